Background: an optimization exercise with open tools, aiming at small area. Do not read the settings as production practice. At most, simulation tests tie the RTL to the original design; equivalence was not proved. Order is by start time. A run may have started before the one above it ended, and the first run may already hold edits. The series may have gaps, and a smaller design here may also do less where the tests do not look. The RTL of runs 1 to 3 was laid out without a check of its function. Power is estimated from default activity; no workload was simulated.

==> flow/design.v <==
module bms_ham_enc (
    input  wire [10:0] d,
    output wire [15:0] c
);
    wire p1 = d[10] ^ d[9] ^ d[7] ^ d[6] ^ d[4] ^ d[2] ^ d[0];
    wire p2 = d[10] ^ d[8] ^ d[7] ^ d[5] ^ d[4] ^ d[1] ^ d[0];
    wire p4 = d[9]  ^ d[8] ^ d[7] ^ d[3] ^ d[2] ^ d[1] ^ d[0];
    wire p8 = d[6]  ^ d[5] ^ d[4] ^ d[3] ^ d[2] ^ d[1] ^ d[0];
    wire q  = p1 ^ p2 ^ p4 ^ p8 ^ (^d);
    assign c = {q, d[0], d[1], d[2], d[3], d[4], d[5], d[6], p8,
                d[7], d[8], d[9], p4, d[10], p2, p1};
endmodule
module bms_ham_dec (
    input  wire [15:0] c,
    output wire [10:0] d,
    output wire        err
);
    wire [3:0] s;
    assign s[0] = ^(c & 16'h5555);
    assign s[1] = ^(c & 16'h6666);
    assign s[2] = ^(c & 16'h7878);
    assign s[3] = ^(c & 16'h7F80);
    wire p = ^c;
    reg [15:0] fixed;
    always @(*) begin
        fixed = c;
        if (s != 4'd0)
            fixed[s - 4'd1] = ~c[s - 4'd1];
    end
    assign err = (s == 4'd0) ? p : ~p;
    assign d = {fixed[2], fixed[4], fixed[5], fixed[6], fixed[8], fixed[9],
                fixed[10], fixed[11], fixed[12], fixed[13], fixed[14]};
endmodule
module bms_crc_byte (
    input  wire [15:0] crc_in,
    input  wire [7:0]  b,
    output reg  [15:0] crc_out
);
    integer i;
    always @(*) begin
        crc_out = crc_in ^ {b, 8'h00};
        for (i = 0; i < 8; i = i + 1)
            crc_out = crc_out[15] ? ((crc_out << 1) ^ 16'h1021) : (crc_out << 1);
    end
endmodule
module bms_module (
    input  wire        clk,
    input  wire        rst,           
    input  wire        line_in,       
    output reg         line_out,      
    output reg         line_oe,
    input  wire [15:0] meas0,
    input  wire [15:0] meas1,
    input  wire [15:0] meas2,
    input  wire [15:0] meas3,
    input  wire [15:0] meas4,
    input  wire [31:0] ver_sw,
    input  wire [15:0] ver_hw,
    input  wire [31:0] ver_sn,
    output reg  [7:0]  my_addr,
    output reg         cmd_valid,
    output reg  [7:0]  cmd_addr,
    output reg  [2:0]  cmd_op,
    output reg  [10:0] cmd_arg,
    output reg         cmd_bcast
);
    localparam BIT_TICKS  = 16;
    localparam TURNAROUND = 2;
    localparam SETTLE     = 64;      
    localparam BCAST      = 8'hAA;
    localparam OP_GETDATA = 3'd0;
    localparam OP_SETADDR = 3'd1;
    localparam OP_SHUNTON = 3'd2;
    localparam OP_VERSION = 3'd3;
    localparam OP_RESV    = 3'd4;
    localparam OP_ADDRMODE= 3'd5;
    localparam RX_WAIT_EDGE = 2'd0;
    localparam RX_WAIT_START= 2'd1;
    localparam RX_RECEIVING = 2'd2;
    localparam H_IDLE   = 2'd0;
    localparam H_CRC    = 2'd1;
    localparam H_SETTLE = 2'd2;
    localparam H_SEND   = 2'd3;
    reg        pol;                   
    reg        line_prev;             
    wire       lvl = (line_in == pol);
    reg  [1:0] rx_fsm;
    reg  [4:0] clk_cnt;
    reg        clk_run;
    reg        tx_busy;
    reg  [1:0] hstate;
    wire tick     = clk_run && (clk_cnt == 5'd1);
    wire rx_tick  = tick && !tx_busy;
    wire tx_tick  = tick && tx_busy;
    wire send_now = (hstate == H_SEND) && !tx_busy && (rx_fsm == RX_WAIT_EDGE);
    wire edge_evt = line_prev && !lvl && (rx_fsm == RX_WAIT_EDGE) && !tx_busy && !send_now;
    reg  [7:0] rx_acc;
    reg  [3:0] rx_bitcnt;
    reg  [7:0] rxbuf [0:3];
    reg  [2:0] rx_count;
    reg  [2:0] rx_len;
    reg        frame_complete;
    reg  [7:0] txbuf [0:12];
    reg  [3:0] tx_len;
    reg  [3:0] tx_byte;
    reg  [3:0] tx_bit;
    wire [7:0] tx_cur = txbuf[tx_byte];
    reg        tx_bitval;
    always @(*) begin
        if (tx_bit == 4'd0)      tx_bitval = 1'b0;             
        else if (tx_bit == 4'd9) tx_bitval = 1'b1;             
        else                     tx_bitval = tx_cur[tx_bit - 4'd1];
    end
    wire [10:0] d0, d1;
    wire        err0, err1;
    bms_ham_dec u_dec0 (.c({rxbuf[1], rxbuf[0]}), .d(d0), .err(err0));
    bms_ham_dec u_dec1 (.c({rxbuf[3], rxbuf[2]}), .d(d1), .err(err1));
    wire [7:0]  c_addr = d0[10:3];
    wire [2:0]  c_op   = d0[2:0];
    wire        c_wide = (c_op == OP_SETADDR) || (c_op == OP_SHUNTON);
    wire [10:0] c_arg  = c_wide ? d1 : 11'd0;
    wire recv_cond = (hstate == H_IDLE) && !tx_busy && !rx_tick && (rx_count >= 3'd2) &&
                     !((rx_len == 3'd2) && !frame_complete);
    wire need_more = !err0 && c_wide && (rx_count < 3'd4);
    wire dec_ok    = !err0 && (!c_wide || (rx_count >= 3'd4 && !err1));
    wire c_bcast   = (c_addr == BCAST);
    wire c_match   = (c_op != OP_RESV) && (c_bcast || (c_addr != 8'd0 && c_addr == my_addr));
    wire deliver   = recv_cond && dec_ok && c_match;
    wire [15:0] fwd_w0, fwd_w1;
    bms_ham_enc u_enc0 (.d({BCAST, OP_SETADDR}), .c(fwd_w0));
    bms_ham_enc u_enc1 (.d(c_arg + 11'd1), .c(fwd_w1));
    reg  [15:0] crc;
    reg  [3:0]  crc_idx;
    reg  [3:0]  body_len;
    reg  [6:0]  settle_cnt;
    wire [15:0] crc_next;
    bms_crc_byte u_crc (.crc_in(crc), .b(txbuf[crc_idx]), .crc_out(crc_next));
    integer k;
    always @(posedge clk) begin
        if (rst) begin
            pol            <= line_in;
            line_prev      <= 1'b1;
            rx_fsm         <= RX_WAIT_EDGE;
            clk_cnt        <= 5'd0;
            clk_run        <= 1'b0;
            tx_busy        <= 1'b0;
            hstate         <= H_IDLE;
            rx_acc         <= 8'd0;
            rx_bitcnt      <= 4'd0;
            rx_count       <= 3'd0;
            rx_len         <= 3'd2;
            frame_complete <= 1'b0;
            tx_len         <= 4'd0;
            tx_byte        <= 4'd0;
            tx_bit         <= 4'd0;
            line_out       <= 1'b0;
            line_oe        <= 1'b0;
            my_addr        <= 8'd0;
            cmd_valid      <= 1'b0;
            cmd_addr       <= 8'd0;
            cmd_op         <= 3'd0;
            cmd_arg        <= 11'd0;
            cmd_bcast      <= 1'b0;
            crc            <= 16'd0;
            crc_idx        <= 4'd0;
            body_len       <= 4'd0;
            settle_cnt     <= 7'd0;
            for (k = 0; k < 4; k = k + 1)  rxbuf[k] <= 8'd0;
            for (k = 0; k < 13; k = k + 1) txbuf[k] <= 8'd0;
        end else begin
            line_prev <= lvl;
            cmd_valid <= 1'b0;
            if (edge_evt) begin
                rx_fsm  <= RX_WAIT_START;
                clk_cnt <= BIT_TICKS / 2;
                clk_run <= 1'b1;
            end else if (send_now) begin
                tx_busy <= 1'b1;
                tx_byte <= 4'd0;
                tx_bit  <= 4'd0;
                clk_cnt <= BIT_TICKS;
                clk_run <= 1'b1;
            end else if (clk_run) begin
                if (tick) clk_cnt <= BIT_TICKS;
                else      clk_cnt <= clk_cnt - 5'd1;
            end
            if (rx_tick) begin
                case (rx_fsm)
                    RX_WAIT_START: begin
                        rx_acc    <= 8'd0;
                        rx_bitcnt <= 4'd0;
                        rx_fsm    <= RX_RECEIVING;
                    end
                    RX_RECEIVING: begin
                        if (rx_bitcnt < 4'd8) begin
                            rx_acc[rx_bitcnt[2:0]] <= lvl;
                            rx_bitcnt <= rx_bitcnt + 4'd1;
                        end else begin
                            if (rx_acc == 8'd0 && !lvl) begin
                                rx_count       <= 3'd0;
                                frame_complete <= 1'b0;
                            end else if (rx_count < 3'd4) begin
                                rxbuf[rx_count[1:0]] <= rx_acc;
                                rx_count <= rx_count + 3'd1;
                                if (rx_count + 3'd1 == rx_len)
                                    frame_complete <= 1'b1;
                            end
                            rx_fsm  <= RX_WAIT_EDGE;
                            clk_run <= 1'b0;
                        end
                    end
                    default: ;
                endcase
            end
            if (tx_tick) begin
                if (tx_byte < tx_len) begin
                    line_oe  <= 1'b1;
                    line_out <= tx_bitval ? pol : ~pol;
                    if (tx_bit == 4'd9) begin
                        tx_bit  <= 4'd0;
                        tx_byte <= tx_byte + 4'd1;
                    end else begin
                        tx_bit <= tx_bit + 4'd1;
                    end
                end else if (tx_bit < TURNAROUND - 1) begin
                    line_oe  <= 1'b1;
                    line_out <= pol;
                    tx_bit   <= tx_bit + 4'd1;
                end else begin
                    line_oe  <= 1'b0;
                    tx_busy  <= 1'b0;
                    clk_run  <= 1'b0;
                end
            end
            case (hstate)
                H_IDLE: begin
                    if (recv_cond) begin
                        frame_complete <= 1'b0;
                        rx_len         <= need_more ? 3'd4 : 3'd2;
                        if (deliver) begin
                            cmd_valid <= 1'b1;
                            cmd_addr  <= c_addr;
                            cmd_op    <= c_op;
                            cmd_arg   <= c_arg;
                            cmd_bcast <= c_bcast;
                            case (c_op)
                                OP_GETDATA: begin
                                    txbuf[0]  <= my_addr;
                                    txbuf[1]  <= meas0[7:0];  txbuf[2]  <= meas0[15:8];
                                    txbuf[3]  <= meas1[7:0];  txbuf[4]  <= meas1[15:8];
                                    txbuf[5]  <= meas2[7:0];  txbuf[6]  <= meas2[15:8];
                                    txbuf[7]  <= meas3[7:0];  txbuf[8]  <= meas3[15:8];
                                    txbuf[9]  <= meas4[7:0];  txbuf[10] <= meas4[15:8];
                                    body_len <= 4'd11;
                                    tx_len   <= 4'd13;
                                    crc      <= 16'd0;
                                    crc_idx  <= 4'd0;
                                    hstate   <= H_CRC;
                                end
                                OP_VERSION: begin
                                    txbuf[0] <= ver_sw[7:0];   txbuf[1] <= ver_sw[15:8];
                                    txbuf[2] <= ver_sw[23:16]; txbuf[3] <= ver_sw[31:24];
                                    txbuf[4] <= ver_hw[7:0];   txbuf[5] <= ver_hw[15:8];
                                    txbuf[6] <= ver_sn[7:0];   txbuf[7] <= ver_sn[15:8];
                                    txbuf[8] <= ver_sn[23:16]; txbuf[9] <= ver_sn[31:24];
                                    body_len <= 4'd10;
                                    tx_len   <= 4'd12;
                                    crc      <= 16'd0;
                                    crc_idx  <= 4'd0;
                                    hstate   <= H_CRC;
                                end
                                OP_SETADDR: begin
                                    if (my_addr == 8'd0 && c_arg >= 11'd1 && c_arg <= 11'd63) begin
                                        my_addr    <= c_arg[7:0];
                                        txbuf[0]   <= fwd_w0[7:0];
                                        txbuf[1]   <= fwd_w0[15:8];
                                        txbuf[2]   <= fwd_w1[7:0];
                                        txbuf[3]   <= fwd_w1[15:8];
                                        tx_len     <= 4'd4;
                                        settle_cnt <= 7'd0;
                                        hstate     <= H_SETTLE;
                                    end
                                end
                                OP_ADDRMODE: my_addr <= 8'd0;
                                default: ;
                            endcase
                        end
                    end
                end
                H_CRC: begin
                    crc     <= crc_next;
                    crc_idx <= crc_idx + 4'd1;
                    if (crc_idx == body_len - 4'd1) begin
                        txbuf[body_len]         <= crc_next[7:0];
                        txbuf[body_len + 4'd1]  <= crc_next[15:8];
                        hstate <= H_SEND;
                    end
                end
                H_SETTLE: begin
                    settle_cnt <= settle_cnt + 7'd1;
                    if (settle_cnt == SETTLE - 1)
                        hstate <= H_SEND;
                end
                H_SEND: begin
                    if (send_now)
                        hstate <= H_IDLE;
                end
            endcase
        end
    end
endmodule
==> flow/run.sh <==
#!/bin/bash
# synth_recipe.tcl (not shown) runs the flow's synth.tcl, then flattens the netlist and writes it again
# the make line also repeats each setting of config.mk as NAME=value (left out here)
make -C /OpenROAD-flow-scripts/flow DESIGN_CONFIG=/design/flow/config.mk WORK_HOME=/design/flow/orfs CLKGATE_MAP_FILE= SYNTH_SCRIPT=/design/flow/synth_recipe.tcl finish
==> flow/config.mk <==
export PLATFORM = sky130hd
export DESIGN_NAME = bms_module
export DESIGN_NICKNAME = bms_module
export VERILOG_FILES = /design/flow/design.v
export SDC_FILE = /design/flow/constraint.sdc
export NUM_CORES = 4
export LEC_CHECK = 0
export CAP_MARGIN = 20
export CORE_MARGIN = 2
export CORE_UTILIZATION = 40
export PLACE_DENSITY = 0.6
export SLEW_MARGIN = 20
==> flow/constraint.sdc <==
create_clock -name core_clock -period 10.0 [get_ports {clk}]
set_input_delay 2.0000 -clock core_clock [delete_from_list [all_inputs] [get_ports {clk}]]
set_output_delay 2.0000 -clock core_clock [all_outputs]
set_load 0.01 [all_outputs]
==> run summary, run 1 <==
- From bottom edge to top edge, the die measures ~220 um.
- The number of H-tree levels is 2.
- The worst IR drop on VDD is approximately 0.00013 V.
- In this run the most critical hold path is launched from cmd_arg[4].
- The first detailed-routing pass ran for 6 iterations.
- The later pin in the worst-skew pair is clocked with a latency of ~550 ps.
- By startpoint and endpoint, the worst setup path is classified as reg -> reg.
- Dividing total power by cell area gives a power density of roughly 160 nW/um^2.
- The die width is ~220 um.
- The final-report hold violation count was 0.
- The proportion of layout cells with a drive suffix above 1 is 0.114.
- The pin count of the biggest net entering global routing is 52.
- The number of enable flip-flop cells after synthesis is 161.
- The beginning of the worst register-to-register path is rxbuf[3][4].
- STA puts the critical path data required time at just over 10000 ps.
- In this run the standard cell core region covers 46300 um^2.
- The root buffer cell chosen for the clock tree is clkbuf_16.
- The number of design-rule violations left by the first detailed-router iteration is 1848.
- Clock skew on the completed layout was measured at ~20 ps.
- The first-pass GRT wire length is roughly 100000 um.
- The number of global-route vias before repair is ~16k.
- The final layout contains 2213 nets.
- The number of setup violations in the final report is 0.
- In this run the number of cells on the critical path is 21.
- The class of the worst hold path is reg -> reg.
- The routed wirelength normalized by instance count is roughly 26 um.
- The cell row count is a little under 80.
- Leaving out fill and tap cells, the most frequent cells in the layout are clkdlybuf4s50_1 (195), nand2_1 (185), edfxtp_1 (161), nor2_1 (154), a21oi_1 (123).
- Clock-pin slew was measured on the worst setup and hold paths at about 60 ps.
- Before CTS, the worst setup slack after placement is 2810 ps.
- The number of antenna violations at the first check in global routing is 0.
- Setup slack on the worst reg-to-reg path comes out at 2610 ps.
- The worst path needs between 7000 and 8000 ps of the cycle, external delays included.
- The part of the Yosys area used for sequential elements is 0.376.
- The number of nets still failing antenna checks after routing is 0.
- The total overflow left after global routing is 0.
- Of the post-synthesis cell area, the dominant cell type holds 0.260.
- The starting density of the core is 0.403.
- The critical path contains buffers and inverters numbering 2 combined.
- After synthesis, the netlist uses between 90 and 100 different library cells.
- The startpoint type of the worst setup path is a flop.
- The flop and latch count out of synthesis is 269.
- The type of destination of the critical path is a flop.
- The worst register-to-register path has a depth of 21.
- The quantity of gates resized following cts is 0.
- The endpoint of the lowest-slack register-to-register path is txbuf[1][1].
- 0 antenna diodes ended up in the layout.
- Buffers added to address setup during post-CTS repair amount to 0.
- The area of the mapped netlist is approximately 19000 um^2.
- TritonCTS built the clock tree.
- After clock tree synthesis, the flow added hold-fix buffers numbering 0.
- For this run, the top clock speed supported by timing is 135 MHz.
- Across the run, the number of max-cap violations was 0.
- Following the worst setup path forward leads to its endpoint at txbuf[1][1].
- The via count normalized by instance count is ~6.2.
- On the final layout, the worst hold slack is between 400 and 500 ps.
- The number of instances in the synthesized netlist is about 1.9k.
- Counting the buffers created by CTS gives 34.
- The count of boundary I/O pins is ~200.
- The highest fanout seen on the critical path is 10.
- The maximum single-stage delay on the critical path is between 700 and 800 ps.
- Counting flops with an async set or reset pin after synthesis yields a share of 0.
- Counting along the longest clock path gives a buffer depth of 3.
- The data arrival time of the critical path is 7560 ps.
- The final count of pins violating max slew is 0.
- In the routed design, unresolved DRC markers number 0.
- The most frequent standard cell in the layout excluding fill and tap cells is clkdlybuf4s50_1.
- Walking the worst path, the cells encountered are xnor2_1 -> xnor2_2 -> xor2_4 -> inv_2 -> ha_1 -> inv_1 -> xnor3_1 -> xnor2_4 -> and4_1 -> a21oi_1 -> o41ai_1 -> o41ai_4 -> and3_1 -> ha_1 -> nand3_1 -> nor2b_1 -> nor4bb_1 -> or3_1 -> nor4_4 -> nor2b_1 -> nand3_1.
- The die covers 48300 um^2.
- In this run the worst setup path begins at rxbuf[3][4].
- The flow ran to the end and the layout has no timing, DRC or antenna violations.
- The most area-hungry cell type in the Yosys netlist is edfxtp_1.
- Detailed placement ended at an HPWL of between 50000 and 60000 um.
- Of the available clock period, the critical path in the final layout requires 0.739.
- The final layout contains routed wiring with a total length of approximately 68000 um.
- The setup TNS after final layout is 0 ps.
- Broken down by cell family, the worst path's largest delay share belongs to simple AND/OR/NAND/NOR gates.
- The worst-path cell with the longest stage delay is o41ai_1.
- The aggregate global-route resource usage is 0.281.
- In this run the mean area of a mapped cell was ~10 um^2.
- The number of sinks handled by clock tree synthesis is around 270.
- The detailed router placed around 16k vias in this run.
- The number of inserted filler cells in the final layout is around 4.3k.
- Setup slack closes at roughly 2600 ps.
- Buffers placed on the I/O ports in this run total approximately 200.
- The commonest register cell after synthesis is edfxtp_1.
- Sorting the synthesized cells by area gives the leading types as edfxtp_1 (26%), dfxtp_1 (12%), mux4_2 (11%), mux2i_1 (5.1%), xnor2_1 (4.0%).
- The area added between synthesis and finish is 19.7%.
- The slew at the pin closest to its max-slew limit is approximately 1100 ps.
- The normalized max-slew margin is 0.224.
- Setup repair after global routing left no endpoint under its margin.
- At the end of routability-driven placement, the weighted congestion stood at around 1.0.
- The leakage power is roughly 8 nW.
- The warning count from the yosys run is 3.
[synthesized netlist by cell type, types with 44 or more instances]
master,instances
nand2_1,185
xnor2_1,85
and2_1,44
ha_1,44
nand3_1,61
clkbuf_1,85
nor2_1,157
mux2i_1,95
edfxtp_1,161
dfxtp_1,108
o21ai_0,84
a21oi_1,123
mux4_2,90
[how the worst min path moves through the flow]
stage	to	cells after the start
floorplan	tx_len[2]	2
global placement	cmd_addr[3]	2
detailed placement	cmd_arg[1]	2
CTS	cmd_arg[4]	2
global route	crc[15]	2
finish	cmd_arg[4]	2
[metrics by stage]
step	area, um^2	total power, W	util	instances
after global placement	21100	0.00232	0.457	2576
after floorplan	18600	0.00200	-	1863
after CTS	22300	0.00357	0.482	2639
after global routing	22300	0.00372	0.482	2639
final	22300	0.00358	0.482	2639
after detailed placement	21200	0.00232	0.458	2577
[cell type report]
| type | count | area, um^2 | area share |
|---|---|---|---|
| clock inverters | 16 | 146 | 0.00656 |
| repair buffers | 226 | 2180 | 0.0980 |
| clock buffers | 46 | 980 | 0.0439 |
| flip-flops and latches | 269 | 7000 | 0.314 |
| inverters | 45 | 169 | 0.00757 |
| multi-input cells | 1430 | 11100 | 0.496 |
| well taps | 607 | 759 | 0.0341 |
[logic make-up (layout without fill, tap and decap cells)]
group	count (synthesis)	count (layout)	synth area share
mux	193	193	0.165
flops	269	269	0.376
compound gates	420	420	0.151
fa+ha+maj	44	44	0.0296
xor+xnor	140	140	0.0751
buf+inv	164	333	0.0343
simple gates	633	633	0.169
[registers in the layout (all words and copies together) (netlist names), 5 cells and up, named ones only]
register,cells
txbuf,128
rxbuf,32
crc,16
cmd_arg,11
cmd_addr,8
my_addr,8
rx_acc,8
settle_cnt,7
clk_cnt,5
[per-layer routing]
metal / share of wire / GRT usage / wire [um]
met1: 0.39 / 0.351 / 26500
met2: 0.47 / 0.455 / 31800
met3: 0.088 / 0.0596 / 6020
met4: 0.059 / 0.153 / 4010
met5: 0 / 0 / 0
[where the power goes]
part / internal (W) / switching, W
combinational: 0.000422 / 0.000667
sequential: 0.00120 / 0.0000300
clock: 0.000743 / 0.000509
total: 0.00237 / 0.00121
[worst min-delay path: stages, from the launching register on]
cell	delay (ps)
dfxtp_1	300
nand2_1	50
a21oi_1	50
==> inputs of run 2 (changes only) <==
==> flow/design.v (replaced) <==
module bms_aoi222 (
    input  wire [2:0] a,
    input  wire [2:0] b,
    output wire       y
);
    assign y = ~|(a & b);
endmodule
module bms_module (
    input  wire        clk,
    input  wire        rst,           
    input  wire        line_in,       
    output reg         line_out,      
    output reg         line_oe,
    input  wire [15:0] meas0,
    input  wire [15:0] meas1,
    input  wire [15:0] meas2,
    input  wire [15:0] meas3,
    input  wire [15:0] meas4,
    input  wire [31:0] ver_sw,
    input  wire [15:0] ver_hw,
    input  wire [31:0] ver_sn,
    output wire [7:0]  my_addr,
    output reg         cmd_valid,
    output wire [7:0]  cmd_addr,
    output wire [2:0]  cmd_op,
    output wire [10:0] cmd_arg,
    output wire        cmd_bcast
);
    localparam BCAST      = 8'hAA;
    localparam OP_GETDATA = 3'd0;
    localparam OP_SETADDR = 3'd1;
    localparam OP_SHUNTON = 3'd2;
    localparam OP_VERSION = 3'd3;
    localparam OP_RESV    = 3'd4;
    localparam OP_ADDRMODE= 3'd5;
    localparam H_IDLE = 2'd0;
    localparam H_WAIT = 2'd1;        
    localparam H_SEND = 2'd2;
    localparam T_GET = 2'd0;
    localparam T_VER = 2'd1;
    localparam T_FWD = 2'd2;
    reg        pol;
    reg        line_prev;
    wire       lvl = (line_in == pol);
    reg        rx_on;                 
    reg        tx_busy;
    reg  [3:0] clk_cnt;               
    reg  [3:0] bitc;                  
    reg  [1:0] hstate;
    wire clk_run  = rx_on | tx_busy;
    wire tick     = clk_run && (clk_cnt == 4'd1);
    wire rx_tick  = tick && !tx_busy;
    wire tx_tick  = tick && tx_busy;
    wire send_now = (hstate == H_SEND) && !tx_busy && !rx_on;
    wire edge_evt = line_prev && !lvl && !rx_on && !tx_busy && !send_now;
    wire b_start = (bitc == 4'd15);
    wire b_stop  = (bitc == 4'd8);
    wire b_data  = !bitc[3];
    reg [10:0] dw0, dw1;
    reg  [3:0] sy0, sy1;
    reg        pa0, pa1;
    reg        nz;
    reg  [2:0] rx_count;
    reg        rx_len4;
    reg        frame_complete;
    wire       cnt4   = rx_count[2];
    wire [3:0] cpos   = {rx_count[0], bitc[2:0]} + 4'd1;      
    wire       is_dat = (cpos != 4'd1) && (cpos != 4'd2) && (cpos != 4'd4) &&
                        (cpos != 4'd8) && (cpos != 4'd0);
    wire       rx_dat = rx_tick && b_data && !cnt4;
    wire       up0    = rx_dat && !rx_count[1];
    wire       up1    = rx_dat &&  rx_count[1];
    wire       is_brk = rx_tick && b_stop && !nz && !lvl;
    wire       clr    = rst || is_brk;
    wire [3:0] sadd   = lvl ? cpos : 4'd0;
    wire [3:0] rpos   = 4'd0 - clk_cnt;
    wire       rdat   = (rpos != 4'd1) && (rpos != 4'd2) && (rpos != 4'd4) &&
                        (rpos != 4'd8) && (rpos != 4'd0);
    wire       rot    = rx_on && b_stop && rx_count[0] && rdat;
    wire       rot0   = rot && !rx_count[1];
    wire       rot1   = rot &&  rx_count[1];
    reg  [5:0]  addr;
    assign my_addr = {2'b00, addr};
    wire [10:0] d0   = dw0;
    wire [10:0] d1   = dw1;
    wire        err0 = (sy0 == 4'd0) ? pa0 : ~pa0;
    wire        err1 = (sy1 == 4'd0) ? pa1 : ~pa1;
    wire [7:0]  c_addr = d0[10:3];
    wire [2:0]  c_op   = d0[2:0];
    wire        c_wide = (c_op == OP_SETADDR) || (c_op == OP_SHUNTON);
    wire [10:0] c_arg  = c_wide ? d1 : 11'd0;
    wire recv_cond = (hstate == H_IDLE) && !tx_busy && !rx_tick && (rx_count >= 3'd2) &&
                     (rx_len4 || frame_complete);
    wire need_more = !err0 && c_wide && !cnt4;
    wire dec_ok    = !err0 && (!c_wide || (cnt4 && !err1));
    wire c_bcast   = (c_addr == BCAST);
    wire c_match   = (c_op != OP_RESV) && (c_bcast || (c_addr != 8'd0 && c_addr == my_addr));
    wire deliver   = recv_cond && dec_ok && c_match;
    assign cmd_addr  = c_addr;
    assign cmd_op    = c_op;
    assign cmd_arg   = c_arg;
    assign cmd_bcast = c_bcast;
    reg  [1:0]  rtype;
    reg  [3:0]  tx_byte;
    reg  [15:0] crc;
    reg  [5:0]  wcnt;
    function [15:0] ham_enc(input [10:0] d);
        reg p1, p2, p4, p8, q;
        begin
            p1 = d[10] ^ d[9] ^ d[7] ^ d[6] ^ d[4] ^ d[2] ^ d[0];
            p2 = d[10] ^ d[8] ^ d[7] ^ d[5] ^ d[4] ^ d[1] ^ d[0];
            p4 = d[9]  ^ d[8] ^ d[7] ^ d[3] ^ d[2] ^ d[1] ^ d[0];
            p8 = d[6]  ^ d[5] ^ d[4] ^ d[3] ^ d[2] ^ d[1] ^ d[0];
            q  = p1 ^ p2 ^ p4 ^ p8 ^ (^d);
            ham_enc = {q, d[0], d[1], d[2], d[3], d[4], d[5], d[6], p8,
                       d[7], d[8], d[9], p4, d[10], p2, p1};
        end
    endfunction
    localparam [15:0] FWD_W0 = 16'h45A4;    
    wire [15:0] fwd_w0 = FWD_W0;
    wire [15:0] fwd_w1 = ham_enc({5'd0, addr} + 11'd1);
    wire is_get = (rtype == T_GET);
    wire is_ver = (rtype == T_VER);
    wire is_fwd = (rtype == T_FWD);
    wire [2:0]  bidx = clk_cnt[3] ? clk_cnt[2:0] : bitc[2:0];
    wire [3:0]  bsel = {tx_byte[0], bidx};
    wire [17:0] bs;
    genvar gi;
    generate
        for (gi = 0; gi < 16; gi = gi + 1) begin : g_bs
            assign bs[gi] = (bsel == gi);
        end
    endgenerate
    assign bs[17:16] = 2'b00;
    wire [15:0] fw [0:11];
    assign fw[0]  = meas0;
    assign fw[1]  = meas1;
    assign fw[2]  = meas2;
    assign fw[3]  = meas3;
    assign fw[4]  = meas4;
    assign fw[5]  = ver_sw[15:0];
    assign fw[6]  = ver_sw[31:16];
    assign fw[7]  = ver_hw;
    assign fw[8]  = ver_sn[15:0];
    assign fw[9]  = ver_sn[31:16];
    assign fw[10] = crc;
    assign fw[11] = fwd_w1;
    wire [11:0] wb;
    genvar gw, gj;
    generate
        for (gw = 0; gw < 12; gw = gw + 1) begin : g_w
            wire [17:0] dd = {2'b00, fw[gw]};
            wire [5:0]  n;
            for (gj = 0; gj < 6; gj = gj + 1) begin : g_a
                bms_aoi222 u_ao (.a(dd[3*gj +: 3]), .b(bs[3*gj +: 3]), .y(n[gj]));
            end
            assign wb[gw] = ~&n;
        end
    endgenerate
    wire [5:0] an;
    bms_aoi222 u_ao_a0 (.a(addr[2:0]), .b(bs[10:8]),  .y(an[0]));
    bms_aoi222 u_ao_a1 (.a(addr[5:3]), .b(bs[13:11]), .y(an[1]));
    wire ab = ~&an[1:0];
    wire fb0 = |(fwd_w0 & bs[15:0]);
    wire [2:0] wsel = tx_byte[3:1];
    wire [14:0] ws;
    assign ws[0]  = (wsel == 3'd1) && is_get;
    assign ws[1]  = (wsel == 3'd2) && is_get;
    assign ws[2]  = (wsel == 3'd3) && is_get;
    assign ws[3]  = (wsel == 3'd4) && is_get;
    assign ws[4]  = (wsel == 3'd5) && is_get;
    assign ws[5]  = (wsel == 3'd1) && is_ver;
    assign ws[6]  = (wsel == 3'd2) && is_ver;
    assign ws[7]  = (wsel == 3'd3) && is_ver;
    assign ws[8]  = (wsel == 3'd4) && is_ver;
    assign ws[9]  = (wsel == 3'd5) && is_ver;
    assign ws[10] = (wsel == 3'd6) && !is_fwd;
    assign ws[11] = (wsel == 3'd6) && is_fwd;
    assign ws[12] = (wsel == 3'd0);
    assign ws[13] = (wsel == 3'd5) && is_fwd;
    assign ws[14] = 1'b0;
    wire [14:0] wv = {1'b0, fb0, ab, wb};
    wire [4:0] wn;
    generate
        for (gj = 0; gj < 5; gj = gj + 1) begin : g_ws
            bms_aoi222 u_ao (.a(wv[3*gj +: 3]), .b(ws[3*gj +: 3]), .y(wn[gj]));
        end
    endgenerate
    wire cbit = ~&wn;
    wire       tx_bitval = b_start ? 1'b0 : b_stop ? 1'b1 : cbit;
    wire crc_en = (bitc == 4'd0) && clk_cnt[3] && !(tx_byte[3] && tx_byte[2]);
    wire crc_fb = crc[15] ^ cbit;
    always @(posedge clk) begin
        if (clr) begin
            sy0 <= 4'd0; pa0 <= 1'b0;
            sy1 <= 4'd0; pa1 <= 1'b0;
        end else begin
            if (up0) begin
                sy0 <= sy0 ^ sadd;
                pa0 <= pa0 ^ lvl;
            end
            if (up1) begin
                sy1 <= sy1 ^ sadd;
                pa1 <= pa1 ^ lvl;
            end
        end
    end
    always @(posedge clk) begin
        if (up0 && is_dat) dw0 <= {dw0[9:0], lvl};
        if (up1 && is_dat) dw1 <= {dw1[9:0], lvl};
        if (rot0)          dw0 <= {dw0[9:0], dw0[10] ^ (sy0 == rpos)};
        if (rot1)          dw1 <= {dw1[9:0], dw1[10] ^ (sy1 == rpos)};
    end
    always @(posedge clk) begin
        if (rst) begin
            pol            <= line_in;
            line_prev      <= 1'b1;
            rx_on          <= 1'b0;
            tx_busy        <= 1'b0;
            hstate         <= H_IDLE;
            rx_count       <= 3'd0;
            rx_len4        <= 1'b0;
            frame_complete <= 1'b0;
            line_oe        <= 1'b0;
            addr           <= 6'd0;
            cmd_valid      <= 1'b0;
        end else begin
            line_prev <= lvl;
            cmd_valid <= 1'b0;
            if (edge_evt) begin
                rx_on   <= 1'b1;
                clk_cnt <= 4'd8;
                bitc    <= 4'd15;
            end else if (send_now) begin
                tx_busy <= 1'b1;
                clk_cnt <= 4'd0;
                bitc    <= 4'd15;
                tx_byte <= is_get ? 4'd1 : is_ver ? 4'd2 : 4'd10;
                crc     <= 16'd0;
            end else begin
                clk_cnt <= clk_cnt - 4'd1;
                if (tick)
                    bitc <= b_stop ? 4'd15 : bitc + 4'd1;
            end
            if (rx_tick) begin
                if (b_start) begin
                    nz <= 1'b0;
                end else if (b_data) begin
                    nz <= nz | lvl;
                end else begin
                    if (!nz && !lvl) begin
                        rx_count       <= 3'd0;
                        frame_complete <= 1'b0;
                    end else if (!cnt4) begin
                        rx_count <= rx_count + 3'd1;
                        if ((rx_count + 3'd1) == (rx_len4 ? 3'd4 : 3'd2))
                            frame_complete <= 1'b1;
                    end
                    rx_on <= 1'b0;
                end
            end
            if (tx_tick) begin
                if (tx_byte != 4'd14) begin
                    line_oe  <= 1'b1;
                    line_out <= tx_bitval ? pol : ~pol;
                    if (b_stop) tx_byte <= tx_byte + 4'd1;
                end else if (b_start) begin
                    line_oe  <= 1'b1;
                    line_out <= pol;
                end else begin
                    line_oe  <= 1'b0;
                    tx_busy  <= 1'b0;
                end
            end
            if (crc_en)
                crc <= {crc[14:0], 1'b0} ^ (crc_fb ? 16'h1021 : 16'h0000);
            case (hstate)
                H_IDLE: begin
                    if (recv_cond) begin
                        frame_complete <= 1'b0;
                        rx_len4        <= need_more;
                        if (deliver) begin
                            cmd_valid <= 1'b1;
                            case (c_op)
                                OP_GETDATA: begin
                                    rtype  <= T_GET;
                                    wcnt   <= 6'd10;
                                    hstate <= H_WAIT;
                                end
                                OP_VERSION: begin
                                    rtype  <= T_VER;
                                    wcnt   <= 6'd9;
                                    hstate <= H_WAIT;
                                end
                                OP_SETADDR: begin
                                    if (addr == 6'd0 && c_arg[10:6] == 5'd0 && c_arg[5:0] != 6'd0) begin
                                        addr   <= c_arg[5:0];
                                        rtype  <= T_FWD;
                                        wcnt   <= 6'd63;
                                        hstate <= H_WAIT;
                                    end
                                end
                                OP_ADDRMODE: addr <= 6'd0;
                                default: ;
                            endcase
                        end
                    end
                end
                H_WAIT: begin
                    wcnt <= wcnt - 6'd1;
                    if (wcnt == 6'd0)
                        hstate <= H_SEND;
                end
                default: begin
                    if (send_now)
                        hstate <= H_IDLE;
                end
            endcase
        end
    end
endmodule
==> flow/flow/run.sh (new file) <==
#!/bin/bash
# The standard layout (standard synthesis, ORFS steps), with every port
# buffered by the smallest buffer instead of the default pick.
set -euo pipefail
export BUFFER_PORTS_ARGS="-buffer_cell sky130_fd_sc_hd__buf_1"
bash standard.sh > standard_flow.log 2>&1
==> flow/standard.sh (new file) <==
#!/bin/bash
# synth_recipe.tcl (not shown) runs the flow's synth.tcl, then flattens the netlist and writes it again
# the make line also repeats each setting of config.mk as NAME=value (left out here)
make -C /OpenROAD-flow-scripts/flow DESIGN_CONFIG=/design/flow/config.mk WORK_HOME=/design/flow/orfs CLKGATE_MAP_FILE= SYNTH_SCRIPT=/design/flow/synth_recipe.tcl "${@:-finish}"
--- a/flow/config.mk
+++ b/flow/config.mk
@@ -10,3 +10,4 @@
 export CORE_UTILIZATION = 40
 export PLACE_DENSITY = 0.6
 export SLEW_MARGIN = 20
+export SYNTH_HIERARCHICAL = 1
removed: flow/run.sh
==> run summary, run 2 <==
- The number of nets still failing antenna checks after routing is 0 (unchanged).
- The depth of the worst register-to-register path is 16 (-24%).
- a222oi_1 is the most common cell in the netlist.
- The clock transition at the registers of the reported paths is 70 ps (about the same).
- The number of H-tree levels came to 3 (+1).
- The setup path with the least slack is of type reg -> reg.
- The proportion of register bits with asynchronous set or reset after synthesis came to 0 (unchanged).
- The number of instances in the synthesized netlist is 609 (-67%).
- The number of buffers inserted during clock tree synthesis is 9 (-74%).
- The starting density of the core is 0.405 (+0.00239).
- Setup repair after global routing left no endpoint under its margin.
- The most frequent standard cell in the layout excluding fill and tap cells is buf_1.
- The routed wirelength normalized by instance count came to 19.3 um (-25%).
- The number of nets in the final layout is 1035 (-53%).
- The count of cell types in the netlist is 59 (-40%).
- The final antenna diode count is 0 (unchanged).
- The number of sinks handled by clock tree synthesis is 89 (-67%).
- The area used by sequential logic in the layout was 2390 um^2 (-66%).
- The post-route minimum period is 4220 ps (-3170 ps).
- The power per cell area is 134 nW/um^2 (-16%).
- The final-report hold violation count came to 0 (unchanged).
- The final worst-path cycle share is 0.422 (-0.317).
- The maximum operating frequency is 237 MHz (+75%).
- The number of flip-flops in the largest register is 16 (-88%).
- The remaining routing DRC violations is 0 (unchanged).
- The via count normalized by instance count is 5.96 (-3.6%).
- The die width was 125 um (-43%).
- The sum of overflow across all layers after global routing came to 0 (unchanged).
- The worst-case register-to-register setup slack is 5780 ps (+3170 ps).
- Leaving out fill and tap cells, the most frequent cells in the layout are buf_1 (194), a222oi_1 (79), nor2_1 (63), edfxtp_1 (61), conb_1 (56).
- The placer congestion estimate came to 0.991 (-4.5%).
- The estimated wirelength of the detail-placed design came to 15500 um (-70%).
- The sum of routed wire length over all layers was 20200 um (-70%).
- The clock latency reported for the late side of the worst-skew pair was 340 ps (-210 ps).
- The final clock skew was 12.8 ps (-7.47 ps).
- The end point of the critical path is crc[5].
- The number of inserted filler cells in the final layout came to 1435 (-67%).
- The worst IR drop on VDD is 0.0000861 V (-31%).
- The number of global-route vias before repair is 6271 (-61%).
- The length of the first detailed-routing pass in iterations was 6 (unchanged).
- CTS placed an instance of clkbuf_16 at the clock tree root.
- The highest fanout seen on the critical path is 12 (+2).
- The commonest register cell after synthesis is edfxtp_1.
- The pin count of the biggest net entering global routing was 26 (-50%).
- The proportion of layout cells with a drive suffix above 1 was 0.0418 (-0.0719).
- The setup TNS after final layout is 0 ps (unchanged).
- The count of hold buffers inserted by post-cts repair is 0 (unchanged).
- The endpoint of the lowest-slack register-to-register path is crc[5].
- The final count of pins violating max slew was 0 (unchanged).
- The first-pass GRT wire length is 31700 um (-69%).
- The placeable core area was 14400 um^2 (-69%).
- The area of the die was 15600 um^2 (-68%).
- The number of design-rule violations left by the first detailed-router iteration is 731 (-60%).
- The worst hold path belongs to the class reg -> reg.
- The beginning of the worst register-to-register path is addr[0].
- Sorting the synthesized cells by how often they occur yields a222oi_1 (79), nor2_1 (64), edfxtp_1 (61).
- The flop and latch count out of synthesis was 89 (-67%).
- The post-placement cell area is 6970 um^2 (-67%).
- The first element of the critical path is addr[0].
- The aggregate global-route resource usage is 0.253 (-0.0284).
- TritonCTS built the clock tree.
- The quantity of gates resized following cts came to 0 (unchanged).
- The slew at the pin closest to its max-slew limit is 1180 ps (+31.4 ps).
- The mean area per synthesized cell came to 9.59 um^2 (-4.0%).
- The largest registers in the layout are crc (16), dw0 (11), dw1 (11).
- STA classifies the critical path startpoint as a flop.
- Counting flops per register, the top entry is crc.
- The design area is 7290 um^2 (-67%).
- The count of max-cap constraint violations is 0 (unchanged).
- The leakage power is 2.59 nW (-68%).
- The total via count after detailed routing is 6224 (-62%).
- The count of boundary I/O pins is 197 (unchanged).
- The port buffer count is 194 (-1.0%).
- The multi-input combinational cell area is 3450 um^2 (-69%).
- The warning count from the yosys run is 7 (+4).
- The number of antenna violations at the first check in global routing is 0 (unchanged).
- The area of the mapped netlist is 5840 um^2 (-69%).
- The most area-hungry cell type in the Yosys netlist is edfxtp_1.
- The part of the Yosys area used for sequential elements is 0.409 (+0.0338).
- The number of setup violations in the final report is 0 (unchanged).
- The data arrival time of the critical path is 4320 ps (-3240 ps).
- The normalized max-slew margin is 0.210 (-0.0138).
- The maximum buffer depth of the clock tree is 2 (-1).
- The number of buffers added for setup after CTS is 0 (unchanged).
- The run finished with no timing, DRC or antenna violations.
- The number of enable flip-flop cells after synthesis is 61 (-62%).
- The endpoint required time on the critical path is 10100 ps (-70 ps).
- The area growth from synthesis to layout is 24.8%.
- The worst setup path is captured at a flop.
- In the post-synthesis netlist, the biggest area contributors are edfxtp_1 (31%), a222oi_1 (14%), dfxtp_1 (9.6%), xor2_1 (4.3%), nor2_1 (4.1%).
- In this run the most critical hold path is launched from dw1[9].
- The core utilization of the finished layout is 0.506 (+0.0235).
- The height of the die came to 125 um (-43%).
- The fraction of post-synthesis cell area in the top cell type by area is 0.313 (+0.0540).
- The cell row count is 44 (-44%).
## run 2: cell count changes after synthesis, moves of 28 or more
| cell | delta |
|---|---|
| edfxtp_1 | -100 |
| nor2_1 | -93 |
| nand2_1 | -147 |
| dfxtp_1 | -80 |
| o21ai_0 | -64 |
| a21oi_1 | -101 |
| mux4_2 | -90 |
| nand3_1 | -33 |
| a222oi_1 | +79 |
| xnor2_1 | -64 |
| ha_1 | -28 |
| mux2i_1 | -92 |
| clkbuf_1 | -72 |
## run 2: Yosys stat by module, one instance, submodules excluded
| module | flops+latches | copies in the design | cells inside |
|---|---|---|---|
| bms_module | 89 | 1 | 530 |
| bms_aoi222 | 0 | 79 | 1 |
## run 2: cell families (layout without fill, tap and decap cells)
logic type                 after synthesis  after routing  synth area share
DFF                                     89             89             0.409
AOI/OAI and AO/OA                      150            150             0.209
and+or+nand+nor                        249            249             0.229
other                                    1             56          0.000642
xor gates and xnor gates                50             50            0.0749
buffers and inverters                   50            247            0.0364
muxes                                    3              3           0.00514
adders and majority gates               17             17            0.0360
## run 2: how the worst min path moves through the flow
stage          endpoint  slack (ps)  cells after the start
3_3_place_gp    dw1[10]         470                      0
5_1_grt          dw1[4]         500                      0
6_report        dw1[10]         480                      0
3_5_place_dp    dw1[10]         470                      0
2_1_floorplan    dw1[2]         440                      0
4_1_cts          dw1[1]         480                      0
## run 2: layout make-up
type | count | area share
clock buffer | 10 | 0.0314
clock inverter | 6 | 0.0124
inverter | 27 | 0.0139
multi-input combinational | 525 | 0.473
sequential | 89 | 0.328
tap | 184 | 0.0316
timing repair buffer | 204 | 0.110
## run 2: routing by layer
layer / global-route usage / vias to the layer above / wire, um
met5: 0 / - / 0
li1: - / 2870 / -
met4: 0.118 / 0 / 846
met3: 0.0408 / 59 / 1560
met1: 0.316 / 2972 / 8250
met2: 0.428 / 323 / 9550
## run 2: power by group
group	total [W]	leakage [nW]	internal, W	switching [W]
logic	0.000200	1.65	0.0000805	0.000119
clock network	0.000364	0.153	0.000220	0.000144
registers	0.000413	0.786	0.000401	0.0000122
total	0.000977	2.59	0.000701	0.000276
## run 2: stage by stage
stage	instances	hold slack (ps)	setup slack (ps)	power, W
2_1_floorplan	664	441	6110	0.000538
3_3_place_gp	1028	467	5600	0.000610
3_5_place_dp	1029	467	5620	0.000617
4_1_cts	1045	477	5760	0.000979
5_1_grt	1045	505	5370	0.00102
6_report	1045	480	5780	0.000977
## run 2: worst max-delay path, stage by stage (launching register included)
cell and delay (ps):
dfxtp_1 600, inv_1 210, ha_1 410, xor2_1 170, xnor2_1 140, xnor2_1 280
xnor2_1 210, xnor2_1 110, a222oi_1 320, and4_1 220, nand3_1 80, a222oi_1 330
and3_1 200, nand3_1 120, xor2_1 300, xor2_1 110, and2_1 170
==> inputs of run 3 (changes only) <==
--- a/flow/config.mk
+++ b/flow/config.mk
@@ -8,6 +8,7 @@
 export CAP_MARGIN = 20
 export CORE_MARGIN = 2
 export CORE_UTILIZATION = 40
+export CTS_BUF_LIST = sky130_fd_sc_hd__clkbuf_8
 export PLACE_DENSITY = 0.6
 export SLEW_MARGIN = 20
 export SYNTH_HIERARCHICAL = 1
==> run summary, run 3 <==
- The number of sinks handled by clock tree synthesis is 89 (unchanged).
- The library cell used as clock root buffer is clkbuf_8.
- The port buffer count was 194 (unchanged).
- The highest fanout seen on the critical path is 12 (unchanged).
- The largest registers in the layout are crc (16), dw0 (11), dw1 (11).
- The maximum operating frequency is 236 MHz (-0.12%).
- The total power is 0.000886 W (-9.3%).
- The leakage power was 2.55 nW (-1.6%).
- The power per cell area is 123 nW/um^2 (-8.0%).
- The first-pass GRT wire length is 31700 um (unchanged).
- STA classifies the critical path startpoint as a flop.
- In the synthesized netlist, the cells that appear most often are a222oi_1 (79), nor2_1 (64), edfxtp_1 (61).
- The number of instances in the synthesized netlist is 609 (unchanged).
- Compared with the post-synthesis result, the final layout area differs by 23.1%.
- Leaving out fill and tap cells, the most frequent cells in the layout are buf_1 (194), a222oi_1 (79), nor2_1 (63), edfxtp_1 (61), conb_1 (56).
- The area of the die was 15600 um^2 (unchanged).
- The final clock skew is 15.0 ps (+2.17 ps).
- The sum of routed wire length over all layers came to 20200 um (about the same).
- The sum of overflow across all layers after global routing is 0 (unchanged).
- The pin count of the biggest net entering global routing came to 26 (unchanged).
- The critical path is of the reg -> reg type.
- The count of max-cap constraint violations was 0 (unchanged).
- The number of setup violations in the final report was 0 (unchanged).
- The height of the die is 125 um (unchanged).
- The setup TNS after final layout is 0 ps (unchanged).
- The fraction of post-synthesis cell area in the top cell type by area is 0.313 (unchanged).
- The class of the worst hold path is reg -> reg.
- The post-placement cell area came to 6970 um^2 (unchanged).
- The clock latency reported for the late side of the worst-skew pair is 360 ps (+20 ps).
- The mean area per synthesized cell is 9.59 um^2 (unchanged).
- The number of antenna violations at the first check in global routing is 0 (unchanged).
- The clock transition at the registers of the reported paths came to 100 ps (+30 ps).
- The count of hold buffers inserted by post-cts repair is 0 (unchanged).
- The placeable core area is 14400 um^2 (unchanged).
- edfxtp_1 takes more of the synthesized area than any other cell.
- The routed wirelength normalized by instance count is 19.3 um (about the same).
- The maximum single-stage delay on the critical path came to 620 ps (+20 ps).
- The final-report hold violation count is 0 (unchanged).
- The worst IR drop on VDD is 0.0000843 V (-2.1%).
- The number of inserted filler cells in the final layout was 1452 (+1.2%).
- The count of boundary I/O pins came to 197 (unchanged).
- The number of buffers inserted during clock tree synthesis is 9 (unchanged).
- The final antenna diode count is 0 (unchanged).
- The number of enable flip-flop cells after synthesis is 61 (unchanged).
- The starting density of the core is 0.405 (unchanged).
- The placer congestion estimate is 0.991 (unchanged).
- The slew at the pin closest to its max-slew limit is 1170 ps (-12.1 ps).
- The commonest register cell after synthesis is edfxtp_1.
- The run finished with no timing, DRC or antenna violations.
- The data arrival time of the critical path is 4360 ps (+40 ps).
- Walking the worst path, the cells encountered are inv_1 -> ha_1 -> xor2_1 -> xnor2_1 -> xnor2_1 -> xnor2_1 -> xnor2_1 -> a222oi_1 -> and4_1 -> nand3_1 -> a222oi_1 -> and3_1 -> nand3_1 -> xor2_1 -> xor2_1 -> and2_1.
- The design area is 7190 um^2 (-1.4%).
- The largest individual stage delay along the critical path comes from the cell dfxtp_1.
- The post-route minimum period came to 4230 ps (+5.28 ps).
- The flop and latch count out of synthesis is 89 (unchanged).
- The register with the most flip-flops is crc.
- The cell row count was 44 (unchanged).
- The number of flip-flops in the largest register was 16 (unchanged).
- The length of the first detailed-routing pass in iterations is 12 (+6).
- The normalized max-slew margin came to 0.218 (+0.00808).
- The count of cell types in the netlist came to 59 (unchanged).
- The TritonCTS clock tree is done.
- The core utilization of the finished layout was 0.499 (-0.00703).
- By instance count, the leading cell after synthesis is a222oi_1.
- Setup repair after global routing left no endpoint under its margin.
- The library cell used most frequently in the layout, excluding fill and tap cells, is buf_1.
- The area of the mapped netlist was 5840 um^2 (unchanged).
- The endpoint required time on the critical path came to 10130 ps (+30 ps).
- The number of H-tree levels was 3 (unchanged).
- The die width is 125 um (unchanged).
- The maximum buffer depth of the clock tree is 2 (unchanged).
- The number of nets still failing antenna checks after routing came to 0 (unchanged).
- The estimated wirelength of the detail-placed design is 15500 um (unchanged).
- The aggregate global-route resource usage is 0.253 (unchanged).
- The final instance count without filler cells is 1045 (unchanged).
- The via count normalized by instance count came to 5.89 (-1.0%).
- The final worst-path cycle share was 0.423 (+0.000528).
- The warning count from the yosys run is 7 (unchanged).
- The number of nets in the final layout is 1035 (unchanged).
- The number of buffers added for setup after CTS is 0 (unchanged).
- The quantity of gates resized following cts is 0 (unchanged).
- The part of the Yosys area used for sequential elements came to 0.409 (unchanged).
- By area the synthesized netlist is led by edfxtp_1 (31%), a222oi_1 (14%), dfxtp_1 (9.6%), xor2_1 (4.3%), nor2_1 (4.1%).
- The proportion of register bits with asynchronous set or reset after synthesis is 0 (unchanged).
- The number of design-rule violations left by the first detailed-router iteration came to 770 (+5.3%).
- The number of global-route vias before repair is 6248 (-0.37%).
- The total via count after detailed routing came to 6159 (-1.0%).
- The cell count after placement is 1029 (unchanged).
- The worst setup path is captured at a flop.
- The most prevalent standard cell on the critical path is xnor2_1.
- The final count of pins violating max slew is 0 (unchanged).
- The proportion of layout cells with a drive suffix above 1 was 0.0418 (unchanged).
- The remaining routing DRC violations is 0 (unchanged).
[run 3: worst max-delay path: cells and delay by family (launching register included)]
family / cells / cell delay, ps
AOI/OAI and AO/OA: 2 / 640
DFF: 1 / 620
and+or+nand+nor: 5 / 800
buffers and inverters: 1 / 210
xor gates and xnor gates: 7 / 1310
adders and majority gates: 1 / 410
[run 3: final timing paths]
| path | start | to | slack (ps) | cells after the start |
|---|---|---|---|---|
| worst max-delay path | addr[0] | crc[5] | 5770 | 16 |
| worst min register to register | dw1[7] | dw1[8] | 490 | 0 |
| worst min-delay path | dw1[7] | dw1[8] | 490 | 0 |
| worst max register to register | addr[0] | crc[5] | 5770 | 16 |
[run 3: cells by family after synthesis]
| logic type | Yosys count | share of synthesized area |
|---|---|---|
| adders and majority gates | 17 | 0.0360 |
| muxes | 3 | 0.00514 |
| and+or+nand+nor | 249 | 0.229 |
| AOI/OAI and AO/OA | 150 | 0.209 |
| DFF | 89 | 0.409 |
| buffers and inverters | 50 | 0.0364 |
| other | 1 | 0.000642 |
| xor gates and xnor gates | 50 | 0.0749 |
[run 3: cell type report]
class	count	area, um^2	share of cell area
clock buffer	9	124	0.0172
timing repair buffer	204	803	0.112
clock inverter	7	93.8	0.0130
tap	184	230	0.0320
inverter	27	101	0.0141
multi-input combinational	525	3450	0.479
sequential	89	2390	0.333
[run 3: metal layers]
| layer | routed length (um) | GRT usage | up-vias |
|---|---|---|---|
| li1 | - | - | 2869 |
| met1 | 8440 | 0.317 | 2980 |
| met2 | 9770 | 0.431 | 267 |
| met3 | 1380 | 0.0421 | 43 |
| met4 | 592 | 0.108 | 0 |
| met5 | 0 | 0 | - |
[run 3: power breakdown]
| group | internal, W | leakage, nW | total (W) | switching [W] |
|---|---|---|---|---|
| logic | 0.0000805 | 1.65 | 0.000199 | 0.000119 |
| clock network | 0.000141 | 0.111 | 0.000274 | 0.000134 |
| registers | 0.000400 | 0.786 | 0.000412 | 0.0000121 |
[run 3: per-module statistics from Yosys, one instance, submodules excluded]
module	cells	cell area [um^2]	copies in the design
bms_aoi222	1	10.0	79
bms_module	530	5050	1
[run 3: through the flow]
stage / hold WS, ps / setup slack [ps]
floorplan: 441 / 6110
global placement: 467 / 5600
detailed placement: 467 / 5620
CTS: 477 / 5770
global route: 512 / 5370
finish: 488 / 5770
==> inputs of run 4 (changes only) <==
==> flow/design.v (replaced) <==
module bms_aoi222 (
    input  wire [2:0] a,
    input  wire [2:0] b,
    output wire       y
);
    assign y = ~|(a & b);
endmodule
module bms_module (
    input  wire        clk,
    input  wire        rst,           
    input  wire        line_in,       
    output reg         line_out,      
    output reg         line_oe,
    input  wire [15:0] meas0,
    input  wire [15:0] meas1,
    input  wire [15:0] meas2,
    input  wire [15:0] meas3,
    input  wire [15:0] meas4,
    input  wire [31:0] ver_sw,
    input  wire [15:0] ver_hw,
    input  wire [31:0] ver_sn,
    output wire [7:0]  my_addr,
    output reg         cmd_valid,
    output wire [7:0]  cmd_addr,
    output wire [2:0]  cmd_op,
    output wire [10:0] cmd_arg,
    output wire        cmd_bcast
);
    localparam BCAST      = 8'hAA;
    localparam OP_GETDATA = 3'd0;
    localparam OP_SETADDR = 3'd1;
    localparam OP_SHUNTON = 3'd2;
    localparam OP_VERSION = 3'd3;
    localparam OP_RESV    = 3'd4;
    localparam OP_ADDRMODE= 3'd5;
    localparam T_GET = 2'd0;
    localparam T_VER = 2'd1;
    localparam T_FWD = 2'd2;
    reg        pol;
    reg        line_prev;
    wire       lvl = (line_in == pol);
    reg        rx_on;                 
    reg        tx_busy;
    reg  [3:0] clk_cnt;               
    reg  [3:0] bitc;                  
    reg        pend;                  
    wire clk_run  = rx_on | tx_busy;
    wire tick     = clk_run && (clk_cnt == 4'd15);
    wire rx_tick  = tick && !tx_busy;
    wire tx_tick  = tick && tx_busy;
    wire b_start = (bitc == 4'd15);
    wire b_stop  = (bitc == 4'd8);
    wire b_data  = !bitc[3];
    reg [10:0] dw0, dw1;
    reg  [3:0] sy0, sy1;
    reg        pa0, pa1;
    reg        nz;
    reg  [2:0] rx_count;
    reg        rx_len4;
    reg        frame_complete;
    function is_data_pos(input [3:0] p);
        is_data_pos = (p != 4'd0) && (p != 4'd1) && (p != 4'd2) && (p != 4'd4) && (p != 4'd8);
    endfunction
    wire       cnt4   = rx_count[2];
    wire [3:0] cpos   = {rx_count[0], bitc[2:0]} + 4'd1;      
    wire       rx_dat = rx_tick && b_data && !cnt4;
    wire       up0    = rx_dat && !rx_count[1];
    wire       up1    = rx_dat &&  rx_count[1];
    wire       is_brk = rx_tick && b_stop && !nz && !lvl;
    wire       clr    = rst || is_brk;
    wire [3:0] sadd   = lvl ? cpos : 4'd0;
    wire       rot    = rx_on && b_stop && rx_count[0] && is_data_pos(clk_cnt);
    wire       rot0   = rot && !rx_count[1];
    wire       rot1   = rot &&  rx_count[1];
    always @(posedge clk) begin
        if (clr) begin
            sy0 <= 4'd0; pa0 <= 1'b0;
            sy1 <= 4'd0; pa1 <= 1'b0;
        end else begin
            if (up0) begin
                sy0 <= sy0 ^ sadd;
                pa0 <= pa0 ^ lvl;
            end
            if (up1) begin
                sy1 <= sy1 ^ sadd;
                pa1 <= pa1 ^ lvl;
            end
        end
    end
    always @(posedge clk) begin
        if (up0 && is_data_pos(cpos)) dw0 <= {dw0[9:0], lvl};
        if (up1 && is_data_pos(cpos)) dw1 <= {dw1[9:0], lvl};
        if (rot0) dw0 <= {dw0[9:0], dw0[10] ^ (sy0 == clk_cnt)};
        if (rot1) dw1 <= {dw1[9:0], dw1[10] ^ (sy1 == clk_cnt)};
    end
    reg  [5:0]  addr;
    assign my_addr = {2'b00, addr};
    wire [10:0] d0   = dw0;
    wire [10:0] d1   = dw1;
    wire        err0 = (sy0 == 4'd0) ? pa0 : ~pa0;
    wire        err1 = (sy1 == 4'd0) ? pa1 : ~pa1;
    wire [7:0]  c_addr = d0[10:3];
    wire [2:0]  c_op   = d0[2:0];
    wire        c_wide = (c_op == OP_SETADDR) || (c_op == OP_SHUNTON);
    wire [10:0] c_arg  = c_wide ? d1 : 11'd0;
    wire recv_cond = !pend && !tx_busy && !rx_tick && (rx_count >= 3'd2) &&
                     (rx_len4 || frame_complete);
    wire need_more = !err0 && c_wide && !cnt4;
    wire dec_ok    = !err0 && (!c_wide || (cnt4 && !err1));
    wire c_bcast   = (c_addr == BCAST);
    wire c_match   = (c_op != OP_RESV) && (c_bcast || (c_addr != 8'd0 && c_addr == my_addr));
    wire deliver   = recv_cond && dec_ok && c_match;
    wire claim     = (addr == 6'd0) && (c_arg[10:6] == 5'd0) && (c_arg[5:0] != 6'd0);
    assign cmd_addr  = c_addr;
    assign cmd_op    = c_op;
    assign cmd_arg   = c_arg;
    assign cmd_bcast = c_bcast;
    reg  [1:0]  rtype;
    reg  [3:0]  tx_byte;
    reg  [15:0] crc;
    function [15:0] ham_enc(input [10:0] d);
        reg p1, p2, p4, p8, q;
        begin
            p1 = d[10] ^ d[9] ^ d[7] ^ d[6] ^ d[4] ^ d[2] ^ d[0];
            p2 = d[10] ^ d[8] ^ d[7] ^ d[5] ^ d[4] ^ d[1] ^ d[0];
            p4 = d[9]  ^ d[8] ^ d[7] ^ d[3] ^ d[2] ^ d[1] ^ d[0];
            p8 = d[6]  ^ d[5] ^ d[4] ^ d[3] ^ d[2] ^ d[1] ^ d[0];
            q  = p1 ^ p2 ^ p4 ^ p8 ^ (^d);
            ham_enc = {q, d[0], d[1], d[2], d[3], d[4], d[5], d[6], p8,
                       d[7], d[8], d[9], p4, d[10], p2, p1};
        end
    endfunction
    localparam [15:0] FWD_W0 = 16'h45A4;    
    wire [15:0] fwd_w1 = ham_enc({5'd0, addr} + 11'd1);
    wire is_get = (rtype == T_GET);
    wire is_ver = (rtype == T_VER);
    wire is_fwd = (rtype == T_FWD);
    wire [2:0]  bidx = clk_cnt[3] ? bitc[2:0] : ~clk_cnt[2:0];
    wire [3:0]  bsel = {tx_byte[0], bidx};
    wire [15:0] bs;
    genvar gi;
    generate
        for (gi = 0; gi < 16; gi = gi + 1) begin : g_bs
            assign bs[gi] = (bsel == gi);
        end
    endgenerate
    wire [15:0] fw [0:10];
    assign fw[0]  = meas0;
    assign fw[1]  = meas1;
    assign fw[2]  = meas2;
    assign fw[3]  = meas3;
    assign fw[4]  = meas4;
    assign fw[5]  = ver_sw[15:0];
    assign fw[6]  = ver_sw[31:16];
    assign fw[7]  = ver_hw;
    assign fw[8]  = ver_sn[15:0];
    assign fw[9]  = ver_sn[31:16];
    assign fw[10] = crc;
    wire [12:0] wb;
    genvar gw, gj;
    generate
        for (gw = 0; gw < 11; gw = gw + 1) begin : g_w
            wire [4:0] n;
            for (gj = 0; gj < 5; gj = gj + 1) begin : g_a
                bms_aoi222 u_ao (.a(fw[gw][3*gj +: 3]), .b(bs[3*gj +: 3]), .y(n[gj]));
            end
            assign wb[gw] = ~&n | (fw[gw][15] & bs[15]);
        end
    endgenerate
    wire [3:0] fn;
    bms_aoi222 u_ao_f0 (.a({fwd_w1[3], fwd_w1[1:0]}),  .b({bs[3], bs[1:0]}),  .y(fn[0]));
    bms_aoi222 u_ao_f1 (.a(fwd_w1[9:7]),               .b(bs[9:7]),           .y(fn[1]));
    bms_aoi222 u_ao_f2 (.a(fwd_w1[12:10]),             .b(bs[12:10]),         .y(fn[2]));
    bms_aoi222 u_ao_f3 (.a(fwd_w1[15:13]),             .b(bs[15:13]),         .y(fn[3]));
    assign wb[11] = ~&fn;
    wire [1:0] an;
    bms_aoi222 u_ao_a0 (.a(addr[2:0]), .b(bs[10:8]),  .y(an[0]));
    bms_aoi222 u_ao_a1 (.a(addr[5:3]), .b(bs[13:11]), .y(an[1]));
    assign wb[12] = ~&an;
    wire fb0 = |(FWD_W0 & bs);
    wire [2:0] wsel = tx_byte[3:1];
    wire [12:0] ws;
    assign ws[0]  = (wsel == 3'd1) && is_get;
    assign ws[1]  = (wsel == 3'd2) && is_get;
    assign ws[2]  = (wsel == 3'd3) && is_get;
    assign ws[3]  = (wsel == 3'd4) && is_get;
    assign ws[4]  = (wsel == 3'd5) && is_get;
    assign ws[5]  = (wsel == 3'd1) && is_ver;
    assign ws[6]  = (wsel == 3'd2) && is_ver;
    assign ws[7]  = (wsel == 3'd3) && is_ver;
    assign ws[8]  = (wsel == 3'd4) && is_ver;
    assign ws[9]  = (wsel == 3'd5) && is_ver;
    assign ws[10] = (wsel == 3'd6) && !is_fwd;
    assign ws[11] = (wsel == 3'd6) && is_fwd;
    assign ws[12] = (wsel == 3'd0);
    wire [3:0] wn;
    generate
        for (gj = 0; gj < 4; gj = gj + 1) begin : g_ws
            bms_aoi222 u_ao (.a(wb[3*gj +: 3]), .b(ws[3*gj +: 3]), .y(wn[gj]));
        end
    endgenerate
    wire cbit = ~&wn | (wb[12] & ws[12]) | (fb0 && (wsel == 3'd5) && is_fwd);
    wire       tx_bitval = b_start ? 1'b0 : b_stop ? 1'b1 : cbit;
    wire crc_tx  = tx_busy && (bitc == 4'd0) && !clk_cnt[3] && !(tx_byte[3] && tx_byte[2]);
    wire ready   = crc[12] && !crc[7] && !crc[1] && !crc[0];
    wire crc_fb  = crc[15] ^ (cbit & tx_busy);
    wire send_now = pend && ready && !tx_busy && !rx_on;
    wire edge_evt = line_prev && !lvl && !rx_on && !tx_busy && !send_now;
    always @(posedge clk) begin
        if (rst) begin
            pol            <= line_in;
            line_prev      <= 1'b1;
            rx_on          <= 1'b0;
            tx_busy        <= 1'b0;
            pend           <= 1'b0;
            rx_count       <= 3'd0;
            rx_len4        <= 1'b0;
            frame_complete <= 1'b0;
            line_oe        <= 1'b0;
            addr           <= 6'd0;
            cmd_valid      <= 1'b0;
        end else begin
            line_prev <= lvl;
            cmd_valid <= 1'b0;
            if (edge_evt) begin
                rx_on   <= 1'b1;
                clk_cnt <= 4'd8;
                bitc    <= 4'd15;
            end else if (send_now) begin
                tx_busy <= 1'b1;
                pend    <= 1'b0;
                clk_cnt <= 4'd0;
                bitc    <= 4'd15;
                tx_byte <= is_get ? 4'd1 : is_ver ? 4'd2 : 4'd10;
            end else begin
                clk_cnt <= clk_cnt + 4'd1;
                if (tick)
                    bitc <= b_stop ? 4'd15 : bitc + 4'd1;
            end
            if (rx_tick) begin
                if (b_start) begin
                    nz <= 1'b0;
                end else if (b_data) begin
                    nz <= nz | lvl;
                end else begin
                    if (!nz && !lvl) begin
                        rx_count       <= 3'd0;
                        frame_complete <= 1'b0;
                    end else if (!cnt4) begin
                        rx_count <= rx_count + 3'd1;
                        if ((rx_count + 3'd1) == (rx_len4 ? 3'd4 : 3'd2))
                            frame_complete <= 1'b1;
                    end
                    rx_on <= 1'b0;
                end
            end
            if (tx_tick) begin
                if (tx_byte != 4'd14) begin
                    line_oe  <= 1'b1;
                    line_out <= tx_bitval ? pol : ~pol;
                    if (b_stop) tx_byte <= tx_byte + 4'd1;
                end else if (b_start) begin
                    line_oe  <= 1'b1;
                    line_out <= pol;
                end else begin
                    line_oe  <= 1'b0;
                    tx_busy  <= 1'b0;
                end
            end
            if (send_now)
                crc <= 16'd0;
            else if (crc_tx || (pend && !ready))
                crc <= {crc[14:0], 1'b0} ^ (crc_fb ? 16'h1021 : 16'h0000);
            if (recv_cond) begin
                frame_complete <= 1'b0;
                rx_len4        <= need_more;
                if (deliver) begin
                    cmd_valid <= 1'b1;
                    case (c_op)
                        OP_GETDATA: begin
                            rtype <= T_GET;
                            crc   <= 16'h0002;
                            pend  <= 1'b1;
                        end
                        OP_VERSION: begin
                            rtype <= T_VER;
                            crc   <= 16'h0004;
                            pend  <= 1'b1;
                        end
                        OP_SETADDR: begin
                            if (claim) begin
                                addr  <= c_arg[5:0];
                                rtype <= T_FWD;
                                crc   <= 16'h602A;
                                pend  <= 1'b1;
                            end
                        end
                        OP_ADDRMODE: addr <= 6'd0;
                        default: ;
                    endcase
                end
            end
        end
    end
endmodule
--- a/flow/config.mk
+++ b/flow/config.mk
@@ -9,6 +9,8 @@
 export CORE_MARGIN = 2
 export CORE_UTILIZATION = 40
 export CTS_BUF_LIST = sky130_fd_sc_hd__clkbuf_8
+export CTS_CLUSTER_DIAMETER = 100
+export CTS_CLUSTER_SIZE = 30
 export PLACE_DENSITY = 0.6
 export SLEW_MARGIN = 20
 export SYNTH_HIERARCHICAL = 1
==> run summary, run 4 <==
- The run finished with no timing, DRC or antenna violations.
- The clock latency reported for the late side of the worst-skew pair was 370 ps (about the same).
- The post-route minimum period came to 4610 ps (+378 ps).
- The estimated wirelength of the detail-placed design came to 15300 um (-1.6%).
- The final-layout worst hold slack was 470 ps (-17.8 ps).
- The routed wirelength normalized by instance count came to 21.4 um (+11%).
- The library cell used as clock root buffer is clkbuf_8.
- The starting density of the core is 0.412 (+0.00668).
- The design area is 6890 um^2 (-4.3%).
- The register share of total power was 0.466 (about the same).
- The maximum buffer depth of the clock tree is 2 (unchanged).
- Sorting the synthesized cells by area gives the leading types as edfxtp_1 (29%), a222oi_1 (11%), dfxtp_1 (9.4%), nor2_1 (4.8%), xor2_1 (4.1%).
- The count of max-cap constraint violations is 0 (unchanged).
- The signal on the critical path passes through nor2_1 -> a32oi_1 -> nor2_1 -> buf_4 -> a222oi_1 -> and3_1 -> nand4_1 -> a222oi_1 -> nand4_1 -> a211oi_1 -> nand2_1 -> and3_1 -> o41ai_1 -> a22oi_2.
- The number of design-rule violations left by the first detailed-router iteration is 869 (+13%).
- The commonest register cell after synthesis is edfxtp_1.
- The setup TNS after final layout came to 0 ps (unchanged).
- The endpoint required time on the critical path was 10100 ps (-30 ps).
- The length of the first detailed-routing pass in iterations came to 7 (-5).
- The normalized max-slew margin was 0.242 (+0.0239).
- The number of buffers added for setup after CTS is 0 (unchanged).
- The part of the Yosys area used for sequential elements is 0.382 (-0.0274).
- The first element of the critical path is clk_cnt[3].
- The placeable core area is 13900 um^2 (-3.4%).
- The data arrival time of the critical path is 4710 ps (+350 ps).
- The final antenna diode count is 0 (unchanged).
- The first-pass GRT wire length is 31000 um (-2.2%).
- The flop and latch count out of synthesis is 82 (-7.9%).
- The number of sinks handled by clock tree synthesis is 82 (-7.9%).
- The number of nets still failing antenna checks after routing is 0 (unchanged).
- The number of enable flip-flop cells after synthesis is 55 (-9.8%).
- The placer congestion estimate came to 0.892 (-10%).
- The number of global-route vias before repair was 5676 (-9.2%).
- The clock power share was 0.339 (+0.029).
- The number of nets in the final layout came to 976 (-5.7%).
- The number of instances in the synthesized netlist is 613 (+0.66%).
- The final count of pins violating max slew is 0 (unchanged).
- The leakage power came to 2.50 nW (-2.0%).
- The highest fanout seen on the critical path is 19 (+7).
- The startpoint identified for the worst register-to-register timing path is clk_cnt[3].
- The largest individual stage delay along the critical path comes from the cell edfxtp_1.
- The proportion of register bits with asynchronous set or reset after synthesis is 0 (unchanged).
- The sum of overflow across all layers after global routing was 0 (unchanged).
- The most frequent standard cell in the layout excluding fill and tap cells is buf_1.
- The worst hold path belongs to the class reg -> reg.
- The mean area per synthesized cell was 9.36 um^2 (-2.4%).
- The count of cell types in the netlist is 64 (+8.5%).
- The buffer and inverter count on the worst path is 1 (unchanged).
- The cell row count is 43 (-2.3%).
- The final-report hold violation count was 0 (unchanged).
- The most numerous cell in the Yosys netlist is nor2_1.
- The port buffer count is 194 (unchanged).
- The worst IR drop on VDD was 0.0000861 V (+2.2%).
- The final clock skew is 9.88 ps (-5.13 ps).
- TritonCTS built the clock tree.
- The number of flip-flops in the largest register is 16 (unchanged).
- The via count normalized by instance count is 6.24 (+5.8%).
- In this run the critical register-to-register path is captured at crc[5].
- The maximum single-stage delay on the critical path is 840 ps (+220 ps).
- STA classifies the critical path startpoint as a flop.
- The proportion of layout cells with a drive suffix above 1 is 0.0584 (+0.0166).
- After synthesis, the most frequently instantiated cells are nor2_1 (74), a222oi_1 (65), edfxtp_1 (55).
- The aggregate global-route resource usage came to 0.268 (+0.0156).
- The clock transition at the registers of the reported paths was 90 ps (about the same).
- The area growth from synthesis to layout is 20.0%.
- In this run the most critical hold path is launched from line_oe.
- The area of the die is 15300 um^2 (-1.7%).
- The largest registers in the layout are crc (16), dw0 (11), dw1 (11).
- The sum of routed wire length over all layers is 21100 um (+4.3%).
- The count of boundary I/O pins is 197 (unchanged).
- The area of the mapped netlist is 5740 um^2 (-1.8%).
- The power per cell area was 123 nW/um^2 (about the same).
- The number of setup violations in the final report came to 0 (unchanged).
- In the layout the commonest cells are buf_1 (194), nor2_1 (73), a222oi_1 (65), edfxtp_1 (55), nand2_1 (49).
- The fraction of post-synthesis cell area in the top cell type by area was 0.288 (-0.0257).
- The count of hold buffers inserted by post-cts repair was 0 (unchanged).
- The switching fraction of total power came to 0.307 (+0.00838).
- The die width came to 124 um (-0.87%).
- The type of destination of the critical path is a flop.
- The number of buffers inserted during clock tree synthesis was 9 (unchanged).
- The depth of the worst register-to-register path is 14 (-2).
- The number of H-tree levels was 3 (unchanged).
- The combinational fraction of design power is 0.195 (-0.030).
- The slew at the pin closest to its max-slew limit is 1130 ps (-35.7 ps).
- Following the worst setup path forward leads to its endpoint at crc[5].
- The worst-case register-to-register setup slack is 5390 ps (-380 ps).
- The remaining routing DRC violations is 0 (unchanged).
- The pin count of the biggest net entering global routing is 23 (-12%).
- The number of antenna violations at the first check in global routing came to 0 (unchanged).
- The warning count from the yosys run is 7 (unchanged).
- The post-placement cell area was 6640 um^2 (-4.8%).
- The total power came to 0.000848 W (-4.3%).
- The power spent charging and discharging nets came to 0.000260 W (-1.6%).
- The height of the die is 124 um (-0.87%).
- The total via count after detailed routing is 6142 (-0.28%).
- The register with the most flip-flops is crc.
- The final worst-path cycle share is 0.461 (+0.0378).
- The number of stages on the worst setup path was 14 (-2).
- The maximum operating frequency is 217 MHz (-8.2%).
- The kind of cell adding the most delay to the critical path is compound AO/OA/AOI/OAI gates.
- Summed over all instances, the cell type with the most area after synthesis is edfxtp_1.
- The classification of the worst setup path is reg -> reg.
- The core utilization of the finished layout is 0.494 (-0.00449).
- Setup repair after global routing left no endpoint under its margin.
- The internal portion of total power is 0.000588 W (-5.5%).
- The quantity of gates resized following cts is 0 (unchanged).
run 4: cell count changes in the layout (fill, tap and decap cells not counted), sizes merged, moves of 10 or more:
cell,change
conb,-54
and3,+26
mux2i,+20
and2,-19
nand3,-16
nand4,+15
a222oi,-14
and4,-13
nand2,+11
nor2,+10
run 4: how the worst min path moves through the flow:
stage	to	slack (ps)	cells past startpoint
finish	line_oe	470	1
global route	line_oe	510	1
CTS	line_oe	480	1
detailed placement	line_oe	450	1
global placement	line_oe	440	1
floorplan	dw1[6]	430	0
run 4: modules after synthesis, one instance, submodules excluded:
module | area [um^2] | times used
bms_aoi222 | 10.0 | 65
bms_module | 5090 | 1
run 4: power groups by stage:
| stage | Combinational (W) | Clock [W] | Sequential, W |
|---|---|---|---|
| floorplan | 0.000106 | 0 | 0.000386 |
| global placement | 0.000156 | 0 | 0.000401 |
| detailed placement | 0.000159 | 0 | 0.000402 |
| CTS | 0.000160 | 0.000294 | 0.000394 |
| global route | 0.000182 | 0.000306 | 0.000397 |
| finish | 0.000166 | 0.000287 | 0.000395 |
run 4: logic make-up (layout without fill, tap and decap cells):
family / Yosys count / in the layout / share of synthesized area
multiplexers: 29 / 29 / 0.0519
adder cells (fa/ha/maj): 13 / 13 / 0.0283
flip-flops: 82 / 82 / 0.382
AO/OA/AOI/OAI: 140 / 140 / 0.203
other: 1 / 2 / 0.000654
buffers and inverters: 51 / 242 / 0.0375
AND/OR/NAND/NOR: 247 / 247 / 0.220
XOR/XNOR: 50 / 50 / 0.0763
run 4: per-layer routing:
metal | global-route usage | part of all wire | wire length [um]
met1 | 0.351 | 0.39 | 8270
met2 | 0.417 | 0.46 | 9730
met3 | 0.0701 | 0.11 | 2350
met4 | 0.121 | 0.034 | 707
met5 | 0 | 0 | 0
run 4: final cells by class:
type / instances / area [um^2]
clock buffers: 9 / 124
clock inverters: 7 / 106
fillers: 1363 / 7050
inverters: 19 / 71.3
multi-input cells: 481 / 3340
flip-flops and latches: 82 / 2190
well taps: 180 / 225
repair buffers: 207 / 830
run 4: worst reg2reg max path, cell delays in order, from the launching register on:
cell	delay, ps
edfxtp_1	840
nor2_1	150
a32oi_1	390
nor2_1	320
buf_4	270
a222oi_1	300
and3_1	200
nand4_1	130
a222oi_1	460
nand4_1	170
a211oi_1	320
nand2_1	130
and3_1	180
o41ai_1	420
a22oi_2	80
run 4: metrics by stage:
stage,setup slack (ps),instances
3_5_place_dp,5300,967
3_3_place_gp,5290,966
4_1_cts,5470,983
6_report,5390,985
2_1_floorplan,5750,614
5_1_grt,5010,985
==> inputs of run 5 (changes only) <==
--- a/flow/config.mk
+++ b/flow/config.mk
@@ -9,8 +9,6 @@
 export CORE_MARGIN = 2
 export CORE_UTILIZATION = 40
 export CTS_BUF_LIST = sky130_fd_sc_hd__clkbuf_8
-export CTS_CLUSTER_DIAMETER = 100
-export CTS_CLUSTER_SIZE = 30
 export PLACE_DENSITY = 0.6
 export SLEW_MARGIN = 20
 export SYNTH_HIERARCHICAL = 1
==> run summary, run 5 <==
- Broken down by cell family, the worst path's largest delay share belongs to compound AO/OA/AOI/OAI gates.
- The final worst-path cycle share came to 0.461 (unchanged).
- The aggregate global-route resource usage is 0.268 (unchanged).
- The proportion of layout cells with a drive suffix above 1 was 0.0584 (unchanged).
- The final instance count without filler cells came to 985 (unchanged).
- The maximum buffer depth of the clock tree is 2 (unchanged).
- The proportion of register bits with asynchronous set or reset after synthesis was 0 (unchanged).
- The signal on the critical path passes through nor2_1 -> a32oi_1 -> nor2_1 -> buf_4 -> a222oi_1 -> and3_1 -> nand4_1 -> a222oi_1 -> nand4_1 -> a211oi_1 -> nand2_1 -> and3_1 -> o41ai_1 -> a22oi_2.
- The power per cell area is 123 nW/um^2 (unchanged).
- The first-pass GRT wire length was 31000 um (unchanged).
- Setup repair after global routing left no endpoint under its margin.
- The height of the die is 124 um (unchanged).
- The number of buffers added for setup after CTS is 0 (unchanged).
- The length of the first detailed-routing pass in iterations was 7 (unchanged).
- The via count normalized by instance count is 6.24 (unchanged).
- The number of instances on the worst hold path is 1 (unchanged).
- The class of the worst hold path is reg -> reg.
- The area added between synthesis and finish is 20.0% (unchanged).
- The routed wirelength normalized by instance count was 21.4 um (unchanged).
- The total via count after detailed routing came to 6142 (unchanged).
- The count of hold buffers inserted by post-cts repair was 0 (unchanged).
- The maximum operating frequency is 217 MHz (unchanged).
- The post-route minimum period is 4610 ps (unchanged).
- The area of the die is 15300 um^2 (unchanged).
- The core utilization of the finished layout came to 0.494 (unchanged).
- The number of nets in the final layout is 976 (unchanged).
- The count of max-cap constraint violations is 0 (unchanged).
- The number of buffers inserted during clock tree synthesis is 9 (unchanged).
- The clock transition at the registers of the reported paths is 90 ps (about the same).
- The depth of the worst register-to-register path is 14 (unchanged).
- The final antenna diode count is 0 (unchanged).
- The commonest register cell after synthesis is edfxtp_1.
- The placer congestion estimate is 0.892 (unchanged).
- The highest fanout seen on the critical path was 19 (unchanged).
- The top cell types in the final layout, fill and taps aside, are buf_1 (194), nor2_1 (73), a222oi_1 (65), edfxtp_1 (55), nand2_1 (49).
- The final count of pins violating max slew is 0 (unchanged).
- The starting density of the core came to 0.412 (unchanged).
- The number of enable flip-flop cells after synthesis came to 55 (unchanged).
- The number of flip-flops in the largest register came to 16 (unchanged).
- The number of H-tree levels came to 3 (unchanged).
- The estimated wirelength of the detail-placed design came to 15300 um (unchanged).
- The classification of the worst setup path is reg -> reg.
- The worst IR drop on VDD is 0.0000861 V (unchanged).
- The fraction of post-synthesis cell area in the top cell type by area came to 0.288 (unchanged).
- The normalized max-slew margin was 0.242 (unchanged).
- The number of antenna violations at the first check in global routing is 0 (unchanged).
- The placeable core area is 13900 um^2 (unchanged).
- The maximum single-stage delay on the critical path is 840 ps (about the same).
- The part of the Yosys area used for sequential elements came to 0.382 (unchanged).
- Counting instances in the post-synthesis netlist gives the leading cell types as nor2_1 (74), a222oi_1 (65), edfxtp_1 (55).
- The most frequent standard cell in the layout excluding fill and tap cells is buf_1.
- The endpoint required time on the critical path is 10100 ps (about the same).
- The worst-path cell with the longest stage delay is edfxtp_1.
- The cell row count is 43 (unchanged).
- The port buffer count was 194 (unchanged).
- The buffer and inverter count on the worst path came to 1 (unchanged).
- The slew at the pin closest to its max-slew limit is 1130 ps (unchanged).
- The cell count after placement is 967 (unchanged).
- The area of the mapped netlist came to 5740 um^2 (unchanged).
- The setup TNS after final layout came to 0 ps (unchanged).
- The type of destination of the critical path is a flop.
- Counting flops per register, the top entry is crc.
- The sum of overflow across all layers after global routing is 0 (unchanged).
- The data arrival time of the critical path is 4710 ps (about the same).
- The most area-hungry cell type in the Yosys netlist is edfxtp_1.
- The final clock skew is 9.88 ps (unchanged).
- The clock latency reported for the late side of the worst-skew pair is 370 ps (about the same).
- The mean area per synthesized cell came to 9.36 um^2 (unchanged).
- The count of boundary I/O pins is 197 (unchanged).
- The quantity of gates resized following cts is 0 (unchanged).
- The number of sinks handled by clock tree synthesis is 82 (unchanged).
- By area the synthesized netlist is led by edfxtp_1 (29%), a222oi_1 (11%), dfxtp_1 (9.4%), nor2_1 (4.8%), xor2_1 (4.1%).
- The TritonCTS clock tree is done.
- The root buffer cell chosen for the clock tree is clkbuf_8.
- The final-report hold violation count is 0 (unchanged).
- The remaining routing DRC violations is 0 (unchanged).
- The number of stages on the worst setup path is 14 (unchanged).
- The count of cell types in the netlist is 64 (unchanged).
- The number of design-rule violations left by the first detailed-router iteration was 869 (unchanged).
- The most numerous cell in the Yosys netlist is nor2_1.
- The number of global-route vias before repair was 5676 (unchanged).
- In the final layout, the registers with the most flip-flops are crc (16), dw0 (11), dw1 (11).
- The total power is 0.000848 W (unchanged).
- The sum of routed wire length over all layers is 21100 um (unchanged).
- The die width is 124 um (unchanged).
- The number of instances in the synthesized netlist is 613 (unchanged).
- The warning count from the yosys run is 7 (unchanged).
- The leakage power is 2.50 nW (unchanged).
- The number of nets still failing antenna checks after routing is 0 (unchanged).
- The pin count of the biggest net entering global routing is 23 (unchanged).
- The worst setup path is launched from a flop.
- The run finished with no timing, DRC or antenna violations.
- The flop and latch count out of synthesis was 82 (unchanged).
- The number of setup violations in the final report is 0 (unchanged).
[run 5: cell counts after synthesis]
Identical to the previous run, type by type.
[run 5: power by group]
part           switching (W)  total (W)  leakage [nW]  internal [W]
Sequential         0.0000216   0.000395         0.733      0.000373
Clock               0.000141   0.000287         0.117      0.000146
Combinational      0.0000971   0.000166          1.65     0.0000686
Total               0.000260   0.000848          2.50      0.000588
[run 5: cells by family after synthesis]
group | synth area share
AND/OR/NAND/NOR | 0.220
adder cells (fa/ha/maj) | 0.0283
XOR/XNOR | 0.0763
multiplexers | 0.0519
buffers and inverters | 0.0375
AO/OA/AOI/OAI | 0.203
other | 0.000654
flip-flops | 0.382
[run 5: per-layer routing]
metal / routed length, um / up-vias / part of all wire / global-route usage
met5: 0 / - / 0 / 0
met1: 8270 / 2927 / 0.39 / 0.351
met3: 2350 / 42 / 0.11 / 0.0701
li1: - / 2786 / - / -
met2: 9730 / 387 / 0.46 / 0.417
met4: 707 / 0 / 0.034 / 0.121
[run 5: area by class of cell]
class	count	area (um^2)
clock buffer	9	124
tap	180	225
fill	1363	7050
inverter	19	71.3
timing repair buffer	207	830
multi-input combinational	481	3340
clock inverter	7	106
sequential	82	2190
[run 5: final timing paths]
path | from | to | slack [ps]
worst min register to register | line_oe | line_oe | 470
worst min-delay path | line_oe | line_oe | 470
worst max-delay path | clk_cnt[3] | crc[5] | 5390
worst max register to register | clk_cnt[3] | crc[5] | 5390
[run 5: metrics by stage]
step / area (um^2) / hold slack [ps] / worst slack [ps]
4_1_cts: 6870 / 479 / 5470
6_report: 6890 / 470 / 5390
5_1_grt: 6890 / 505 / 5010
3_5_place_dp: 6640 / 454 / 5300
2_1_floorplan: 5740 / 432 / 5750
3_3_place_gp: 6630 / 440 / 5290
[run 5: Yosys stat by module, one instance, submodules excluded]
module / cells inside / flops+latches
bms_aoi222: 1 / 0
bms_module: 548 / 82
==> inputs of run 6 (changes only) <==
==> flow/flow/run.sh (replaced) <==
#!/bin/bash
# The standard layout (standard synthesis, ORFS steps), with every port
# buffered by the smallest buffer instead of the default pick, and a clock
# tree without dummy loads.
set -euo pipefail
export BUFFER_PORTS_ARGS="-buffer_cell sky130_fd_sc_hd__buf_1"
export CTS_ARGS="-sink_clustering_enable -repair_clock_nets -buf_list sky130_fd_sc_hd__clkbuf_8 -dont_use_dummy_load"
bash standard.sh > standard_flow.log 2>&1
==> run summary, run 6 <==
- The proportion of register bits with asynchronous set or reset after synthesis is 0 (unchanged).
- The largest registers in the layout are crc (16), dw0 (11), dw1 (11).
- The area share of fa/ha/maj cells after synthesis is 0.0283 (unchanged).
- The via count normalized by instance count is 6.26 (+0.40%).
- The highest fanout seen on the critical path is 10 (-9).
- The count of max-cap constraint violations came to 0 (unchanged).
- The fraction of post-synthesis cell area in the top cell type by area is 0.288 (unchanged).
- The final-layout worst hold slack is 466 ps (-4.46 ps).
- The simple-gate portion of the synthesized area came to 0.220 (unchanged).
- The first-pass GRT wire length is 30900 um (-0.42%).
- The routed wirelength normalized by instance count is 21.5 um (+0.51%).
- After synthesis, the most frequently instantiated cells are nor2_1 (74), a222oi_1 (65), edfxtp_1 (55).
- The final worst-path cycle share is 0.459 (-0.00215).
- The data arrival time of the critical path is 4670 ps (-40 ps).
- More flip-flops sit in one register than any other, and that register is crc.
- The die width was 124 um (unchanged).
- The post-route minimum period is 4590 ps (-21.5 ps).
- The combinational family with the most area after synthesis is simple AND/OR/NAND/NOR gates.
- The flop and latch count out of synthesis came to 82 (unchanged).
- The number of buffers added for setup after CTS is 0 (unchanged).
- The number of flip-flops in the largest register came to 16 (unchanged).
- The TritonCTS clock tree is done.
- The worst hold path belongs to the class reg -> reg.
- The core utilization of the finished layout is 0.486 (-0.00763).
- The number of design-rule violations left by the first detailed-router iteration was 866 (-0.35%).
- The multiplexer share of the synthesized area is 0.0519 (unchanged).
- The maximum buffer depth of the clock tree was 2 (unchanged).
- The placer congestion estimate was 0.892 (unchanged).
- The slack of the critical path is 5410 ps (+21.5 ps).
- The proportion of layout cells with a drive suffix above 1 is 0.0501 (-0.00826).
- The warning count from the yosys run is 7 (unchanged).
- The most prevalent standard cell on the critical path is xnor2_1.
- The final-report hold violation count is 0 (unchanged).
- The number of inserted filler cells in the final layout is 1377 (+1.0%).
- The number of buffers inserted during clock tree synthesis is 9 (unchanged).
- The setup TNS after final layout is 0 ps (unchanged).
- The number of instances on the worst hold path is 1 (unchanged).
- The placeable core area is 13900 um^2 (unchanged).
- The top routing layer in use is met4.
- The worst-path cell with the longest stage delay is dfxtp_1.
- The part of the Yosys area used for sequential elements was 0.382 (unchanged).
- The count of boundary I/O pins is 197 (unchanged).
- The normalized max-slew margin is 0.228 (-0.0135).
- The run finished with no timing, DRC or antenna violations.
- The detailed-routed wire length on met3 is 2220 um (-5.2%).
- The aggregate global-route resource usage came to 0.266 (-0.00205).
- Leaving out fill and tap cells, the most frequent cells in the layout are buf_1 (194), nor2_1 (73), a222oi_1 (65), edfxtp_1 (55), nand2_1 (49).
- The clock latency reported for the late side of the worst-skew pair is 370 ps (about the same).
- The quantity of gates resized following cts is 0 (unchanged).
- Compared with the post-synthesis result, the final layout area differs by 18.1%.
- The setup slack at placement is 5300 ps (unchanged).
- The starting density of the core is 0.412 (unchanged).
- The met1 wire length is 8370 um (+1.2%).
- The fraction of synthesized cell area in xor and xnor cells is 0.0763 (unchanged).
- The port buffer count is 194 (unchanged).
- The power per cell area is 111 nW/um^2 (-9.7%).
- The area of the mapped netlist came to 5740 um^2 (unchanged).
- The maximum operating frequency was 218 MHz (+0.47%).
- The count of cell types in the netlist is 64 (unchanged).
- The total length of routed met2 wires is 9620 um (-1.1%).
- The final count of pins violating max slew was 0 (unchanged).
- The cell row count was 43 (unchanged).
- The mean area per synthesized cell is 9.36 um^2 (unchanged).
- The most area-hungry cell type in the Yosys netlist is edfxtp_1.
- The number of H-tree levels is 3 (unchanged).
- The number of setup violations in the final report is 0 (unchanged).
- The number of antenna violations at the first check in global routing came to 0 (unchanged).
- The sum of overflow across all layers after global routing was 0 (unchanged).
- The leakage power was 2.45 nW (-2.1%).
- The worst IR drop on VDD was 0.0000589 V (-32%).
- The length of the first detailed-routing pass in iterations is 8 (+1).
- The number of nets in the final layout is 976 (unchanged).
- The remaining routing DRC violations is 0 (unchanged).
- The number of sinks handled by clock tree synthesis is 82 (unchanged).
- The estimated wirelength of the detail-placed design is 15300 um (unchanged).
- The final antenna diode count is 0 (unchanged).
- The number of nets still failing antenna checks after routing is 0 (unchanged).
- The area of the die is 15300 um^2 (unchanged).
- The final clock skew came to 27.4 ps (+17.5 ps).
- The critical path goes through inv_1 -> ha_1 -> xnor2_1 -> xnor2_1 -> xnor2_1 -> xnor2_1 -> xnor2_1 -> a222oi_1 -> nand4_1 -> a222oi_1 -> nand4_1 -> a211oi_1 -> nand2_1 -> and3_1 -> o41ai_1 -> a22oi_2.
- The total via count after detailed routing is 6123 (-0.31%).
- The height of the die is 124 um (unchanged).
- Setup repair after global routing left no endpoint under its margin.
- The depth of the worst register-to-register path came to 16 (+2).
- The tree is rooted in a clkbuf_8.
- The post-synthesis compound-gate area fraction is 0.203 (unchanged).
- The startpoint type of the worst setup path is a flop.
- The pin count of the biggest net entering global routing is 23 (unchanged).
- The maximum single-stage delay on the critical path is 600 ps (-240 ps).
- The clock transition at the registers of the reported paths was 90 ps (about the same).
- The number of global-route vias before repair came to 5692 (+0.28%).
- The count of hold buffers inserted by post-cts repair is 0 (unchanged).
- The number of enable flip-flop cells after synthesis is 55 (unchanged).
- nor2_1 is the most common cell in the netlist.
- The commonest register cell after synthesis is edfxtp_1.
- The most frequent standard cell in the layout excluding fill and tap cells is buf_1.
- The endpoint required time on the critical path is 10080 ps (-20 ps).
- By area the synthesized netlist is led by edfxtp_1 (29%), a222oi_1 (11%), dfxtp_1 (9.4%), nor2_1 (4.8%), xor2_1 (4.1%).
- The number of instances in the synthesized netlist is 613 (unchanged).
- The worst setup path is of the reg -> reg kind.
- The sum of routed wire length over all layers is 21000 um (-0.21%).
- The slew at the pin closest to its max-slew limit is 1150 ps (+20.2 ps).
- STA classifies the critical path endpoint as a flop.
==> run 6: where the power goes <==
| part | switching (W) | internal [W] |
|---|---|---|
| Combinational | 0.0000970 | 0.0000686 |
| Clock | 0.000113 | 0.0000807 |
| Sequential | 0.0000212 | 0.000374 |
==> run 6: layout make-up <==
cell class / count / area (um^2) / share of cell area
Multi-Input combinational cell: 481 / 3340 / 0.492
Tap cell: 180 / 225 / 0.0332
Timing Repair Buffer: 207 / 830 / 0.122
Sequential cell: 82 / 2190 / 0.323
Inverter: 19 / 71.3 / 0.0105
Clock buffer: 9 / 124 / 0.0183
==> run 6: per-module statistics from Yosys, one instance, submodules excluded <==
| module | times used | area (um^2) | cells |
|---|---|---|---|
| bms_module | 1 | 5090 | 548 |
| bms_aoi222 | 65 | 10.0 | 1 |
==> run 6: logic make-up (layout without fill, tap and decap cells) <==
group,count (synthesis),count (layout)
and+or+nand+nor,247,247
AOI/OAI and AO/OA,140,140
DFF,82,82
buffers and inverters,51,235
xor gates and xnor gates,50,50
muxes,29,29
adders and majority gates,13,13
other,1,2
==> run 6: metrics by stage <==
step	instances	instance area [um^2]	power, W
after CTS	976	6760	0.000752
after global routing	978	6780	0.000786
after detailed placement	967	6640	0.000561
after global placement	966	6630	0.000557
after floorplan	614	5740	0.000492
final	978	6780	0.000754
==> run 6: per-layer routing <==
| layer | vias to the layer above | track usage |
|---|---|---|
| li1 | 2781 | - |
| met1 | 2904 | 0.346 |
| met2 | 387 | 0.416 |
| met3 | 51 | 0.0641 |
| met4 | 0 | 0.129 |
| met5 | - | 0 |
==> run 6: final timing paths <==
path / startpoint / to / slack (ps)
worst min register to register: line_oe / line_oe / 470
worst max-delay path: addr[0] / crc[5] / 5410
worst max register to register: addr[0] / crc[5] / 5410
worst min-delay path: line_oe / line_oe / 470
==> run 6: worst max-delay path: cells and delay by family, from the launching register on <==
family	cells	cell delay [ps]
AND/OR/NAND/NOR	4	650
flip-flops	1	600
AO/OA/AOI/OAI	5	1500
adder cells (fa/ha/maj)	1	360
buffers and inverters	1	130
XOR/XNOR	5	1060
==> inputs of run 7 (changes only) <==
--- a/flow/config.mk
+++ b/flow/config.mk
@@ -7,8 +7,7 @@
 export LEC_CHECK = 0
 export CAP_MARGIN = 20
 export CORE_MARGIN = 2
-export CORE_UTILIZATION = 40
-export CTS_BUF_LIST = sky130_fd_sc_hd__clkbuf_8
-export PLACE_DENSITY = 0.6
+export CORE_UTILIZATION = 60
+export PLACE_DENSITY = 0.8
 export SLEW_MARGIN = 20
 export SYNTH_HIERARCHICAL = 1
==> run summary, run 7 <==
- The depth of the worst register-to-register path came to 14 (-2).
- The library cell used as clock root buffer is clkbuf_8.
- The final-report hold violation count is 0 (unchanged).
- The first-pass GRT wire length came to 28600 um (-7.4%).
- The power spent charging and discharging nets was 0.000224 W (-2.8%).
- In the layout the commonest cells are buf_1 (194), nor2_1 (69), a222oi_1 (65), edfxtp_1 (55), nand2_1 (49).
- The count of hold buffers inserted by post-cts repair came to 0 (unchanged).
- The maximum operating frequency came to 210 MHz (-3.6%).
- The area of the die is 10400 um^2 (-32%).
- The class of the worst hold path is reg -> reg.
- The number of instances in the synthesized netlist was 613 (unchanged).
- The number of global-route vias before repair was 5562 (-2.3%).
- The number of enable flip-flop cells after synthesis is 55 (unchanged).
- The slack of the critical path is 5240 ps (-171 ps).
- The register share of total power was 0.530 (+0.006).
- The final count of pins violating max slew came to 0 (unchanged).
- The routed wirelength normalized by instance count is 21.5 um (+0.24%).
- The flop and latch count out of synthesis is 82 (unchanged).
- The count of boundary I/O pins is 197 (unchanged).
- The switching fraction of total power was 0.301 (-0.00524).
- The final antenna diode count was 0 (unchanged).
- The slew at the pin closest to its max-slew limit was 1240 ps (+82.8 ps).
- The setup TNS after final layout is 0 ps (unchanged).
- The setup slack at placement is 5160 ps (-140 ps).
- Among all cell types in the netlist, the one instantiated most often is nor2_1.
- The placeable core area was 9240 um^2 (-34%).
- The endpoint required time on the critical path is 10070 ps (about the same).
- The normalized max-slew margin was 0.173 (-0.0554).
- The clock latency reported for the late side of the worst-skew pair was 360 ps (about the same).
- The worst register-to-register path ends at crc[5].
- The clock power share is 0.249 (-0.008).
- The cell family contributing the most delay on the critical path is compound AO/OA/AOI/OAI gates.
- For hold timing, the worst endpoint is line_oe.
- The remaining routing DRC violations was 0 (unchanged).
- Sorting the synthesized cells by area gives the leading types as edfxtp_1 (29%), a222oi_1 (11%), dfxtp_1 (9.4%), nor2_1 (4.8%), xor2_1 (4.1%).
- The final worst-path cycle share came to 0.476 (+0.0171).
- The number of flip-flops in the largest register was 16 (unchanged).
- The area added between synthesis and finish is 16.4%.
- The buffer and inverter count on the worst path was 1 (unchanged).
- Setup repair after global routing left no endpoint under its margin.
- The number of H-tree levels was 3 (unchanged).
- The worst-case register-to-register setup slack is 5240 ps (-170 ps).
- The maximum buffer depth of the clock tree is 2 (unchanged).
- The most frequent standard cell in the layout excluding fill and tap cells is buf_1.
- The clock transition at the registers of the reported paths is 90 ps (about the same).
- The height of the die is 102 um (-18%).
- The aggregate global-route resource usage was 0.365 (+0.0990).
- The count of max-cap constraint violations came to 0 (unchanged).
- The pin count of the biggest net entering global routing is 23 (unchanged).
- The post-route minimum period is 4760 ps (+171 ps).
- The length of the first detailed-routing pass in iterations is 15 (+7).
- The number of instances on the worst hold path was 1 (unchanged).
- The type of destination of the critical path is a flop.
- The combinational fraction of design power came to 0.222 (+0.002).
- The internal portion of total power came to 0.000521 W (-0.33%).
- The sum of overflow across all layers after global routing was 0 (unchanged).
- The largest registers in the layout are crc (16), dw0 (11), dw1 (11).
- For this run, the leading register cell type out of synthesis is edfxtp_1.
- The highest fanout seen on the critical path is 19 (+9).
- The warning count from the yosys run was 7 (unchanged).
- The number of antenna violations at the first check in global routing was 0 (unchanged).
- The mean area per synthesized cell came to 9.36 um^2 (unchanged).
- The number of buffers inserted during clock tree synthesis is 9 (unchanged).
- The placer congestion estimate was 0.912 (+2.2%).
- The leakage power came to 2.41 nW (-1.4%).
- The estimated wirelength of the detail-placed design is 14300 um (-6.1%).
- The data arrival time of the critical path came to 4830 ps (+160 ps).
- The starting density of the core is 0.621 (+0.209).
- The number of nets still failing antenna checks after routing is 0 (unchanged).
- The number of nets in the final layout is 970 (-0.61%).
- The via count normalized by instance count is 6.72 (+7.4%).
- The register with the most flip-flops is crc.
- By count the netlist is led by nor2_1 (74), a222oi_1 (65), edfxtp_1 (55).
- The count of cell types in the netlist is 64 (unchanged).
- The number of sinks handled by clock tree synthesis is 82 (unchanged).
- The critical path goes through nor2_1 -> a32oi_1 -> nor2_1 -> buf_4 -> a222oi_1 -> and3_1 -> nand4_1 -> a222oi_1 -> nand4_1 -> a211oi_1 -> nand2_1 -> and3_1 -> o41ai_1 -> a22oi_2.
- The fraction of post-synthesis cell area in the top cell type by area was 0.288 (unchanged).
- The area of the mapped netlist is 5740 um^2 (unchanged).
- The TritonCTS clock tree is done.
- The number of setup violations in the final report was 0 (unchanged).
- The cell row count is 35 (-19%).
- The proportion of register bits with asynchronous set or reset after synthesis is 0 (unchanged).
- The number of design-rule violations left by the first detailed-router iteration is 968 (+12%).
- The part of the Yosys area used for sequential elements is 0.382 (unchanged).
- The proportion of layout cells with a drive suffix above 1 was 0.0480 (-0.00215).
- The quantity of gates resized following cts is 0 (unchanged).
- The most area-hungry cell type in the Yosys netlist is edfxtp_1.
- The cell count after placement is 912 (-5.7%).
- The maximum single-stage delay on the critical path is 810 ps (+210 ps).
- The number of buffers added for setup after CTS is 0 (unchanged).
- The power per cell area is 112 nW/um^2 (+0.44%).
- The startpoint of the tightest hold check path is line_oe.
- The die width is 102 um (-18%).
- The port buffer count is 194 (unchanged).
- The classification of the worst setup path is reg -> reg.
- The final instance count without filler cells is 921 (-5.8%).
- The worst IR drop on VDD is 0.0000806 V (+37%).
- The final clock skew is 27.3 ps (-0.111 ps).
- The sum of routed wire length over all layers was 19800 um (-5.6%).
- The worst-path cell with the longest stage delay is edfxtp_1.
- The flow ran to the end and the layout has no timing, DRC or antenna violations.
- The startpoint type of the worst setup path is a flop.
- The beginning of the worst register-to-register path is clk_cnt[3].
- The total via count after detailed routing is 6191 (+1.1%).
[run 7: worst max-delay path by stage]
stage | from | to | slack [ps] | cells after the start
final | clk_cnt[3] | crc[5] | 5240 | 14
after global routing | addr[0] | crc[5] | 5040 | 16
after CTS | addr[0] | crc[5] | 5470 | 16
after detailed placement | meas3[0] | crc[5] | 5160 | 11
after global placement | meas3[6] | crc[5] | 5320 | 11
after floorplan | ver_sw[25] | crc[5] | 5750 | 10
[run 7: cell families (layout without fill, tap and decap cells)]
logic type,count (synthesis),in the layout,synth area share
simple gates,247,247,0.220
compound gates,140,140,0.203
flops,82,82,0.382
buf+inv,51,229,0.0375
xor+xnor,50,50,0.0763
mux,29,29,0.0519
fa+ha+maj,13,13,0.0283
other cells,1,2,0.000654
[run 7: modules after synthesis (local to each module, per instance)]
module	area [um^2]	times used	cells inside
bms_module	5090	1	548
bms_aoi222	10.0	65	1
[run 7: metrics by stage]
stage	hold WS [ps]	cell area (um^2)	util	power (W)
after floorplan	432	5740	-	0.000492
after global placement	438	6540	0.708	0.000553
after detailed placement	446	6540	0.708	0.000558
after CTS	467	6660	0.721	0.000739
after global routing	482	6680	0.723	0.000772
final	468	6680	0.723	0.000746
[run 7: layout make-up]
class | instances | area [um^2]
Clock buffer | 9 | 124
Sequential cell | 82 | 2190
Fill cell | 756 | 2560
Inverter | 19 | 71.3
Timing Repair Buffer | 201 | 781
Tap cell | 129 | 161
Multi-Input combinational cell | 481 | 3350
[run 7: metal layers]
metal	up-vias	part of all wire	wire length, um	GRT usage
li1	2768	-	-	-
met1	2865	0.38	7480	0.476
met4	2	0.033	655	0.194
met5	-	0.0017	34	0.0288
met2	484	0.47	9370	0.567
met3	72	0.12	2300	0.0787
[run 7: power groups by stage]
stage	clock [W]	combinational, W	sequential, W
after CTS	0.000188	0.000158	0.000394
after floorplan	0	0.000106	0.000386
after detailed placement	0	0.000156	0.000401
after global placement	0	0.000152	0.000401
after global routing	0.000199	0.000177	0.000396
final	0.000185	0.000165	0.000395
==> inputs of run 8 (changes only) <==
==> flow/flow/run.sh (replaced) <==
#!/bin/bash
# The standard layout (standard synthesis, ORFS steps), with every port
# buffered by the smallest buffer instead of the default pick, the
# synthesized gates taken down to their smallest drive strength after
# floorplan (later repair steps upsize where needed), and a clock tree
# without dummy loads.
set -euo pipefail
export BUFFER_PORTS_ARGS="-buffer_cell sky130_fd_sc_hd__buf_1"
export POST_FLOORPLAN_TCL="$PWD/flow/downsize.tcl"
export CTS_ARGS="-sink_clustering_enable -repair_clock_nets -buf_list sky130_fd_sc_hd__clkbuf_8 -dont_use_dummy_load"
bash standard.sh > standard_flow.log 2>&1
==> flow/flow/downsize.tcl (new file) <==
# Swap each combinational cell for the smallest cell of the same family
# (same name but the drive-strength suffix), e.g. nor4_2 -> nor4_1.
# Flip-flops are left alone; later repair steps upsize where needed.
set ds_count 0
set ds_saved 0.0
foreach inst [get_cells *] {
  set m [get_property $inst ref_name]
  if {![regexp {^(sky130_fd_sc_hd__[a-z0-9]+)_([0-9]+)$} $m -> base drv]} { continue }
  if {[regexp {^sky130_fd_sc_hd__(s?e?dfx|dfr|dfs|dfb|edf|sdf|sedf|dl|tap|fill|decap|conb|diode|clk)} $base]} { continue }
  set best $m
  set best_area [get_property [get_lib_cells */$m] area]
  foreach d {0 1 2} {
    set cand ${base}_$d
    set lc [get_lib_cells -quiet */$cand]
    if {$lc == ""} { continue }
    if {[get_property $lc dont_use]} { continue }
    set a [get_property $lc area]
    if {$a < $best_area} { set best $cand; set best_area $a }
  }
  if {$best != $m} {
    set old_area [get_property [get_lib_cells */$m] area]
    replace_cell $inst [get_lib_cells */$best]
    incr ds_count
    set ds_saved [expr {$ds_saved + $old_area - $best_area}]
  }
}
puts "downsize: $ds_count cells, [format %.1f $ds_saved] um2"
--- a/flow/config.mk
+++ b/flow/config.mk
@@ -7,7 +7,8 @@
 export LEC_CHECK = 0
 export CAP_MARGIN = 20
 export CORE_MARGIN = 2
-export CORE_UTILIZATION = 60
-export PLACE_DENSITY = 0.8
+export CORE_UTILIZATION = 40
+export CTS_BUF_LIST = sky130_fd_sc_hd__clkbuf_8
+export PLACE_DENSITY = 0.6
 export SLEW_MARGIN = 20
 export SYNTH_HIERARCHICAL = 1
==> run summary, run 8 <==
- The number of instances in the synthesized netlist is 613 (unchanged).
- The worst setup path is launched from a flop.
- The aggregate global-route resource usage is 0.248 (-0.117).
- The internal portion of total power is 0.000522 W (+0.16%).
- The length of the first detailed-routing pass in iterations is 9 (-6).
- The via count normalized by instance count was 6.24 (-7.2%).
- The classification of the worst setup path is reg -> reg.
- The number of sinks handled by clock tree synthesis is 82 (unchanged).
- The number of buffers added for setup after CTS is 0 (unchanged).
- The clock transition at the registers of the reported paths came to 80 ps (about the same).
- The mean area per synthesized cell was 9.36 um^2 (unchanged).
- The setup TNS after final layout is 0 ps (unchanged).
- The cell count after placement is 967 (+6.0%).
- The highest fanout seen on the critical path is 10 (-9).
- The maximum operating frequency is 222 MHz (+5.4%).
- The warning count from the yosys run is 7 (unchanged).
- The number of nets still failing antenna checks after routing came to 0 (unchanged).
- The most prevalent standard cell on the critical path is xnor2_1.
- The part of the Yosys area used for sequential elements came to 0.382 (unchanged).
- The cell row count is 43 (+23%).
- The count of cell types in the netlist is 64 (unchanged).
- The first-pass GRT wire length came to 28900 um (+1.1%).
- The routed wirelength normalized by instance count was 20.8 um (-3.3%).
- The total via count after detailed routing came to 6086 (-1.7%).
- The final-report hold violation count is 0 (unchanged).
- The number of nets in the final layout is 974 (+0.41%).
- The data arrival time of the critical path was 4570 ps (-260 ps).
- The number of setup violations in the final report is 0 (unchanged).
- The starting density of the core is 0.412 (-0.209).
- The pin count of the biggest net entering global routing is 22 (-4.3%).
- The power spent charging and discharging nets is 0.000224 W (-0.36%).
- The combinational fraction of design power is 0.218 (-0.004).
- The number of H-tree levels is 3 (unchanged).
- The most area-hungry cell type in the Yosys netlist is edfxtp_1.
- The first element of the critical path is addr[0].
- The count of hold buffers inserted by post-cts repair is 0 (unchanged).
- The startpoint identified for the worst hold timing path is line_oe.
- The power per cell area is 111 nW/um^2 (-0.37%).
- TritonCTS built the clock tree.
- The estimated wirelength of the detail-placed design came to 15200 um (+6.1%).
- Setup repair after global routing left no endpoint under its margin.
- The placeable core area came to 13900 um^2 (+51%).
- The library cell used as clock root buffer is clkbuf_8.
- nor2_1 is the most common cell in the netlist.
- The die width is 124 um (+22%).
- In the final layout, the registers with the most flip-flops are crc (16), dw0 (11), dw1 (11).
- The count of max-cap constraint violations is 0 (unchanged).
- Counting flops per register, the top entry is crc.
- The sum of routed wire length over all layers is 20300 um (+2.5%).
- The normalized max-slew margin came to 0.198 (+0.0249).
- The number of design-rule violations left by the first detailed-router iteration is 723 (-25%).
- The number of inserted filler cells in the final layout was 1426 (+89%).
- The sum of overflow across all layers after global routing was 0 (unchanged).
- The most frequent standard cell in the layout excluding fill and tap cells is buf_1.
- The slowest stage of the critical path is the dfxtp_1 cell.
- The slew at the pin closest to its max-slew limit came to 1200 ps (-37.1 ps).
- Walking the worst path, the cells encountered are inv_1 -> ha_1 -> xnor2_1 -> xnor2_1 -> xnor2_1 -> xnor2_1 -> xnor2_1 -> a222oi_1 -> nand4_1 -> a222oi_1 -> nand4_1 -> a211oi_1 -> nand2_1 -> and3_1 -> o41ai_1 -> a22oi_1.
- The placer congestion estimate is 0.857 (-6.0%).
- The number of flip-flops in the largest register is 16 (unchanged).
- The proportion of register bits with asynchronous set or reset after synthesis is 0 (unchanged).
- Sorting the synthesized cells by area gives the leading types as edfxtp_1 (29%), a222oi_1 (11%), dfxtp_1 (9.4%), nor2_1 (4.8%), xor2_1 (4.1%).
- The commonest register cell after synthesis is edfxtp_1.
- STA classifies the critical path endpoint as a flop.
- The number of global-route vias before repair came to 5571 (+0.16%).
- The number of enable flip-flop cells after synthesis is 55 (unchanged).
- The beginning of the worst register-to-register path is addr[0].
- The area of the die was 15300 um^2 (+48%).
- The worst IR drop on VDD was 0.0000492 V (-39%).
- The core utilization of the finished layout is 0.481 (-0.242).
- The final antenna diode count came to 0 (unchanged).
- The multi-input combinational cell area is 3280 um^2 (-2.1%).
- The height of the die is 124 um (+22%).
- The flop and latch count out of synthesis is 82 (unchanged).
- The run finished with no timing, DRC or antenna violations.
- The number of antenna violations at the first check in global routing is 0 (unchanged).
- The clock power share came to 0.253 (+0.004).
- Compared with the post-synthesis result, the final layout area differs by 16.8%.
- The final worst-path cycle share is 0.451 (-0.0245).
- The maximum buffer depth of the clock tree is 2 (unchanged).
- The number of buffers inserted during clock tree synthesis is 9 (unchanged).
- The remaining routing DRC violations is 0 (unchanged).
- The class of the worst hold path is reg -> reg.
- The leakage power is 2.43 nW (+0.51%).
- The quantity of gates resized following cts is 0 (unchanged).
- The maximum single-stage delay on the critical path is 590 ps (-220 ps).
- The final count of pins violating max slew is 0 (unchanged).
- The final clock skew is 25.4 ps (-1.84 ps).
- The library cells used most frequently in the layout, excluding fill and tap cells, are buf_1 (194), nor2_1 (74), a222oi_1 (65), edfxtp_1 (55), nand2_1 (49).
- The port buffer count is 194 (unchanged).
- The area of the mapped netlist is 5740 um^2 (unchanged).
- The fraction of post-synthesis cell area in the top cell type by area is 0.288 (unchanged).
- The post-route minimum period is 4510 ps (-245 ps).
- The clock latency reported for the late side of the worst-skew pair was 360 ps (about the same).
- The area used by sequential logic in the layout is 2190 um^2 (unchanged).
- The endpoint required time on the critical path came to 10060 ps (about the same).
- The count of boundary I/O pins is 197 (unchanged).
- The switching fraction of total power came to 0.300 (-0.00109).
- The proportion of layout cells with a drive suffix above 1 is 0.0364 (-0.0115).
- Counting instances in the post-synthesis netlist gives the leading cell types as nor2_1 (74), a222oi_1 (65), edfxtp_1 (55).
- The final instance count without filler cells is 976 (+6.0%).
- The register share of total power was 0.529 (about the same).
## run 8: kinds of logic after synthesis
| kind of cell | synth area share |
|---|---|
| flip-flops | 0.382 |
| other | 0.000654 |
| XOR/XNOR | 0.0763 |
| multiplexers | 0.0519 |
| buffers and inverters | 0.0375 |
| AO/OA/AOI/OAI | 0.203 |
| adder cells (fa/ha/maj) | 0.0283 |
| AND/OR/NAND/NOR | 0.220 |
## run 8: Yosys stat by module (local to each module, per instance)
module / cells inside / flops+latches
bms_module: 548 / 82
bms_aoi222: 1 / 0
## run 8: power groups by stage
stage | registers [W] | logic, W | clock network [W]
finish | 0.000394 | 0.000163 | 0.000189
global route | 0.000397 | 0.000176 | 0.000206
CTS | 0.000394 | 0.000160 | 0.000191
detailed placement | 0.000401 | 0.000159 | 0
global placement | 0.000401 | 0.000156 | 0
floorplan | 0.000386 | 0.000106 | 0
## run 8: final timing paths
kind / to / slack [ps] / depth (start not counted)
min reg2reg: line_oe / 470 / 1
min: line_oe / 470 / 1
max reg2reg: crc[5] / 5490 / 16
max: crc[5] / 5490 / 16
## run 8: critical path, delay by kind of cell, from the launching register on
family,cells,cell delay (ps)
flip-flops,1,590
XOR/XNOR,5,960
AND/OR/NAND/NOR,4,690
AO/OA/AOI/OAI,5,1480
buffers and inverters,1,120
adder cells (fa/ha/maj),1,350
## run 8: layer usage
| metal | vias up | global-route usage | routed length [um] |
|---|---|---|---|
| met4 | 0 | 0.120 | 692 |
| met3 | 43 | 0.0334 | 1750 |
| met2 | 334 | 0.409 | 9580 |
| li1 | 2779 | - | - |
| met1 | 2930 | 0.321 | 8290 |
| met5 | - | 0 | 0 |
## run 8: through the flow
| step | power (W) | setup slack (ps) | hold WS [ps] | cell area (um^2) |
|---|---|---|---|---|
| floorplan | 0.000492 | 5750 | 432 | 5740 |
| global route | 0.000778 | 5130 | 488 | 6700 |
| CTS | 0.000745 | 5470 | 466 | 6700 |
| global placement | 0.000557 | 5280 | 440 | 6580 |
| detailed placement | 0.000560 | 5210 | 450 | 6580 |
| finish | 0.000746 | 5490 | 470 | 6700 |
## run 8: area by class of cell
cell class                      count  area share
Multi-Input combinational cell    481       0.489
Sequential cell                    82       0.327
Timing Repair Buffer              205       0.121
Tap cell                          180      0.0336
Clock buffer                        9      0.0185
Inverter                           19      0.0106
==> inputs of run 9 (changes only) <==
--- a/flow/design.v
+++ b/flow/design.v
@@ -33,9 +33,10 @@
     localparam OP_VERSION = 3'd3;
     localparam OP_RESV    = 3'd4;
     localparam OP_ADDRMODE= 3'd5;
-    localparam T_GET = 2'd0;
-    localparam T_VER = 2'd1;
-    localparam T_FWD = 2'd2;
+    localparam T_GET  = 2'd0;
+    localparam T_VER  = 2'd1;
+    localparam T_FWD  = 2'd2;
+    localparam T_NONE = 2'd3;        
     reg        pol;
     reg        line_prev;
     wire       lvl = (line_in == pol);
@@ -202,7 +203,8 @@
     wire cbit = ~&wn | (wb[12] & ws[12]) | (fb0 && (wsel == 3'd5) && is_fwd);
     wire       tx_bitval = b_start ? 1'b0 : b_stop ? 1'b1 : cbit;
     wire crc_tx  = tx_busy && (bitc == 4'd0) && !clk_cnt[3] && !(tx_byte[3] && tx_byte[2]);
-    wire ready   = crc[12] && !crc[7] && !crc[1] && !crc[0];
+    wire ready   = crc[12] && crc[5] && !crc[8];
+    wire load    = cmd_valid && (rtype != T_NONE);
     wire crc_fb  = crc[15] ^ (cbit & tx_busy);
     wire send_now = pend && ready && !tx_busy && !rx_on;
     wire edge_evt = line_prev && !lvl && !rx_on && !tx_busy && !send_now;
@@ -222,6 +224,8 @@
         end else begin
             line_prev <= lvl;
             cmd_valid <= 1'b0;
+            if (load)
+                pend <= 1'b1;
             if (edge_evt) begin
                 rx_on   <= 1'b1;
                 clk_cnt <= 4'd8;
@@ -269,6 +273,8 @@
             end
             if (send_now)
                 crc <= 16'd0;
+            else if (load)
+                crc <= is_get ? 16'h0040 : is_ver ? 16'h0080 : 16'hC4CC;
             else if (crc_tx || (pend && !ready))
                 crc <= {crc[14:0], 1'b0} ^ (crc_fb ? 16'h1021 : 16'h0000);
             if (recv_cond) begin
@@ -276,23 +282,14 @@
                 rx_len4        <= need_more;
                 if (deliver) begin
                     cmd_valid <= 1'b1;
+                    rtype     <= T_NONE;
                     case (c_op)
-                        OP_GETDATA: begin
-                            rtype <= T_GET;
-                            crc   <= 16'h0002;
-                            pend  <= 1'b1;
-                        end
-                        OP_VERSION: begin
-                            rtype <= T_VER;
-                            crc   <= 16'h0004;
-                            pend  <= 1'b1;
-                        end
+                        OP_GETDATA: rtype <= T_GET;
+                        OP_VERSION: rtype <= T_VER;
                         OP_SETADDR: begin
                             if (claim) begin
                                 addr  <= c_arg[5:0];
                                 rtype <= T_FWD;
-                                crc   <= 16'h602A;
-                                pend  <= 1'b1;
                             end
                         end
                         OP_ADDRMODE: addr <= 6'd0;
--- a/flow/config.mk
+++ b/flow/config.mk
@@ -7,8 +7,7 @@
 export LEC_CHECK = 0
 export CAP_MARGIN = 20
 export CORE_MARGIN = 2
-export CORE_UTILIZATION = 40
-export CTS_BUF_LIST = sky130_fd_sc_hd__clkbuf_8
-export PLACE_DENSITY = 0.6
+export CORE_UTILIZATION = 60
+export PLACE_DENSITY = 0.8
 export SLEW_MARGIN = 20
 export SYNTH_HIERARCHICAL = 1
==> run summary, run 9 <==
- The count of cell types in the netlist is 63 (-1.6%).
- The library cell used as clock root buffer is clkbuf_8.
- The total via count after detailed routing is 5882 (-3.4%).
- The type of destination of the critical path is a flop.
- The number of nets still failing antenna checks after routing was 0 (unchanged).
- The via count normalized by instance count is 6.71 (+7.7%).
- The slew at the pin closest to its max-slew limit is 1220 ps (+16.2 ps).
- In the final layout, the registers with the most flip-flops are crc (16), dw0 (11), dw1 (11).
- The placer congestion estimate is 1.01 (+18%).
- The placeable core area is 9060 um^2 (-35%).
- The sum of routed wire length over all layers is 18200 um (-10%).
- The maximum buffer depth of the clock tree is 2 (unchanged).
- The final worst-path cycle share is 0.426 (-0.0254).
- The cell row count came to 35 (-19%).
- The setup slack at placement is 5510 ps (+301 ps).
- The flop and latch count out of synthesis was 82 (unchanged).
- The design area was 6350 um^2 (-5.3%).
- The number of sinks handled by clock tree synthesis was 82 (unchanged).
- The kind of cell adding the most delay to the critical path is compound AO/OA/AOI/OAI gates.
- The top cell types in the final layout, fill and taps aside, are buf_1 (194), nor2_1 (65), a222oi_1 (65), edfxtp_1 (55), nand2_1 (52).
- The worst setup path is launched from a flop.
- The port buffer count is 194 (unchanged).
- The commonest cells after synthesis are nor2_1 (66), a222oi_1 (65), edfxtp_1 (55).
- The count of max-cap constraint violations was 0 (unchanged).
- The length of the first detailed-routing pass in iterations was 10 (+1).
- Relative to the synthesized area, the layout overhead comes to 14.9%.
- The first-pass GRT wire length is 27500 um (-5.0%).
- The cell that appears most often on the critical path is nor2_1.
- The maximum operating frequency is 235 MHz (+6.0%).
- The number of buffers inserted during clock tree synthesis came to 9 (unchanged).
- The number of setup violations in the final report is 0 (unchanged).
- The final clock skew was 29.5 ps (+4.02 ps).
- The sum of overflow across all layers after global routing is 0 (unchanged).
- The die width was 99.9 um (-19%).
- The clock latency reported for the late side of the worst-skew pair is 350 ps (about the same).
- The starting density of the core was 0.609 (+0.197).
- The proportion of register bits with asynchronous set or reset after synthesis is 0 (unchanged).
- The area of the mapped netlist was 5520 um^2 (-3.8%).
- The post-placement cell area is 6210 um^2 (-5.6%).
- The aggregate global-route resource usage is 0.351 (+0.102).
- The height of the die is 99.9 um (-19%).
- The count of hold buffers inserted by post-cts repair is 0 (unchanged).
- The number of design-rule violations left by the first detailed-router iteration came to 791 (+9.4%).
- The proportion of layout cells with a drive suffix above 1 is 0.0261 (-0.0103).
- Setup repair after global routing left no endpoint under its margin.
- The power per cell area was 117 nW/um^2 (+4.8%).
- The most frequent standard cell in the layout excluding fill and tap cells is buf_1.
- The setup TNS after final layout is 0 ps (unchanged).
- The number of buffers added for setup after CTS is 0 (unchanged).
- The maximum single-stage delay on the critical path is 690 ps (+100 ps).
- The final-report hold violation count is 0 (unchanged).
- The number of antenna violations at the first check in global routing came to 0 (unchanged).
- The highest fanout seen on the critical path is 19 (+9).
- The final count of pins violating max slew is 0 (unchanged).
- The normalized max-slew margin was 0.187 (-0.0108).
- The clock transition at the registers of the reported paths was 70 ps (about the same).
- The leakage power is 2.15 nW (-11%).
- The data arrival time of the critical path is 4360 ps (-210 ps).
- The mean area per synthesized cell came to 9.42 um^2 (+0.68%).
- The part of the Yosys area used for sequential elements was 0.397 (+0.0149).
- The setup path with the least slack is of type reg -> reg.
- The core utilization of the finished layout is 0.700 (+0.219).
- The worst IR drop on VDD is 0.000103 V (+110%).
- The estimated wirelength of the detail-placed design is 13500 um (-11%).
- The number of global-route vias before repair is 5661 (+1.6%).
- The TritonCTS clock tree is done.
- The area of the die is 9990 um^2 (-35%).
- The slack of the critical path came to 5740 ps (+254 ps).
- The number of instances in the synthesized netlist is 586 (-4.4%).
- On the critical path, the stage with the largest delay is an instance of edfxtp_1.
- The class of the worst hold path is reg -> reg.
- For this run, the leading register cell type out of synthesis is edfxtp_1.
- The remaining routing DRC violations is 0 (unchanged).
- The warning count from the yosys run is 7 (unchanged).
- The final antenna diode count is 0 (unchanged).
- The most area-hungry cell type in the Yosys netlist is edfxtp_1.
- Walking the worst path, the cells encountered are o21ai_0 -> nand2b_1 -> nor2_1 -> buf_4 -> a222oi_1 -> and3_1 -> nand4_1 -> a222oi_1 -> nand4_1 -> nor2_1 -> o31ai_1 -> o21ai_1 -> xor2_1 -> nor2_1.
- The number of enable flip-flop cells after synthesis is 55 (unchanged).
- nor2_1 is the most common cell in the netlist.
- The quantity of gates resized following cts is 0 (unchanged).
- The number of flip-flops in the largest register came to 16 (unchanged).
- The run finished with no timing, DRC or antenna violations.
- The pin count of the biggest net entering global routing is 22 (unchanged).
- The post-route minimum period came to 4260 ps (-254 ps).
- Counting flops per register, the top entry is crc.
- The buffer and inverter count on the worst path was 1 (unchanged).
- The fraction of post-synthesis cell area in the top cell type by area came to 0.299 (+0.0112).
- The routed wirelength normalized by instance count came to 20.8 um (-0.25%).
- The number of nets in the final layout is 943 (-3.2%).
- The number of H-tree levels is 3 (unchanged).
- The endpoint required time on the critical path is 10100 ps (+40 ps).
- The count of boundary I/O pins is 197 (unchanged).
- By area the synthesized netlist is led by edfxtp_1 (30%), a222oi_1 (12%), dfxtp_1 (9.8%), nor2_1 (4.5%), xor2_1 (4.3%).
run 9: cell type report:
type | count | area (um^2)
multi-input combinational | 457 | 3070
fill | 701 | 2720
sequential | 82 | 2190
timing repair buffer | 196 | 743
tap | 111 | 139
clock buffer | 9 | 124
inverter | 21 | 78.8
run 9: through the flow:
| stage | power, W | hold WS [ps] | instances |
|---|---|---|---|
| 4_1_cts | 0.000735 | 467 | 875 |
| 5_1_grt | 0.000767 | 502 | 876 |
| 3_3_place_gp | 0.000553 | 437 | 866 |
| 3_5_place_dp | 0.000557 | 450 | 866 |
| 2_1_floorplan | 0.000497 | 433 | 587 |
| 6_report | 0.000740 | 479 | 876 |
run 9: kinds of logic (layout without fill, tap and decap cells):
kind of cell | after synthesis | in the layout | share of synthesized area
AND/OR/NAND/NOR | 240 | 240 | 0.225
AO/OA/AOI/OAI | 137 | 137 | 0.201
flip-flops | 82 | 82 | 0.397
XOR/XNOR | 52 | 52 | 0.0838
buffers and inverters | 48 | 226 | 0.0385
adder cells (fa/ha/maj) | 13 | 13 | 0.0295
multiplexers | 13 | 13 | 0.0242
other | 1 | 2 | 0.000679
run 9: final timing paths:
path	slack, ps	to	start	cells past startpoint
worst min-delay path	480	line_oe	line_oe	1
worst min register to register	480	line_oe	line_oe	1
worst max register to register	5740	crc[0]	clk_cnt[3]	14
worst max-delay path	5740	crc[0]	clk_cnt[3]	14
run 9: worst reg2reg max path: stages, from the launching register on:
cell	delay, ps
edfxtp_1	690
o21ai_0	510
nand2b_1	240
nor2_1	170
buf_4	230
a222oi_1	480
and3_1	230
nand4_1	100
a222oi_1	330
nand4_1	160
nor2_1	160
o31ai_1	120
o21ai_1	330
xor2_1	210
nor2_1	50
run 9: layer usage:
| layer | part of all wire | vias to the layer above | GRT usage |
|---|---|---|---|
| met5 | 0 | - | 0 |
| met4 | 0.044 | 0 | 0.187 |
| met3 | 0.088 | 71 | 0.0662 |
| met2 | 0.49 | 374 | 0.607 |
| met1 | 0.38 | 2799 | 0.414 |
| li1 | - | 2638 | - |
run 9: power breakdown:
| group | total (W) | switching, W | internal [W] |
|---|---|---|---|
| combinational | 0.000170 | 0.0000990 | 0.0000705 |
| clock | 0.000184 | 0.000103 | 0.0000806 |
| sequential | 0.000387 | 0.0000188 | 0.000368 |
run 9: per-module statistics from Yosys (local to each module, per instance):
| module | cell area [um^2] | cells |
|---|---|---|
| bms_module | 4870 | 521 |
| bms_aoi222 | 10.0 | 1 |
==> inputs of run 10 (changes only) <==
--- a/flow/config.mk
+++ b/flow/config.mk
@@ -7,7 +7,7 @@
 export LEC_CHECK = 0
 export CAP_MARGIN = 20
 export CORE_MARGIN = 2
-export CORE_UTILIZATION = 60
-export PLACE_DENSITY = 0.8
+export CORE_UTILIZATION = 40
+export PLACE_DENSITY = 0.6
 export SLEW_MARGIN = 20
 export SYNTH_HIERARCHICAL = 1
==> run summary, run 10 <==
- The maximum buffer depth of the clock tree was 2 (unchanged).
- The fraction of post-synthesis cell area in the top cell type by area is 0.299 (unchanged).
- The critical path is of the reg -> reg type.
- The height of the die is 122 um (+22%).
- The number of setup violations in the final report is 0 (unchanged).
- The startpoint of the tightest hold check path is dw1[7].
- In this run the critical register-to-register path is captured at crc[0].
- The clock transition at the registers of the reported paths is 80 ps (about the same).
- The number of nets in the final layout is 946 (+0.32%).
- The sum of overflow across all layers after global routing is 0 (unchanged).
- The register with the most flip-flops in the final layout is crc.
- The normalized max-slew margin is 0.168 (-0.0190).
- The sum of routed wire length over all layers is 20100 um (+10%).
- The number of inserted filler cells in the final layout is 1326 (+89%).
- The placer congestion estimate came to 0.925 (-8.3%).
- In the final layout, the registers with the most flip-flops are crc (16), dw0 (11), dw1 (11).
- The switching fraction of total power is 0.305 (+0.00640).
- The number of design-rule violations left by the first detailed-router iteration was 694 (-12%).
- The part of the Yosys area used for sequential elements is 0.397 (unchanged).
- The proportion of register bits with asynchronous set or reset after synthesis was 0 (unchanged).
- STA classifies the critical path startpoint as a flop.
- The area of the die is 14800 um^2 (+48%).
- Setup repair after global routing left no endpoint under its margin.
- The number of buffers added for setup after CTS is 0 (unchanged).
- The register share of total power came to 0.515 (-0.008).
- The number of sinks handled by clock tree synthesis is 82 (unchanged).
- The count of boundary I/O pins is 197 (unchanged).
- The depth of the worst register-to-register path is 16 (+2).
- The placeable core area is 13300 um^2 (+47%).
- The post-route minimum period came to 4350 ps (+92.0 ps).
- The setup slack at placement came to 5520 ps (+3.94 ps).
- The starting density of the core came to 0.414 (-0.195).
- The number of enable flip-flop cells after synthesis was 55 (unchanged).
- The design area is 6470 um^2 (+2.0%).
- The beginning of the worst register-to-register path is addr[0].
- The maximum operating frequency was 230 MHz (-2.1%).
- Ranked by instance count, the synthesized netlist is headed by nor2_1 (66), a222oi_1 (65), edfxtp_1 (55).
- The aggregate global-route resource usage came to 0.265 (-0.0851).
- The number of H-tree levels came to 3 (unchanged).
- The number of instances in the synthesized netlist is 586 (unchanged).
- The final-report hold violation count is 0 (unchanged).
- The number of instances on the worst hold path was 0 (-1).
- The setup TNS after final layout is 0 ps (unchanged).
- The quantity of gates resized following cts was 0 (unchanged).
- From synthesis to final layout, the design area changed by 17.2%.
- The TritonCTS clock tree is done.
- The routed wirelength normalized by instance count is 21.3 um (+2.3%).
- The first-pass GRT wire length is 29900 um (+8.8%).
- Leaving out fill and tap cells, the most frequent cells in the layout are buf_1 (194), a222oi_1 (65), nor2_1 (58), edfxtp_1 (55), nand2_1 (52).
- The endpoint required time on the critical path is 10110 ps (about the same).
- The final worst-path cycle share is 0.435 (+0.00920).
- The port buffer count is 194 (unchanged).
- The area of the mapped netlist was 5520 um^2 (unchanged).
- The number of global-route vias before repair is 5587 (-1.3%).
- The number of antenna violations at the first check in global routing is 0 (unchanged).
- The power per cell area is 116 nW/um^2 (-0.69%).
- The flop and latch count out of synthesis came to 82 (unchanged).
- The most frequent standard cell in the layout excluding fill and tap cells is buf_1.
- The via count normalized by instance count is 6.11 (-9.0%).
- The length of the first detailed-routing pass in iterations is 9 (-1).
- The commonest register cell after synthesis is edfxtp_1.
- The proportion of layout cells with a drive suffix above 1 is 0.0391 (+0.0129).
- The type of destination of the critical path is a flop.
- The biggest area contributor in the post-synthesis netlist is edfxtp_1.
- The root buffer cell chosen for the clock tree is clkbuf_8.
- The run finished with no timing, DRC or antenna violations.
- The die width came to 122 um (+22%).
- The estimated wirelength of the detail-placed design is 15000 um (+11%).
- The final clock skew is 38.9 ps (+9.50 ps).
- The clock power share is 0.248 (about the same).
- The count of max-cap constraint violations is 0 (unchanged).
- The post-placement cell area is 6320 um^2 (+1.8%).
- The warning count from the yosys run is 7 (unchanged).
- The number of flip-flops in the largest register is 16 (unchanged).
- The cell row count is 42 (+20%).
- The total via count after detailed routing came to 5766 (-2.0%).
- The mean area per synthesized cell is 9.42 um^2 (unchanged).
- The worst hold path terminates at dw1[8].
- The number of nets still failing antenna checks after routing is 0 (unchanged).
- The tightest min-delay check is of the reg -> reg type.
- The total power is 0.000749 W (+1.3%).
- The combinational fraction of design power is 0.237 (+0.008).
- The final count of pins violating max slew is 0 (unchanged).
- By instance count, the leading cell after synthesis is nor2_1.
- The count of hold buffers inserted by post-cts repair is 0 (unchanged).
- In the post-synthesis netlist, the biggest area contributors are edfxtp_1 (30%), a222oi_1 (12%), dfxtp_1 (9.8%), nor2_1 (4.5%), xor2_1 (4.3%).
- The power spent charging and discharging nets came to 0.000228 W (+3.4%).
- The final antenna diode count was 0 (unchanged).
- The clock latency reported for the late side of the worst-skew pair was 370 ps (+20 ps).
- The number of buffers inserted during clock tree synthesis is 9 (unchanged).
- The core utilization of the finished layout is 0.485 (-0.215).
- The leakage power was 2.16 nW (+0.73%).
- The internal portion of total power was 0.000521 W (+0.34%).
- The remaining routing DRC violations came to 0 (unchanged).
- The slew at the pin closest to its max-slew limit is 1240 ps (+28.4 ps).
- The worst-case register-to-register setup slack came to 5650 ps (-90 ps).
- The count of cell types in the netlist is 63 (unchanged).
- The data arrival time of the critical path came to 4460 ps (+100 ps).
- The slack of the critical path is 5650 ps (-92.0 ps).
- The pin count of the biggest net entering global routing was 22 (unchanged).
- The worst IR drop on VDD is 0.0000743 V (-28%).
- The highest fanout seen on the critical path is 10 (-9).
==> run 10: cell counts after synthesis <==
Identical to the previous run, type by type.
==> run 10: critical path, stage by stage (launching register included) <==
cell      delay (ps)
dfxtp_1          620
inv_1            160
ha_1             360
xnor2_1          280
xnor2_1          170
xor2_1           260
xor2_1           220
xnor2_1           80
a222oi_1         340
nand4_1          180
a222oi_1         380
nand4_1          140
nor2_1           210
o31ai_1          120
o21ai_1          340
xor2_1           190
nor2_1            60
==> run 10: final cells by class <==
type / count / area (um^2) / share of cell area
Clock buffer: 9 / 124 / 0.0191
Sequential cell: 82 / 2190 / 0.339
Tap cell: 176 / 220 / 0.0340
Inverter: 21 / 78.8 / 0.0122
Multi-Input combinational cell: 457 / 3090 / 0.477
Timing Repair Buffer: 199 / 769 / 0.119
==> run 10: power groups by stage <==
stage / combinational [W] / clock, W / sequential [W]
floorplan: 0.000118 / 0 / 0.000379
global placement: 0.000166 / 0 / 0.000392
detailed placement: 0.000171 / 0 / 0.000393
CTS: 0.000172 / 0.000192 / 0.000386
global route: 0.000194 / 0.000203 / 0.000388
finish: 0.000177 / 0.000186 / 0.000386
==> run 10: per-module statistics from Yosys (local to each module, per instance) <==
module,cells,flops+latches
bms_module,521,82
bms_aoi222,1,0
==> run 10: worst max-delay path by stage <==
| stage | from | end | slack (ps) |
|---|---|---|---|
| 4_1_cts | addr[0] | crc[0] | 5700 |
| 5_1_grt | addr[0] | crc[0] | 5380 |
| 6_report | addr[0] | crc[0] | 5650 |
| 3_5_place_dp | meas3[0] | crc[0] | 5520 |
| 2_1_floorplan | ver_sw[25] | crc[0] | 6100 |
| 3_3_place_gp | meas3[9] | crc[0] | 5570 |
==> run 10: metal layers <==
layer | vias to the layer above | track usage | wire [um]
met3 | 40 | 0.0597 | 1560
met5 | - | 0 | 0
met2 | 299 | 0.451 | 9800
li1 | 2643 | - | -
met1 | 2784 | 0.324 | 8110
met4 | 0 | 0.113 | 592
==> run 10: cells by family (layout without fill, tap and decap cells) <==
family	count (synthesis)	count (layout)	synth area share
AO/OA/AOI/OAI	137	137	0.201
XOR/XNOR	52	52	0.0838
adder cells (fa/ha/maj)	13	13	0.0295
buffers and inverters	48	229	0.0385
flip-flops	82	82	0.397
multiplexers	13	13	0.0242
other	1	2	0.000679
AND/OR/NAND/NOR	240	240	0.225
==> run 10: stage by stage <==
step / hold slack (ps) / instances
3_5_place_dp: 453 / 934
3_3_place_gp: 454 / 933
6_report: 478 / 944
4_1_cts: 484 / 943
2_1_floorplan: 433 / 587
5_1_grt: 505 / 944
==> inputs of run 11 (changes only) <==
--- a/flow/design.v
+++ b/flow/design.v
@@ -53,8 +53,9 @@
     wire b_stop  = (bitc == 4'd8);
     wire b_data  = !bitc[3];
     reg [10:0] dw0, dw1;
-    reg  [3:0] sy0, sy1;
-    reg        pa0, pa1;
+    reg  [3:0] sy;
+    reg        pa;
+    reg        er0, er1;
     reg        nz;
     reg  [2:0] rx_count;
     reg        rx_len4;
@@ -68,38 +69,36 @@
     wire       up0    = rx_dat && !rx_count[1];
     wire       up1    = rx_dat &&  rx_count[1];
     wire       is_brk = rx_tick && b_stop && !nz && !lvl;
-    wire       clr    = rst || is_brk;
+    wire       w_end  = rx_tick && b_stop && !is_brk && rx_count[0];    
+    wire       clr    = rst || is_brk || w_end;
+    wire       w_err  = (sy == 4'd0) ? pa : ~pa;
     wire [3:0] sadd   = lvl ? cpos : 4'd0;
     wire       rot    = rx_on && b_stop && rx_count[0] && is_data_pos(clk_cnt);
     wire       rot0   = rot && !rx_count[1];
     wire       rot1   = rot &&  rx_count[1];
     always @(posedge clk) begin
         if (clr) begin
-            sy0 <= 4'd0; pa0 <= 1'b0;
-            sy1 <= 4'd0; pa1 <= 1'b0;
-        end else begin
-            if (up0) begin
-                sy0 <= sy0 ^ sadd;
-                pa0 <= pa0 ^ lvl;
-            end
-            if (up1) begin
-                sy1 <= sy1 ^ sadd;
-                pa1 <= pa1 ^ lvl;
-            end
+            sy <= 4'd0;
+            pa <= 1'b0;
+        end else if (rx_dat) begin
+            sy <= sy ^ sadd;
+            pa <= pa ^ lvl;
         end
+        if (w_end && !rx_count[1]) er0 <= w_err;
+        if (w_end &&  rx_count[1]) er1 <= w_err;
     end
     always @(posedge clk) begin
         if (up0 && is_data_pos(cpos)) dw0 <= {dw0[9:0], lvl};
         if (up1 && is_data_pos(cpos)) dw1 <= {dw1[9:0], lvl};
-        if (rot0) dw0 <= {dw0[9:0], dw0[10] ^ (sy0 == clk_cnt)};
-        if (rot1) dw1 <= {dw1[9:0], dw1[10] ^ (sy1 == clk_cnt)};
+        if (rot0) dw0 <= {dw0[9:0], dw0[10] ^ (sy == clk_cnt)};
+        if (rot1) dw1 <= {dw1[9:0], dw1[10] ^ (sy == clk_cnt)};
     end
     reg  [5:0]  addr;
     assign my_addr = {2'b00, addr};
     wire [10:0] d0   = dw0;
     wire [10:0] d1   = dw1;
-    wire        err0 = (sy0 == 4'd0) ? pa0 : ~pa0;
-    wire        err1 = (sy1 == 4'd0) ? pa1 : ~pa1;
+    wire        err0 = er0;
+    wire        err1 = er1;
     wire [7:0]  c_addr = d0[10:3];
     wire [2:0]  c_op   = d0[2:0];
     wire        c_wide = (c_op == OP_SETADDR) || (c_op == OP_SHUNTON);
@@ -111,7 +110,7 @@
     wire c_bcast   = (c_addr == BCAST);
     wire c_match   = (c_op != OP_RESV) && (c_bcast || (c_addr != 8'd0 && c_addr == my_addr));
     wire deliver   = recv_cond && dec_ok && c_match;
-    wire claim     = (addr == 6'd0) && (c_arg[10:6] == 5'd0) && (c_arg[5:0] != 6'd0);
+    wire claim     = (addr == 6'd0) && (d1[10:6] == 5'd0) && (d1[5:0] != 6'd0);
     assign cmd_addr  = c_addr;
     assign cmd_op    = c_op;
     assign cmd_arg   = c_arg;
@@ -252,7 +251,7 @@
                         frame_complete <= 1'b0;
                     end else if (!cnt4) begin
                         rx_count <= rx_count + 3'd1;
-                        if ((rx_count + 3'd1) == (rx_len4 ? 3'd4 : 3'd2))
+                        if (rx_count[0] && (rx_count[1] == rx_len4))
                             frame_complete <= 1'b1;
                     end
                     rx_on <= 1'b0;
@@ -288,7 +287,7 @@
                         OP_VERSION: rtype <= T_VER;
                         OP_SETADDR: begin
                             if (claim) begin
-                                addr  <= c_arg[5:0];
+                                addr  <= d1[5:0];
                                 rtype <= T_FWD;
                             end
                         end
--- a/flow/config.mk
+++ b/flow/config.mk
@@ -7,7 +7,7 @@
 export LEC_CHECK = 0
 export CAP_MARGIN = 20
 export CORE_MARGIN = 2
-export CORE_UTILIZATION = 40
-export PLACE_DENSITY = 0.6
+export CORE_UTILIZATION = 75
+export PLACE_DENSITY = 0.9
 export SLEW_MARGIN = 20
 export SYNTH_HIERARCHICAL = 1
==> run summary, run 11 <==
- The area of the die came to 7930 um^2 (-46%).
- The startpoint of the tightest hold check path is dw1[0].
- The number of enable flip-flop cells after synthesis came to 57 (+3.6%).
- The number of global-route vias before repair is 6628 (+19%).
- The area of the mapped netlist is 5420 um^2 (-1.8%).
- The warning count from the yosys run is 7 (unchanged).
- The run finished with no timing, DRC or antenna violations.
- Relative to the synthesized area, the layout overhead comes to 16.1%.
- The count of hold buffers inserted by post-cts repair is 0 (unchanged).
- The estimated wirelength of the detail-placed design was 15500 um (+3.2%).
- The cell sitting at the root of the clock tree is a clkbuf_8.
- The startpoint type of the worst setup path is a flop.
- The number of nets in the final layout is 938 (-0.85%).
- The area used by sequential logic in the layout came to 2150 um^2 (-1.8%).
- The final instance count without filler cells is 858 (-9.1%).
- The remaining routing DRC violations is 0 (unchanged).
- The via count normalized by instance count is 8.03 (+32%).
- The sum of overflow across all layers after global routing came to 0 (unchanged).
- The flop and latch count out of synthesis was 79 (-3.7%).
- The number of sinks handled by clock tree synthesis is 79 (-3.7%).
- The slew at the pin closest to its max-slew limit is 1040 ps (-202 ps).
- The depth of the worst register-to-register path is 16 (unchanged).
- The starting density of the core is 0.785 (+0.371).
- The number of buffers added for setup after CTS is 0 (unchanged).
- The number of instances on the worst hold path is 0 (unchanged).
- The setup TNS after final layout came to 0 ps (unchanged).
- The number of antenna violations at the first check in global routing is 2 (+2).
- Yosys instantiated no cell more often than a222oi_1.
- The number of nets still failing antenna checks after routing is 0 (unchanged).
- In the post-synthesis netlist, the biggest area contributors are edfxtp_1 (32%), a222oi_1 (12%), dfxtp_1 (8.1%), nor2_1 (3.9%), nand2_1 (3.7%).
- The maximum operating frequency is 211 MHz (-8.3%).
- The worst hold path terminates at dw1[1].
- The library cell used most frequently in the layout, excluding fill and tap cells, is buf_1.
- The proportion of layout cells with a drive suffix above 1 came to 0.0381 (-0.000955).
- The fraction of post-synthesis cell area in the top cell type by area is 0.316 (+0.0166).
- The highest fanout seen on the critical path is 14 (+4).
- The sum of routed wire length over all layers is 23400 um (+17%).
- The number of buffers inserted during clock tree synthesis came to 9 (unchanged).
- The count of boundary I/O pins is 197 (unchanged).
- The routed wirelength normalized by instance count is 27.3 um (+28%).
- The endpoint required time on the critical path was 10080 ps (-30 ps).
- The power per cell area came to 119 nW/um^2 (+2.4%).
- The die width is 89.0 um (-27%).
- The commonest register cell after synthesis is edfxtp_1.
- The number of setup violations in the final report was 0 (unchanged).
- The number of instances in the synthesized netlist was 577 (-1.5%).
- The largest registers in the layout are crc (16), dw0 (11), dw1 (11).
- On the critical path the largest part of the delay comes from XOR/XNOR gates.
- The worst setup path is of the reg -> reg kind.
- The count of max-cap constraint violations was 0 (unchanged).
- The placeable core area was 6910 um^2 (-48%).
- The largest individual stage delay along the critical path comes from the cell dfxtp_1.
- The final worst-path cycle share came to 0.474 (+0.0395).
- The number of flip-flops in the largest register came to 16 (unchanged).
- The multi-input combinational cell area came to 3010 um^2 (-2.6%).
- The most area-hungry cell type in the Yosys netlist is edfxtp_1.
- The first-pass GRT wire length came to 36100 um (+21%).
- The maximum buffer depth of the clock tree is 2 (unchanged).
- The port buffer count came to 194 (unchanged).
- The count of cell types in the netlist is 61 (-3.2%).
- The part of the Yosys area used for sequential elements is 0.397 (about the same).
- Setup repair after global routing left no endpoint under its margin.
- The normalized max-slew margin is 0.303 (+0.135).
- The clock transition at the registers of the reported paths is 60 ps (-20 ps).
- Leaving out fill and tap cells, the most frequent cells in the layout are buf_1 (194), a222oi_1 (65), edfxtp_1 (57), nand2_1 (54), nor2_1 (53).
- The worst IR drop on VDD is 0.000112 V (+51%).
- The proportion of register bits with asynchronous set or reset after synthesis is 0 (unchanged).
- The number of H-tree levels was 3 (unchanged).
- The class of the worst hold path is reg -> reg.
- Sorting the synthesized cells by how often they occur yields a222oi_1 (65), edfxtp_1 (57), nor2_1 (57).
- The startpoint identified for the worst register-to-register timing path is addr[0].
- TritonCTS built the clock tree.
- The type of destination of the critical path is a flop.
- The clock latency reported for the late side of the worst-skew pair is 360 ps (about the same).
- The number of design-rule violations left by the first detailed-router iteration is 2123 (+210%).
- The height of the die is 89.0 um (-27%).
- The final clock skew is 30.8 ps (-8.19 ps).
- The cell row count came to 30 (-29%).
- The post-route minimum period is 4740 ps (+395 ps).
- The buffer and inverter count on the worst path was 1 (unchanged).
- The maximum single-stage delay on the critical path is 670 ps (+50 ps).
- The endpoint of the lowest-slack register-to-register path is crc[12].
- The most prevalent standard cell on the critical path is xnor2_1.
- The quantity of gates resized following cts came to 0 (unchanged).
- The pin count of the biggest net entering global routing is 23 (+4.5%).
- The cell count after placement is 848 (-9.2%).
- The signal on the critical path passes through inv_1 -> ha_1 -> xnor2_1 -> xnor2_1 -> xnor2_1 -> xnor2_1 -> xnor3_1 -> a222oi_1 -> nand4_1 -> a222oi_1 -> nand4_1 -> nor2_1 -> nand2_1 -> mux2i_1 -> o21a_1 -> nor3_1.
- crc holds more flip-flops than any other register.
- The total via count after detailed routing is 6892 (+20%).
- The leakage power is 2.09 nW (-3.2%).
- The data arrival time of the critical path is 4830 ps (+370 ps).
- The placer congestion estimate was 1.14 (+24%).
- The final count of pins violating max slew was 0 (unchanged).
- The length of the first detailed-routing pass in iterations is 17 (+8).
- The total power is 0.000747 W (-0.38%).
- The number of inserted filler cells in the final layout is 279 (-79%).
- The final-report hold violation count came to 0 (unchanged).
- The aggregate global-route resource usage is 0.629 (+0.364).
- The worst-case register-to-register setup slack is 5260 ps (-390 ps).
- The mean area per synthesized cell was 9.40 um^2 (-0.28%).
## run 11: cell count changes after synthesis, sizes merged, moves of 6 or more
| cell | delta |
|---|---|
| and2 | +6 |
| and3 | -6 |
| nor2 | -9 |
| nor3 | +13 |
| xor2 | -12 |
## run 11: how the worst max path moves through the flow
stage,start,to,cells after the start
after global routing,clk_cnt[3],crc[12],15
after detailed placement,ver_sn[8],crc[12],11
after floorplan,meas0[9],crc[12],10
after global placement,ver_sn[9],crc[5],11
final,addr[0],crc[12],16
after CTS,addr[0],crc[12],16
## run 11: kinds of logic after synthesis
logic type      Yosys count  share of synthesized area
simple gates            243                      0.230
compound gates          140                      0.214
flops                    79                      0.397
buf+inv                  51                     0.0425
xor+xnor                 39                     0.0655
fa+ha+maj                12                     0.0277
mux                      12                     0.0224
other cells               1                   0.000692
## run 11: worst reg2reg max path, delay by kind of cell, from the launching register on
family                     cells  cell delay [ps]
buffers and inverters          1              220
DFF                            1              670
muxes                          1              310
adders and majority gates      1              430
xor gates and xnor gates       5             1170
and+or+nand+nor                5              820
AOI/OAI and AO/OA              3              870
## run 11: power by group
group,switching (W),internal (W)
logic,0.000113,0.0000696
registers,0.0000184,0.000357
clock network,0.000108,0.0000806
total,0.000239,0.000508
## run 11: metrics by stage
stage          cell area [um^2]  hold WS, ps  worst slack [ps]   util
6_report                   6290          533              5260  0.911
5_1_grt                    6290          539              4960  0.911
4_1_cts                    6280          523              5440  0.909
3_5_place_dp               6160          498              5430  0.891
3_3_place_gp               6150          461              5690  0.890
2_1_floorplan              5430          442              6030      -
## run 11: modules after synthesis, one instance, submodules excluded
module | flops+latches | cells
bms_aoi222 | 0 | 1
bms_module | 79 | 512
## run 11: area by class of cell
type,count,area share
Inverter,19,0.0113
Sequential cell,79,0.342
Timing Repair Buffer,206,0.130
Clock buffer,9,0.0197
Antenna cell,1,0.000398
Multi-Input combinational cell,448,0.478
Tap cell,96,0.0191
## run 11: layer usage
metal / global-route usage / share of wire
met3: 0.423 / 0.18
met1: 0.658 / 0.29
met2: 0.883 / 0.43
met4: 0.463 / 0.10
met5: 0.143 / 0
==> inputs of run 12 (changes only) <==
--- a/flow/config.mk
+++ b/flow/config.mk
@@ -7,7 +7,7 @@
 export LEC_CHECK = 0
 export CAP_MARGIN = 20
 export CORE_MARGIN = 2
-export CORE_UTILIZATION = 75
-export PLACE_DENSITY = 0.9
+export CORE_UTILIZATION = 60
+export PLACE_DENSITY = 0.8
 export SLEW_MARGIN = 20
 export SYNTH_HIERARCHICAL = 1
==> run summary, run 12 <==
- The via count normalized by instance count was 6.76 (-16%).
- The class of the worst hold path is reg -> reg.
- After synthesis, the cell types taking the most area are edfxtp_1 (32%), a222oi_1 (12%), dfxtp_1 (8.1%), nor2_1 (3.9%), nand2_1 (3.7%).
- The number of enable flip-flop cells after synthesis came to 57 (unchanged).
- The flow ran to the end and the layout has no timing, DRC or antenna violations.
- The number of setup violations in the final report came to 0 (unchanged).
- The number of nets still failing antenna checks after routing is 0 (unchanged).
- The estimated wirelength of the detail-placed design is 13700 um (-12%).
- The area added between synthesis and finish is 16.2% (about the same).
- The met1 wire length is 6710 um (-2.1%).
- The critical path is of the reg -> reg type.
- The count of max-cap constraint violations came to 0 (unchanged).
- The proportion of layout cells with a drive suffix above 1 came to 0.0342 (-0.00394).
- The number of instances on the worst hold path is 0 (unchanged).
- The port buffer count came to 194 (unchanged).
- The setup slack at placement is 5560 ps (+132 ps).
- The cell row count is 34 (+13%).
- The root buffer cell chosen for the clock tree is clkbuf_8.
- The quantity of gates resized following cts is 0 (unchanged).
- The kind of cell adding the most delay to the critical path is XOR/XNOR gates.
- The first-pass GRT wire length is 27400 um (-24%).
- The remaining routing DRC violations is 0 (unchanged).
- The number of H-tree levels was 3 (unchanged).
- The fraction of post-synthesis cell area in the top cell type by area is 0.316 (unchanged).
- The final antenna diode count is 0 (-1).
- The worst hold path terminates at dw1[10].
- The register with the most flip-flops is crc.
- The part of the Yosys area used for sequential elements is 0.397 (unchanged).
- The starting density of the core is 0.619 (-0.166).
- The post-placement cell area is 6160 um^2 (+0.12%).
- The number of instances in the synthesized netlist is 577 (unchanged).
- The count of hold buffers inserted by post-cts repair is 0 (unchanged).
- The flop and latch count out of synthesis was 79 (unchanged).
- In the synthesized netlist, the cells that appear most often are a222oi_1 (65), edfxtp_1 (57), nor2_1 (57).
- The clock transition at the registers of the reported paths is 80 ps (+20 ps).
- The number of antenna violations at the first check in global routing is 0 (-2).
- The length of the first detailed-routing pass in iterations came to 10 (-7).
- The worst setup path is launched from a flop.
- The final-report hold violation count is 0 (unchanged).
- The top routing layer in use is met4.
- The most area-hungry cell type in the Yosys netlist is edfxtp_1.
- The sum of overflow across all layers after global routing is 0 (unchanged).
- The count of cell types in the netlist came to 61 (unchanged).
- The worst register-to-register path ends at crc[12].
- The mean area per synthesized cell came to 9.40 um^2 (unchanged).
- The warning count from the yosys run came to 7 (unchanged).
- The height of the die is 99.1 um (+11%).
- The number of global-route vias before repair is 5603 (-15%).
- The final worst-path cycle share was 0.455 (-0.0193).
- The leakage power came to 2.09 nW (about the same).
- The number of nets in the final layout is 938 (unchanged).
- The aggregate global-route resource usage is 0.350 (-0.279).
- The number of design-rule violations left by the first detailed-router iteration is 809 (-62%).
- The pin count of the biggest net entering global routing is 23 (unchanged).
- The number of sinks handled by clock tree synthesis is 79 (unchanged).
- The worst-case register-to-register setup slack is 5450 ps (+190 ps).
- The type of destination of the critical path is a flop.
- The count of boundary I/O pins is 197 (unchanged).
- The post-route minimum period came to 4550 ps (-193 ps).
- The placer congestion estimate is 0.909 (-20%).
- The largest registers in the layout are crc (16), dw0 (11), dw1 (11).
- The area of the mapped netlist came to 5420 um^2 (unchanged).
- The maximum single-stage delay on the critical path was 660 ps (about the same).
- The number of buffers inserted during clock tree synthesis was 9 (unchanged).
- In the layout the commonest cells are buf_1 (194), a222oi_1 (65), edfxtp_1 (57), nor2_1 (56), nand2_1 (54).
- The detailed-routed wire length on met3 came to 1990 um (-53%).
- The clock latency reported for the late side of the worst-skew pair is 350 ps (about the same).
- The most frequent standard cell in the layout excluding fill and tap cells is buf_1.
- The placeable core area is 8760 um^2 (+27%).
- The TritonCTS clock tree is done.
- The final count of pins violating max slew is 0 (unchanged).
- The endpoint required time on the critical path came to 10080 ps (about the same).
- The startpoint of the tightest hold check path is dw1[9].
- In the post-synthesis netlist, the cell with the most instances is a222oi_1.
- The worst IR drop on VDD is 0.000112 V (about the same).
- The total length of routed met2 wires is 8620 um (-14%).
- The slack of the critical path is 5450 ps (+193 ps).
- The number of buffers added for setup after CTS is 0 (unchanged).
- The highest fanout seen on the critical path was 14 (unchanged).
- The area of the die was 9810 um^2 (+24%).
- The die width is 99.1 um (+11%).
- The data arrival time of the critical path is 4630 ps (-200 ps).
- The worst-path cell with the longest stage delay is dfxtp_1.
- In this design, the critical path's most frequently occurring cell is xnor2_1.
- The final clock skew is 20.6 ps (-10.1 ps).
- The critical path goes through inv_1 -> ha_1 -> xnor2_1 -> xnor2_1 -> xnor2_1 -> xnor2_1 -> xnor3_1 -> a222oi_1 -> nand4_1 -> a222oi_1 -> nand4_1 -> nor2_1 -> nand2_1 -> mux2i_1 -> o21a_1 -> nor3_1.
- The slew at the pin closest to its max-slew limit came to 1140 ps (+98.1 ps).
- Setup repair after global routing left no endpoint under its margin.
- The setup TNS after final layout is 0 ps (unchanged).
- The power per cell area is 114 nW/um^2 (-4.0%).
- The buffer and inverter count on the worst path is 1 (unchanged).
- The beginning of the worst register-to-register path is addr[0].
- The normalized max-slew margin is 0.237 (-0.0656).
- The number of flip-flops in the largest register is 16 (unchanged).
- The depth of the worst register-to-register path was 16 (unchanged).
- The design area is 6300 um^2 (about the same).
- The total via count after detailed routing came to 5875 (-15%).
- The maximum buffer depth of the clock tree was 2 (unchanged).
- The sum of routed wire length over all layers is 17900 um (-24%).
- Among all flip-flop cells after synthesis, the most frequent one is edfxtp_1.
- The maximum operating frequency is 220 MHz (+4.2%).
- The proportion of register bits with asynchronous set or reset after synthesis is 0 (unchanged).
- The routed wirelength normalized by instance count is 20.5 um (-25%).
## run 12: cell counts after synthesis
No cell type changed its count.
## run 12: layout make-up
type / count / area (um^2)
flip-flops and latches: 79 / 2150
multi-input cells: 448 / 3000
clock buffers: 9 / 124
repair buffers: 206 / 818
inverters: 19 / 71.3
fillers: 694 / 2460
well taps: 108 / 135
## run 12: worst max-delay path by stage
| stage | from | endpoint | cells after the start |
|---|---|---|---|
| final | addr[0] | crc[12] | 16 |
| after global routing | addr[0] | crc[5] | 16 |
| after CTS | addr[0] | crc[12] | 16 |
| after detailed placement | ver_sn[25] | crc[12] | 11 |
| after global placement | ver_sn[25] | crc[5] | 11 |
| after floorplan | meas0[9] | crc[12] | 10 |
## run 12: report_power, final
part | total (W) | leakage (nW) | internal, W | switching [W]
combinational | 0.000164 | 1.33 | 0.0000686 | 0.0000950
sequential | 0.000375 | 0.698 | 0.000358 | 0.0000171
clock | 0.000179 | 0.0647 | 0.0000804 | 0.0000983
## run 12: cell families after synthesis
kind of cell / share of synthesized area
AO/OA/AOI/OAI: 0.214
XOR/XNOR: 0.0655
adder cells (fa/ha/maj): 0.0277
buffers and inverters: 0.0425
flip-flops: 0.397
multiplexers: 0.0224
other: 0.000692
AND/OR/NAND/NOR: 0.230
## run 12: Yosys stat by module (local to each module, per instance)
module / cells / cell area, um^2 / copies in the design / flip-flops and latches
bms_aoi222: 1 / 10.0 / 65 / 0
bms_module: 512 / 4770 / 1 / 79
## run 12: routing by layer
metal,track usage,vias to the layer above
met1,0.435,2755
met3,0.0865,63
met2,0.582,425
li1,-,2632
met4,0.148,0
met5,0,-
## run 12: stage by stage
step | hold slack, ps | utilization | std cells | power, W
2_1_floorplan | 442 | - | 578 | 0.000478
3_3_place_gp | 457 | 0.703 | 859 | 0.000536
3_5_place_dp | 466 | 0.703 | 859 | 0.000539
4_1_cts | 486 | 0.718 | 868 | 0.000712
5_1_grt | 516 | 0.719 | 869 | 0.000744
6_report | 487 | 0.719 | 869 | 0.000717
==> inputs of run 13 (changes only) <==
--- a/flow/design.v
+++ b/flow/design.v
@@ -118,6 +118,7 @@
     reg  [1:0]  rtype;
     reg  [3:0]  tx_byte;
     reg  [15:0] crc;
+    reg  [79:0] body;
     function [15:0] ham_enc(input [10:0] d);
         reg p1, p2, p4, p8, q;
         begin
@@ -144,22 +145,17 @@
             assign bs[gi] = (bsel == gi);
         end
     endgenerate
-    wire [15:0] fw [0:10];
-    assign fw[0]  = meas0;
-    assign fw[1]  = meas1;
-    assign fw[2]  = meas2;
-    assign fw[3]  = meas3;
-    assign fw[4]  = meas4;
-    assign fw[5]  = ver_sw[15:0];
-    assign fw[6]  = ver_sw[31:16];
-    assign fw[7]  = ver_hw;
-    assign fw[8]  = ver_sn[15:0];
-    assign fw[9]  = ver_sn[31:16];
-    assign fw[10] = crc;
-    wire [12:0] wb;
+    wire [15:0] fw [0:5];
+    assign fw[0]  = body[15:0];
+    assign fw[1]  = body[31:16];
+    assign fw[2]  = body[47:32];
+    assign fw[3]  = body[63:48];
+    assign fw[4]  = body[79:64];
+    assign fw[5]  = crc;
+    wire [8:0] wb;
     genvar gw, gj;
     generate
-        for (gw = 0; gw < 11; gw = gw + 1) begin : g_w
+        for (gw = 0; gw < 6; gw = gw + 1) begin : g_w
             wire [4:0] n;
             for (gj = 0; gj < 5; gj = gj + 1) begin : g_a
                 bms_aoi222 u_ao (.a(fw[gw][3*gj +: 3]), .b(bs[3*gj +: 3]), .y(n[gj]));
@@ -172,34 +168,31 @@
     bms_aoi222 u_ao_f1 (.a(fwd_w1[9:7]),               .b(bs[9:7]),           .y(fn[1]));
     bms_aoi222 u_ao_f2 (.a(fwd_w1[12:10]),             .b(bs[12:10]),         .y(fn[2]));
     bms_aoi222 u_ao_f3 (.a(fwd_w1[15:13]),             .b(bs[15:13]),         .y(fn[3]));
-    assign wb[11] = ~&fn;
+    assign wb[6] = ~&fn;
     wire [1:0] an;
     bms_aoi222 u_ao_a0 (.a(addr[2:0]), .b(bs[10:8]),  .y(an[0]));
     bms_aoi222 u_ao_a1 (.a(addr[5:3]), .b(bs[13:11]), .y(an[1]));
-    assign wb[12] = ~&an;
+    assign wb[7] = ~&an;
     wire fb0 = |(FWD_W0 & bs);
     wire [2:0] wsel = tx_byte[3:1];
-    wire [12:0] ws;
-    assign ws[0]  = (wsel == 3'd1) && is_get;
-    assign ws[1]  = (wsel == 3'd2) && is_get;
-    assign ws[2]  = (wsel == 3'd3) && is_get;
-    assign ws[3]  = (wsel == 3'd4) && is_get;
-    assign ws[4]  = (wsel == 3'd5) && is_get;
-    assign ws[5]  = (wsel == 3'd1) && is_ver;
-    assign ws[6]  = (wsel == 3'd2) && is_ver;
-    assign ws[7]  = (wsel == 3'd3) && is_ver;
-    assign ws[8]  = (wsel == 3'd4) && is_ver;
-    assign ws[9]  = (wsel == 3'd5) && is_ver;
-    assign ws[10] = (wsel == 3'd6) && !is_fwd;
-    assign ws[11] = (wsel == 3'd6) && is_fwd;
-    assign ws[12] = (wsel == 3'd0);
-    wire [3:0] wn;
+    wire [8:0] ws;
+    assign ws[0]  = (wsel == 3'd1);
+    assign ws[1]  = (wsel == 3'd2);
+    assign ws[2]  = (wsel == 3'd3);
+    assign ws[3]  = (wsel == 3'd4);
+    assign ws[4]  = (wsel == 3'd5) && !is_fwd;
+    assign ws[5]  = (wsel == 3'd6) && !is_fwd;
+    assign ws[6]  = (wsel == 3'd6) && is_fwd;
+    assign ws[7]  = (wsel == 3'd0);
+    assign ws[8]  = (wsel == 3'd5) && is_fwd;
+    assign wb[8]  = fb0;
+    wire [2:0] wn;
     generate
-        for (gj = 0; gj < 4; gj = gj + 1) begin : g_ws
+        for (gj = 0; gj < 3; gj = gj + 1) begin : g_ws
             bms_aoi222 u_ao (.a(wb[3*gj +: 3]), .b(ws[3*gj +: 3]), .y(wn[gj]));
         end
     endgenerate
-    wire cbit = ~&wn | (wb[12] & ws[12]) | (fb0 && (wsel == 3'd5) && is_fwd);
+    wire cbit = ~&wn;
     wire       tx_bitval = b_start ? 1'b0 : b_stop ? 1'b1 : cbit;
     wire crc_tx  = tx_busy && (bitc == 4'd0) && !clk_cnt[3] && !(tx_byte[3] && tx_byte[2]);
     wire ready   = crc[12] && crc[5] && !crc[8];
@@ -274,6 +267,8 @@
                 crc <= 16'd0;
             else if (load)
                 crc <= is_get ? 16'h0040 : is_ver ? 16'h0080 : 16'hC4CC;
+            if (load)
+                body <= is_ver ? {ver_sn, ver_hw, ver_sw} : {meas4, meas3, meas2, meas1, meas0};
             else if (crc_tx || (pend && !ready))
                 crc <= {crc[14:0], 1'b0} ^ (crc_fb ? 16'h1021 : 16'h0000);
             if (recv_cond) begin
==> run summary, run 13 <==
- The area of the mapped netlist came to 8380 um^2 (+55%).
- The fraction of post-synthesis cell area in the top cell type by area is 0.491 (+0.175).
- The number of buffers added for setup after CTS is 0 (unchanged).
- The worst-case register-to-register setup slack was 6140 ps (+690 ps).
- The placer congestion estimate is 0.959 (+5.6%).
- The number of instances in the synthesized netlist is 690 (+20%).
- The clock transition at the registers of the reported paths is 60 ps (-20 ps).
- The area used by sequential logic in the layout is 4550 um^2 (+110%).
- The final worst-path cycle share came to 0.400 (-0.0549).
- The type of destination of the critical path is a primary output.
- The library cell used as clock root buffer is clkbuf_8.
- The beginning of the worst register-to-register path is addr[0].
- The count of boundary I/O pins was 197 (unchanged).
- The leakage power is 3.13 nW (+50%).
- The startpoint type of the worst setup path is a flop.
- Setup repair after global routing left no endpoint under its margin.
- The number of global-route vias before repair is 6465 (+15%).
- The number of buffers inserted during clock tree synthesis is 17 (+8).
- The endpoint required time on the critical path is 8000 ps (-2080 ps).
- The design area is 9420 um^2 (+49%).
- The critical path in this run is classified as reg -> out.
- The slew at the pin closest to its max-slew limit is 993 ps (-146 ps).
- The normalized max-slew margin is 0.338 (+0.100).
- The maximum operating frequency came to 250 MHz (+14%).
- TritonCTS built the clock tree.
- edfxtp_1 is the most common cell in the netlist.
- The aggregate global-route resource usage is 0.289 (-0.0606).
- The post-placement cell area is 9180 um^2 (+49%).
- The sum of routed wire length over all layers is 21100 um (+18%).
- The count of max-cap constraint violations is 0 (unchanged).
- The length of the first detailed-routing pass in iterations is 11 (+1).
- The largest total area in the synthesized netlist belongs to edfxtp_1.
- The estimated wirelength of the detail-placed design is 15400 um (+12%).
- The proportion of layout cells with a drive suffix above 1 came to 0.121 (+0.0871).
- The first-pass GRT wire length is 32500 um (+19%).
- The height of the die is 122 um (+23%).
- In the post-synthesis netlist, the biggest area contributors are edfxtp_1 (49%), mux2_2 (11%), dfxtp_1 (5.3%), a222oi_1 (4.7%), nor2_1 (3.0%).
- The clock latency reported for the late side of the worst-skew pair is 460 ps (+110 ps).
- body holds more flip-flops than any other register.
- The number of H-tree levels is 4 (+1).
- The power per cell area is 134 nW/um^2 (+18%).
- The warning count from the yosys run is 7 (unchanged).
- The pin count of the biggest net entering global routing is 81 (+250%).
- Among all flip-flop cells after synthesis, the most frequent one is edfxtp_1.
- The largest individual stage delay along the critical path comes from the cell edfxtp_1.
- The die width is 122 um (+23%).
- The library cell used most frequently in the layout, excluding fill and tap cells, is buf_1.
- The quantity of gates resized following cts was 0 (unchanged).
- The total via count after detailed routing is 6554 (+12%).
- The number of flip-flops in the largest register is 80 (+64).
- The largest registers in the layout are body (80), crc (16).
- The number of nets in the final layout was 1051 (+12%).
- The final count of pins violating max slew is 0 (unchanged).
- The setup TNS after final layout came to 0 ps (unchanged).
- The path with the worst hold slack has its endpoint at dw1[9].
- The run finished with no timing, DRC or antenna violations.
- The count of hold buffers inserted by post-cts repair is 0 (unchanged).
- The worst IR drop on VDD is 0.0000964 V (-14%).
- The flop and latch count out of synthesis came to 159 (+100%).
- The data arrival time of the critical path is 2000 ps (-2630 ps).
- The number of enable flip-flop cells after synthesis is 137 (+140%).
- The part of the Yosys area used for sequential elements was 0.543 (+0.146).
- The final-report hold violation count is 0 (unchanged).
- The cell row count is 43 (+26%).
- The maximum single-stage delay on the critical path is 500 ps (-160 ps).
- The area growth from synthesis to layout is 12.3%.
- The number of sinks handled by clock tree synthesis was 159 (+100%).
- In the layout the commonest cells are buf_1 (194), edfxtp_1 (137), mux2_2 (80), nor2_1 (65), nand2_1 (45).
- The number of nets still failing antenna checks after routing was 0 (unchanged).
- The highest fanout seen on the critical path is 12 (-2).
- The number of antenna violations at the first check in global routing is 0 (unchanged).
- The via count normalized by instance count was 6.22 (-8.0%).
- The maximum buffer depth of the clock tree is 2 (unchanged).
- The port buffer count is 194 (unchanged).
- The routed wirelength normalized by instance count is 20.0 um (-2.4%).
- The remaining routing DRC violations is 0 (unchanged).
- The final antenna diode count is 0 (unchanged).
- The number of design-rule violations left by the first detailed-router iteration is 907 (+12%).
- The placeable core area is 13800 um^2 (+57%).
- The proportion of register bits with asynchronous set or reset after synthesis is 0 (unchanged).
- The final clock skew came to 17.7 ps (-2.88 ps).
- The mean area per synthesized cell is 12.1 um^2 (+29%).
- The number of inserted filler cells in the final layout is 1023 (+47%).
- Traced cell by cell, the critical path runs through xnor2_1 -> nor2_1 -> and2_1 -> buf_1.
- The depth of the worst register-to-register path is 15 (-1).
- The multi-input combinational cell area is 3560 um^2 (+19%).
- The post-route minimum period is 4000 ps (-549 ps).
- The number of instances on the worst hold path is 0 (unchanged).
- The area of the die was 14900 um^2 (+52%).
- The count of cell types in the netlist came to 64 (+4.9%).
- In this run the most critical hold path is launched from dw1[8].
- The class of the worst hold path is reg -> reg.
- After synthesis, the most frequently instantiated cells are edfxtp_1 (137), mux2_2 (80), nor2_1 (66).
- The starting density of the core is 0.609 (-0.0101).
- The sum of overflow across all layers after global routing is 0 (unchanged).
- The worst register-to-register path ends at crc[5].
- The number of setup violations in the final report is 0 (unchanged).
[run 13: where the power goes]
group | switching, W | internal, W | leakage (nW) | total (W)
Sequential | 0.0000188 | 0.000732 | 1.43 | 0.000751
Combinational | 0.0000933 | 0.0000719 | 1.58 | 0.000165
Clock | 0.000196 | 0.000150 | 0.122 | 0.000346
Total | 0.000308 | 0.000953 | 3.13 | 0.00126
[run 13: metal layers]
layer	wire [um]	global-route usage	up-vias
met4	759	0.136	0
met5	0	0	-
met2	10600	0.491	382
met1	7970	0.358	3105
met3	1820	0.0538	58
li1	-	-	3009
[run 13: through the flow]
| stage | instances | setup slack (ps) | utilization | hold slack (ps) | power, W |
|---|---|---|---|---|---|
| floorplan | 691 | 3920 | - | 432 | 0.000862 |
| global placement | 1036 | 6040 | 0.666 | 436 | 0.000918 |
| detailed placement | 1037 | 6190 | 0.667 | 451 | 0.000925 |
| CTS | 1054 | 6000 | 0.684 | 477 | 0.00126 |
| global route | 1054 | 5780 | 0.684 | 490 | 0.00130 |
| finish | 1054 | 6000 | 0.684 | 473 | 0.00126 |
[run 13: cell type report]
type | instances | area share
multi-input cells | 480 | 0.378
repair buffers | 199 | 0.0821
inverters | 19 | 0.00757
clock buffers | 17 | 0.0249
well taps | 180 | 0.0239
flip-flops and latches | 159 | 0.484
[run 13: logic make-up (layout without fill, tap and decap cells)]
logic type | Yosys count | after routing | share of synthesized area
xor gates and xnor gates | 47 | 47 | 0.0527
DFF | 159 | 159 | 0.543
buffers and inverters | 52 | 235 | 0.0261
and+or+nand+nor | 218 | 218 | 0.132
other | 1 | 2 | 0.000447
muxes | 86 | 86 | 0.115
adders and majority gates | 13 | 13 | 0.0191
AOI/OAI and AO/OA | 114 | 114 | 0.112
[run 13: critical path, delay by kind of cell (launching register included)]
kind	cells	cell delay, ps
buffers and inverters	1	150
AND/OR/NAND/NOR	2	690
flip-flops	1	500
XOR/XNOR	1	210
[run 13: Yosys stat by module (local to each module, per instance)]
module / flops+latches / times used
bms_module: 159 / 1
bms_aoi222: 0 / 39
[run 13: worst max-delay path by stage]
stage                  endpoint  startpoint  slack, ps
floorplan               body[0]         rst       3920
global placement          sy[0]         rst       6040
detailed placement      crc[12]     addr[0]       6190
CTS                 cmd_arg[10]      dw0[1]       6000
global route             crc[5]     addr[0]       5780
finish              cmd_arg[10]      dw0[1]       6000
==> inputs of run 14 (changes only) <==
==> flow/design.v: back to that of run 11 <==
==> flow/flow/run.sh (replaced) <==
#!/bin/bash
# The standard layout (standard synthesis, ORFS steps), with every port
# buffered by the smallest buffer instead of the default pick, the
# synthesized gates taken down to their smallest drive strength and the
# synthesis buffers removed after floorplan (later repair steps upsize or
# buffer where needed), and a clock tree without dummy loads.
set -euo pipefail
export BUFFER_PORTS_ARGS="-buffer_cell sky130_fd_sc_hd__buf_1"
export POST_FLOORPLAN_TCL="$PWD/flow/downsize.tcl"
export CTS_ARGS="-sink_clustering_enable -repair_clock_nets -buf_list sky130_fd_sc_hd__clkbuf_8 -dont_use_dummy_load"
bash standard.sh > standard_flow.log 2>&1
--- a/flow/flow/downsize.tcl
+++ b/flow/flow/downsize.tcl
@@ -25,3 +25,6 @@
   }
 }
 puts "downsize: $ds_count cells, [format %.1f $ds_saved] um2"
+# The synthesis buffers go now too (timing-driven placement, which would
+# remove them, is off).
+remove_buffers
--- a/flow/config.mk
+++ b/flow/config.mk
@@ -8,6 +8,7 @@
 export CAP_MARGIN = 20
 export CORE_MARGIN = 2
 export CORE_UTILIZATION = 60
+export GPL_TIMING_DRIVEN = 0
 export PLACE_DENSITY = 0.8
 export SLEW_MARGIN = 20
 export SYNTH_HIERARCHICAL = 1
==> run summary, run 14 <==
- The class of the worst hold path is reg -> reg.
- The number of nets still failing antenna checks after routing came to 0 (unchanged).
- The TritonCTS clock tree is done.
- The number of flip-flops in the largest register was 16 (-80%).
- The number of enable flip-flop cells after synthesis came to 57 (-58%).
- The warning count from the yosys run is 7 (unchanged).
- Of all cell types, the one taking the most synthesized area is edfxtp_1.
- The clock latency reported for the late side of the worst-skew pair is 360 ps (-100 ps).
- The height of the die came to 99.1 um (-19%).
- The quantity of gates resized following cts was 0 (unchanged).
- The final worst-path cycle share is 0.460 (+0.0594).
- The maximum single-stage delay on the critical path is 640 ps (+140 ps).
- The placer congestion estimate is 0.934 (-2.7%).
- The sum of routed wire length over all layers came to 17100 um (-19%).
- The normalized max-slew margin is 0.200 (-0.138).
- The clock power share is 0.252 (-0.022).
- The final antenna diode count came to 0 (unchanged).
- The multi-input combinational cell area is 3040 um^2 (-15%).
- By area the synthesized netlist is led by edfxtp_1 (32%), a222oi_1 (12%), dfxtp_1 (8.1%), nor2_1 (3.9%), nand2_1 (3.7%).
- Sorting the synthesized cells by how often they occur yields a222oi_1 (65), edfxtp_1 (57), nor2_1 (57).
- The die width is 99.1 um (-19%).
- The number of setup violations in the final report is 0 (unchanged).
- The area of the die is 9810 um^2 (-34%).
- The switching fraction of total power is 0.299 (+0.0551).
- The register with the most flip-flops in the final layout is crc.
- The starting density of the core is 0.619 (+0.0101).
- The sum of overflow across all layers after global routing is 0 (unchanged).
- The final-report hold violation count came to 0 (unchanged).
- STA classifies the critical path startpoint as a flop.
- The pin count of the biggest net entering global routing came to 23 (-72%).
- The setup TNS after final layout came to 0 ps (unchanged).
- The register share of total power is 0.519 (-0.076).
- The count of hold buffers inserted by post-cts repair is 0 (unchanged).
- The flow ran to the end and the layout has no timing, DRC or antenna violations.
- The total via count after detailed routing is 5747 (-12%).
- The number of global-route vias before repair is 5364 (-17%).
- The estimated wirelength of the detail-placed design is 12800 um (-17%).
- The area added between synthesis and finish is 15.8%.
- The number of instances on the worst hold path came to 1 (+1).
- The commonest register cell after synthesis is edfxtp_1.
- The first-pass GRT wire length is 26400 um (-19%).
- The flop and latch count out of synthesis came to 79 (-50%).
- The library cell used as clock root buffer is clkbuf_8.
- The number of buffers inserted during clock tree synthesis came to 9 (-8).
- In the layout the commonest cells are buf_1 (194), a222oi_1 (65), nor2_1 (57), edfxtp_1 (57), nand2_1 (54).
- The cell row count is 34 (-21%).
- In the final layout, the registers with the most flip-flops are crc (16), dw0 (11), dw1 (11).
- The number of inserted filler cells in the final layout was 702 (-31%).
- The count of max-cap constraint violations is 0 (unchanged).
- The clock transition at the registers of the reported paths is 70 ps (about the same).
- Walking the worst path, the cells encountered are inv_1 -> ha_1 -> xnor2_1 -> xnor2_1 -> xnor2_1 -> xnor2_1 -> xnor3_1 -> a222oi_1 -> nand4_1 -> a222oi_1 -> nand4_1 -> nor2_1 -> nand2_1 -> mux2i_1 -> o21a_1 -> nor3_1.
- The maximum buffer depth of the clock tree was 2 (unchanged).
- The combinational fraction of design power is 0.229 (+0.098).
- The number of instances in the synthesized netlist is 577 (-16%).
- The most prevalent standard cell on the critical path is xnor2_1.
- The fraction of post-synthesis cell area in the top cell type by area was 0.316 (-0.175).
- The part of the Yosys area used for sequential elements is 0.397 (-0.146).
- The worst setup path is of the reg -> reg kind.
- The maximum operating frequency was 218 MHz (-13%).
- STA classifies the critical path endpoint as a flop.
- The proportion of register bits with asynchronous set or reset after synthesis is 0 (unchanged).
- The area of the mapped netlist is 5420 um^2 (-35%).
- The most numerous cell in the Yosys netlist is a222oi_1.
- The mean area per synthesized cell is 9.40 um^2 (-23%).
- Setup repair after global routing left no endpoint under its margin.
- The final clock skew is 34.7 ps (+16.9 ps).
- The post-route minimum period is 4600 ps (+594 ps).
- The number of nets in the final layout came to 930 (-12%).
- The power per cell area is 115 nW/um^2 (-14%).
- The final count of pins violating max slew came to 0 (unchanged).
- The slew at the pin closest to its max-slew limit is 1200 ps (+202 ps).
- The internal portion of total power is 0.000505 W (-47%).
- The worst-case register-to-register setup slack is 5400 ps (-740 ps).
- The count of cell types in the netlist was 61 (-4.7%).
- The number of antenna violations at the first check in global routing is 0 (unchanged).
- The data arrival time of the critical path is 4680 ps (+2680 ps).
- The depth of the worst register-to-register path came to 16 (+1).
- The endpoint required time on the critical path is 10080 ps (+2080 ps).
- The port buffer count is 194 (unchanged).
- The via count normalized by instance count is 6.67 (+7.3%).
- The most frequent standard cell in the layout excluding fill and tap cells is buf_1.
- The power spent charging and discharging nets is 0.000216 W (-30%).
- The aggregate global-route resource usage is 0.336 (+0.0469).
- The final-layout worst hold slack came to 473 ps (-0.259 ps).
- The highest fanout seen on the critical path is 14 (+2).
- The number of sinks handled by clock tree synthesis is 79 (-50%).
- The leakage power came to 2.06 nW (-34%).
- The number of buffers added for setup after CTS is 0 (unchanged).
- The number of design-rule violations left by the first detailed-router iteration is 713 (-21%).
- The placeable core area was 8760 um^2 (-36%).
- The number of H-tree levels is 3 (-1).
- The area used by sequential logic in the layout came to 2150 um^2 (-53%).
- The largest individual stage delay along the critical path comes from the cell dfxtp_1.
- The routed wirelength normalized by instance count was 19.8 um (-1.0%).
- The remaining routing DRC violations was 0 (unchanged).
- The count of boundary I/O pins came to 197 (unchanged).
- The proportion of layout cells with a drive suffix above 1 is 0.0345 (-0.0868).
- The length of the first detailed-routing pass in iterations is 9 (-2).
- The worst IR drop on VDD is 0.000106 V (+9.7%).
==> run 14: layout make-up <==
cell class	instances	share of cell area
tap	108	0.0215
sequential	79	0.343
clock buffer	9	0.0197
multi-input combinational	448	0.484
timing repair buffer	198	0.121
inverter	19	0.0114
==> run 14: cell families after synthesis <==
family,Yosys count,synth area share
DFF,79,0.397
muxes,12,0.0224
adders and majority gates,12,0.0277
buffers and inverters,51,0.0425
and+or+nand+nor,243,0.230
AOI/OAI and AO/OA,140,0.214
xor gates and xnor gates,39,0.0655
other,1,0.000692
==> run 14: worst paths after layout <==
path                                end     from
worst max-delay path             crc[5]  addr[0]
worst min-delay path            line_oe  line_oe
worst max register to register   crc[5]  addr[0]
worst min register to register  line_oe  line_oe
==> run 14: metal layers <==
layer  wire length (um)  GRT usage  up-vias
met5                  0          0        -
met4                672      0.155        0
met3               1640     0.0539       49
met2               8300      0.577      359
met1               6470      0.416     2719
li1                   -          -     2620
==> run 14: per-module statistics from Yosys (local to each module, per instance) <==
module,flip-flops and latches,cell area [um^2],copies in the design
bms_aoi222,0,10.0,65
bms_module,79,4770,1
==> run 14: power by group through the flow <==
| stage | combinational [W] | sequential, W | clock [W] |
|---|---|---|---|
| finish | 0.000165 | 0.000374 | 0.000181 |
| global route | 0.000178 | 0.000375 | 0.000192 |
| CTS | 0.000160 | 0.000374 | 0.000182 |
| detailed placement | 0.000159 | 0.000381 | 0 |
| global placement | 0.000151 | 0.000380 | 0 |
| floorplan | 0.000108 | 0.000370 | 0 |
==> run 14: per-stage QoR <==
step | instances | setup slack (ps) | power, W | instance area [um^2] | utilization
after floorplan | 578 | 6030 | 0.000478 | 5430 | -
after global placement | 848 | 5600 | 0.000531 | 6080 | 0.694
after detailed placement | 852 | 5510 | 0.000540 | 6160 | 0.702
after CTS | 861 | 5480 | 0.000717 | 6280 | 0.717
after global routing | 861 | 5010 | 0.000746 | 6280 | 0.717
final | 861 | 5400 | 0.000720 | 6280 | 0.717
==> run 14: critical path, delay by kind of cell, from the launching register on <==
| kind | cells | cell delay (ps) |
|---|---|---|
| and+or+nand+nor | 5 | 720 |
| buffers and inverters | 1 | 180 |
| AOI/OAI and AO/OA | 3 | 880 |
| xor gates and xnor gates | 5 | 1200 |
| DFF | 1 | 640 |
| muxes | 1 | 330 |
| adders and majority gates | 1 | 390 |
==> inputs of run 15 (changes only) <==
--- a/flow/design.v
+++ b/flow/design.v
@@ -202,9 +202,9 @@
     wire cbit = ~&wn | (wb[12] & ws[12]) | (fb0 && (wsel == 3'd5) && is_fwd);
     wire       tx_bitval = b_start ? 1'b0 : b_stop ? 1'b1 : cbit;
     wire crc_tx  = tx_busy && (bitc == 4'd0) && !clk_cnt[3] && !(tx_byte[3] && tx_byte[2]);
-    wire ready   = crc[12] && crc[5] && !crc[8];
+    wire ready   = is_fwd ? (crc[12] && crc[5] && !crc[8]) : (crc == 16'd0);
     wire load    = cmd_valid && (rtype != T_NONE);
-    wire crc_fb  = crc[15] ^ (cbit & tx_busy);
+    wire crc_fb  = tx_busy ? (crc[15] ^ cbit) : (crc[15] & is_fwd);
     wire send_now = pend && ready && !tx_busy && !rx_on;
     wire edge_evt = line_prev && !lvl && !rx_on && !tx_busy && !send_now;
     always @(posedge clk) begin
@@ -270,9 +270,7 @@
                     tx_busy  <= 1'b0;
                 end
             end
-            if (send_now)
-                crc <= 16'd0;
-            else if (load)
+            if (load)
                 crc <= is_get ? 16'h0040 : is_ver ? 16'h0080 : 16'hC4CC;
             else if (crc_tx || (pend && !ready))
                 crc <= {crc[14:0], 1'b0} ^ (crc_fb ? 16'h1021 : 16'h0000);
==> run summary, run 15 <==
- The flow ran to the end and the layout has no timing, DRC or antenna violations.
- The proportion of layout cells with a drive suffix above 1 came to 0.0565 (+0.0220).
- The count of boundary I/O pins is 197 (unchanged).
- The number of sinks handled by clock tree synthesis came to 79 (unchanged).
- The top cell types in the final layout, fill and taps aside, are buf_1 (194), nor2_1 (69), a222oi_1 (65), edfxtp_1 (57), nand2_1 (48).
- The number of buffers added for setup after CTS is 0 (unchanged).
- The final worst-path cycle share is 0.485 (+0.0258).
- The worst hold path belongs to the class reg -> reg.
- The register share of total power came to 0.510 (-0.009).
- The final-report hold violation count was 0 (unchanged).
- Ranked by total cell area, the synthesized netlist is headed by edfxtp_1 (32%), a222oi_1 (12%), dfxtp_1 (8.2%), nor2_1 (5.0%), xnor2_1 (3.9%).
- The most area-hungry cell type in the Yosys netlist is edfxtp_1.
- The placer congestion estimate is 1.02 (+9.2%).
- The most frequent standard cell in the layout excluding fill and tap cells is buf_1.
- The type of destination of the critical path is a flop.
- The routed wirelength normalized by instance count is 22.4 um (+13%).
- The remaining routing DRC violations is 0 (unchanged).
- The number of design-rule violations left by the first detailed-router iteration is 787 (+10%).
- The sum of overflow across all layers after global routing is 0 (unchanged).
- The startpoint identified for the worst register-to-register timing path is clk_cnt[3].
- The path with the worst hold slack has its endpoint at dw1[7].
- The port buffer count is 194 (unchanged).
- The placeable core area is 8680 um^2 (-0.97%).
- The die width is 98.6 um (-0.48%).
- The clock latency reported for the late side of the worst-skew pair is 350 ps (about the same).
- The most common cell in the synthesized netlist is nor2_1.
- The largest registers in the layout are crc (16), dw0 (11), dw1 (11).
- The highest fanout seen on the critical path came to 14 (unchanged).
- The power spent charging and discharging nets is 0.000220 W (+2.1%).
- The classification of the worst setup path is reg -> reg.
- The final count of pins violating max slew is 0 (unchanged).
- The data arrival time of the critical path is 4910 ps (+230 ps).
- The library cell used as clock root buffer is clkbuf_8.
- The worst setup path is launched from a flop.
- The clock power share is 0.252 (about the same).
- The worst-case register-to-register setup slack was 5150 ps (-260 ps).
- The combinational fraction of design power is 0.238 (+0.009).
- The area of the mapped netlist is 5370 um^2 (-1.0%).
- The pin count of the biggest net entering global routing is 21 (-8.7%).
- The number of nets still failing antenna checks after routing is 0 (unchanged).
- The height of the die was 98.6 um (-0.48%).
- The number of instances in the synthesized netlist came to 568 (-1.6%).
- The number of setup violations in the final report was 0 (unchanged).
- The leakage power is 2.14 nW (+3.9%).
- The slew at the pin closest to its max-slew limit is 1190 ps (-3.01 ps).
- Setup repair after global routing left no endpoint under its margin.
- The warning count from the yosys run is 7 (unchanged).
- The maximum operating frequency is 206 MHz (-5.3%).
- The starting density of the core is 0.619 (about the same).
- Counting instances in the post-synthesis netlist gives the leading cell types as nor2_1 (72), a222oi_1 (65), edfxtp_1 (57).
- The estimated wirelength of the detail-placed design is 15100 um (+18%).
- The internal portion of total power is 0.000507 W (+0.41%).
- The design area is 6350 um^2 (+1.2%).
- The first-pass GRT wire length is 29300 um (+11%).
- The number of flip-flops in the largest register is 16 (unchanged).
- The post-route minimum period was 4850 ps (+258 ps).
- The part of the Yosys area used for sequential elements came to 0.401 (+0.00407).
- The aggregate global-route resource usage is 0.390 (+0.0535).
- The switching fraction of total power was 0.303 (+0.00359).
- The maximum buffer depth of the clock tree is 2 (unchanged).
- The number of enable flip-flop cells after synthesis is 57 (unchanged).
- The area growth from synthesis to layout is 18.3%.
- The worst hold path begins at dw1[6].
- The worst IR drop on VDD is 0.0000895 V (-15%).
- The cell row count came to 34 (unchanged).
- The normalized max-slew margin is 0.202 (+0.00201).
- The core utilization of the finished layout came to 0.732 (+0.0154).
- The setup TNS after final layout is 0 ps (unchanged).
- The power per cell area was 114 nW/um^2 (-0.22%).
- The number of H-tree levels came to 3 (unchanged).
- The count of cell types in the netlist is 63 (+3.3%).
- The fraction of post-synthesis cell area in the top cell type by area was 0.319 (+0.00324).
- The clock transition at the registers of the reported paths is 80 ps (about the same).
- The quantity of gates resized following cts was 0 (unchanged).
- The sum of routed wire length over all layers is 19400 um (+14%).
- The total via count after detailed routing is 5847 (+1.7%).
- The commonest register cell after synthesis is edfxtp_1.
- The number of buffers inserted during clock tree synthesis is 9 (unchanged).
- The area of the die is 9720 um^2 (-0.97%).
- The number of antenna violations at the first check in global routing came to 0 (unchanged).
- TritonCTS built the clock tree.
- The endpoint required time on the critical path is 10050 ps (-30 ps).
- The number of nets in the final layout is 938 (+0.86%).
- The length of the first detailed-routing pass in iterations is 9 (unchanged).
- The number of global-route vias before repair was 5635 (+5.1%).
- The mean area per synthesized cell came to 9.45 um^2 (+0.55%).
- Counting flops per register, the top entry is crc.
- The flop and latch count out of synthesis is 79 (unchanged).
- The endpoint of the lowest-slack register-to-register path is crc[5].
- The via count normalized by instance count is 6.73 (+0.80%).
- The count of max-cap constraint violations came to 0 (unchanged).
- The number of instances on the worst hold path is 0 (-1).
- The depth of the worst register-to-register path is 15 (-1).
- The proportion of register bits with asynchronous set or reset after synthesis is 0 (unchanged).
- The post-placement cell area came to 6230 um^2 (+1.2%).
- The number of inserted filler cells in the final layout came to 668 (-4.8%).
- The final antenna diode count is 0 (unchanged).
- The final clock skew is 24.6 ps (-10.1 ps).
- The count of hold buffers inserted by post-cts repair was 0 (unchanged).
[run 15: changes by cell type in the layout (fill, tap and decap cells not counted), sizes merged, moves of 4 or more]
cell / delta
a21oi: -4
or2: +4
nand2: -6
a31oi: -5
o21ai: -7
o21a: -9
nand2b: +4
buf: +9
nor2: +15
nor2b: +11
[run 15: per-layer routing]
layer  vias up  wire [um]  GRT usage
met4         0       1140      0.216
li1       2606          -          -
met5         -          0          0
met1      2721       6930      0.474
met2       430       9070      0.643
met3        90       2290     0.0894
[run 15: kinds of logic after synthesis]
logic type                 Yosys count  share of synthesized area
and+or+nand+nor                    267                      0.255
buffers and inverters               43                     0.0373
other                                1                   0.000699
adders and majority gates           12                     0.0280
muxes                               11                     0.0205
xor gates and xnor gates            42                     0.0685
DFF                                 79                      0.401
AOI/OAI and AO/OA                  113                      0.190
[run 15: power groups by stage]
stage / sequential [W] / clock, W / combinational, W
2_1_floorplan: 0.000369 / 0 / 0.000104
3_3_place_gp: 0.000376 / 0 / 0.000153
3_5_place_dp: 0.000378 / 0 / 0.000167
4_1_cts: 0.000371 / 0.000183 / 0.000169
5_1_grt: 0.000372 / 0.000194 / 0.000185
6_report: 0.000371 / 0.000183 / 0.000173
[run 15: critical path, stage by stage, from the launching register on]
cell and delay (ps):
edfxtp_1 600, nor2b_1 260, or2_2 390, nand2_1 220, nor3_2 150, buf_6 220
a222oi_1 510, and3_1 290, nand4_1 150, a222oi_1 420, nand4_1 180, nor2_1 320
nand4b_1 140, o221ai_1 400, o21ai_0 150, nor3b_1 160
[run 15: how the worst max path moves through the flow]
| stage | start | endpoint | slack, ps | cells past startpoint |
|---|---|---|---|---|
| 4_1_cts | clk_cnt[3] | crc[5] | 5250 | 15 |
| 3_3_place_gp | clk_cnt[3] | crc[5] | 4700 | 13 |
| 6_report | clk_cnt[3] | crc[5] | 5150 | 15 |
| 2_1_floorplan | ver_sw[25] | crc[12] | 5870 | 10 |
| 5_1_grt | clk_cnt[3] | crc[12] | 4970 | 15 |
| 3_5_place_dp | ver_sn[25] | crc[5] | 5020 | 11 |
[run 15: metrics by stage]
| stage | setup slack (ps) | power, W | hold slack (ps) | std cells |
|---|---|---|---|---|
| 2_1_floorplan | 5870 | 0.000472 | 442 | 569 |
| 3_3_place_gp | 4700 | 0.000530 | 473 | 847 |
| 3_5_place_dp | 5020 | 0.000545 | 474 | 860 |
| 4_1_cts | 5250 | 0.000722 | 498 | 869 |
| 5_1_grt | 4970 | 0.000751 | 518 | 869 |
| 6_report | 5150 | 0.000727 | 498 | 869 |
[run 15: cell type report]
cell class	instances	area, um^2	share of cell area
Tap cell	108	135	0.0213
Multi-Input combinational cell	447	3030	0.476
Inverter	19	71.3	0.0112
Sequential cell	79	2150	0.339
Clock buffer	9	124	0.0195
Timing Repair Buffer	207	845	0.133
[run 15: modules after synthesis (local to each module, per instance)]
| module | flops+latches | area [um^2] | copies in the design |
|---|---|---|---|
| bms_module | 79 | 4720 | 1 |
| bms_aoi222 | 0 | 10.0 | 65 |
==> inputs of run 16 (changes only) <==
--- a/flow/config.mk
+++ b/flow/config.mk
@@ -5,10 +5,10 @@
 export SDC_FILE = /design/flow/constraint.sdc
 export NUM_CORES = 4
 export LEC_CHECK = 0
-export CAP_MARGIN = 20
+export CAP_MARGIN = 10
 export CORE_MARGIN = 2
 export CORE_UTILIZATION = 60
 export GPL_TIMING_DRIVEN = 0
 export PLACE_DENSITY = 0.8
-export SLEW_MARGIN = 20
+export SLEW_MARGIN = 10
 export SYNTH_HIERARCHICAL = 1
==> run summary, run 16 <==
- The data arrival time of the critical path is 4870 ps (-40 ps).
- The largest registers in the layout are crc (16), dw0 (11), dw1 (11).
- The maximum buffer depth of the clock tree is 2 (unchanged).
- The count of boundary I/O pins is 197 (unchanged).
- The port buffer count is 194 (unchanged).
- The height of the die is 98.6 um (unchanged).
- The number of instances on the worst hold path came to 0 (unchanged).
- The part of the Yosys area used for sequential elements was 0.401 (unchanged).
- The total via count after detailed routing is 5861 (+0.24%).
- The first-pass GRT wire length is 29700 um (+1.2%).
- The estimated wirelength of the detail-placed design is 14900 um (-1.7%).
- The highest fanout seen on the critical path came to 14 (unchanged).
- The die width is 98.6 um (unchanged).
- The final-report hold violation count is 0 (unchanged).
- The area of the die came to 9720 um^2 (unchanged).
- The fraction of post-synthesis cell area in the top cell type by area was 0.319 (unchanged).
- The number of instances in the synthesized netlist is 568 (unchanged).
- The number of enable flip-flop cells after synthesis was 57 (unchanged).
- The number of sinks handled by clock tree synthesis came to 79 (unchanged).
- The count of hold buffers inserted by post-cts repair came to 0 (unchanged).
- The final clock skew is 30.9 ps (+6.39 ps).
- The startpoint of the tightest hold check path is dw1[6].
- The proportion of register bits with asynchronous set or reset after synthesis is 0 (unchanged).
- In the synthesized netlist, the cells that appear most often are nor2_1 (72), a222oi_1 (65), edfxtp_1 (57).
- The routed wirelength normalized by instance count is 22.5 um (+0.70%).
- The register with the most flip-flops is crc.
- The via count normalized by instance count is 6.77 (+0.59%).
- The classification of the worst setup path is reg -> reg.
- The cell row count is 34 (unchanged).
- The remaining routing DRC violations is 0 (unchanged).
- The power per cell area is 115 nW/um^2 (+0.47%).
- The number of setup violations in the final report is 0 (unchanged).
- The number of flip-flops in the largest register is 16 (unchanged).
- The endpoint required time on the critical path is 10060 ps (about the same).
- The most area-hungry cell type in the Yosys netlist is edfxtp_1.
- The post-route minimum period was 4810 ps (-48.2 ps).
- Setup repair after global routing left no endpoint under its margin.
- The path class of the tightest hold or removal check is reg -> reg.
- The library cell used most frequently in the layout, excluding fill and tap cells, is buf_1.
- The aggregate global-route resource usage is 0.394 (+0.00374).
- The most numerous cell in the Yosys netlist is nor2_1.
- The clock transition at the registers of the reported paths is 90 ps (about the same).
- The number of global-route vias before repair is 5624 (-0.20%).
- After synthesis, the cell types taking the most area are edfxtp_1 (32%), a222oi_1 (12%), dfxtp_1 (8.2%), nor2_1 (5.0%), xnor2_1 (3.9%).
- The commonest register cell after synthesis is edfxtp_1.
- The run finished with no timing, DRC or antenna violations.
- The proportion of layout cells with a drive suffix above 1 is 0.0501 (-0.00637).
- TritonCTS built the clock tree.
- The number of H-tree levels is 3 (unchanged).
- The placer congestion estimate was 1.02 (unchanged).
- The leakage power was 2.12 nW (-0.78%).
- The area of the mapped netlist is 5370 um^2 (unchanged).
- The number of antenna violations at the first check in global routing is 0 (unchanged).
- In the layout the commonest cells are buf_1 (194), nor2_1 (71), a222oi_1 (65), edfxtp_1 (57), nand2_1 (48).
- The worst IR drop on VDD was 0.000103 V (+15%).
- The count of cell types in the netlist was 63 (unchanged).
- The quantity of gates resized following cts is 0 (unchanged).
- The area added between synthesis and finish is 17.9%.
- The final worst-path cycle share is 0.481 (-0.00482).
- The startpoint identified for the worst register-to-register timing path is clk_cnt[3].
- The starting density of the core is 0.619 (unchanged).
- The maximum operating frequency was 208 MHz (+1.0%).
- The length of the first detailed-routing pass in iterations is 10 (+1).
- The sum of routed wire length over all layers is 19500 um (+0.36%).
- The cell sitting at the root of the clock tree is a clkbuf_8.
- The slew at the pin closest to its max-slew limit is 1380 ps (+188 ps).
- The sum of overflow across all layers after global routing came to 0 (unchanged).
- The number of nets still failing antenna checks after routing is 0 (unchanged).
- The number of nets in the final layout is 935 (-0.32%).
- The count of max-cap constraint violations was 0 (unchanged).
- The worst setup path is captured at a flop.
- The mean area per synthesized cell is 9.45 um^2 (unchanged).
- The warning count from the yosys run is 7 (unchanged).
- The flop and latch count out of synthesis is 79 (unchanged).
- The final antenna diode count was 0 (unchanged).
- The number of design-rule violations left by the first detailed-router iteration was 759 (-3.6%).
- The final count of pins violating max slew came to 0 (unchanged).
- The worst min-delay path endpoint is dw1[7].
- The normalized max-slew margin was 0.0766 (-0.126).
- The worst-case register-to-register setup slack came to 5190 ps (+50 ps).
- The placeable core area came to 8680 um^2 (unchanged).
- The clock latency reported for the late side of the worst-skew pair was 360 ps (about the same).
- The number of buffers inserted during clock tree synthesis is 9 (unchanged).
- The startpoint type of the worst setup path is a flop.
- The setup TNS after final layout is 0 ps (unchanged).
- The number of buffers added for setup after CTS is 0 (unchanged).
- In this run the critical register-to-register path is captured at crc[12].
- The total power was 0.000728 W (about the same).
- The depth of the worst register-to-register path is 14 (-1).
- The pin count of the biggest net entering global routing was 21 (unchanged).
run 16: cell counts after synthesis:
Identical to the previous run, type by type.
run 16: through the flow:
stage	area [um^2]	util	setup WS [ps]	hold slack, ps	std cells
floorplan	5370	-	5870	442	569
global placement	6050	0.697	4700	473	847
detailed placement	6200	0.715	5020	469	857
CTS	6330	0.729	5340	481	866
global route	6330	0.729	5000	486	866
finish	6330	0.729	5190	481	866
run 16: cells by family after synthesis:
family	synth area share
AOI/OAI and AO/OA	0.190
xor gates and xnor gates	0.0685
adders and majority gates	0.0280
buffers and inverters	0.0373
DFF	0.401
muxes	0.0205
other	0.000699
and+or+nand+nor	0.255
run 16: worst max-delay path by stage:
stage	start	slack, ps	end
2_1_floorplan	ver_sw[25]	5870	crc[12]
3_3_place_gp	clk_cnt[3]	4700	crc[5]
3_5_place_dp	ver_sn[25]	5020	crc[12]
4_1_cts	clk_cnt[3]	5340	crc[12]
5_1_grt	clk_cnt[3]	5000	crc[12]
6_report	clk_cnt[3]	5190	crc[12]
run 16: per-layer routing:
| metal | GRT usage | vias up | wire length, um |
|---|---|---|---|
| met5 | 0 | - | 0 |
| met4 | 0.214 | 0 | 939 |
| met3 | 0.0823 | 77 | 2260 |
| met2 | 0.643 | 438 | 9330 |
| met1 | 0.491 | 2746 | 6970 |
| li1 | - | 2600 | - |
run 16: critical path: stages (launching register included):
cell	delay [ps]
edfxtp_1	600
nor2b_1	260
or2_2	390
nand2_1	160
nor2_1	330
a222oi_1	630
and3_1	300
nand4_1	130
a222oi_1	410
nand4_1	170
nor2_1	320
nand4b_1	130
o221ai_1	360
o21ai_0	160
nor3b_1	170
run 16: report_power, final:
group	total [W]	switching [W]	internal [W]
clock network	0.000185	0.000105	0.0000806
logic	0.000172	0.000103	0.0000687
registers	0.000371	0.0000140	0.000357
run 16: layout make-up:
type | instances | area [um^2]
clock buffers | 9 | 124
repair buffers | 204 | 826
fillers | 686 | 2350
well taps | 108 | 135
flip-flops and latches | 79 | 2150
multi-input cells | 447 | 3020
inverters | 19 | 71.3
run 16: Yosys stat by module, one instance, submodules excluded:
| module | cells inside | times used |
|---|---|---|
| bms_aoi222 | 1 | 65 |
| bms_module | 503 | 1 |
==> inputs of run 17 (changes only) <==
--- a/flow/design.v
+++ b/flow/design.v
@@ -202,9 +202,9 @@
     wire cbit = ~&wn | (wb[12] & ws[12]) | (fb0 && (wsel == 3'd5) && is_fwd);
     wire       tx_bitval = b_start ? 1'b0 : b_stop ? 1'b1 : cbit;
     wire crc_tx  = tx_busy && (bitc == 4'd0) && !clk_cnt[3] && !(tx_byte[3] && tx_byte[2]);
-    wire ready   = is_fwd ? (crc[12] && crc[5] && !crc[8]) : (crc == 16'd0);
+    wire ready   = crc[12] && crc[5] && !crc[8];
     wire load    = cmd_valid && (rtype != T_NONE);
-    wire crc_fb  = tx_busy ? (crc[15] ^ cbit) : (crc[15] & is_fwd);
+    wire crc_fb  = crc[15] ^ (cbit & tx_busy);
     wire send_now = pend && ready && !tx_busy && !rx_on;
     wire edge_evt = line_prev && !lvl && !rx_on && !tx_busy && !send_now;
     always @(posedge clk) begin
@@ -270,7 +270,9 @@
                     tx_busy  <= 1'b0;
                 end
             end
-            if (load)
+            if (send_now)
+                crc <= 16'd0;
+            else if (load)
                 crc <= is_get ? 16'h0040 : is_ver ? 16'h0080 : 16'hC4CC;
             else if (crc_tx || (pend && !ready))
                 crc <= {crc[14:0], 1'b0} ^ (crc_fb ? 16'h1021 : 16'h0000);
==> run summary, run 17 <==
- The area added between synthesis and finish is 15.5%.
- The core utilization of the finished layout is 0.715 (-0.0144).
- The worst hold path belongs to the class reg -> reg.
- Traced cell by cell, the critical path runs through inv_1 -> ha_1 -> xnor2_1 -> xnor2_1 -> xnor2_1 -> xnor2_1 -> xnor3_1 -> a222oi_1 -> nand4_1 -> a222oi_1 -> nand4_1 -> nor2_1 -> nand2_1 -> mux2i_1 -> o21a_1 -> nor3_1.
- TritonCTS built the clock tree.
- The count of boundary I/O pins is 197 (unchanged).
- The number of H-tree levels was 3 (unchanged).
- The simple-gate portion of the synthesized area came to 0.230 (-0.0245).
- The worst setup path is launched from a flop.
- The number of design-rule violations left by the first detailed-router iteration is 761 (+0.26%).
- The height of the die is 99.1 um (+0.49%).
- Leaving out fill and tap cells, the most frequent cell in the layout is buf_1.
- The fraction of post-synthesis cell area in the top cell type by area is 0.316 (-0.00324).
- The worst-case register-to-register setup slack was 5300 ps (+110 ps).
- The setup TNS after final layout came to 0 ps (unchanged).
- The root buffer cell chosen for the clock tree is clkbuf_8.
- The proportion of register bits with asynchronous set or reset after synthesis was 0 (unchanged).
- The pin count of the biggest net entering global routing is 23 (+9.5%).
- The placer congestion estimate was 0.934 (-8.5%).
- The remaining routing DRC violations is 0 (unchanged).
- The final count of pins violating max slew is 0 (unchanged).
- The met1 wire length was 6460 um (-7.2%).
- The total via count after detailed routing is 5798 (-1.1%).
- The number of setup violations in the final report was 0 (unchanged).
- The path with the worst hold slack has its endpoint at line_oe.
- The cell row count is 34 (unchanged).
- The number of buffers added for setup after CTS came to 0 (unchanged).
- The mean area per synthesized cell is 9.40 um^2 (-0.55%).
- The area of the die was 9810 um^2 (+0.98%).
- The worst IR drop on VDD was 0.0000910 V (-11%).
- The number of buffers inserted during clock tree synthesis is 9 (unchanged).
- The port buffer count is 194 (unchanged).
- The detailed-routed wire length on met3 is 1790 um (-21%).
- The number of flip-flops in the largest register is 16 (unchanged).
- The flop and latch count out of synthesis is 79 (unchanged).
- The highest fanout seen on the critical path is 14 (unchanged).
- The number of stages on the worst setup path is 16 (+2).
- The number of instances on the worst hold path is 1 (+1).
- The normalized max-slew margin came to 0.265 (+0.188).
- The multiplexer share of the synthesized area is 0.0224 (+0.00187).
- The design area is 6260 um^2 (-1.0%).
- In this run the worst setup path begins at addr[0].
- The register with the most flip-flops is crc.
- The library cells used most frequently in the layout, excluding fill and tap cells, are buf_1 (194), a222oi_1 (65), nor2_1 (57), edfxtp_1 (57), nand2_1 (54).
- The final-report hold violation count is 0 (unchanged).
- The beginning of the worst register-to-register path is addr[0].
- The count of max-cap constraint violations was 0 (unchanged).
- The number of instances in the synthesized netlist is 577 (+1.6%).
- The slew at the pin closest to its max-slew limit is 1100 ps (-282 ps).
- The final antenna diode count is 0 (unchanged).
- By count the netlist is led by a222oi_1 (65), edfxtp_1 (57), nor2_1 (57).
- The data arrival time of the critical path was 4780 ps (-90 ps).
- The classification of the worst setup path is reg -> reg.
- The fraction of synthesized cell area in xor and xnor cells is 0.0655 (-0.00300).
- Setup repair after global routing left no endpoint under its margin.
- The endpoint required time on the critical path is 10090 ps (+30 ps).
- The total length of routed met2 wires was 8410 um (-9.9%).
- The part of the Yosys area used for sequential elements was 0.397 (-0.00407).
- The sum of routed wire length over all layers was 17200 um (-12%).
- The post-placement cell area is 6140 um^2 (-1.1%).
- The leakage power was 2.05 nW (-3.5%).
- The starting density of the core came to 0.619 (about the same).
- The maximum operating frequency is 213 MHz (+2.3%).
- The area share of fa/ha/maj cells after synthesis is 0.0277 (-0.000284).
- The quantity of gates resized following cts is 0 (unchanged).
- The power per cell area came to 116 nW/um^2 (+0.53%).
- The largest registers in the layout are crc (16), dw0 (11), dw1 (11).
- The sum of overflow across all layers after global routing is 0 (unchanged).
- The routed wirelength normalized by instance count is 20.1 um (-11%).
- The number of nets in the final layout is 928 (-0.75%).
- The final clock skew is 27.8 ps (-3.18 ps).
- The post-synthesis compound-gate area fraction is 0.214 (+0.0248).
- The most common cell in the synthesized netlist is a222oi_1.
- The startpoint of the tightest hold check path is line_oe.
- The maximum single-stage delay on the critical path is 660 ps (+30 ps).
- The setup slack at placement is 5450 ps (+427 ps).
- The worst-path cell with the longest stage delay is dfxtp_1.
- The proportion of layout cells with a drive suffix above 1 was 0.0320 (-0.0182).
- The first-pass GRT wire length came to 26800 um (-9.8%).
- The number of global-route vias before repair was 5449 (-3.1%).
- Signal routing reaches up to met4.
- The placeable core area was 8760 um^2 (+0.98%).
- The estimated wirelength of the detail-placed design came to 12800 um (-14%).
- In this design, the critical path's most frequently occurring cell is xnor2_1.
- The count of hold buffers inserted by post-cts repair was 0 (unchanged).
- The clock latency reported for the late side of the worst-skew pair is 360 ps (about the same).
- The maximum buffer depth of the clock tree is 2 (unchanged).
- The slack of the critical path came to 5300 ps (+110 ps).
- The count of cell types in the netlist came to 61 (-3.2%).
- The aggregate global-route resource usage came to 0.339 (-0.0542).
- The via count normalized by instance count is 6.75 (-0.27%).
- STA classifies the critical path endpoint as a flop.
- The depth of the worst register-to-register path is 16 (+2).
- The buffer and inverter count on the worst path is 1 (+1).
- The clock transition at the registers of the reported paths came to 70 ps (-20 ps).
- After synthesis, the largest family of logic cells by area is simple AND/OR/NAND/NOR gates.
- The final worst-path cycle share was 0.470 (-0.0110).
- The biggest area contributor in the post-synthesis netlist is edfxtp_1.
- The number of nets still failing antenna checks after routing is 0 (unchanged).
- The length of the first detailed-routing pass in iterations was 9 (-1).
- The post-route minimum period is 4700 ps (-110 ps).
- The number of enable flip-flop cells after synthesis is 57 (unchanged).
- The number of sinks handled by clock tree synthesis is 79 (unchanged).
- Ranked by total cell area, the synthesized netlist is headed by edfxtp_1 (32%), a222oi_1 (12%), dfxtp_1 (8.1%), nor2_1 (3.9%), nand2_1 (3.7%).
- The run finished with no timing, DRC or antenna violations.
- The total power is 0.000724 W (-0.49%).
- The warning count from the yosys run came to 7 (unchanged).
- The commonest register cell after synthesis is edfxtp_1.
- The number of antenna violations at the first check in global routing was 0 (unchanged).
- The die width is 99.1 um (+0.49%).
- Grouping stages by cell kind, the critical path spends the most delay in XOR/XNOR gates.
- The area of the mapped netlist is 5420 um^2 (+1.0%).
- The endpoint of the lowest-slack register-to-register path is crc[5].
-- run 17: cell count changes after synthesis, moves of 4 or more --
cell | previous run | this run
buf_2 | 1 | 6
a21oi_1 | 13 | 18
nor2b_1 | 16 | 5
a31oi_1 | 1 | 6
clkbuf_1 | 15 | 19
nand2b_1 | 9 | 5
and2_1 | 17 | 22
o21a_1 | 1 | 10
nor2_1 | 72 | 57
nand2_1 | 48 | 54
o21ai_0 | 8 | 15
-- run 17: area by class of cell --
cell class              count  area [um^2]
well taps                 108          135
inverters                  19         71.3
repair buffers            196          743
flip-flops and latches     79         2150
multi-input cells         448         3040
clock buffers               9          124
fillers                   708         2500
-- run 17: worst reg2reg max path: stages (launching register included) --
cell      delay, ps
dfxtp_1         660
inv_1           180
ha_1            400
xnor2_1         210
xnor2_1         160
xnor2_1         140
xnor2_1         320
xnor3_1         380
a222oi_1        330
nand4_1         220
a222oi_1        370
nand4_1         190
nor2_1          220
nand2_1          70
mux2i_1         330
o21a_1          200
nor3_1           40
-- run 17: layer usage --
layer / vias up / global-route usage
met1: 2732 / 0.425
met5: - / 0
met4: 0 / 0.149
met2: 413 / 0.570
met3: 40 / 0.0681
li1: 2613 / -
-- run 17: worst max-delay path by stage --
stage | end | slack [ps]
after floorplan | crc[12] | 6030
after global placement | crc[12] | 5600
after detailed placement | crc[5] | 5450
after CTS | crc[5] | 5400
after global routing | crc[5] | 4990
final | crc[5] | 5300
-- run 17: cells by family after synthesis --
family / after synthesis
compound gates: 140
xor+xnor: 39
fa+ha+maj: 12
buf+inv: 51
flops: 79
mux: 12
other cells: 1
simple gates: 243
-- run 17: per-stage QoR --
step,hold WS (ps),instances
after floorplan,442,578
after global placement,447,848
after detailed placement,456,850
after CTS,472,859
after global routing,495,859
final,472,859
-- run 17: power by group --
group,switching [W],internal (W),total (W)
clock network,0.000106,0.0000806,0.000186
registers,0.0000173,0.000357,0.000375
logic,0.0000970,0.0000661,0.000163
total,0.000220,0.000504,0.000724
-- run 17: Yosys stat by module, one instance, submodules excluded --
module / cells inside / cell area (um^2) / flip-flops and latches / times used
bms_aoi222: 1 / 10.0 / 0 / 65
bms_module: 512 / 4770 / 79 / 1
==> inputs of run 18 (changes only) <==
==> flow/design.v: back to that of run 13 <==
==> run summary, run 18 <==
- The area used by sequential logic in the layout is 4550 um^2 (+110%).
- The number of nets in the final layout is 1050 (+13%).
- The number of instances in the synthesized netlist was 690 (+20%).
- In this run the top signal layer used is met4.
- The power per cell area is 134 nW/um^2 (+16%).
- The count of hold buffers inserted by post-cts repair is 0 (unchanged).
- The register share of total power is 0.594 (+0.077).
- Among all flip-flop cells after synthesis, the most frequent one is edfxtp_1.
- The final-layout worst hold slack is 452 ps (-20.2 ps).
- The quantity of gates resized following cts is 0 (unchanged).
- The most numerous cell in the Yosys netlist is edfxtp_1.
- The beginning of the worst register-to-register path is addr[0].
- The estimated wirelength of the detail-placed design is 15300 um (+20%).
- The type of destination of the critical path is a flop.
- The remaining routing DRC violations is 0 (unchanged).
- The proportion of register bits with asynchronous set or reset after synthesis is 0 (unchanged).
- The final count of pins violating max slew came to 0 (unchanged).
- The total via count after detailed routing came to 6531 (+13%).
- The fraction of synthesized cell area in xor and xnor cells was 0.0527 (-0.0128).
- The number of sinks handled by clock tree synthesis is 159 (+100%).
- The clock latency reported for the late side of the worst-skew pair came to 460 ps (+100 ps).
- The number of design-rule violations left by the first detailed-router iteration is 676 (-11%).
- The clock power share came to 0.276 (+0.019).
- The setup slack at placement is 5270 ps (-173 ps).
- The startpoint of the tightest hold check path is line_oe.
- The worst IR drop on VDD is 0.000102 V (+12%).
- The maximum operating frequency is 232 MHz (+8.8%).
- The number of buffers inserted during clock tree synthesis is 17 (+8).
- The number of H-tree levels was 4 (+1).
- The final worst-path cycle share is 0.432 (-0.0379).
- The placeable core area was 13800 um^2 (+57%).
- The simple-gate portion of the synthesized area is 0.132 (-0.0984).
- The aggregate global-route resource usage was 0.285 (-0.0539).
- The count of cell types in the netlist came to 64 (+4.9%).
- The switching fraction of total power came to 0.245 (-0.0588).
- The top cell types in the final layout, fill and taps aside, are buf_1 (194), edfxtp_1 (137), mux2_2 (80), nor2_1 (65), nand2_1 (45).
- The endpoint of the lowest-slack register-to-register path is crc[12].
- The classification of the worst setup path is in -> reg.
- The area added between synthesis and finish is 12.7%.
- The number of inserted filler cells in the final layout is 1045 (+48%).
- The sum of overflow across all layers after global routing came to 0 (unchanged).
- The slack of the critical path came to 5680 ps (+379 ps).
- The combinational fraction of design power is 0.130 (-0.095).
- The met1 wire length came to 7590 um (+17%).
- The number of flip-flops in the largest register is 80 (+64).
- The starting density of the core is 0.609 (-0.0101).
- The maximum buffer depth of the clock tree is 2 (unchanged).
- The cell row count is 43 (+26%).
- The length of the first detailed-routing pass in iterations was 8 (-1).
- By area, the combinational part of the netlist is dominated by simple AND/OR/NAND/NOR gates.
- The number of buffers added for setup after CTS is 0 (unchanged).
- The slew at the pin closest to its max-slew limit is 1200 ps (+102 ps).
- The pin count of the biggest net entering global routing is 40 (+74%).
- The warning count from the yosys run is 7 (unchanged).
- The data arrival time of the critical path is 4630 ps (-150 ps).
- The number of enable flip-flop cells after synthesis is 137 (+140%).
- The sum of routed wire length over all layers is 20600 um (+19%).
- The startpoint type of the worst setup path is an input port.
- The post-route minimum period was 4320 ps (-379 ps).
- The mean area per synthesized cell was 12.1 um^2 (+29%).
- The count of max-cap constraint violations is 0 (unchanged).
- The worst min-delay path endpoint is line_oe.
- The run finished with no timing, DRC or antenna violations.
- The total length of routed met2 wires is 10700 um (+27%).
- The number of antenna violations at the first check in global routing is 0 (unchanged).
- The final antenna diode count is 0 (unchanged).
- The final clock skew is 22.6 ps (-5.21 ps).
- The worst-case register-to-register setup slack was 5800 ps (+500 ps).
- The part of the Yosys area used for sequential elements is 0.543 (+0.146).
- The proportion of layout cells with a drive suffix above 1 is 0.120 (+0.0883).
- The final-report hold violation count was 0 (unchanged).
- The depth of the worst register-to-register path is 15 (-1).
- The number of global-route vias before repair is 6477 (+19%).
- Ranked by instance count, the synthesized netlist is headed by edfxtp_1 (137), mux2_2 (80), nor2_1 (66).
- The first-pass GRT wire length was 32300 um (+21%).
- The design area is 9450 um^2 (+51%).
- The fraction of post-synthesis cell area in the top cell type by area was 0.491 (+0.175).
- The highest fanout seen on the critical path was 32 (+18).
- The count of boundary I/O pins came to 197 (unchanged).
- The area of the mapped netlist is 8380 um^2 (+55%).
- The endpoint required time on the critical path came to 10310 ps (+220 ps).
- The number of nets still failing antenna checks after routing is 0 (unchanged).
- The height of the die is 122 um (+23%).
- The multiplexer share of the synthesized area is 0.115 (+0.0922).
- The die width is 122 um (+23%).
- The placer congestion estimate is 0.937 (+0.37%).
- The area of the die is 14900 um^2 (+52%).
- The area share of fa/ha/maj cells after synthesis is 0.0191 (-0.00858).
- The power spent charging and discharging nets came to 0.000310 W (+41%).
- The detailed-routed wire length on met3 is 1830 um (+2.2%).
- TritonCTS built the clock tree.
- The port buffer count is 194 (unchanged).
- The setup TNS after final layout is 0 ps (unchanged).
- The multi-input combinational cell area is 3560 um^2 (+17%).
- The post-placement cell area was 9220 um^2 (+50%).
- The leakage power was 3.14 nW (+53%).
- The flop and latch count out of synthesis is 159 (+100%).
- The normalized max-slew margin is 0.195 (-0.0702).
- The tightest min-delay check is of the reg -> reg type.
- Setup repair after global routing left no endpoint under its margin.
- The number of instances on the worst hold path is 1 (unchanged).
- The clock transition at the registers of the reported paths is 80 ps (about the same).
- The library cell used as clock root buffer is clkbuf_8.
- The via count normalized by instance count is 6.20 (-8.1%).
- The post-synthesis compound-gate area fraction was 0.112 (-0.102).
- The most frequent standard cell in the layout excluding fill and tap cells is buf_1.
- Sorting the synthesized cells by area gives the leading types as edfxtp_1 (49%), mux2_2 (11%), dfxtp_1 (5.3%), a222oi_1 (4.7%), nor2_1 (3.0%).
- In the final layout, the registers with the most flip-flops are body (80), crc (16).
- The most area-hungry cell type in the Yosys netlist is edfxtp_1.
- The routed wirelength normalized by instance count is 19.5 um (-2.7%).
- The internal portion of total power was 0.000953 W (+89%).
- The register with the most flip-flops in the final layout is body.
- The number of setup violations in the final report is 0 (unchanged).
run 18: metal layers:
metal,GRT usage,vias up
met4,0.0977,0
met3,0.0702,47
met1,0.333,3100
met2,0.511,383
met5,0,-
li1,-,3001
run 18: worst max path at each step:
| stage | start | endpoint | slack [ps] | cells after the start |
|---|---|---|---|---|
| after floorplan | rst | body[0] | 3920 | 2 |
| after global placement | rst | body[3] | 2640 | 2 |
| after detailed placement | rst | sy[2] | 5270 | 4 |
| after CTS | rst | sy[2] | 5760 | 4 |
| after global routing | rst | sy[2] | 5560 | 4 |
| final | rst | sy[1] | 5680 | 4 |
run 18: kinds of logic (layout without fill, tap and decap cells):
group	after synthesis	after routing
compound gates	114	114
flops	159	159
other cells	1	2
buf+inv	52	234
mux	86	86
fa+ha+maj	13	13
simple gates	218	218
xor+xnor	47	47
run 18: per-module statistics from Yosys, one instance, submodules excluded:
| module | cells inside | cell area (um^2) | times used |
|---|---|---|---|
| bms_module | 651 | 7990 | 1 |
| bms_aoi222 | 1 | 10.0 | 39 |
run 18: cell type report:
type	instances	area share
Multi-Input combinational cell	480	0.376
Sequential cell	159	0.482
Tap cell	180	0.0238
Timing Repair Buffer	198	0.0855
Inverter	19	0.00755
Clock buffer	17	0.0248
run 18: power groups by stage:
| stage | registers [W] | clock network, W | logic (W) |
|---|---|---|---|
| 3_3_place_gp | 0.000763 | 0 | 0.000154 |
| 4_1_cts | 0.000749 | 0.000353 | 0.000162 |
| 5_1_grt | 0.000751 | 0.000376 | 0.000179 |
| 2_1_floorplan | 0.000754 | 0 | 0.000108 |
| 3_5_place_dp | 0.000764 | 0 | 0.000160 |
| 6_report | 0.000750 | 0.000348 | 0.000164 |
run 18: stage by stage:
stage,util,total power (W),std cells
floorplan,-,0.000862,691
global placement,0.662,0.000917,1032
detailed placement,0.669,0.000924,1036
CTS,0.686,0.00126,1053
global route,0.686,0.00131,1053
finish,0.686,0.00126,1053
run 18: worst max-delay path: stages:
cell	delay [ps]
buf_1	710
clkinv_1	1250
o31ai_1	550
nor2_1	100

separate check: timing with driven ports:
How much do the figures lean on ideal ports? The routed layouts below were timed once more, with nothing changed but the port constraints. Step 1 sets driving cells, clkbuf_16 on the clock port and buf_2 on the other inputs (assumed; they add their load-dependent delay and slew). Step 2 moves the port delays by t, midway between the first and last clock arrival at a register: inputs arrive t later, outputs are due t later. That takes back most of the time a late clock gives input paths. Three values: no drivers, after step 1, after step 2; two values: the first two.
run | t (ns) | setup WS [ns] | worst hold slack (ns) | clock arrival spread, ns | cell pins on the clock port's net
run 1 | 0.593 | 2.609 / 2.609 / 2.609 | 0.452 / 0.452 / 0.452 | 0.021 / 0.021 | 1
run 2 | 0.376 | 5.776 / 5.776 / 5.592 | 0.480 / 0.480 / 0.480 | 0.013 / 0.013 | 1
run 3 | 0.393 | 5.771 / 5.771 / 5.615 | 0.488 / 0.488 / 0.488 | 0.015 / 0.015 | 1
run 4 | 0.399 | 5.392 / 5.392 / 5.082 | 0.470 / 0.470 / 0.470 | 0.010 / 0.010 | 1
run 5 | 0.399 | 5.392 / 5.392 / 5.082 | 0.470 / 0.470 / 0.470 | 0.010 / 0.010 | 1
run 6 | 0.391 | 5.414 / 5.414 / 5.112 | 0.466 / 0.466 / 0.466 | 0.028 / 0.027 | 1
run 7 | 0.377 | 5.243 / 5.243 / 4.958 | 0.468 / 0.468 / 0.468 | 0.027 / 0.027 | 1
run 8 | 0.388 | 5.488 / 5.488 / 5.119 | 0.470 / 0.470 / 0.470 | 0.026 / 0.025 | 1
run 9 | 0.372 | 5.742 / 5.742 / 5.428 | 0.479 / 0.479 / 0.479 | 0.030 / 0.030 | 1
run 10 | 0.385 | 5.650 / 5.650 / 5.414 | 0.478 / 0.478 / 0.478 | 0.039 / 0.039 | 1
run 11 | 0.382 | 5.255 / 5.255 / 5.214 | 0.533 / 0.533 / 0.533 | 0.031 / 0.031 | 1
run 12 | 0.369 | 5.448 / 5.448 / 5.431 | 0.487 / 0.487 / 0.487 | 0.024 / 0.024 | 1
run 13 | 0.483 | 5.998 / 5.961 / 6.137 | 0.473 / 0.473 / 0.473 | 0.029 / 0.028 | 1
run 14 | 0.367 | 5.404 / 5.404 / 5.404 | 0.473 / 0.473 / 0.473 | 0.034 / 0.035 | 1
run 15 | 0.376 | 5.146 / 5.146 / 4.907 | 0.498 / 0.498 / 0.498 | 0.025 / 0.024 | 1
run 16 | 0.376 | 5.194 / 5.194 / 4.935 | 0.481 / 0.481 / 0.481 | 0.031 / 0.032 | 1
run 17 | 0.379 | 5.304 / 5.304 / 5.304 | 0.472 / 0.472 / 0.472 | 0.028 / 0.028 | 1
run 18 | 0.480 | 5.683 / 5.689 / 5.210 | 0.452 / 0.452 / 0.452 | 0.023 / 0.023 | 1
After both steps setup and hold are still met in every run listed. The setup slack of run 18, which loses most, moves by +0.006 ns with the drivers and by -0.473 ns with both steps.
